This is an optimization exercise on Yosys and OpenROAD, whose aim is small area, not a production implementation.
At most, simulation tests tie the RTL to the original design; equivalence was not proved.
Runs are listed by start time; runs that overlapped did not see each other's results, and the first one shown may already differ from the original design.
Not every run is shown, and edits may drop behaviour that the tests do not exercise.
For run 14, only the layout was checked, not whether the RTL still works.
Power is estimated from default activity; no workload was simulated.

==> flow/design.v <==
module pelcod_scaler (
    input  wire [2:0]  kind,
    input  wire [31:0] arg,
    output reg  [15:0] value,
    output wire        is_nan
);
    wire        sg = arg[31];
    wire [7:0]  ex = arg[30:23];
    wire [22:0] fr = arg[22:0];
    assign is_nan = (ex == 8'hFF) && (fr != 23'd0);
    wire        is_inf  = (ex == 8'hFF) && (fr == 23'd0);
    wire        is_zero = (ex == 8'h00) && (fr == 23'd0);
    wire [23:0] m = (ex == 8'h00) ? {1'b0, fr} : {1'b1, fr};
    wire [8:0]  sh_full = (ex == 8'h00) ? 9'd149 : (9'd150 - {1'b0, ex});
    wire [5:0]  sh = (sh_full > 9'd48) ? 6'd48 : sh_full[5:0];
    wire [30:0] mag = arg[30:0];
    wire        ge_360 = is_inf || (mag >= 31'h43B40000);
    wire        ge_90  = is_inf || (mag >= 31'h42B40000);
    wire        ge_1   = is_inf || (mag >= 31'h3F800000);
    wire [63:0] half   = 64'd1 << (sh - 6'd1);
    wire [63:0] p100   = {40'd0, m} * 64'd100;
    wire [63:0] p65535 = {40'd0, m} * 64'd65535;
    wire [63:0] r100   = (p100 + half) >> sh;
    wire [63:0] r65535 = (p65535 + half) >> sh;
    wire [63:0] t36k   = ((64'd36000 << sh) - p100 + half) >> sh;
    reg [15:0] pan_u, tilt_u, zoom_u;
    always @(*) begin
        if (sg || is_zero)
            pan_u = 16'd0;
        else if (ge_360)
            pan_u = 16'd35999;
        else if (r100 > 64'd35999)
            pan_u = 16'd35999;
        else
            pan_u = r100[15:0];
        if (is_zero)
            tilt_u = 16'd0;
        else if (sg) begin
            if (ge_90)
                tilt_u = 16'd9000;
            else
                tilt_u = r100[15:0];
        end else begin
            if (ge_90)
                tilt_u = 16'd27000;
            else if (t36k > 64'd35999)
                tilt_u = 16'd35999;
            else
                tilt_u = t36k[15:0];
        end
        if (sg || is_zero)
            zoom_u = 16'd0;
        else if (ge_1)
            zoom_u = 16'd65535;
        else
            zoom_u = r65535[15:0];
    end
    always @(*) begin
        case (kind)
            3'd0:    value = (arg[7:0] > 8'h3F) ? 16'h003F : {8'h00, arg[7:0]};
            3'd1:    value = (arg > 32'd255) ? 16'h00FF : {8'h00, arg[7:0]};
            3'd2:    value = (arg > 32'd35999) ? 16'd35999 : arg[15:0];
            3'd3:    value = (arg > 32'd65535) ? 16'hFFFF : arg[15:0];
            3'd4:    value = pan_u;
            3'd5:    value = tilt_u;
            3'd6:    value = zoom_u;
            default: value = 16'd0;
        endcase
    end
endmodule
module pelcod_packer #(
    parameter RAW_MAX = 8
) (
    input  wire       clk,
    input  wire       rst,              
    input  wire [7:0] addr_i,           
    input  wire       sink_present_i,
    input  wire       cmd_valid,
    output wire       cmd_ready,
    input  wire [4:0] cmd_op,
    input  wire [31:0] cmd_arg,
    input  wire       raw_valid,
    output wire       raw_ready,
    input  wire [7:0] raw_data,
    input  wire       raw_last,
    input  wire       raw_none,
    output wire       snk_valid,
    input  wire       snk_ready,
    output wire [7:0] snk_data,
    output wire       snk_first,
    output wire       snk_last,
    output wire       snk_empty,
    input  wire       snk_done,
    input  wire       snk_fail,
    input  wire [7:0] snk_err,
    output wire       st_valid,
    output reg  [2:0] st_code,
    output reg  [7:0] st_err
);
    localparam [2:0] ST_OK          = 3'd0;
    localparam [2:0] ST_ILLEGAL_OP  = 3'd1;
    localparam [2:0] ST_ILLEGAL_ARG = 3'd2;
    localparam [2:0] ST_SINK_ABSENT = 3'd3;
    localparam [2:0] ST_SINK_FAIL   = 3'd4;
    localparam [2:0] S_IDLE   = 3'd0;    
    localparam [2:0] S_EXEC   = 3'd1;    
    localparam [2:0] S_RAW    = 3'd2;    
    localparam [2:0] S_CHECK  = 3'd3;    
    localparam [2:0] S_SEND   = 3'd4;    
    localparam [2:0] S_WAIT   = 3'd5;    
    localparam [2:0] S_STATUS = 3'd6;    
    reg  [2:0]  state;
    reg  [7:0]  addr_q;                  
    reg  [4:0]  op_q;
    reg  [31:0] arg_q;
    reg  [7:0]  fb [0:6];                
    reg  [7:0]  rb [0:RAW_MAX-1];        
    reg  [4:0]  raw_cnt;                 
    reg  [4:0]  len;                     
    reg         use_raw;                 
    reg  [4:0]  idx;                     
    reg         dec_illegal;
    reg         dec_float;
    reg  [2:0]  dec_kind;                
    reg  [7:0]  dec_c1, dec_c2;
    reg  [1:0]  dec_data;                
    reg         dec_payload;             
    always @(*) begin
        dec_illegal = 1'b0;
        dec_float   = 1'b0;
        dec_kind    = 3'd0;
        dec_c1      = 8'h00;
        dec_c2      = 8'h00;
        dec_data    = 2'd0;
        dec_payload = 1'b0;
        case (op_q)
            5'h00: ;                                                  
            5'h01: begin dec_c2 = 8'h04; dec_data = 2'd1; end         
            5'h02: begin dec_c2 = 8'h02; dec_data = 2'd1; end         
            5'h03: begin dec_c2 = 8'h08; dec_data = 2'd2; end         
            5'h04: begin dec_c2 = 8'h10; dec_data = 2'd2; end         
            5'h05: begin dec_c2 = 8'h0C; dec_data = 2'd3; end         
            5'h06: begin dec_c2 = 8'h0A; dec_data = 2'd3; end         
            5'h07: begin dec_c2 = 8'h14; dec_data = 2'd3; end         
            5'h08: begin dec_c2 = 8'h12; dec_data = 2'd3; end         
            5'h09: dec_c2 = 8'h20;                                    
            5'h0A: dec_c2 = 8'h40;                                    
            5'h0B: dec_c1 = 8'h01;                                    
            5'h0C: dec_c2 = 8'h80;                                    
            5'h0D: dec_c1 = 8'h02;                                    
            5'h0E: dec_c1 = 8'h04;                                    
            5'h10: begin dec_c2 = 8'h03; dec_kind = 3'd1; dec_payload = 1'b1; end  
            5'h11: begin dec_c2 = 8'h05; dec_kind = 3'd1; dec_payload = 1'b1; end  
            5'h12: begin dec_c2 = 8'h07; dec_kind = 3'd1; dec_payload = 1'b1; end  
            5'h13: begin dec_c2 = 8'h4B; dec_kind = 3'd2; dec_payload = 1'b1; end  
            5'h14: begin dec_c2 = 8'h4D; dec_kind = 3'd2; dec_payload = 1'b1; end  
            5'h15: begin dec_c2 = 8'h4F; dec_kind = 3'd3; dec_payload = 1'b1; end  
            5'h16: dec_c2 = 8'h51;                                    
            5'h17: dec_c2 = 8'h53;                                    
            5'h18: dec_c2 = 8'h55;                                    
            5'h19: begin dec_c2 = 8'h4B; dec_kind = 3'd4; dec_payload = 1'b1; dec_float = 1'b1; end  
            5'h1A: begin dec_c2 = 8'h4D; dec_kind = 3'd5; dec_payload = 1'b1; dec_float = 1'b1; end  
            5'h1B: begin dec_c2 = 8'h4F; dec_kind = 3'd6; dec_payload = 1'b1; dec_float = 1'b1; end  
            5'h1C: ;                                                  
            default: dec_illegal = 1'b1;                              
        endcase
    end
    wire [15:0] sc_value;
    wire        sc_nan;
    pelcod_scaler u_scaler (
        .kind   (dec_kind),
        .arg    (arg_q),
        .value  (sc_value),
        .is_nan (sc_nan)
    );
    reg [7:0] d1, d2;
    always @(*) begin
        if (dec_payload) begin
            d1 = sc_value[15:8];
            d2 = sc_value[7:0];
        end else begin
            d1 = (dec_data == 2'd1 || dec_data == 2'd3) ? sc_value[7:0] : 8'h00;
            d2 = (dec_data == 2'd2 || dec_data == 2'd3) ? sc_value[7:0] : 8'h00;
        end
    end
    wire [7:0] cksum = addr_q + dec_c1 + dec_c2 + d1 + d2;
    wire cmd_fire = cmd_valid && cmd_ready;
    wire raw_fire = raw_valid && raw_ready;
    wire snk_fire = snk_valid && snk_ready;
    assign cmd_ready = (state == S_IDLE);
    assign raw_ready = (state == S_RAW);
    assign st_valid  = (state == S_STATUS);
    assign snk_valid = (state == S_SEND);
    assign snk_empty = (state == S_SEND) && (len == 5'd0);
    assign snk_first = (state == S_SEND) && (idx == 5'd0);
    assign snk_last  = (state == S_SEND) && ((len == 5'd0) || (idx == len - 5'd1));
    assign snk_data  = (state != S_SEND) ? 8'h00 :
                       use_raw ? rb[idx[2:0]] : fb[idx[2:0]];
    integer i;
    always @(posedge clk) begin
        if (rst) begin
            state    <= S_IDLE;
            addr_q   <= addr_i;
            op_q     <= 5'd0;
            arg_q    <= 32'd0;
            raw_cnt  <= 5'd0;
            len      <= 5'd0;
            use_raw  <= 1'b0;
            idx      <= 5'd0;
            st_code  <= 3'd0;
            st_err   <= 8'd0;
            for (i = 0; i < 7; i = i + 1)
                fb[i] <= 8'd0;
            for (i = 0; i < RAW_MAX; i = i + 1)
                rb[i] <= 8'd0;
        end else begin
            case (state)
                S_IDLE: begin
                    if (cmd_fire) begin
                        op_q  <= cmd_op;
                        arg_q <= cmd_arg;
                        state <= S_EXEC;
                    end
                end
                S_EXEC: begin
                    if (dec_illegal) begin
                        st_code <= ST_ILLEGAL_OP;
                        st_err  <= 8'd0;
                        state   <= S_STATUS;
                    end else if (op_q == 5'h1C) begin
                        raw_cnt <= 5'd0;
                        state   <= S_RAW;
                    end else if (dec_float && sc_nan) begin
                        st_code <= ST_ILLEGAL_ARG;
                        st_err  <= 8'd0;
                        state   <= S_STATUS;
                    end else begin
                        fb[0]   <= 8'hFF;
                        fb[1]   <= addr_q;
                        fb[2]   <= dec_c1;
                        fb[3]   <= dec_c2;
                        fb[4]   <= d1;
                        fb[5]   <= d2;
                        fb[6]   <= cksum;
                        len     <= 5'd7;
                        use_raw <= 1'b0;
                        state   <= S_CHECK;
                    end
                end
                S_RAW: begin
                    if (raw_fire) begin
                        if (raw_none) begin
                            len     <= 5'd0;
                            use_raw <= 1'b1;
                            state   <= S_CHECK;
                        end else begin
                            rb[raw_cnt[2:0]] <= raw_data;
                            raw_cnt <= raw_cnt + 5'd1;
                            if (raw_last) begin
                                len     <= raw_cnt + 5'd1;
                                use_raw <= 1'b1;
                                state   <= S_CHECK;
                            end
                        end
                    end
                end
                S_CHECK: begin
                    if (!sink_present_i) begin
                        st_code <= ST_SINK_ABSENT;
                        st_err  <= 8'd0;
                        state   <= S_STATUS;
                    end else begin
                        idx   <= 5'd0;
                        state <= S_SEND;
                    end
                end
                S_SEND: begin
                    if (snk_fire) begin
                        if (snk_last)
                            state <= S_WAIT;
                        else
                            idx <= idx + 5'd1;
                    end
                end
                S_WAIT: begin
                    if (snk_done) begin
                        st_code <= snk_fail ? ST_SINK_FAIL : ST_OK;
                        st_err  <= snk_fail ? snk_err : 8'd0;
                        state   <= S_STATUS;
                    end
                end
                S_STATUS: begin
                    state <= S_IDLE;
                end
                default: state <= S_IDLE;
            endcase
        end
    end
endmodule
==> flow/run.sh <==
#!/bin/bash
# synth_recipe.tcl (not shown) runs the flow's synth.tcl, then flattens the netlist and writes it again
# the make line also repeats each setting of config.mk as NAME=value (left out here)
make -C /OpenROAD-flow-scripts/flow DESIGN_CONFIG=/design/flow/config.mk WORK_HOME=/design/flow/orfs CLKGATE_MAP_FILE= SYNTH_SCRIPT=/design/flow/synth_recipe.tcl finish
==> flow/config.mk <==
export PLATFORM = sky130hd
export DESIGN_NAME = pelcod_packer
export DESIGN_NICKNAME = pelcod_packer
export VERILOG_FILES = /design/flow/design.v
export SDC_FILE = /design/flow/constraint.sdc
export NUM_CORES = 4
export LEC_CHECK = 0
export CAP_MARGIN = 20
export CORE_MARGIN = 2
export CORE_UTILIZATION = 40
export SLEW_MARGIN = 20
==> flow/constraint.sdc <==
create_clock -name core_clock -period 25.0 [get_ports {clk}]
set_input_delay 5.0000 -clock core_clock [delete_from_list [all_inputs] [get_ports {clk}]]
set_output_delay 5.0000 -clock core_clock [all_outputs]
set_load 0.01 [all_outputs]
==> results of run 1 <==
final cells by class:
cell class | count | area (um^2) | share of cell area
Timing Repair Buffer | 206 | 1810 | 0.0396
Inverter | 579 | 2170 | 0.0476
Tap cell | 1391 | 1740 | 0.0381
Sequential cell | 204 | 4810 | 0.105
Clock buffer | 29 | 576 | 0.0126
Clock inverter | 7 | 106 | 0.00233
Multi-Input combinational cell | 4677 | 34500 | 0.754
Antenna cell | 9 | 22.5 | 0.000493
layer usage:
metal,up-vias,part of all wire,track usage
met5,-,0.00027,0
met4,8,0.078,0.239
met3,648,0.088,0.0676
met2,2510,0.43,0.569
met1,22000,0.40,0.467
li1,20500,-,-
sequential cells by signal, indices dropped and copies added, names as in the netlist, 2 cells and up, named ones only:
name	flops
idx	5
st_code	3
dec_c1	3
arg_q	32
raw_cnt	5
rb	64
u_scaler.kind	3
st_err	8
addr_q	8
state	3
dec_data	2
fb	44
op_q	5
dec_c2	8
len	5
cells by family after synthesis:
kind of cell | after synthesis | share of synthesized area
compound gates | 1771 | 0.279
fa+ha+maj | 650 | 0.238
xor+xnor | 183 | 0.0378
simple gates | 1904 | 0.211
buf+inv | 897 | 0.0803
other cells | 2 | 0.000177
mux | 147 | 0.0406
flops | 204 | 0.113
synthesized netlist by cell type (17+ instances only):
master / n
sky130_fd_sc_hd__a2111oi_0: 19
sky130_fd_sc_hd__or3_1: 41
sky130_fd_sc_hd__edfxtp_1: 72
sky130_fd_sc_hd__a211o_1: 33
sky130_fd_sc_hd__o22ai_1: 46
sky130_fd_sc_hd__dfxtp_1: 132
sky130_fd_sc_hd__nor4_1: 43
sky130_fd_sc_hd__buf_1: 49
sky130_fd_sc_hd__o21ai_0: 292
sky130_fd_sc_hd__a211oi_1: 101
sky130_fd_sc_hd__o21a_1: 42
sky130_fd_sc_hd__a31o_2: 17
sky130_fd_sc_hd__nand3_1: 156
sky130_fd_sc_hd__nand2b_1: 39
sky130_fd_sc_hd__clkbuf_1: 243
sky130_fd_sc_hd__o211ai_1: 97
sky130_fd_sc_hd__buf_2: 25
sky130_fd_sc_hd__xnor2_1: 129
sky130_fd_sc_hd__mux2i_1: 91
sky130_fd_sc_hd__a31oi_1: 68
sky130_fd_sc_hd__and3_1: 60
sky130_fd_sc_hd__or2_2: 30
sky130_fd_sc_hd__nand2_1: 652
sky130_fd_sc_hd__nor2b_1: 30
sky130_fd_sc_hd__a221oi_1: 24
sky130_fd_sc_hd__inv_1: 578
sky130_fd_sc_hd__o2111ai_1: 18
sky130_fd_sc_hd__mux2_2: 40
sky130_fd_sc_hd__o221ai_1: 26
sky130_fd_sc_hd__fa_1: 259
sky130_fd_sc_hd__o211a_1: 18
sky130_fd_sc_hd__o21ai_1: 18
sky130_fd_sc_hd__and2_1: 115
sky130_fd_sc_hd__a21oi_1: 488
sky130_fd_sc_hd__a221o_1: 17
sky130_fd_sc_hd__a21boi_0: 17
sky130_fd_sc_hd__nor3_1: 130
sky130_fd_sc_hd__o31ai_1: 39
sky130_fd_sc_hd__xor2_1: 54
sky130_fd_sc_hd__a22oi_1: 29
sky130_fd_sc_hd__o21bai_1: 63
sky130_fd_sc_hd__nand4_1: 60
sky130_fd_sc_hd__nor2_1: 462
sky130_fd_sc_hd__ha_1: 388
sky130_fd_sc_hd__a21o_1: 111
how the worst max path moves through the flow:
| stage | from | end | slack (ps) | cells after the start |
|---|---|---|---|---|
| 5_1_grt | arg_q[0]$_SDFFE_PP0P_ | fb[6][7]$_SDFFE_PP0P_ | 860 | 87 |
| 3_5_place_dp | arg_q[0]$_SDFFE_PP0P_ | fb[6][7]$_SDFFE_PP0P_ | 3130 | 87 |
| 6_report | arg_q[0]$_SDFFE_PP0P_ | fb[6][7]$_SDFFE_PP0P_ | 2240 | 87 |
| 3_3_place_gp | arg_q[0]$_SDFFE_PP0P_ | fb[6][7]$_SDFFE_PP0P_ | 3430 | 85 |
| 4_1_cts | arg_q[0]$_SDFFE_PP0P_ | fb[6][7]$_SDFFE_PP0P_ | 3060 | 87 |
| 2_1_floorplan | arg_q[2]$_SDFFE_PP0P_ | fb[6][7]$_SDFFE_PP0P_ | 7320 | 91 |
metrics by stage:
step	instance area, um^2	hold WS (ps)	util	std cells
finish	45700	452	0.434	7102
global route	45700	479	0.434	7093
CTS	45600	456	0.433	7093
detailed placement	44900	446	0.427	7057
global placement	44900	439	0.427	7057
floorplan	42500	431	-	5778
worst reg2reg max path: cells and delay by family, from the launching register on:
kind                       cells  cell delay [ps]
xor gates and xnor gates       3             1100
adders and majority gates     12             4860
buffers and inverters          7             1040
DFF                            1              860
AOI/OAI and AO/OA             45            10640
and+or+nand+nor               20             4150
==> impl_summary.log, run 1 <==
[metrics] # rows: roughly 120
[metrics] fraction of the yosys area taken by sequential cells: 0.113
[metrics] hold path cells: 2
[metrics] number of antenna violations at the first check in global routing: 9
[metrics] final count of pins violating max slew: 0
[metrics] effective utilization at floorplan: 0.403
[metrics] Max transition margin: 0.115
[metrics] CTS tree: built
[metrics] final HPWL from detailed placement: ~170000 um
[metrics] overall die area: between 0.1 and 0.15 mm^2
[metrics] width of the die: 330 um
[metrics] setup repair after global routing missed its margin: false
[metrics] count of buffers inserted at the top-level ports: 96
[metrics] required time of the critical path: ~25000 ps
[metrics] synthesized flop and latch total: between 200 and 250
[metrics] unique cell type count in the Yosys netlist: 103
[metrics] cts bufs inserted: 20
[metrics] remaining number of nets flagged by the antenna check after routing: 0
[metrics] cell at the root of the clock tree: sky130_fd_sc_hd__clkbuf_16
[metrics] clock tree buffer depth: 3
[metrics] YS warnings: 3
[metrics] Clock Sinks: 204
[metrics] routability congestion estimate from global placement: ~1.1
[metrics] Min Clock Period, post-route: 22760 ps
[metrics] final hold violations: 0
[metrics] end of the worst register-to-register path: fb[6][7]$_SDFFE_PP0P_
[metrics] Top-Level Pins: 97
[metrics] final worst clock skew: between 30 and 40 ps
[metrics] Worst-Margin Slew: roughly 1300 ps
[metrics] result of the run: timing/DRC/antenna clean
[metrics] Pre-Repair DR Iteration Count: 8
[metrics] count of final setup violators: 0
[metrics] delay contributed by the slowest stage of the critical path: around 860 ps
[metrics] first-pass GRT wire length: between 200000 and 300000 um
[metrics] hold-fix buffers at CTS: 0
[metrics] Async S/R FF share, synth: 0
[metrics] die extent in y: between 300 and 400 um
[metrics] Cell Area, Synth: 0.0424 mm^2
[metrics] top library cells by usage in the layout, fill and taps aside: sky130_fd_sc_hd__nand2_1 (649), sky130_fd_sc_hd__inv_1 (578), sky130_fd_sc_hd__a21oi_1 (486)
[metrics] maximum achievable frequency: roughly 44 MHz
[metrics] dominant synthesized flop cell: sky130_fd_sc_hd__dfxtp_1
[metrics] end point of the most critical hold path: st_err[0]$_SDFFE_PP0P_
[metrics] Max Cap Viol: 0
[metrics] nets@finish: around 6400
[metrics] H-Tree Depth: 1
[metrics] setup slack, reg-to-reg: 2240 ps
[metrics] number of DRC violations after detailed routing: 0
[metrics] HP Start: st_err[0]$_SDFFE_PP0P_
[metrics] global router's overall resource usage: 0.367
[metrics] final global-route overflow total: 0
[metrics] launching point of the worst reg2reg path: arg_q[0]$_SDFFE_PP0P_
[metrics] most common cell after layout, fill and taps aside: sky130_fd_sc_hd__nand2_1
[metrics] number of buffers inserted to repair setup after CTS: 0
[metrics] leading area contributor after synthesis: sky130_fd_sc_hd__fa_1
[metrics] worst setup slack after layout: about 2200 ps
[metrics] maximum number of pins on one net before global-route repair: 96
[metrics] Synth-to-Final Area Change: 7.81%
[metrics] cell type group with the largest total delay on the critical path: compound AO/OA/AOI/OAI gates
[metrics] Setup Crit Path Kind: reg -> reg
[metrics] total of cells resized after clock tree synthesis: 0
[metrics] element type at the critical path end: flip-flop
[metrics] Total Neg Setup Slack: 0 ps
[metrics] worst r2r path cells: between 80 and 90
[metrics] Max FO, Critical Path: 10
[metrics] data arrival time of the critical path: ~23000 ps
[metrics] synthesized area divided by synthesized cell count: roughly 7.4 um^2
[metrics] later-pin clock latency in the skew report: around 560 ps
[metrics] Most common cell on crit path: sky130_fd_sc_hd__a21oi_1
[metrics] routed wire length: ~210000 um
[metrics] average wire per cell in the routed design: 28.9 um
[metrics] DR vias: 45700
[metrics] Initial DRC Count: between 5000 and 6000
[metrics] cell types occupying the most area after synthesis: sky130_fd_sc_hd__fa_1 (12%), sky130_fd_sc_hd__ha_1 (11%), sky130_fd_sc_hd__dfxtp_1 (6.2%)
[metrics] final critical-path share of the clock period: 0.910
[metrics] area share of the largest cell type after synthesis: 0.122
[metrics] Via-to-Cell Ratio: approximately 6.4
[metrics] via count of the first global-routing pass: 43400
[metrics] proportion of layout cells with a drive suffix above 1: 0.0535
[metrics] EDFF count, synth: 72
[metrics] combined buffer and inverter count along the critical path: 7
[metrics] type of the worst min-delay path: reg -> reg
[metrics] clock-pin slew reported for the worst setup and hold paths after clock tree synthesis: around 70 ps
[metrics] pre-CTS setup slack: about 3100 ps
[metrics] Syn Inst Count: around 5800
[metrics] Core Area: ~0.11 mm^2
[metrics] number of filler instances in the final layout: around 11000
[metrics] slowest CP cell: sky130_fd_sc_hd__dfxtp_1
[metrics] Startpoint Class: flip-flop
Power of run 1 is not shown: default switching activity piles up to over one toggle a cycle in this logic, so the estimate is an artifact.
==> inputs of run 2 (changes only) <==
==> flow/design.v (replaced) <==
module pelcod_scaler (
    input  wire [7:0] taps,      
    input  wire [1:0] t64,       
    input  wire       zm,        
    input  wire       mk100,     
    input  wire       mkzp,      
    input  wire       mkzn,      
    input  wire [1:0] rnd,       
    input  wire [1:0] c1,        
    input  wire       odd,       
    input  wire       ph,        
    input  wire       tpos,      
    input  wire [1:0] kdig,      
    input  wire       c2,        
    output wire [1:0] c1_n,
    output wire       ph_n,
    output wire [1:0] u,
    output wire       c2_n
);
    wire [1:0] zn  = taps[7:6];
    wire [1:0] zp  = taps[5:4];
    wire [1:0] t4  = taps[3:2];
    wire [1:0] t32 = taps[1:0];
    wire [1:0] o1 = zm ? (zp & {2{mkzp}})  : (t4  & {2{mk100}});
    wire [1:0] o2 = zm ? ~(zn & {2{mkzn}}) : (t32 & {2{mk100}});
    wire [1:0] o3 = zm ? 2'b00             : (t64 & {2{mk100}});
    wire [3:0] sum1 = {2'b00, o1} + {2'b00, o2} + {2'b00, o3} + {2'b00, rnd} + {2'b00, c1};
    assign c1_n = sum1[3:2];
    assign ph_n = sum1[1];
    wire [1:0] v = odd ? {sum1[0], ph} : sum1[1:0];
    wire [2:0] sum2 = {1'b0, kdig & {2{tpos}}} + {1'b0, v ^ {2{tpos}}} + {2'b00, c2};
    assign u    = sum2[1:0];
    assign c2_n = sum2[2];
endmodule
module pelcod_packer #(
    parameter RAW_MAX = 8
) (
    input  wire       clk,
    input  wire       rst,              
    input  wire [7:0] addr_i,           
    input  wire       sink_present_i,
    input  wire       cmd_valid,
    output wire       cmd_ready,
    input  wire [4:0] cmd_op,
    input  wire [31:0] cmd_arg,
    input  wire       raw_valid,
    output wire       raw_ready,
    input  wire [7:0] raw_data,
    input  wire       raw_last,
    input  wire       raw_none,
    output wire       snk_valid,
    input  wire       snk_ready,
    output wire [7:0] snk_data,
    output wire       snk_first,
    output wire       snk_last,
    output wire       snk_empty,
    input  wire       snk_done,
    input  wire       snk_fail,
    input  wire [7:0] snk_err,
    output wire       st_valid,
    output reg  [2:0] st_code,
    output wire [7:0] st_err
);
    localparam [2:0] ST_OK          = 3'd0;
    localparam [2:0] ST_ILLEGAL_OP  = 3'd1;
    localparam [2:0] ST_ILLEGAL_ARG = 3'd2;
    localparam [2:0] ST_SINK_ABSENT = 3'd3;
    localparam [2:0] ST_SINK_FAIL   = 3'd4;
    localparam [2:0] S_IDLE = 3'd0;     
    localparam [2:0] S_RAW  = 3'd1;     
    localparam [2:0] S_SEND = 3'd2;     
    localparam [2:0] S_WAIT = 3'd3;     
    localparam [2:0] S_STAT = 3'd4;     
    localparam [2:0] K_0 = 3'd0, K_255 = 3'd1, K_35999 = 3'd2, K_65535 = 3'd3,
                     K_9000 = 3'd4, K_27000 = 3'd5;
    reg  [2:0]  state;
    reg  [7:0]  addr_q;
    reg  [63:0] B;
    reg  [4:0]  op_q;
    reg         frame, first, empty;
    reg  [2:0]  ptr;                    
    reg  [4:0]  s;                      
    reg  [6:0]  X;                      
    reg         odd;
    reg  [1:0]  c1, cc;
    reg         c2, ph, eq;
    reg         m_const, m_mul, zm, tpos, fixen, sat6;
    reg  [2:0]  kc;
    wire cmd_fire = cmd_valid && cmd_ready;
    wire raw_fire = raw_valid && raw_ready;
    wire snk_fire = snk_valid && snk_ready;
    wire [7:0]  E   = cmd_arg[30:23];
    wire [22:0] F   = cmd_arg[22:0];
    wire        sg  = cmd_arg[31];
    wire        fnz = |F;
    wire        nan  = (&E) & fnz;
    wire        zero = ~(|E) & ~fnz;
    wire        fge  = F[22:18] >= 5'd13;           
    wire        ge360 = (E > 8'd135) | ((E == 8'd135) & fge);
    wire        ge90  = (E > 8'd133) | ((E == 8'd133) & fge);
    wire        ge1   = E >= 8'd127;
    wire        tiny  = E < 8'd119;                 
    wire        tinyz = E < 8'd110;                 
    wire        hi8   = |cmd_arg[31:8];
    wire        hi16  = |cmd_arg[31:16];
    wire        gt35999 = hi16 | (cmd_arg[15:0] > 16'd35999);
    wire        is_float = (cmd_op == 5'h19) | (cmd_op == 5'h1A) | (cmd_op == 5'h1B);
    wire        illegal  = (cmd_op == 5'h0F) | (cmd_op >= 5'h1D);
    wire        is_raw   = (cmd_op == 5'h1C);
    reg         a_const, a_mul, a_zm, a_tpos, a_fix;
    reg  [2:0]  a_kc;
    always @(*) begin
        a_const = 1'b0;
        a_mul   = 1'b0;
        a_zm    = 1'b0;
        a_tpos  = 1'b0;
        a_fix   = 1'b0;
        a_kc    = K_0;
        case (cmd_op)
            5'h01, 5'h02, 5'h03, 5'h04, 5'h05, 5'h06, 5'h07, 5'h08: ;   
            5'h10, 5'h11, 5'h12: begin a_const = hi8;     a_kc = K_255;   end
            5'h13, 5'h14:        begin a_const = gt35999; a_kc = K_35999; end
            5'h15:               begin a_const = hi16;    a_kc = K_65535; end
            5'h19: begin
                if (sg | tiny)  a_const = 1'b1;
                else if (ge360) begin a_const = 1'b1; a_kc = K_35999; end
                else begin a_mul = 1'b1; a_fix = 1'b1; end
            end
            5'h1A: begin
                if (zero) a_const = 1'b1;
                else if (sg) begin
                    if (ge90)      begin a_const = 1'b1; a_kc = K_9000; end
                    else if (tiny) a_const = 1'b1;
                    else           a_mul = 1'b1;
                end else begin
                    if (ge90)      begin a_const = 1'b1; a_kc = K_27000; end
                    else if (tiny) begin a_const = 1'b1; a_kc = K_35999; end
                    else begin a_mul = 1'b1; a_tpos = 1'b1; a_fix = 1'b1; end
                end
            end
            5'h1B: begin
                if (sg | tinyz) a_const = 1'b1;
                else if (ge1)   begin a_const = 1'b1; a_kc = K_65535; end
                else begin a_mul = 1'b1; a_zm = 1'b1; end
            end
            default: a_const = 1'b1;                                  
        endcase
    end
    wire motion = (op_q >= 5'h01) & (op_q <= 5'h08);
    wire keep1  = (op_q == 5'h01) | (op_q == 5'h02) | ((op_q >= 5'h05) & (op_q <= 5'h08));
    wire keep2  = (op_q >= 5'h03) & (op_q <= 5'h08);
    reg [7:0] C1, C2;
    always @(*) begin
        C1 = 8'h00;
        C2 = 8'h00;
        case (op_q)
            5'h01: C2 = 8'h04;
            5'h02: C2 = 8'h02;
            5'h03: C2 = 8'h08;
            5'h04: C2 = 8'h10;
            5'h05: C2 = 8'h0C;
            5'h06: C2 = 8'h0A;
            5'h07: C2 = 8'h14;
            5'h08: C2 = 8'h12;
            5'h09: C2 = 8'h20;
            5'h0A: C2 = 8'h40;
            5'h0B: C1 = 8'h01;
            5'h0C: C2 = 8'h80;
            5'h0D: C1 = 8'h02;
            5'h0E: C1 = 8'h04;
            5'h10: C2 = 8'h03;
            5'h11: C2 = 8'h05;
            5'h12: C2 = 8'h07;
            5'h13: C2 = 8'h4B;
            5'h14: C2 = 8'h4D;
            5'h15: C2 = 8'h4F;
            5'h16: C2 = 8'h51;
            5'h17: C2 = 8'h53;
            5'h18: C2 = 8'h55;
            5'h19: C2 = 8'h4B;
            5'h1A: C2 = 8'h4D;
            5'h1B: C2 = 8'h4F;
            default: ;
        endcase
    end
    wire [7:0] c12 = C1 | C2;                       
    wire done = (X >= 7'd87);
    wire d1ph = (X >= 7'd79) & (X <= 7'd82);
    wire ckph = (X >= 7'd83) & (X <= 7'd86);
    wire emit = (X >= 7'd75) & (X <= 7'd82);
    wire comp = (state == S_SEND) & frame & ~done;
    wire [2:0] d = X[2:0] - 3'd3;                   
    wire [1:0] t = d[1:0];
    wire [1:0] rnd = (X <= 7'd73) ? {tpos, tpos} :
                     (X == 7'd74) ? (tpos ? {1'b0, ~odd} : (odd ? 2'b01 : 2'b10)) :
                     2'b00;
    wire [15:0] k36 = 16'd36000;
    wire [1:0]  k36d = k36[{d, 1'b0} +: 2];
    wire [1:0] c1_n, u_mul;
    wire       ph_n, c2_n;
    pelcod_scaler u_scaler (
        .taps  ({B[23:22], B[7:6], B[5:4], B[2:1]}),
        .t64   (B[1:0]),
        .zm    (zm),
        .mk100 (~s[4]),
        .mkzp  (~(s[4] | (s[3] & s[2]))),
        .mkzn  (~(s[4] | s[3] | s[2])),
        .rnd   (rnd),
        .c1    (c1),
        .odd   (odd),
        .ph    (ph),
        .tpos  (tpos),
        .kdig  (k36d),
        .c2    (c2),
        .c1_n  (c1_n),
        .ph_n  (ph_n),
        .u     (u_mul),
        .c2_n  (c2_n)
    );
    reg [15:0] kval;
    always @(*) begin
        case (kc)
            K_255:   kval = 16'd255;
            K_35999: kval = 16'd35999;
            K_65535: kval = 16'd65535;
            K_9000:  kval = 16'd9000;
            K_27000: kval = 16'd27000;
            default: kval = 16'd0;
        endcase
    end
    wire [1:0] kdig  = kval[{d, 1'b0} +: 2];
    wire [1:0] s6dig = (d >= 3'd3) ? 2'b00 : (B[7:6] | {2{sat6}});
    wire [1:0] u = m_const ? kdig :
                   motion  ? s6dig :
                   m_mul   ? u_mul : B[7:6];
    wire       fix  = eq & fixen;
    wire [7:0] k9f  = 8'h9F;
    wire [1:0] d2f  = fix ? k9f[{t, 1'b0} +: 2] : B[57:56];
    wire [3:0] cks  = {2'b00, addr_q[{t, 1'b0} +: 2]} + {2'b00, c12[{t, 1'b0} +: 2]} +
                      {2'b00, d2f} + {2'b00, B[49:48]} + {2'b00, cc};
    wire [1:0] top_in = d1ph ? (B[57:56] & {2{~motion | keep2}}) :
                        ckph ? cks[1:0] : u;
    wire [1:0] in55   = (comp & d1ph) ? (motion ? (B[57:56] & {2{keep1}}) : u) :
                        (comp & ckph) ? d2f : B[57:56];
    wire s_ge3  = (s >= 5'd3);
    wire raw_ld = raw_fire & ~raw_none;
    wire raw_sh = (state == S_RAW) & ~raw_fire & ~s_ge3;
    wire sh_top = raw_sh | comp;                    
    wire sh_low = raw_sh | comp | raw_ld;
    wire ld8    = raw_ld | ((state == S_WAIT) & snk_done);
    always @(posedge clk) begin
        if (ld8)
            B[63:56] <= (state == S_RAW) ? raw_data : snk_err;
        else if (sh_top)
            B[63:56] <= {top_in, B[63:58]};
        if (cmd_fire)
            B[35:0] <= {6'b000000, 1'b1, cmd_arg[22:0], 6'b000000};
        else if (sh_low)
            B[35:0] <= B[37:2];
        if (sh_low)
            B[55:36] <= {in55, B[55:38]};
    end
    always @(posedge clk) begin
        if (cmd_fire) begin
            op_q    <= cmd_op;
            frame   <= ~is_raw;
            first   <= 1'b1;
            empty   <= 1'b0;
            ptr     <= is_raw ? 3'd0 : 3'd1;
            s       <= is_raw ? 5'd3 : 5'd0;
            X       <= a_mul ? (a_zm ? E[7:1] + 7'd8 : E[7:1]) : 7'd75;
            odd     <= a_mul & E[0];
            c1      <= {1'b0, a_zm & ~(|cmd_arg[15:0])};
            c2      <= a_tpos;
            cc      <= 2'b00;
            eq      <= 1'b1;
            m_const <= a_const;
            m_mul   <= a_mul;
            zm      <= a_zm;
            tpos    <= a_tpos;
            fixen   <= a_fix;
            kc      <= a_kc;
            sat6    <= |cmd_arg[7:6];
        end else begin
            if (raw_fire) begin
                s     <= 5'd0;
                first <= 1'b1;
                empty <= raw_none;
                if (~raw_none)
                    ptr <= ptr - 3'd1;
            end else if (s != 5'd31)
                s <= s + 5'd1;
            if (snk_fire) begin
                first <= 1'b0;
                ptr   <= ptr + 3'd1;
            end
            if (comp) begin
                X  <= X + 7'd1;
                c1 <= c1_n;
                ph <= ph_n;
                if (emit) begin
                    c2 <= c2_n;
                    eq <= eq & (u == k36d);
                end
                if (ckph)
                    cc <= cks[3:2];
            end
        end
    end
    always @(posedge clk) begin
        if (rst) begin
            state  <= S_IDLE;
            addr_q <= addr_i;
        end else begin
            case (state)
                S_IDLE: begin
                    if (cmd_valid) begin
                        if (illegal) begin
                            st_code <= ST_ILLEGAL_OP;
                            state   <= S_STAT;
                        end else if (is_float & nan) begin
                            st_code <= ST_ILLEGAL_ARG;
                            state   <= S_STAT;
                        end else if (is_raw) begin
                            state   <= S_RAW;
                        end else if (!sink_present_i) begin
                            st_code <= ST_SINK_ABSENT;
                            state   <= S_STAT;
                        end else begin
                            state   <= S_SEND;
                        end
                    end
                end
                S_RAW: begin
                    if (raw_fire && (raw_none || raw_last)) begin
                        if (sink_present_i)
                            state <= S_SEND;
                        else begin
                            st_code <= ST_SINK_ABSENT;
                            state   <= S_STAT;
                        end
                    end
                end
                S_SEND: begin
                    if (snk_fire && snk_last)
                        state <= S_WAIT;
                end
                S_WAIT: begin
                    if (snk_done) begin
                        st_code <= snk_fail ? ST_SINK_FAIL : ST_OK;
                        state   <= S_STAT;
                    end
                end
                S_STAT: state <= S_IDLE;
                default: state <= S_IDLE;
            endcase
        end
    end
    wire hdr = frame & ~ptr[2] | frame & (ptr == 3'd4);       
    reg sched;
    always @(*) begin
        case (ptr)
            3'd1:    sched = (s >= 5'd5);
            3'd2:    sched = (s >= 5'd11);
            3'd3:    sched = (s >= 5'd17);
            default: sched = (s >= 5'd23);
        endcase
    end
    reg [7:0] hbyte;
    always @(*) begin
        case (ptr[1:0])
            2'd1:    hbyte = 8'hFF;
            2'd2:    hbyte = addr_q;
            2'd3:    hbyte = C1;
            default: hbyte = C2;
        endcase
    end
    assign cmd_ready = (state == S_IDLE);
    assign raw_ready = (state == S_RAW) & s_ge3;
    assign st_valid  = (state == S_STAT);
    assign st_err    = B[63:56] & {8{st_code[2]}};
    assign snk_valid = (state == S_SEND) & (~frame | (hdr ? (sched | done) : done));
    assign snk_data  = hdr ? hbyte : B[{ptr, 3'b000} +: 8];
    assign snk_first = first;
    assign snk_last  = empty | (~hdr & (ptr == 3'd7));
    assign snk_empty = empty;
endmodule
==> run 2 against run 1 <==
  * Die area decreased by 79%
  * Sequential share of layout area is 23 points higher
  * First-iteration DRC count is 89% lower
  * Setup slack improved by 14000 ps
  * Critical path type is now reg -> out
==> impl_summary.log, run 2 <==
[metrics] Max Cap Viol: 0
[metrics] final count of pins violating max slew: 0
[metrics] register with the highest flop count: B
[metrics] Max FO, Critical Path: 19
[metrics] Total Neg Setup Slack: 0 ps
[metrics] final global-route overflow total: 0
[metrics] end of the worst register-to-register path: B[63]$_DFFE_PP_
[metrics] global router's overall resource usage: 0.206
[metrics] count of buffers inserted at the top-level ports: 96
[metrics] hold-fix buffers at CTS: 0
[metrics] post-route cell area: 0.0104 mm^2
[metrics] Synth-to-Final Area Change: 19.5%
[metrics] data arrival time of the critical path: roughly 3400 ps
[metrics] Initial DRC Count: 577
[metrics] final hold violations: 0
[metrics] Min Clock Period, post-route: between 8000 and 9000 ps
[metrics] cell count after placement: around 1200
[metrics] CP endpoint: snk_valid
[metrics] H-Tree Depth: 4
[metrics] synthesized flop and latch total: approximately 130
[metrics] Top-Level Pins: 97
[metrics] unique cell type count in the Yosys netlist: 83
[metrics] maximum vdd drop: between 0.00003 and 0.00004 V
[metrics] timing startpoint of the critical path: ptr[1]$_SDFFCE_PP0P_
[metrics] routed wire length: between 20000 and 25000 um
[metrics] later-pin clock latency in the skew report: about 420 ps
[metrics] final core utilization: 0.483
[metrics] leading area contributor after synthesis: sky130_fd_sc_hd__edfxtp_1
[metrics] launching point of the worst reg2reg path: s[4]$_SDFFCE_PP0P_
[metrics] remaining number of nets flagged by the antenna check after routing: 0
[metrics] setup repair after global routing missed its margin: false
[metrics] Pre-Repair DR Iteration Count: 5
[metrics] dominant synthesized flop cell: sky130_fd_sc_hd__edfxtp_1
[metrics] top library cells by usage in the layout, fill and taps aside: sky130_fd_sc_hd__nand2_1 (109), sky130_fd_sc_hd__edfxtp_1 (96), sky130_fd_sc_hd__clkdlybuf4s50_1 (96)
[metrics] final-layout worst hold slack: roughly 440 ps
[metrics] via count of the first global-routing pass: around 6700
[metrics] result of the run: timing/DRC/antenna clean
[metrics] Cell Area, Synth: about 0.0087 mm^2
[metrics] post-route non-filler standard cell count: 1270
[metrics] cell types occupying the most area after synthesis: sky130_fd_sc_hd__edfxtp_1 (33%), sky130_fd_sc_hd__dfxtp_1 (7.6%), sky130_fd_sc_hd__ha_1 (5.2%)
[metrics] nets@finish: roughly 1100
[metrics] most frequent cells after synthesis: sky130_fd_sc_hd__nand2_1 (109), sky130_fd_sc_hd__edfxtp_1 (96), sky130_fd_sc_hd__nor2_1 (87)
[metrics] clock tree buffer depth: 2
[metrics] type of the worst min-delay path: reg -> reg
[metrics] setup slack, reg-to-reg: slightly below 20000 ps
[metrics] final worst clock skew: between 9 and 10 ps
[metrics] effective utilization at floorplan: 0.404
[metrics] Async S/R FF share, synth: 0
[metrics] grt met2 use: 0.313
[metrics] global route hottest layer: met2
[metrics] final HPWL from detailed placement: about 18000 um
[metrics] total of cells resized after clock tree synthesis: 0
[metrics] EDFF count, synth: 96
[metrics] clock-pin slew reported for the worst setup and hold paths after clock tree synthesis: roughly 60 ps
[metrics] Syn Inst Count: roughly 900
[metrics] Startpoint Class: flip-flop
[metrics] count of final setup violators: 0
[metrics] most frequent cell after synthesis: sky130_fd_sc_hd__nand2_1
[metrics] met1 Track Usage GR: 0.297
[metrics] worst r2r path cells: 19
[metrics] maximum number of pins on one net before global-route repair: roughly 70
[metrics] width of the die: between 150 and 200 um
[metrics] die extent in y: ~150 um
[metrics] M3 GR Usage: 0.0442
[metrics] CTS tree: built
[metrics] area share of the largest cell type after synthesis: 0.330
[metrics] DR vias: 7105
[metrics] element type at the critical path end: output pin
[metrics] synthesized area divided by synthesized cell count: ~9.7 um^2
[metrics] most common cell after layout, fill and taps aside: sky130_fd_sc_hd__nand2_1
[metrics] required time of the critical path: ~20000 ps
[metrics] cell at the root of the clock tree: sky130_fd_sc_hd__clkbuf_16
[metrics] standard cell area after detailed placement: between 0.009 and 0.01 mm^2
[metrics] number of antenna violations at the first check in global routing: 0
[metrics] Largest register FFs: 64
[metrics] number of filler instances in the final layout: 2045
[metrics] average wire per cell in the routed design: 18.6 um
[metrics] cell leakage power: ~0.0040 uW
[metrics] number of DRC violations after detailed routing: 0
[metrics] cts bufs inserted: 17
[metrics] maximum achievable frequency: around 120 MHz
[metrics] final critical-path share of the clock period: 0.336
[metrics] Ant. Diodes: 0
[metrics] Max transition margin: 0.356
[metrics] first-pass GRT wire length: around 37000 um
[metrics] routability congestion estimate from global placement: 0.888
[metrics] number of buffers inserted to repair setup after CTS: 0
[metrics] Cell Pwr Density: 85.5 mW/mm^2
[metrics] Core Area: 0.0216 mm^2
[metrics] Setup Crit Path Kind: reg -> out
[metrics] proportion of layout cells with a drive suffix above 1: 0.0909
[metrics] fraction of the yosys area taken by sequential cells: 0.405
[metrics] YS warnings: 1
[metrics] Via-to-Cell Ratio: between 5 and 6
[metrics] Worst-Margin Slew: 966 ps
[metrics] overall die area: between 0.02 and 0.025 mm^2
[metrics] # rows: 54
[metrics] Clock Sinks: ~130
## run 2: how the worst min path moves through the flow
stage | slack (ps) | startpoint | cells after the start | to
floorplan | 420 | B[50]$_DFFE_PN_ | 0 | B[48]$_DFFE_PN_
global placement | 430 | B[38]$_DFFE_PN_ | 0 | B[36]$_DFFE_PN_
detailed placement | 430 | B[40]$_DFFE_PN_ | 0 | B[38]$_DFFE_PN_
CTS | 440 | B[40]$_DFFE_PN_ | 0 | B[38]$_DFFE_PN_
global route | 450 | B[40]$_DFFE_PN_ | 0 | B[38]$_DFFE_PN_
finish | 440 | B[44]$_DFFE_PN_ | 0 | B[42]$_DFFE_PN_
## run 2: cell type report
cell class | count | area [um^2] | share of cell area
clock inverters | 13 | 138 | 0.0132
clock buffers | 19 | 433 | 0.0414
multi-input cells | 672 | 4760 | 0.456
flip-flops and latches | 129 | 3540 | 0.339
repair buffers | 103 | 1020 | 0.0977
well taps | 280 | 350 | 0.0335
inverters | 54 | 203 | 0.0194
## run 2: kinds of logic (layout without fill, tap and decap cells)
logic type,Yosys count,after routing,share of synthesized area
buf+inv,104,189,0.0505
simple gates,325,325,0.178
flops,129,129,0.405
mux,64,64,0.101
compound gates,218,218,0.168
xor+xnor,15,15,0.0150
fa+ha+maj,50,50,0.0825
## run 2: metrics by stage
stage | setup slack, ps | power (uW)
floorplan | 17870 | 543
detailed placement | 17010 | 654
finish | 16600 | 893
global route | 16350 | 950
CTS | 16540 | 897
global placement | 17070 | 652
## run 2: critical path, stage by stage, from the launching register on
cell and delay (ps):
sky130_fd_sc_hd__edfxtp_1 960, sky130_fd_sc_hd__inv_1 210, sky130_fd_sc_hd__ha_1 370, sky130_fd_sc_hd__o21ai_0 310, sky130_fd_sc_hd__a21boi_0 140, sky130_fd_sc_hd__a31oi_1 380, sky130_fd_sc_hd__nor3_1 110, sky130_fd_sc_hd__clkdlybuf4s50_1 500
## run 2: metal layers
layer | up-vias | wire length, um
li1 | 3456 | -
met1 | 3376 | 11100
met2 | 253 | 10600
met3 | 20 | 1510
met4 | 0 | 433
met5 | - | 0
## run 2: report_power, final
part           leakage [uW]  switching (uW)  total [uW]  internal [uW]
logic               0.00254             183         332            149
clock network      0.000274            94.7         241            147
registers           0.00120            43.2         320            277
total               0.00401             321         893            572
==> inputs of run 3 (changes only) <==
--- a/flow/config.mk
+++ b/flow/config.mk
@@ -6,6 +6,7 @@
 export NUM_CORES = 4
 export LEC_CHECK = 0
+export ABC_AREA = 1
 export CAP_MARGIN = 20
 export CORE_MARGIN = 2
-export CORE_UTILIZATION = 40
+export CORE_UTILIZATION = 70
 export SLEW_MARGIN = 20
==> run 3 against run 2 <==
  * Still clean
  * Power is 62% higher
  * Utilization grew 36 points
  * Setup slack worse by 48 ps
  * Clock power decreased by 3%
  * Hold slack improved by 10 ps
  * Non-clock buffer count shrank 3
  * Critical path depth decreased by 1
  * Die area shrank 44%
  * First-iteration DRC count is 93% higher
  * Global-route usage rose by 17 points
  * Final cell count increased by 5.0%
  * Area after synthesis shrank 3.6%
  * Critical path type unchanged
  * Critical endpoint is now snk_data[2]
  * Largest cell class unchanged
  * Largest power group unchanged
==> impl_summary.log, run 3 <==
[metrics] result of the run: timing/DRC/antenna clean
[metrics] maximum vdd drop: roughly 0.000093 V
[metrics] synthesized flop and latch total: about 130
[metrics] Worst-Margin Slew: 998 ps
[metrics] clock tree buffer depth: 2
[metrics] number of buffers inserted to repair setup after CTS: 0
[metrics] leading area contributor after synthesis: sky130_fd_sc_hd__edfxtp_1
[metrics] width of the die: 114 um
[metrics] final worst clock skew: ~12 ps
[metrics] Async S/R FF share, synth: 0
[metrics] Syn Inst Count: roughly 1100
[metrics] count of final setup violators: 0
[metrics] Total Neg Setup Slack: 0 ps
[metrics] Synth-to-Final Area Change: 18.6%
[metrics] Largest register FFs: 64
[metrics] required time of the critical path: about 20000 ps
[metrics] most common cell after layout, fill and taps aside: sky130_fd_sc_hd__nand2_1
[metrics] effective utilization at floorplan: 0.710
[metrics] Cell Pwr Density: 145 mW/mm^2
[metrics] combined buffer and inverter count along the critical path: 3
[metrics] cell types occupying the most area after synthesis: sky130_fd_sc_hd__edfxtp_1 (34%), sky130_fd_sc_hd__nand2_1 (11%), sky130_fd_sc_hd__dfxtp_1 (7.8%)
[metrics] Initial DRC Count: roughly 1100
[metrics] final count of pins violating max slew: 0
[metrics] fraction of the yosys area taken by sequential cells: 0.420
[metrics] unique cell type count in the Yosys netlist: 51
[metrics] dominant synthesized flop cell: sky130_fd_sc_hd__edfxtp_1
[metrics] cts bufs inserted: 17
[metrics] final core utilization: 0.843
[metrics] YS warnings: 1
[metrics] average wire per cell in the routed design: about 18 um
[metrics] most frequent cells after synthesis: sky130_fd_sc_hd__nand2_1 (238), sky130_fd_sc_hd__inv_1 (149), sky130_fd_sc_hd__o21ai_0 (120)
[metrics] final critical-path share of the clock period: 0.338
[metrics] most frequent cell after synthesis: sky130_fd_sc_hd__nand2_1
[metrics] cell leakage power: approximately 0.0043 uW
[metrics] Ant. Diodes: 0
[metrics] die extent in y: 114 um
[metrics] Min Clock Period, post-route: 8450 ps
[metrics] Cell Area, Synth: about 0.0084 mm^2
[metrics] number of antenna violations at the first check in global routing: 0
[metrics] cell count after placement: ~1300
[metrics] global router's overall resource usage: 0.373
[metrics] via count of the first global-routing pass: between 7000 and 8000
[metrics] setup repair after global routing missed its margin: false
[metrics] delay contributed by the slowest stage of the critical path: 1000 ps
[metrics] CTS tree: built
[metrics] remaining number of nets flagged by the antenna check after routing: 0
[metrics] Startpoint Class: flip-flop
[metrics] Max Cap Viol: 0
[metrics] maximum achievable frequency: 118 MHz
[metrics] overall die area: between 0.01 and 0.015 mm^2
[metrics] total of cells resized after clock tree synthesis: 0
[metrics] final global-route overflow total: 0
[metrics] cell at the root of the clock tree: sky130_fd_sc_hd__clkbuf_16
[metrics] DR vias: between 8000 and 9000
[metrics] final HPWL from detailed placement: around 18000 um
[metrics] number of DRC violations after detailed routing: 0
[metrics] synthesized area divided by synthesized cell count: 7.76 um^2
[metrics] post-route non-filler standard cell count: between 1000 and 1500
[metrics] Setup Crit Path Kind: reg -> out
[metrics] H-Tree Depth: 4
[metrics] area share of the largest cell type after synthesis: 0.342
[metrics] proportion of layout cells with a drive suffix above 1: 0.0405
[metrics] element type at the critical path end: output pin
[metrics] Core Area: approximately 0.012 mm^2
[metrics] critical-path cell list: inv_1 -> ha_1 -> inv_1 -> o21ai_0 -> o21ai_0 -> clkdlybuf4s50_1
[metrics] final hold violations: 0
[metrics] # rows: 40
[metrics] routed wire length: 24100 um
[metrics] clock-pin slew reported for the worst setup and hold paths after clock tree synthesis: about 60 ps
[metrics] first-pass GRT wire length: 37400 um
[metrics] slowest CP cell: sky130_fd_sc_hd__edfxtp_1
[metrics] hold-fix buffers at CTS: 0
[metrics] Pre-Repair DR Iteration Count: 7
[metrics] Max transition margin: 0.335
[metrics] Top-Level Pins: between 90 and 100
[metrics] EDFF count, synth: 96
[metrics] count of buffers inserted at the top-level ports: 96
[metrics] Clock Sinks: ~130
[metrics] type of the worst min-delay path: reg -> reg
[metrics] Max FO, Critical Path: 31
[metrics] register with the highest flop count: B
[metrics] routability congestion estimate from global placement: ~0.97
[metrics] data arrival time of the critical path: about 3500 ps
[metrics] maximum number of pins on one net before global-route repair: 55
[metrics] top library cells by usage in the layout, fill and taps aside: sky130_fd_sc_hd__nand2_1 (238), sky130_fd_sc_hd__inv_1 (149), sky130_fd_sc_hd__o21ai_0 (120)
[metrics] cell type group with the largest total delay on the critical path: buffers and inverters
[metrics] nets@finish: 1293
[metrics] later-pin clock latency in the skew report: roughly 430 ps
[metrics] Via-to-Cell Ratio: about 6.2
run 3: cell types whose count changed in the layout (fill, tap and decap cells not counted), moves of 18 or more:
cell                      previous run  this run
sky130_fd_sc_hd__nand2_1           109       238
sky130_fd_sc_hd__inv_1              51       149
sky130_fd_sc_hd__o21ai_0            34       120
sky130_fd_sc_hd__mux2i_1            35         0
sky130_fd_sc_hd__nand3_1            20        55
sky130_fd_sc_hd__mux4_2             18         0
run 3: logic make-up (layout without fill, tap and decap cells):
| kind of cell | Yosys count | count (layout) | share of synthesized area |
|---|---|---|---|
| and+or+nand+nor | 435 | 435 | 0.218 |
| AOI/OAI and AO/OA | 278 | 278 | 0.183 |
| buffers and inverters | 187 | 287 | 0.0861 |
| DFF | 129 | 129 | 0.420 |
| adders and majority gates | 49 | 49 | 0.0843 |
| xor gates and xnor gates | 8 | 8 | 0.00832 |
run 3: worst paths after layout:
kind,from,endpoint,slack [ps],cells after the start
max,ptr[1]$_SDFFCE_PP0P_,snk_data[2],16550,6
min,eq$_SDFFE_PP1P_,eq$_SDFFE_PP1P_,450,2
max reg2reg,s[2]$_SDFFCE_PP0P_,B[63]$_DFFE_PP_,19900,21
min reg2reg,eq$_SDFFE_PP1P_,eq$_SDFFE_PP1P_,450,2
run 3: cell type report:
type	instances	area (um^2)
clock buffer	26	479
clock inverter	6	60.1
fill	737	1860
inverter	155	582
multi-input combinational	770	4160
sequential	129	3540
tap	147	184
timing repair buffer	100	991
run 3: routing by layer:
metal  share of wire  vias to the layer above  GRT usage  routed length (um)
met5               0                        -          0                   0
met4           0.047                        0      0.179                1130
met3            0.10                      103     0.0712                2520
met2            0.46                      573      0.597               11100
met1            0.39                     3809      0.494                9400
li1                -                     3839          -                   -
run 3: worst register-to-register path, cell delays in order, from the launching register on:
cell                       delay [ps]
sky130_fd_sc_hd__edfxtp_1         490
sky130_fd_sc_hd__nor2_1           240
sky130_fd_sc_hd__nand2_1          170
sky130_fd_sc_hd__o21ai_0          180
sky130_fd_sc_hd__nand2_1           80
sky130_fd_sc_hd__ha_1             200
sky130_fd_sc_hd__inv_1             70
sky130_fd_sc_hd__fa_1             430
sky130_fd_sc_hd__fa_1             490
sky130_fd_sc_hd__fa_1             550
sky130_fd_sc_hd__inv_1             40
sky130_fd_sc_hd__ha_1             310
sky130_fd_sc_hd__nand2_1          100
sky130_fd_sc_hd__nand2_1           80
sky130_fd_sc_hd__xor2_1           200
sky130_fd_sc_hd__fa_1             450
sky130_fd_sc_hd__nand2_1           80
sky130_fd_sc_hd__o211ai_1          90
sky130_fd_sc_hd__nand2_1          140
sky130_fd_sc_hd__nand2_1          100
sky130_fd_sc_hd__o21bai_1         230
sky130_fd_sc_hd__a21oi_1          130
run 3: power breakdown:
group / leakage, uW / switching, uW / internal, uW
clock network: 0.000258 / 91.6 / 141
logic: 0.00286 / 500 / 279
registers: 0.00120 / 76.5 / 359
total: 0.00432 / 668 / 780
run 3: per-stage QoR:
stage | cell area (um^2) | setup WS (ps) | hold WS (ps) | power [uW]
final | 10000 | 16550 | 449 | 1450
after global routing | 10000 | 16390 | 453 | 1540
after CTS | 10000 | 16700 | 446 | 1420
after detailed placement | 9460 | 16960 | 434 | 1180
after global placement | 9460 | 17070 | 428 | 1160
after floorplan | 8430 | 18010 | 418 | 940
==> inputs of run 4 (changes only) <==
==> flow/flow/run.sh (new file) <==
#!/bin/bash
# Standard layout, except: port buffers use the smallest buffer, and the
# clock tree uses clkbuf_4 without dummy loads.
set -euo pipefail
export BUFFER_PORTS_ARGS="-buffer_cell sky130_fd_sc_hd__buf_1"
export CTS_ARGS="-sink_clustering_enable -repair_clock_nets -buf_list sky130_fd_sc_hd__clkbuf_4 -dont_use_dummy_load"
bash standard.sh > standard_make.log 2>&1
==> flow/standard.sh (new file) <==
#!/bin/bash
# synth_recipe.tcl (not shown) runs the flow's synth.tcl, then flattens the netlist and writes it again
# the make line also repeats each setting of config.mk as NAME=value (left out here)
make -C /OpenROAD-flow-scripts/flow DESIGN_CONFIG=/design/flow/config.mk WORK_HOME=/design/flow/orfs CLKGATE_MAP_FILE= SYNTH_SCRIPT=/design/flow/synth_recipe.tcl "${@:-finish}"
removed: flow/run.sh
==> run 4 against run 3 <==
  * Still clean
  * Final cell count fell by 1.2%
  * Register-to-register slack improved by 100 ps
  * Non-clock buffer count fell by 1
  * Synthesized cell count did not move
  * Via count fell by 4.7%
  * First-iteration DRC count fell by 21%
  * Wire length fell by 8.0%
  * Setup slack got worse by 530 ps
  * Maximum frequency fell by 6.0%
  * Die area did not move
==> impl_summary.log, run 4 <==
[metrics] number of buffers inserted to repair setup after CTS: 0
[metrics] cell type group with the largest total delay on the critical path: buffers and inverters
[metrics] EDFF count, synth: 96
[metrics] number of filler instances in the final layout: roughly 950
[metrics] leading area contributor after synthesis: sky130_fd_sc_hd__edfxtp_1
[metrics] Startpoint Class: flip-flop
[metrics] most frequent cell after synthesis: sky130_fd_sc_hd__nand2_1
[metrics] Total Neg Setup Slack: 0 ps
[metrics] unique cell type count in the Yosys netlist: 51
[metrics] total of cells resized after clock tree synthesis: 0
[metrics] final HPWL from detailed placement: between 15000 and 20000 um
[metrics] synthesized area divided by synthesized cell count: 7.76 um^2
[metrics] required time of the critical path: around 20000 ps
[metrics] YS warnings: 1
[metrics] Max Cap Viol: 0
[metrics] most common cell after layout, fill and taps aside: sky130_fd_sc_hd__nand2_1
[metrics] die extent in y: between 100 and 150 um
[metrics] Via-to-Cell Ratio: around 6
[metrics] DR vias: slightly below 8000
[metrics] final worst clock skew: 34.6 ps
[metrics] data arrival time of the critical path: about 4000 ps
[metrics] hold-fix buffers at CTS: 0
[metrics] CTS tree: built
[metrics] final critical-path share of the clock period: 0.359
[metrics] Clock Sinks: approximately 130
[metrics] count of final setup violators: 0
[metrics] slowest CP cell: sky130_fd_sc_hd__edfxtp_1
[metrics] routed wire length: roughly 22000 um
[metrics] Most common cell on crit path: sky130_fd_sc_hd__o21ai_0
[metrics] most frequent cells after synthesis: sky130_fd_sc_hd__nand2_1 (238), sky130_fd_sc_hd__inv_1 (149), sky130_fd_sc_hd__o21ai_0 (120)
[metrics] proportion of layout cells with a drive suffix above 1: 0.0333
[metrics] average wire per cell in the routed design: approximately 17 um
[metrics] pre-CTS setup slack: between 15000 and 20000 ps
[metrics] count of buffers inserted at the top-level ports: 96
[metrics] number of DRC violations after detailed routing: 0
[metrics] cell at the root of the clock tree: sky130_fd_sc_hd__clkbuf_4
[metrics] via count of the first global-routing pass: 7081
[metrics] Pre-Repair DR Iteration Count: 6
[metrics] number of antenna violations at the first check in global routing: 0
[metrics] Setup Crit Path Kind: reg -> out
[metrics] Worst-Margin Slew: around 990 ps
[metrics] sequential cell area: around 0.0035 mm^2
[metrics] worst setup slack after layout: ~16000 ps
[metrics] critical-path cell list: inv_1 -> ha_1 -> o21ai_0 -> buf_4 -> nand3_1 -> o21ai_0 -> buf_1
[metrics] # rows: 40
[metrics] final count of pins violating max slew: 0
[metrics] Ant. Diodes: 0
[metrics] cell types occupying the most area after synthesis: sky130_fd_sc_hd__edfxtp_1 (34%), sky130_fd_sc_hd__nand2_1 (11%), sky130_fd_sc_hd__dfxtp_1 (7.8%)
[metrics] Synth-to-Final Area Change: 6.53%
[metrics] Largest register FFs: 64
[metrics] Initial DRC Count: around 900
[metrics] setup repair after global routing missed its margin: false
[metrics] Core Area: about 0.012 mm^2
[metrics] Cell Area, Synth: between 0.008 and 0.009 mm^2
[metrics] top library cells by usage in the layout, fill and taps aside: sky130_fd_sc_hd__nand2_1 (238), sky130_fd_sc_hd__inv_1 (149), sky130_fd_sc_hd__o21ai_0 (120)
[metrics] clock tree buffer depth: 2
[metrics] H-Tree Depth: 4
[metrics] overall die area: 0.0129 mm^2
[metrics] final hold violations: 0
[metrics] Top-Level Pins: 97
[metrics] register with the highest flop count: B
[metrics] element type at the critical path end: output pin
[metrics] Async S/R FF share, synth: 0
[metrics] result of the run: timing/DRC/antenna clean
[metrics] Min Clock Period, post-route: about 9000 ps
[metrics] first-pass GRT wire length: between 30000 and 40000 um
[metrics] remaining number of nets flagged by the antenna check after routing: 0
[metrics] maximum achievable frequency: 111 MHz
[metrics] type of the worst min-delay path: reg -> reg
[metrics] combined buffer and inverter count along the critical path: 3
[metrics] Max FO, Critical Path: 36
[metrics] routability congestion estimate from global placement: slightly below 1
[metrics] cts bufs inserted: 17
[metrics] synthesized flop and latch total: between 100 and 150
[metrics] dominant synthesized flop cell: sky130_fd_sc_hd__edfxtp_1
[metrics] fraction of the yosys area taken by sequential cells: 0.420
[metrics] maximum number of pins on one net before global-route repair: 55
[metrics] effective utilization at floorplan: 0.710
[metrics] nets@finish: about 1300
[metrics] later-pin clock latency in the skew report: roughly 560 ps
[metrics] Multi-input gate area: 0.00416 mm^2
[metrics] Max transition margin: 0.343
[metrics] Syn Inst Count: around 1100
[metrics] final global-route overflow total: 0
[metrics] delay contributed by the slowest stage of the critical path: between 1000 and 1500 ps
[metrics] global router's overall resource usage: 0.352
[metrics] final core utilization: 0.757
[metrics] width of the die: 114 um
[metrics] area share of the largest cell type after synthesis: 0.342
[metrics] clock-pin slew reported for the worst setup and hold paths after clock tree synthesis: about 110 ps
[metrics] final-layout worst hold slack: approximately 440 ps
==> run 4: per-stage QoR <==
stage,instances,instance area (um^2)
floorplan,1086,8430
global placement,1300,8850
detailed placement,1300,8850
CTS,1317,8980
global route,1317,8980
finish,1317,8980
==> run 4: per-layer routing <==
layer  global-route usage  wire length (um)  vias up
met3               0.0850              1910       62
met5                    0                 0        -
met1                0.477              9220     3665
li1                     -                 -     3829
met4                0.128               724        0
met2                0.556             10400      375
==> run 4: worst reg2reg max path, stage by stage, from the launching register on <==
cell and delay, ps:
sky130_fd_sc_hd__edfxtp_1 480, sky130_fd_sc_hd__nor2_1 240, sky130_fd_sc_hd__nand2_1 160, sky130_fd_sc_hd__o21ai_0 200, sky130_fd_sc_hd__nand2_1 90, sky130_fd_sc_hd__ha_1 210
sky130_fd_sc_hd__inv_1 60, sky130_fd_sc_hd__fa_1 420, sky130_fd_sc_hd__fa_1 500, sky130_fd_sc_hd__fa_1 560, sky130_fd_sc_hd__inv_1 50, sky130_fd_sc_hd__ha_1 300
sky130_fd_sc_hd__nand2_1 70, sky130_fd_sc_hd__nand2_1 60, sky130_fd_sc_hd__xor2_1 200, sky130_fd_sc_hd__fa_1 450, sky130_fd_sc_hd__nand2_1 80, sky130_fd_sc_hd__o211ai_1 80
sky130_fd_sc_hd__nand2_1 140, sky130_fd_sc_hd__nand2_1 100, sky130_fd_sc_hd__o21bai_1 210, sky130_fd_sc_hd__a21oi_1 90
==> run 4: area by class of cell <==
type,instances,area share
well taps,147,0.0205
clock buffers,17,0.0142
flip-flops and latches,129,0.395
repair buffers,99,0.0426
inverters,155,0.0648
multi-input cells,770,0.463
==> run 4: cell families (layout without fill, tap and decap cells) <==
| family | count (synthesis) | in the layout | share of synthesized area |
|---|---|---|---|
| fa+ha+maj | 49 | 49 | 0.0843 |
| buf+inv | 187 | 271 | 0.0861 |
| simple gates | 435 | 435 | 0.218 |
| flops | 129 | 129 | 0.420 |
| compound gates | 278 | 278 | 0.183 |
| xor+xnor | 8 | 8 | 0.00832 |
==> run 4: final timing paths <==
path	from	end	slack (ps)	cells past startpoint
worst max-delay path	ptr[0]$_DFFE_PP_	snk_data[0]	16020	7
worst min-delay path	B[53]$_DFFE_PN_	B[51]$_DFFE_PN_	440	0
worst max register to register	s[2]$_SDFFCE_PP0P_	B[63]$_DFFE_PP_	20000	21
worst min register to register	B[53]$_DFFE_PN_	B[51]$_DFFE_PN_	440	0
Power of run 4 is not shown: the default activity estimate is doubtful for this run.
==> inputs of run 5 (changes only) <==
==> flow/flow/run.sh (replaced) <==
#!/bin/bash
# Standard layout, except: port buffers use the smallest buffer, and the
# clock tree uses clkbuf_4 without dummy loads.
set -euo pipefail
export BUFFER_PORTS_ARGS="-buffer_cell sky130_fd_sc_hd__buf_1"
export CTS_ARGS="-sink_clustering_enable -repair_clock_nets -buf_list sky130_fd_sc_hd__clkbuf_8 -dont_use_dummy_load"
bash standard.sh > standard_make.log 2>&1
==> run 5 against run 4 <==
  * Clock-buffer cell count stayed put
  * First-iteration DRC count is 2.9% higher
  * Utilization is 0.90 points higher
  * Maximum frequency is 1.4% higher
  * Non-clock buffer count stayed put
  * Area after synthesis stayed put
  * Setup slack better by 120 ps
  * Highest routed layer unchanged
  * Via count is 0.76% lower
  * Die area stayed put
  * Cell area is 1.2% higher
  * Critical endpoint unchanged
  * Sequential share of layout area is 0.46 points lower
==> impl_summary.log, run 5 <==
[metrics] Synth-to-Final Area Change: 7.80%
[metrics] Initial DRC Count: slightly above 900
[metrics] remaining number of nets flagged by the antenna check after routing: 0
[metrics] type of the worst min-delay path: reg -> reg
[metrics] Total Neg Setup Slack: 0 ps
[metrics] post-synthesis simple-gate area fraction: 0.218
[metrics] xor and xnor area share after synthesis: 0.00831
[metrics] via count of the first global-routing pass: about 7100
[metrics] Max Cap Viol: 0
[metrics] Pre-Repair DR Iteration Count: 5
[metrics] Cell Area, Synth: ~0.0084 mm^2
[metrics] maximum achievable frequency: 113 MHz
[metrics] final worst clock skew: about 19 ps
[metrics] Max transition margin: 0.348
[metrics] die extent in y: around 110 um
[metrics] main combinational cell family by area after synthesis: simple AND/OR/NAND/NOR gates
[metrics] Largest register FFs: 64
[metrics] dominant synthesized flop cell: sky130_fd_sc_hd__edfxtp_1
[metrics] synthesized flop and latch total: 129
[metrics] Core Area: around 0.012 mm^2
[metrics] YS warnings: 1
[metrics] first-pass GRT wire length: between 30000 and 40000 um
[metrics] Via-to-Cell Ratio: 5.98
[metrics] unique cell type count in the Yosys netlist: 51
[metrics] global router's overall resource usage: 0.352
[metrics] width of the die: 114 um
[metrics] HP Start: B[53]$_DFFE_PN_
[metrics] Min Clock Period, post-route: roughly 9000 ps
[metrics] CTS tree: built
[metrics] Max FO, Critical Path: 36
[metrics] top library cells by usage in the layout, fill and taps aside: sky130_fd_sc_hd__nand2_1 (238), sky130_fd_sc_hd__inv_1 (149), sky130_fd_sc_hd__o21ai_0 (120)
[metrics] number of filler instances in the final layout: just over 900
[metrics] Syn Inst Count: 1086
[metrics] required time of the critical path: about 20000 ps
[metrics] end of the worst register-to-register path: B[63]$_DFFE_PP_
[metrics] area share of the largest cell type after synthesis: 0.342
[metrics] final global-route overflow total: 0
[metrics] Async S/R FF share, synth: 0
[metrics] cell types occupying the most area after synthesis: sky130_fd_sc_hd__edfxtp_1 (34%), sky130_fd_sc_hd__nand2_1 (11%), sky130_fd_sc_hd__dfxtp_1 (7.8%)
[metrics] Startpoint Class: flip-flop
[metrics] Ant. Diodes: 0
[metrics] Worst-Margin Slew: roughly 980 ps
[metrics] CP endpoint: snk_data[0]
[metrics] cts bufs inserted: 17
[metrics] number of buffers inserted to repair setup after CTS: 0
[metrics] number of DRC violations after detailed routing: 0
[metrics] clock tree buffer depth: 2
[metrics] pre-CTS setup slack: ~17000 ps
[metrics] synthesized area divided by synthesized cell count: approximately 7.8 um^2
[metrics] EDFF count, synth: 96
[metrics] final critical-path share of the clock period: 0.354
[metrics] clock-pin slew reported for the worst setup and hold paths after clock tree synthesis: ~80 ps
[metrics] setup repair after global routing missed its margin: false
[metrics] final count of pins violating max slew: 0
[metrics] launching point of the worst reg2reg path: s[2]$_SDFFCE_PP0P_
[metrics] post-synthesis mux area share: 0
[metrics] average wire per cell in the routed design: 16.9 um
[metrics] cell at the root of the clock tree: sky130_fd_sc_hd__clkbuf_8
[metrics] Setup Crit Path Kind: reg -> out
[metrics] result of the run: timing/DRC/antenna clean
[metrics] maximum number of pins on one net before global-route repair: 55
[metrics] final hold violations: 0
[metrics] # rows: 40
[metrics] routed wire length: approximately 22000 um
[metrics] most frequent cell after synthesis: sky130_fd_sc_hd__nand2_1
[metrics] worst r2r path cells: 21
[metrics] nets@finish: between 1000 and 1500
[metrics] count of final setup violators: 0
[metrics] Top-Level Pins: 97
[metrics] register with the highest flop count: B
[metrics] later-pin clock latency in the skew report: 460 ps
[metrics] Clock Sinks: about 130
[metrics] element type at the critical path end: output pin
[metrics] effective utilization at floorplan: 0.710
[metrics] timing startpoint of the critical path: ptr[0]$_DFFE_PP_
[metrics] most frequent cells after synthesis: sky130_fd_sc_hd__nand2_1 (238), sky130_fd_sc_hd__inv_1 (149), sky130_fd_sc_hd__o21ai_0 (120)
[metrics] routability congestion estimate from global placement: just under 1
[metrics] synthesized-area fraction occupied by ao, oa, aoi and oai cells: 0.183
[metrics] H-Tree Depth: 4
[metrics] final HPWL from detailed placement: 16900 um
[metrics] adder and majority cell fraction of the synthesized area: 0.0843
[metrics] fraction of the yosys area taken by sequential cells: 0.420
[metrics] overall die area: 0.0129 mm^2
[metrics] setup slack, reg-to-reg: ~20000 ps
[metrics] count of buffers inserted at the top-level ports: between 90 and 100
[metrics] total of cells resized after clock tree synthesis: 0
[metrics] proportion of layout cells with a drive suffix above 1: 0.0333
[metrics] leading area contributor after synthesis: sky130_fd_sc_hd__edfxtp_1
[metrics] hold-fix buffers at CTS: 0
[metrics] worst setup slack after layout: 16140 ps
[metrics] most common cell after layout, fill and taps aside: sky130_fd_sc_hd__nand2_1
[metrics] DR vias: between 7000 and 8000
[metrics] data arrival time of the critical path: just under 4000 ps
[metrics] number of antenna violations at the first check in global routing: 0
==> run 5: changes by cell type in the layout (fill, tap and decap cells not counted) <==
cell / delta
sky130_fd_sc_hd__clkbuf_4: -17
sky130_fd_sc_hd__clkbuf_8: +17
==> run 5: metrics by stage <==
step	hold WS [ps]	std cells	instance area, um^2	util
3_5_place_dp	434	1300	8850	0.746
4_1_cts	439	1317	9080	0.766
3_3_place_gp	425	1300	8850	0.746
5_1_grt	436	1317	9080	0.766
6_report	436	1317	9080	0.766
2_1_floorplan	418	1086	8430	-
==> run 5: worst min path at each step <==
stage | endpoint | slack [ps] | cells after the start
final | B[51]$_DFFE_PN_ | 440 | 0
after global routing | B[51]$_DFFE_PN_ | 440 | 0
after CTS | B[51]$_DFFE_PN_ | 440 | 0
after detailed placement | B[46]$_DFFE_PN_ | 430 | 0
after global placement | B[51]$_DFFE_PN_ | 420 | 0
after floorplan | eq$_SDFFE_PP1P_ | 420 | 2
==> run 5: layer usage <==
metal,up-vias,GRT usage,part of all wire
li1,3818,-,-
met1,3592,0.472,0.41
met2,397,0.557,0.46
met3,64,0.0744,0.097
met4,0,0.157,0.034
met5,-,0,0
==> run 5: kinds of logic (layout without fill, tap and decap cells) <==
logic type | count (synthesis) | after routing
buffers and inverters | 187 | 271
xor gates and xnor gates | 8 | 8
DFF | 129 | 129
adders and majority gates | 49 | 49
and+or+nand+nor | 435 | 435
AOI/OAI and AO/OA | 278 | 278
==> run 5: cell type report <==
class	count	area [um^2]	share of cell area
inverter	155	582	0.0640
timing repair buffer	99	383	0.0421
clock buffer	17	234	0.0258
tap	147	184	0.0202
sequential	129	3540	0.390
multi-input combinational	770	4160	0.458
==> run 5: critical path, stage by stage (launching register included) <==
cell                       delay (ps)
sky130_fd_sc_hd__edfxtp_1         990
sky130_fd_sc_hd__inv_1            720
sky130_fd_sc_hd__ha_1             470
sky130_fd_sc_hd__o21ai_0          480
sky130_fd_sc_hd__buf_4            270
sky130_fd_sc_hd__nand3_1          110
sky130_fd_sc_hd__o21ai_0          160
sky130_fd_sc_hd__buf_1            200
Power of run 5 is not shown: the default activity estimate is doubtful for this run.
==> inputs of run 6 (changes only) <==
==> flow/flow/run.sh (replaced) <==
#!/bin/bash
# Layout flow: the standard flow (standard.sh) with three changes.
#  1. Synthesis: the standard synthesis script, but ORFS's scripts are
#     taken from a copy in which the adder extraction (extract_fa and the
#     adder techmap) and the Kogge-Stone carry-lookahead map are left out,
#     and ABC maps with flow/abc_area.script. Registers are untouched:
#     they are mapped by the same dfflibmap before ABC runs.
#  2. Port buffers use sky130_fd_sc_hd__buf_1.
#  3. The clock tree is built from clkbuf_8 without dummy loads.
# Each step's output goes to a log file of its own in this folder.
set -euo pipefail
here=$(pwd)
rm -rf "$here/scripts_mod"
cp -r "$FLOW_HOME/scripts" "$here/scripts_mod"
cp "$here/flow/abc_area.script" "$here/scripts_mod/abc_area.script"
cp "$here/flow/abc_area.script" "$here/scripts_mod/abc_speed.script"
sed -i 's|"-extra-map $::env(FLOW_HOME)/platforms/common/lcu_kogge_stone.v"|""|' "$here/scripts_mod/synth.tcl"
sed -i 's|^\(\s*\)extract_fa |\1#extract_fa |; s|^\(\s*\)techmap -map $::env(ADDER_MAP_FILE)|\1#techmap -map $::env(ADDER_MAP_FILE)|' "$here/scripts_mod/synth.tcl"
grep -q '#extract_fa' "$here/scripts_mod/synth.tcl"
SCRIPTS_DIR="$here/scripts_mod" bash standard.sh synth > "$here/log_synth.txt" 2>&1
export BUFFER_PORTS_ARGS="-buffer_cell sky130_fd_sc_hd__buf_1"
export CTS_ARGS="-sink_clustering_enable -repair_clock_nets -buf_list sky130_fd_sc_hd__clkbuf_8 -dont_use_dummy_load"
bash standard.sh > "$here/log_layout.txt" 2>&1
==> flow/flow/abc_area.script (new file) <==
strash
&get -n
&fraig -x
&put
scorr
dc2
strash
&get -n
&dch -f
&nf -R 1000
&put
topo
stime -c
buffer -c
upsize -c
dnsize -c
==> run 6 against run 5 <==
  * Critical endpoint is now snk_data[3]
  * Via count down 8.0%
  * Clock skew up 4.8 ps
  * Area after synthesis down 10%
  * Global-route usage up 2.1 points
==> impl_summary.log, run 6 <==
[metrics] post-synthesis mux area share: 0.0145
[metrics] clock tree buffer depth: 2
[metrics] adder and majority cell fraction of the synthesized area: 0.00264
[metrics] width of the die: approximately 110 um
[metrics] Max FO, Critical Path: 19
[metrics] final HPWL from detailed placement: roughly 16000 um
[metrics] data arrival time of the critical path: around 2700 ps
[metrics] maximum achievable frequency: ~130 MHz
[metrics] Async S/R FF share, synth: 0
[metrics] routability congestion estimate from global placement: 0.986
[metrics] Top-Level Pins: between 90 and 100
[metrics] Max transition margin: 0.317
[metrics] Core Area: around 0.010 mm^2
[metrics] # rows: 37
[metrics] EDFF count, synth: 96
[metrics] Total Neg Setup Slack: 0 ps
[metrics] Max Cap Viol: 0
[metrics] post-route cell area: approximately 0.0082 mm^2
[metrics] cell types occupying the most area after synthesis: sky130_fd_sc_hd__edfxtp_1 (38%), sky130_fd_sc_hd__dfxtp_1 (8.7%), sky130_fd_sc_hd__nand2_1 (5.9%)
[metrics] worst setup slack after layout: 17350 ps
[metrics] register with the highest flop count: B
[metrics] first-pass GRT wire length: roughly 33000 um
[metrics] most frequent cells after synthesis: sky130_fd_sc_hd__nand2_1 (118), sky130_fd_sc_hd__nor2_1 (107), sky130_fd_sc_hd__edfxtp_1 (96)
[metrics] leading area contributor after synthesis: sky130_fd_sc_hd__edfxtp_1
[metrics] number of filler instances in the final layout: about 760
[metrics] global router's overall resource usage: 0.373
[metrics] synthesized-area fraction occupied by ao, oa, aoi and oai cells: 0.218
[metrics] DR vias: 7243
[metrics] final global-route overflow total: 0
[metrics] Worst-Margin Slew: 1020 ps
[metrics] Cell Area, Synth: between 0.007 and 0.008 mm^2
[metrics] YS warnings: 1
[metrics] main combinational cell family by area after synthesis: simple AND/OR/NAND/NOR gates
[metrics] later-pin clock latency in the skew report: roughly 450 ps
[metrics] hold path cells: 0
[metrics] nets@finish: 1004
[metrics] worst r2r path cells: 20
[metrics] synthesized flop and latch total: approximately 130
[metrics] post-synthesis simple-gate area fraction: 0.222
[metrics] most frequent cell after synthesis: sky130_fd_sc_hd__nand2_1
[metrics] dominant synthesized flop cell: sky130_fd_sc_hd__edfxtp_1
[metrics] number of antenna violations at the first check in global routing: 0
[metrics] Clock Sinks: roughly 130
[metrics] element type at the critical path end: output pin
[metrics] Ant. Diodes: 0
[metrics] required time of the critical path: approximately 20000 ps
[metrics] cts bufs inserted: 17
[metrics] top library cells by usage in the layout, fill and taps aside: sky130_fd_sc_hd__nand2_1 (118), sky130_fd_sc_hd__nor2_1 (107), sky130_fd_sc_hd__edfxtp_1 (96), sky130_fd_sc_hd__buf_1 (96), sky130_fd_sc_hd__o21ai_0 (66)
[metrics] overall die area: 0.0117 mm^2
[metrics] proportion of layout cells with a drive suffix above 1: 0.0462
[metrics] standard cell area after detailed placement: ~0.0080 mm^2
[metrics] average wire per cell in the routed design: 19.8 um
[metrics] Via-to-Cell Ratio: between 6 and 7
[metrics] maximum number of pins on one net before global-route repair: 57
[metrics] cell at the root of the clock tree: sky130_fd_sc_hd__clkbuf_8
[metrics] hold-fix buffers at CTS: 0
[metrics] via count of the first global-routing pass: 6687
[metrics] final worst clock skew: approximately 24 ps
[metrics] routed wire length: around 21000 um
[metrics] Startpoint Class: flip-flop
[metrics] H-Tree Depth: 4
[metrics] Setup Crit Path Kind: reg -> out
[metrics] final critical-path share of the clock period: 0.306
[metrics] Initial DRC Count: 1039
[metrics] synthesized area divided by synthesized cell count: about 8.9 um^2
[metrics] Syn Inst Count: 852
[metrics] result of the run: timing/DRC/antenna clean
[metrics] number of DRC violations after detailed routing: 0
[metrics] final hold violations: 0
[metrics] Min Clock Period, post-route: about 7600 ps
[metrics] count of final setup violators: 0
[metrics] total of cells resized after clock tree synthesis: 0
[metrics] count of buffers inserted at the top-level ports: 96
[metrics] type of the worst min-delay path: reg -> reg
[metrics] pre-CTS setup slack: around 17000 ps
[metrics] Synth-to-Final Area Change: 8.59%
[metrics] fraction of the yosys area taken by sequential cells: 0.468
[metrics] clock-pin slew reported for the worst setup and hold paths after clock tree synthesis: about 70 ps
[metrics] xor and xnor area share after synthesis: 0.0426
[metrics] Largest register FFs: 64
[metrics] area share of the largest cell type after synthesis: 0.381
[metrics] die extent in y: ~110 um
[metrics] setup repair after global routing missed its margin: false
[metrics] most common cell after layout, fill and taps aside: sky130_fd_sc_hd__nand2_1
[metrics] unique cell type count in the Yosys netlist: 69
[metrics] number of buffers inserted to repair setup after CTS: 0
[metrics] effective utilization at floorplan: 0.727
[metrics] remaining number of nets flagged by the antenna check after routing: 0
[metrics] CTS tree: built
[metrics] Pre-Repair DR Iteration Count: 9
[metrics] final count of pins violating max slew: 0
run 6: cell count changes after synthesis, sizes merged, moves of 18 or more:
cell / previous run / this run
inv: 153 / 21
nand2: 240 / 119
o21ai: 138 / 70
ha: 36 / 0
a22o: 0 / 26
xnor2: 1 / 24
nand3: 57 / 37
a21oi: 77 / 59
run 6: critical path, cell delays in order (launching register included):
cell and delay, ps:
sky130_fd_sc_hd__edfxtp_1 610, sky130_fd_sc_hd__and2_1 710, sky130_fd_sc_hd__a222oi_1 260, sky130_fd_sc_hd__nand2_1 160, sky130_fd_sc_hd__nand3_1 120, sky130_fd_sc_hd__o21ai_0 160, sky130_fd_sc_hd__buf_1 180
run 6: cell families after synthesis:
group,count (synthesis)
fa+ha+maj,2
simple gates,365
mux,11
flops,129
xor+xnor,36
buf+inv,61
compound gates,248
run 6: worst paths after layout:
| path | startpoint | to | slack [ps] |
|---|---|---|---|
| setup / recovery | ptr[0]$_DFFE_PP_ | snk_data[3] | 17350 |
| hold / removal | B[53]$_DFFE_PN_ | B[51]$_DFFE_PN_ | 450 |
| setup reg to reg | s[4]$_SDFFCE_PP0P_ | eq$_SDFFE_PP1P_ | 20760 |
| hold reg to reg | B[53]$_DFFE_PN_ | B[51]$_DFFE_PN_ | 450 |
run 6: area by class of cell:
class,instances,area (um^2),area share
multi-input combinational,662,3790,0.461
timing repair buffer,102,405,0.0493
sequential,129,3540,0.431
clock buffer,17,234,0.0285
tap,136,170,0.0207
inverter,21,78.8,0.00959
run 6: layer usage:
layer,part of all wire,vias to the layer above,track usage
met5,0,-,0
met4,0.036,0,0.184
met3,0.10,87,0.0862
met2,0.48,512,0.611
met1,0.38,3353,0.469
li1,-,3291,-
run 6: metrics by stage:
| stage | hold slack, ps | utilization | instances |
|---|---|---|---|
| global route | 467 | 0.789 | 1067 |
| detailed placement | 441 | 0.767 | 1050 |
| floorplan | 426 | - | 852 |
| global placement | 432 | 0.767 | 1050 |
| finish | 452 | 0.789 | 1067 |
| CTS | 451 | 0.789 | 1067 |
Power of run 6 is not shown: the default activity estimate is doubtful for this run.
==> inputs of run 7 (changes only) <==
--- a/flow/design.v
+++ b/flow/design.v
@@ -6,15 +6,15 @@
     input  wire       mkzp,      
     input  wire       mkzn,      
-    input  wire [1:0] rnd,       
-    input  wire [1:0] c1,        
+    input  wire       neg,       
+    input  wire [1:0] kd,        
+    input  wire       ck,        
+    input  wire [7:0] ckops,     
+    input  wire [1:0] cy,        
     input  wire       odd,       
     input  wire       ph,        
-    input  wire       tpos,      
-    input  wire [1:0] kdig,      
-    input  wire       c2,        
-    output wire [1:0] c1_n,
+    output wire [1:0] cy_n,
     output wire       ph_n,
-    output wire [1:0] u,
-    output wire       c2_n
+    output wire [1:0] s,         
+    output wire [1:0] u          
 );
     wire [1:0] zn  = taps[7:6];
@@ -22,14 +22,14 @@
     wire [1:0] t4  = taps[3:2];
     wire [1:0] t32 = taps[1:0];
-    wire [1:0] o1 = zm ? (zp & {2{mkzp}})  : (t4  & {2{mk100}});
-    wire [1:0] o2 = zm ? ~(zn & {2{mkzn}}) : (t32 & {2{mk100}});
-    wire [1:0] o3 = zm ? 2'b00             : (t64 & {2{mk100}});
-    wire [3:0] sum1 = {2'b00, o1} + {2'b00, o2} + {2'b00, o3} + {2'b00, rnd} + {2'b00, c1};
-    assign c1_n = sum1[3:2];
-    assign ph_n = sum1[1];
-    wire [1:0] v = odd ? {sum1[0], ph} : sum1[1:0];
-    wire [2:0] sum2 = {1'b0, kdig & {2{tpos}}} + {1'b0, v ^ {2{tpos}}} + {2'b00, c2};
-    assign u    = sum2[1:0];
-    assign c2_n = sum2[2];
+    wire [1:0] nn  = {2{neg}};
+    wire [1:0] o1 = ck ? ckops[7:6] : zm ? (zp & {2{mkzp}})  : ((t4  & {2{mk100}}) ^ nn);
+    wire [1:0] o2 = ck ? ckops[5:4] : zm ? ~(zn & {2{mkzn}}) : ((t32 & {2{mk100}}) ^ nn);
+    wire [1:0] o3 = ck ? ckops[3:2] : zm ? 2'b00             : ((t64 & {2{mk100}}) ^ nn);
+    wire [1:0] o4 = ck ? ckops[1:0] : kd;
+    wire [3:0] sum = {2'b00, o1} + {2'b00, o2} + {2'b00, o3} + {2'b00, o4} + {2'b00, cy};
+    assign cy_n = sum[3:2];
+    assign ph_n = sum[1];
+    assign s    = sum[1:0];
+    assign u    = odd ? {sum[0], ph} : sum[1:0];
 endmodule
 module pelcod_packer #(
@@ -78,12 +78,12 @@
     reg  [63:0] B;
     reg  [4:0]  op_q;
-    reg         frame, first, empty;
+    reg         first, empty;
     reg  [2:0]  ptr;                    
     reg  [4:0]  s;                      
     reg  [6:0]  X;                      
     reg         odd;
-    reg  [1:0]  c1, cc;
-    reg         c2, ph, eq;
-    reg         m_const, m_mul, zm, tpos, fixen, sat6;
+    reg  [1:0]  cy;
+    reg         ph, eq;
+    reg         m_const;
     reg  [2:0]  kc;
     wire cmd_fire = cmd_valid && cmd_ready;
@@ -147,41 +147,40 @@
         endcase
     end
+    wire frame  = (op_q != 5'h1C);
+    wire is_fl  = (op_q[4:2] == 3'b110) & (op_q[1] | op_q[0]);      
+    wire m_mul  = is_fl & ~m_const;
+    wire zm     = m_mul & op_q[1] & op_q[0];
+    wire tpos   = m_mul & (op_q == 5'h1A) & kc[0];
+    wire fixen  = m_mul & ((op_q == 5'h19) | kc[0]);
+    wire sat6   = kc[0];
     wire motion = (op_q >= 5'h01) & (op_q <= 5'h08);
     wire keep1  = (op_q == 5'h01) | (op_q == 5'h02) | ((op_q >= 5'h05) & (op_q <= 5'h08));
     wire keep2  = (op_q >= 5'h03) & (op_q <= 5'h08);
-    reg [7:0] C1, C2;
-    always @(*) begin
-        C1 = 8'h00;
-        C2 = 8'h00;
-        case (op_q)
-            5'h01: C2 = 8'h04;
-            5'h02: C2 = 8'h02;
-            5'h03: C2 = 8'h08;
-            5'h04: C2 = 8'h10;
-            5'h05: C2 = 8'h0C;
-            5'h06: C2 = 8'h0A;
-            5'h07: C2 = 8'h14;
-            5'h08: C2 = 8'h12;
-            5'h09: C2 = 8'h20;
-            5'h0A: C2 = 8'h40;
-            5'h0B: C1 = 8'h01;
-            5'h0C: C2 = 8'h80;
-            5'h0D: C1 = 8'h02;
-            5'h0E: C1 = 8'h04;
-            5'h10: C2 = 8'h03;
-            5'h11: C2 = 8'h05;
-            5'h12: C2 = 8'h07;
-            5'h13: C2 = 8'h4B;
-            5'h14: C2 = 8'h4D;
-            5'h15: C2 = 8'h4F;
-            5'h16: C2 = 8'h51;
-            5'h17: C2 = 8'h53;
-            5'h18: C2 = 8'h55;
-            5'h19: C2 = 8'h4B;
-            5'h1A: C2 = 8'h4D;
-            5'h1B: C2 = 8'h4F;
-            default: ;
-        endcase
-    end
+    wire [7:0] C1 = (op_q == 5'h0B) ? 8'h01 :
+                    (op_q == 5'h0D) ? 8'h02 :
+                    (op_q == 5'h0E) ? 8'h04 : 8'h00;
+    wire [7:0] C2 = (op_q == 5'h01) ? 8'h04 :
+                    (op_q == 5'h02) ? 8'h02 :
+                    (op_q == 5'h03) ? 8'h08 :
+                    (op_q == 5'h04) ? 8'h10 :
+                    (op_q == 5'h05) ? 8'h0C :
+                    (op_q == 5'h06) ? 8'h0A :
+                    (op_q == 5'h07) ? 8'h14 :
+                    (op_q == 5'h08) ? 8'h12 :
+                    (op_q == 5'h09) ? 8'h20 :
+                    (op_q == 5'h0A) ? 8'h40 :
+                    (op_q == 5'h0C) ? 8'h80 :
+                    (op_q == 5'h10) ? 8'h03 :
+                    (op_q == 5'h11) ? 8'h05 :
+                    (op_q == 5'h12) ? 8'h07 :
+                    (op_q == 5'h13) ? 8'h4B :
+                    (op_q == 5'h14) ? 8'h4D :
+                    (op_q == 5'h15) ? 8'h4F :
+                    (op_q == 5'h16) ? 8'h51 :
+                    (op_q == 5'h17) ? 8'h53 :
+                    (op_q == 5'h18) ? 8'h55 :
+                    (op_q == 5'h19) ? 8'h4B :
+                    (op_q == 5'h1A) ? 8'h4D :
+                    (op_q == 5'h1B) ? 8'h4F : 8'h00;
     wire [7:0] c12 = C1 | C2;                       
     wire done = (X >= 7'd87);
@@ -192,11 +191,16 @@
     wire [2:0] d = X[2:0] - 3'd3;                   
     wire [1:0] t = d[1:0];
-    wire [1:0] rnd = (X <= 7'd73) ? {tpos, tpos} :
-                     (X == 7'd74) ? (tpos ? {1'b0, ~odd} : (odd ? 2'b01 : 2'b10)) :
-                     2'b00;
-    wire [15:0] k36 = 16'd36000;
+    wire [1:0] rnd = (X == 7'd74) ? (odd ? 2'b01 : 2'b10) : 2'b00;
+    wire [17:0] k36  = {2'b00, 16'd36000};
     wire [1:0]  k36d = k36[{d, 1'b0} +: 2];
-    wire [1:0] c1_n, u_mul;
-    wire       ph_n, c2_n;
+    wire [1:0]  wdig = odd ? k36[{d, 1'b0} + 5'd1 +: 2] : k36d;
+    wire [1:0]  kd   = ~tpos ? rnd :
+                       (s == 5'd0) ? 2'b11 :                
+                       emit ? wdig : rnd;
+    wire       fix  = eq & fixen;
+    wire [7:0] k9f  = 8'h9F;
+    wire [1:0] d2f  = fix ? k9f[{t, 1'b0} +: 2] : B[57:56];
+    wire [1:0] cy_n, u_mul, ssum;
+    wire       ph_n;
     pelcod_scaler u_scaler (
         .taps  ({B[23:22], B[7:6], B[5:4], B[2:1]}),
@@ -206,27 +210,21 @@
         .mkzp  (~(s[4] | (s[3] & s[2]))),
         .mkzn  (~(s[4] | s[3] | s[2])),
-        .rnd   (rnd),
-        .c1    (c1),
+        .neg   (tpos),
+        .kd    (kd),
+        .ck    (ckph),
+        .ckops ({addr_q[{t, 1'b0} +: 2], c12[{t, 1'b0} +: 2], d2f, B[49:48]}),
+        .cy    (cy),
         .odd   (odd),
         .ph    (ph),
-        .tpos  (tpos),
-        .kdig  (k36d),
-        .c2    (c2),
-        .c1_n  (c1_n),
+        .cy_n  (cy_n),
         .ph_n  (ph_n),
-        .u     (u_mul),
-        .c2_n  (c2_n)
+        .s     (ssum),
+        .u     (u_mul)
     );
-    reg [15:0] kval;
-    always @(*) begin
-        case (kc)
-            K_255:   kval = 16'd255;
-            K_35999: kval = 16'd35999;
-            K_65535: kval = 16'd65535;
-            K_9000:  kval = 16'd9000;
-            K_27000: kval = 16'd27000;
-            default: kval = 16'd0;
-        endcase
-    end
+    wire [15:0] kval = (kc == K_255)   ? 16'd255 :
+                       (kc == K_35999) ? 16'd35999 :
+                       (kc == K_65535) ? 16'd65535 :
+                       (kc == K_9000)  ? 16'd9000 :
+                       (kc == K_27000) ? 16'd27000 : 16'd0;
     wire [1:0] kdig  = kval[{d, 1'b0} +: 2];
     wire [1:0] s6dig = (d >= 3'd3) ? 2'b00 : (B[7:6] | {2{sat6}});
@@ -234,11 +232,6 @@
                    motion  ? s6dig :
                    m_mul   ? u_mul : B[7:6];
-    wire       fix  = eq & fixen;
-    wire [7:0] k9f  = 8'h9F;
-    wire [1:0] d2f  = fix ? k9f[{t, 1'b0} +: 2] : B[57:56];
-    wire [3:0] cks  = {2'b00, addr_q[{t, 1'b0} +: 2]} + {2'b00, c12[{t, 1'b0} +: 2]} +
-                      {2'b00, d2f} + {2'b00, B[49:48]} + {2'b00, cc};
     wire [1:0] top_in = d1ph ? (B[57:56] & {2{~motion | keep2}}) :
-                        ckph ? cks[1:0] : u;
+                        ckph ? ssum : u;
     wire [1:0] in55   = (comp & d1ph) ? (motion ? (B[57:56] & {2{keep1}}) : u) :
                         (comp & ckph) ? d2f : B[57:56];
@@ -264,5 +257,4 @@
         if (cmd_fire) begin
             op_q    <= cmd_op;
-            frame   <= ~is_raw;
             first   <= 1'b1;
             empty   <= 1'b0;
@@ -271,15 +263,8 @@
             X       <= a_mul ? (a_zm ? E[7:1] + 7'd8 : E[7:1]) : 7'd75;
             odd     <= a_mul & E[0];
-            c1      <= {1'b0, a_zm & ~(|cmd_arg[15:0])};
-            c2      <= a_tpos;
-            cc      <= 2'b00;
+            cy      <= {1'b0, a_zm & ~(|cmd_arg[15:0])};
             eq      <= 1'b1;
             m_const <= a_const;
-            m_mul   <= a_mul;
-            zm      <= a_zm;
-            tpos    <= a_tpos;
-            fixen   <= a_fix;
-            kc      <= a_kc;
-            sat6    <= |cmd_arg[7:6];
+            kc      <= a_const ? a_kc : {2'b00, a_tpos | (|cmd_arg[7:6] & ~is_float)};
         end else begin
             if (raw_fire) begin
@@ -297,12 +282,8 @@
             if (comp) begin
                 X  <= X + 7'd1;
-                c1 <= c1_n;
+                cy <= (X == 7'd82) ? 2'b00 : cy_n;    
                 ph <= ph_n;
-                if (emit) begin
-                    c2 <= c2_n;
+                if (emit)
                     eq <= eq & (u == k36d);
-                end
-                if (ckph)
-                    cc <= cks[3:2];
             end
         end
==> flow/flow/abc_area.script (replaced) <==
strash
&get -n
&fraig -x
&put
scorr
dc2
strash
&get -n
&dch -f
&nf -R 1000
&put
topo
--- a/flow/config.mk
+++ b/flow/config.mk
@@ -9,4 +9,4 @@
 export CAP_MARGIN = 20
 export CORE_MARGIN = 2
-export CORE_UTILIZATION = 70
+export CORE_UTILIZATION = 65
 export SLEW_MARGIN = 20
==> run 7 against run 6 <==
  * Sequential share of layout area is 1.7 points lower
  * Die area shrank 4.7%
  * Area after synthesis shrank 12%
  * First-iteration DRC count shrank 19%
  * Hold slack gained 4.8 ps
  * Synthesized cell count decreased by 12%
  * Cell area decreased by 9.6%
  * Register-to-register slack worse by 1500 ps
  * Utilization fell by 5.6 points
  * Via count down 5.1%
  * Largest cell class unchanged
==> impl_summary.log, run 7 <==
[metrics] Min Clock Period, post-route: 7630 ps
[metrics] Pre-Repair DR Iteration Count: 9
[metrics] Async S/R FF share, synth: 0
[metrics] final hold violations: 0
[metrics] data arrival time of the critical path: about 2600 ps
[metrics] routed wire length: ~21000 um
[metrics] later-pin clock latency in the skew report: around 400 ps
[metrics] synthesized-area fraction occupied by ao, oa, aoi and oai cells: 0.257
[metrics] die extent in y: between 100 and 150 um
[metrics] total of cells resized after clock tree synthesis: 0
[metrics] routability congestion estimate from global placement: between 1 and 1.5
[metrics] Initial DRC Count: 837
[metrics] leading area contributor after synthesis: sky130_fd_sc_hd__edfxtp_1
[metrics] EDFF count, synth: between 80 and 90
[metrics] main combinational cell family by area after synthesis: compound AO/OA/AOI/OAI gates
[metrics] width of the die: 105 um
[metrics] average wire per cell in the routed design: ~21 um
[metrics] unique cell type count in the Yosys netlist: 52
[metrics] fraction of the yosys area taken by sequential cells: 0.460
[metrics] post-synthesis simple-gate area fraction: 0.234
[metrics] final global-route overflow total: 0
[metrics] Core Area: between 0.01 and 0.015 mm^2
[metrics] Cell Area, Synth: 0.00668 mm^2
[metrics] end of the worst register-to-register path: B[63]$_DFFE_PP_
[metrics] Max FO, Critical Path: 12
[metrics] Clock Sinks: ~110
[metrics] global router's overall resource usage: 0.377
[metrics] post-synthesis mux area share: 0.00300
[metrics] Syn Inst Count: roughly 750
[metrics] Max transition margin: 0.392
[metrics] register with the highest flop count: B
[metrics] CTS tree: built
[metrics] final count of pins violating max slew: 0
[metrics] final critical-path share of the clock period: 0.305
[metrics] cts bufs inserted: 9
[metrics] synthesized flop and latch total: 109
[metrics] launching point of the worst reg2reg path: op_q[3]$_DFFE_PP_
[metrics] Worst-Margin Slew: ~910 ps
[metrics] most frequent cell after synthesis: sky130_fd_sc_hd__nand2_1
[metrics] Multi-input gate area: roughly 0.0036 mm^2
[metrics] synthesized area divided by synthesized cell count: 8.92 um^2
[metrics] maximum achievable frequency: about 130 MHz
[metrics] Setup Crit Path Kind: reg -> out
[metrics] H-Tree Depth: 3
[metrics] nets@finish: 938
[metrics] proportion of layout cells with a drive suffix above 1: 0.0243
[metrics] number of buffers inserted to repair setup after CTS: 0
[metrics] dominant synthesized flop cell: sky130_fd_sc_hd__edfxtp_1
[metrics] clock tree buffer depth: 2
[metrics] Max Cap Viol: 0
[metrics] remaining number of nets flagged by the antenna check after routing: 0
[metrics] Total Neg Setup Slack: 0 ps
[metrics] most common cell after layout, fill and taps aside: sky130_fd_sc_hd__nand2_1
[metrics] required time of the critical path: ~20000 ps
[metrics] maximum number of pins on one net before global-route repair: 58
[metrics] Top-Level Pins: 97
[metrics] HP Start: B[54]$_DFFE_PN_
[metrics] setup slack, reg-to-reg: 19220 ps
[metrics] count of final setup violators: 0
[metrics] adder and majority cell fraction of the synthesized area: 0.00449
[metrics] Largest register FFs: 64
[metrics] YS warnings: 1
[metrics] effective utilization at floorplan: 0.659
[metrics] first-pass GRT wire length: ~33000 um
[metrics] timing startpoint of the critical path: ptr[1]$_SDFFCE_PP0P_
[metrics] final HPWL from detailed placement: between 15000 and 20000 um
[metrics] Synth-to-Final Area Change: 11.2%
[metrics] hold path cells: 0
[metrics] end point of the most critical hold path: B[52]$_DFFE_PN_
[metrics] number of antenna violations at the first check in global routing: 0
[metrics] cell at the root of the clock tree: sky130_fd_sc_hd__clkbuf_8
[metrics] Ant. Diodes: 0
[metrics] area share of the largest cell type after synthesis: 0.400
[metrics] xor and xnor area share after synthesis: 0.0322
[metrics] type of the worst min-delay path: reg -> reg
[metrics] setup repair after global routing missed its margin: false
[metrics] Via-to-Cell Ratio: about 6.9
[metrics] # rows: 37
[metrics] DR vias: 6871
[metrics] top library cells by usage in the layout, fill and taps aside: sky130_fd_sc_hd__nand2_1 (104), sky130_fd_sc_hd__buf_1 (96), sky130_fd_sc_hd__edfxtp_1 (89)
[metrics] overall die area: 0.0111 mm^2
[metrics] count of buffers inserted at the top-level ports: 96
[metrics] number of DRC violations after detailed routing: 0
[metrics] result of the run: timing/DRC/antenna clean
[metrics] final worst clock skew: ~28 ps
[metrics] clock-pin slew reported for the worst setup and hold paths after clock tree synthesis: around 100 ps
[metrics] Startpoint Class: flip-flop
[metrics] sequential cell area: roughly 0.0031 mm^2
[metrics] most frequent cells after synthesis: sky130_fd_sc_hd__nand2_1 (104), sky130_fd_sc_hd__edfxtp_1 (89), sky130_fd_sc_hd__nor2_1 (85)
[metrics] cell types occupying the most area after synthesis: sky130_fd_sc_hd__edfxtp_1 (40%), sky130_fd_sc_hd__dfxtp_1 (6.0%), sky130_fd_sc_hd__nand2_1 (5.8%)
[metrics] worst r2r path cells: 20
[metrics] number of filler instances in the final layout: between 700 and 800
[metrics] via count of the first global-routing pass: around 6400
[metrics] hold-fix buffers at CTS: 0
[metrics] element type at the critical path end: output pin
-- run 7: cell count changes after synthesis, moves of 12 or more --
cell	delta
sky130_fd_sc_hd__inv_1	-20
sky130_fd_sc_hd__and2_1	-16
sky130_fd_sc_hd__clkinv_1	+18
sky130_fd_sc_hd__and2_0	+16
sky130_fd_sc_hd__o21ai_0	-12
sky130_fd_sc_hd__nand2_1	-14
sky130_fd_sc_hd__nor2_1	-22
sky130_fd_sc_hd__dfxtp_1	-13
sky130_fd_sc_hd__a21oi_1	+15
sky130_fd_sc_hd__clkbuf_1	-33
-- run 7: how the worst max path moves through the flow --
stage / end / slack, ps / depth (start not counted)
after detailed placement: X[3]$_DFFE_PP_ / 17550 / 9
final: snk_data[2] / 17370 / 7
after floorplan: B[10]$_DFFE_PP_ / 16030 / 3
after global placement: kc[0]$_DFFE_PP_ / 17680 / 11
after global routing: snk_data[4] / 17230 / 9
after CTS: snk_data[2] / 17450 / 7
-- run 7: critical path, stage by stage (launching register included) --
cell                       delay [ps]
sky130_fd_sc_hd__edfxtp_1         550
sky130_fd_sc_hd__nor2b_1          640
sky130_fd_sc_hd__buf_4            310
sky130_fd_sc_hd__a22o_1           150
sky130_fd_sc_hd__a221o_1          120
sky130_fd_sc_hd__o21ai_0           70
sky130_fd_sc_hd__o21ai_0          210
sky130_fd_sc_hd__buf_1            170
-- run 7: kinds of logic (layout without fill, tap and decap cells) --
logic type / Yosys count / after routing
AO/OA/AOI/OAI: 261 / 261
XOR/XNOR: 23 / 23
adder cells (fa/ha/maj): 3 / 3
buffers and inverters: 18 / 134
flip-flops: 109 / 109
multiplexers: 2 / 2
AND/OR/NAND/NOR: 333 / 333
-- run 7: layout make-up --
cell class,instances,area share
tap,136,0.0229
clock buffer,9,0.0167
timing repair buffer,107,0.0593
inverter,18,0.00909
sequential,109,0.414
multi-input combinational,622,0.478
-- run 7: stage by stage --
step / cell area [um^2] / utilization / hold slack (ps) / worst slack (ps) / std cells
detailed placement: 7310 / 0.721 / 432 / 17550 / 992
global placement: 7300 / 0.720 / 431 / 17680 / 991
finish: 7430 / 0.733 / 457 / 17370 / 1001
global route: 7430 / 0.733 / 473 / 17230 / 1001
CTS: 7430 / 0.733 / 456 / 17450 / 1001
floorplan: 6680 / - / 423 / 16030 / 749
-- run 7: metal layers --
metal,wire [um],global-route usage
met4,656,0.143
met3,2180,0.0835
met1,8160,0.501
met5,0,0
met2,9870,0.605
Power of run 7 is not shown: the default activity estimate is doubtful for this run.
==> inputs of run 8 (changes only) <==
--- a/flow/design.v
+++ b/flow/design.v
@@ -80,4 +80,5 @@
     reg         first, empty;
     reg  [2:0]  ptr;                    
+    reg  [1:0]  rs;                     
     reg  [4:0]  s;                      
     reg  [6:0]  X;                      
@@ -88,4 +89,5 @@
     reg  [2:0]  kc;
     wire cmd_fire = cmd_valid && cmd_ready;
+    wire [2:0] ptr_dec = ptr - 3'd1;
     wire raw_fire = raw_valid && raw_ready;
     wire snk_fire = snk_valid && snk_ready;
@@ -232,5 +234,9 @@
                    motion  ? s6dig :
                    m_mul   ? u_mul : B[7:6];
-    wire [1:0] top_in = d1ph ? (B[57:56] & {2{~motion | keep2}}) :
+    wire s_ge4    = |s[4:2];
+    wire dready   = s_ge4 | (first & (ptr[0] | empty));
+    wire hdr      = frame & (~ptr[2] | (ptr == 3'd4));       
+    wire rotating = (state == S_SEND) & ~hdr & (~frame | done) & ~dready;
+    wire [1:0] top_in = rotating ? B[1:0] : d1ph ? (B[57:56] & {2{~motion | keep2}}) :
                         ckph ? ssum : u;
     wire [1:0] in55   = (comp & d1ph) ? (motion ? (B[57:56] & {2{keep1}}) : u) :
@@ -239,6 +245,6 @@
     wire raw_ld = raw_fire & ~raw_none;
     wire raw_sh = (state == S_RAW) & ~raw_fire & ~s_ge3;
-    wire sh_top = raw_sh | comp;                    
-    wire sh_low = raw_sh | comp | raw_ld;
+    wire sh_top = raw_sh | comp | rotating;         
+    wire sh_low = raw_sh | comp | rotating | raw_ld;
     wire ld8    = raw_ld | ((state == S_WAIT) & snk_done);
     always @(posedge clk) begin
@@ -260,4 +266,5 @@
             empty   <= 1'b0;
             ptr     <= is_raw ? 3'd0 : 3'd1;
+            rs      <= 2'b10;                   
             s       <= is_raw ? 5'd3 : 5'd0;
             X       <= a_mul ? (a_zm ? E[7:1] + 7'd8 : E[7:1]) : 7'd75;
@@ -273,5 +280,6 @@
                 empty <= raw_none;
                 if (~raw_none)
-                    ptr <= ptr - 3'd1;
+                    ptr <= ptr_dec;
+                rs <= ptr_dec[0] ? ptr_dec[2:1] : ptr_dec[2:1] - 2'd1;
             end else if (s != 5'd31)
                 s <= s + 5'd1;
@@ -279,4 +287,6 @@
                 first <= 1'b0;
                 ptr   <= ptr + 3'd1;
+                if (~hdr)
+                    s <= 5'd0;
             end
             if (comp) begin
@@ -338,5 +348,4 @@
         end
     end
-    wire hdr = frame & ~ptr[2] | frame & (ptr == 3'd4);       
     reg sched;
     always @(*) begin
@@ -361,6 +370,6 @@
     assign st_valid  = (state == S_STAT);
     assign st_err    = B[63:56] & {8{st_code[2]}};
-    assign snk_valid = (state == S_SEND) & (~frame | (hdr ? (sched | done) : done));
-    assign snk_data  = hdr ? hbyte : B[{ptr, 3'b000} +: 8];
+    assign snk_valid = (state == S_SEND) & (hdr ? (sched | done) : ((~frame | done) & dready));
+    assign snk_data  = hdr ? hbyte : B[{rs, 1'b1, 3'b000} +: 8];
     assign snk_first = first;
     assign snk_last  = empty | (~hdr & (ptr == 3'd7));
==> flow/flow/abc_area.script (replaced) <==
strash
&get -n
&fraig -x
&put
scorr
dc2
strash
&get -n
&deepsyn -T 120
&put
strash
&get -n
&dch -f
&nf -R 1000
&put
topo
==> run 8 against run 7 <==
  * Still clean
  * Sequential share of layout area is 3.8 points higher
  * Synthesized cell count is 15% lower
  * Area after synthesis is 8.3% lower
  * Utilization is 0.42 points higher
  * Register-to-register slack better by 250 ps
  * Non-clock buffer count is 8 lower
  * Setup slack worse by 420 ps
  * Die area is 8.0% lower
  * Critical path depth is 1 higher
  * Critical path type unchanged
  * Largest cell class is now flip-flops and latches
==> impl_summary.log, run 8 <==
[metrics] result of the run: timing/DRC/antenna clean
[metrics] combined buffer and inverter count along the critical path: 1
[metrics] first-pass GRT wire length: around 28000 um
[metrics] required time of the critical path: 20000 ps
[metrics] number of antenna violations at the first check in global routing: 0
[metrics] data arrival time of the critical path: around 3100 ps
[metrics] maximum achievable frequency: approximately 120 MHz
[metrics] most frequent cells after synthesis: sky130_fd_sc_hd__edfxtp_1 (84), sky130_fd_sc_hd__nor2_1 (66), sky130_fd_sc_hd__nand2_1 (64)
[metrics] Cell Area, Synth: 0.00613 mm^2
[metrics] H-Tree Depth: 3
[metrics] Max Cap Viol: 0
[metrics] worst setup slack after layout: ~17000 ps
[metrics] YS warnings: 1
[metrics] count of final setup violators: 0
[metrics] Syn Inst Count: 636
[metrics] most common cell after layout, fill and taps aside: sky130_fd_sc_hd__buf_1
[metrics] cell leakage power: approximately 0.0022 uW
[metrics] HP Start: B[39]$_DFFE_PN_
[metrics] CTS tree: built
[metrics] delay contributed by the slowest stage of the critical path: approximately 480 ps
[metrics] maximum vdd drop: roughly 0.000066 V
[metrics] clock share of power: 0.110
[metrics] width of the die: between 100 and 150 um
[metrics] final critical-path share of the clock period: 0.322
[metrics] later-pin clock latency in the skew report: just under 400 ps
[metrics] Clock Sinks: around 110
[metrics] Most common cell on crit path: sky130_fd_sc_hd__o21ai_0
[metrics] cell type group with the largest total delay on the critical path: simple AND/OR/NAND/NOR gates
[metrics] Max FO, Critical Path: 9
[metrics] setup slack, reg-to-reg: around 19000 ps
[metrics] end of the worst register-to-register path: B[63]$_DFFE_PP_
[metrics] leading area contributor after synthesis: sky130_fd_sc_hd__edfxtp_1
[metrics] Core Area: approximately 0.009 mm^2
[metrics] Setup Crit Path Kind: reg -> out
[metrics] global router's overall resource usage: 0.364
[metrics] number of DRC violations after detailed routing: 0
[metrics] count of buffers inserted at the top-level ports: 96
[metrics] type of the worst min-delay path: reg -> reg
[metrics] launching point of the worst reg2reg path: X[0]$_DFFE_PP_
[metrics] via count of the first global-routing pass: between 5000 and 6000
[metrics] end point of the most critical hold path: B[37]$_DFFE_PN_
[metrics] most frequent cell after synthesis: sky130_fd_sc_hd__edfxtp_1
[metrics] effective utilization at floorplan: 0.666
[metrics] final global-route overflow total: 0
[metrics] clock tree buffer depth: 2
[metrics] # rows: 35
[metrics] Total Neg Setup Slack: 0 ps
[metrics] dominant synthesized flop cell: sky130_fd_sc_hd__edfxtp_1
[metrics] Internal Dissipation: ~440 uW
[metrics] area share of the largest cell type after synthesis: 0.412
[metrics] register with the highest flop count: B
[metrics] overall die area: approximately 0.010 mm^2
[metrics] hold-fix buffers at CTS: 0
[metrics] Worst-Margin Slew: between 800 and 900 ps
[metrics] synthesized flop and latch total: roughly 110
[metrics] critical-path cell list: nand2_1 -> nor3_1 -> and2_0 -> nor2_1 -> o21ai_0 -> o21ai_0 -> o32ai_1 -> buf_1
[metrics] top library cells by usage in the layout, fill and taps aside: sky130_fd_sc_hd__buf_1 (96), sky130_fd_sc_hd__edfxtp_1 (84), sky130_fd_sc_hd__nor2_1 (66)
[metrics] hold path cells: 0
[metrics] proportion of layout cells with a drive suffix above 1: 0.0175
[metrics] total of cells resized after clock tree synthesis: 0
[metrics] cell types occupying the most area after synthesis: sky130_fd_sc_hd__edfxtp_1 (41%), sky130_fd_sc_hd__dfxtp_1 (8.8%), sky130_fd_sc_hd__a22o_1 (4.9%)
[metrics] Via-to-Cell Ratio: 6.92
[metrics] element type at the critical path end: output pin
[metrics] Ant. Diodes: 0
[metrics] worst r2r path cells: 21
[metrics] cell at the root of the clock tree: sky130_fd_sc_hd__clkbuf_8
[metrics] final HPWL from detailed placement: roughly 14000 um
[metrics] EDFF count, synth: 84
[metrics] unique cell type count in the Yosys netlist: 56
[metrics] routed wire length: between 15000 and 20000 um
[metrics] number of buffers inserted to repair setup after CTS: 0
[metrics] routability congestion estimate from global placement: about 1
[metrics] pre-CTS setup slack: between 15000 and 20000 ps
[metrics] net switching share of the total power: 0.434
[metrics] Pre-Repair DR Iteration Count: 7
[metrics] Startpoint Class: flip-flop
[metrics] die extent in y: a little over 100 um
[metrics] net switching power: around 340 uW
[metrics] Top-Level Pins: 97
[metrics] final worst clock skew: between 20 and 25 ps
[metrics] nets@finish: about 800
[metrics] Cell Pwr Density: 115 mW/mm^2
[metrics] DR vias: 5920
[metrics] average wire per cell in the routed design: about 22 um
[metrics] Async S/R FF share, synth: 0
[metrics] final hold violations: 0
[metrics] fraction of the yosys area taken by sequential cells: 0.500
[metrics] final count of pins violating max slew: 0
[metrics] Largest register FFs: 64
[metrics] remaining number of nets flagged by the antenna check after routing: 0
[metrics] setup repair after global routing missed its margin: false
[metrics] Gate power share: 0.427
[metrics] slowest CP cell: sky130_fd_sc_hd__edfxtp_1
[metrics] maximum number of pins on one net before global-route repair: 58
[metrics] Max transition margin: 0.418
[metrics] Flop pwr share: 0.463
[metrics] Initial DRC Count: 740
[metrics] Min Clock Period, post-route: around 8000 ps
[metrics] clock-pin slew reported for the worst setup and hold paths after clock tree synthesis: ~100 ps
[metrics] synthesized area divided by synthesized cell count: slightly below 10 um^2
[metrics] cts bufs inserted: 9
[metrics] Synth-to-Final Area Change: 10.6%
==> run 8: cells by family after synthesis <==
logic type	Yosys count	synth area share
flops	111	0.500
compound gates	225	0.248
mux	3	0.00511
buf+inv	18	0.0110
simple gates	256	0.203
xor+xnor	22	0.0314
fa+ha+maj	1	0.00163
==> run 8: final cells by class <==
class	instances	area [um^2]
Sequential cell	111	3060
Multi-Input combinational cell	507	3000
Fill cell	714	2420
Timing Repair Buffer	99	383
Tap cell	111	139
Clock buffer	9	124
Inverter	18	67.6
==> run 8: power groups by stage <==
stage | clock network [uW] | logic (uW) | registers [uW]
6_report | 85.9 | 333 | 361
5_1_grt | 92.0 | 362 | 366
4_1_cts | 86.3 | 324 | 357
3_5_place_dp | 0 | 323 | 360
3_3_place_gp | 0 | 311 | 357
2_1_floorplan | 0 | 232 | 333
==> run 8: worst register-to-register path: stages (launching register included) <==
cell and delay [ps]:
sky130_fd_sc_hd__edfxtp_1 600, sky130_fd_sc_hd__and2_0 520, sky130_fd_sc_hd__a21o_1 220, sky130_fd_sc_hd__nand2_1 50, sky130_fd_sc_hd__nand2_1 110, sky130_fd_sc_hd__nor2_1 110, sky130_fd_sc_hd__nand2_1 250, sky130_fd_sc_hd__nand3_1 260
sky130_fd_sc_hd__nor4b_1 680, sky130_fd_sc_hd__a21o_1 170, sky130_fd_sc_hd__nor2_1 50, sky130_fd_sc_hd__xnor2_1 210, sky130_fd_sc_hd__nand2b_1 120, sky130_fd_sc_hd__a21oi_1 310, sky130_fd_sc_hd__nand2b_1 200, sky130_fd_sc_hd__xor2_1 230
sky130_fd_sc_hd__xor2_1 300, sky130_fd_sc_hd__a21oi_1 110, sky130_fd_sc_hd__or3_1 440, sky130_fd_sc_hd__o21ai_0 290, sky130_fd_sc_hd__nand2_1 90, sky130_fd_sc_hd__nand3_1 70
==> run 8: per-stage QoR <==
stage          hold WS (ps)  total power, uW   util  std cells  area [um^2]
6_report                420              780  0.737        855         6780
5_1_grt                 415              820  0.737        855         6780
4_1_cts                 422              767  0.737        855         6780
3_5_place_dp            405              683  0.724        846         6650
3_3_place_gp            401              668  0.724        846         6650
2_1_floorplan           400              564      -        636         6130
==> run 8: per-layer routing <==
metal  up-vias  part of all wire  global-route usage
met2       448              0.44               0.547
met5         -                 0                   0
met3        64              0.13              0.0888
met1      2710              0.39               0.508
li1       2698                 -                   -
met4         0             0.043               0.152
==> run 8: how the worst max path moves through the flow <==
stage / from / endpoint / slack (ps) / cells past startpoint
floorplan: raw_valid / B[29]$_SDFFE_PP1N_ / 16310 / 7
global placement: raw_valid / B[18]$_DFFE_PP_ / 16900 / 9
detailed placement: raw_valid / B[18]$_DFFE_PP_ / 16720 / 9
CTS: op_q[3]$_DFFE_PP_ / snk_data[5] / 17080 / 8
global route: raw_valid / B[6]$_DFFE_PP_ / 16670 / 9
finish: op_q[3]$_DFFE_PP_ / snk_data[6] / 16940 / 8
==> inputs of run 9 (changes only) <==
--- a/flow/design.v
+++ b/flow/design.v
@@ -3,5 +3,7 @@
     input  wire [1:0] t64,       
     input  wire       zm,        
-    input  wire       mk100,     
+    input  wire       mk4,       
+    input  wire [1:0] mk32,      
+    input  wire       mk64,      
     input  wire       mkzp,      
     input  wire       mkzn,      
@@ -23,7 +25,7 @@
     wire [1:0] t32 = taps[1:0];
     wire [1:0] nn  = {2{neg}};
-    wire [1:0] o1 = ck ? ckops[7:6] : zm ? (zp & {2{mkzp}})  : ((t4  & {2{mk100}}) ^ nn);
-    wire [1:0] o2 = ck ? ckops[5:4] : zm ? ~(zn & {2{mkzn}}) : ((t32 & {2{mk100}}) ^ nn);
-    wire [1:0] o3 = ck ? ckops[3:2] : zm ? 2'b00             : ((t64 & {2{mk100}}) ^ nn);
+    wire [1:0] o1 = ck ? ckops[7:6] : zm ? (zp & {2{mkzp}})  : ((t4  & {2{mk4}}) ^ nn);
+    wire [1:0] o2 = ck ? ckops[5:4] : zm ? ~(zn & {2{mkzn}}) : ((t32 & mk32) ^ nn);
+    wire [1:0] o3 = ck ? ckops[3:2] : zm ? 2'b00             : ((t64 & {2{mk64}}) ^ nn);
     wire [1:0] o4 = ck ? ckops[1:0] : kd;
     wire [3:0] sum = {2'b00, o1} + {2'b00, o2} + {2'b00, o3} + {2'b00, o4} + {2'b00, cy};
@@ -59,5 +61,5 @@
     input  wire [7:0] snk_err,
     output wire       st_valid,
-    output reg  [2:0] st_code,
+    output wire [2:0] st_code,
     output wire [7:0] st_err
 );
@@ -86,6 +88,5 @@
     reg  [1:0]  cy;
     reg         ph, eq;
-    reg         m_const;
-    reg  [2:0]  kc;
+    reg  [2:0]  kc;                     
     wire cmd_fire = cmd_valid && cmd_ready;
     wire [2:0] ptr_dec = ptr - 3'd1;
@@ -151,9 +152,11 @@
     wire frame  = (op_q != 5'h1C);
     wire is_fl  = (op_q[4:2] == 3'b110) & (op_q[1] | op_q[0]);      
+    wire m_const = ~(kc[2] & kc[1]);
+    wire kflag   = ~kc[0];
     wire m_mul  = is_fl & ~m_const;
     wire zm     = m_mul & op_q[1] & op_q[0];
-    wire tpos   = m_mul & (op_q == 5'h1A) & kc[0];
-    wire fixen  = m_mul & ((op_q == 5'h19) | kc[0]);
-    wire sat6   = kc[0];
+    wire tpos   = m_mul & (op_q == 5'h1A) & kflag;
+    wire fixen  = m_mul & ((op_q == 5'h19) | kflag);
+    wire sat6   = kflag;
     wire motion = (op_q >= 5'h01) & (op_q <= 5'h08);
     wire keep1  = (op_q == 5'h01) | (op_q == 5'h02) | ((op_q >= 5'h05) & (op_q <= 5'h08));
@@ -186,12 +189,13 @@
                     (op_q == 5'h1B) ? 8'h4F : 8'h00;
     wire [7:0] c12 = C1 | C2;                       
-    wire done = (X >= 7'd87);
-    wire d1ph = (X >= 7'd79) & (X <= 7'd82);
-    wire ckph = (X >= 7'd83) & (X <= 7'd86);
-    wire emit = (X >= 7'd75) & (X <= 7'd82);
+    wire xhi  = X[6] & X[4];                        
+    wire emit = xhi & ~X[3];
+    wire d1ph = xhi & ~X[3] & X[2];
+    wire ckph = xhi & X[3] & ~X[2];
+    wire done = xhi & X[3] & X[2];
     wire comp = (state == S_SEND) & frame & ~done;
-    wire [2:0] d = X[2:0] - 3'd3;                   
+    wire [2:0] d = X[2:0];                          
     wire [1:0] t = d[1:0];
-    wire [1:0] rnd = (X == 7'd74) ? (odd ? 2'b01 : 2'b10) : 2'b00;
+    wire [1:0] rnd = (X == 7'd79) ? (odd ? 2'b01 : 2'b10) : 2'b00;
     wire [17:0] k36  = {2'b00, 16'd36000};
     wire [1:0]  k36d = k36[{d, 1'b0} +: 2];
@@ -209,5 +213,8 @@
         .t64   (B[1:0]),
         .zm    (zm),
-        .mk100 (~s[4]),
+        .mk4   (~(s[4] | (s[3] & s[2] & (s[1] | s[0])))),    
+        .mk32  ({~(s[4] | (s[3] & s[2] & s[1])),              
+                 ~(s[4] | (&s[3:0]))}),                        
+        .mk64  (~(s[4] | (&s[3:0]))),
         .mkzp  (~(s[4] | (s[3] & s[2]))),
         .mkzn  (~(s[4] | s[3] | s[2])),
@@ -254,9 +261,9 @@
             B[63:56] <= {top_in, B[63:58]};
         if (cmd_fire)
-            B[35:0] <= {6'b000000, 1'b1, cmd_arg[22:0], 6'b000000};
+            B[29:0] <= {1'b1, cmd_arg[22:0], 6'b000000};
         else if (sh_low)
-            B[35:0] <= B[37:2];
+            B[29:0] <= B[31:2];
         if (sh_low)
-            B[55:36] <= {in55, B[55:38]};
+            B[55:30] <= {in55, B[55:32]};
     end
     always @(posedge clk) begin
@@ -268,12 +275,15 @@
             rs      <= 2'b10;                   
             s       <= is_raw ? 5'd3 : 5'd0;
-            X       <= a_mul ? (a_zm ? E[7:1] + 7'd8 : E[7:1]) : 7'd75;
+            X       <= a_mul ? E[7:1] + (a_zm ? 7'd13 : 7'd5) : 7'd80;
             odd     <= a_mul & E[0];
             cy      <= {1'b0, a_zm & ~(|cmd_arg[15:0])};
             eq      <= 1'b1;
-            m_const <= a_const;
-            kc      <= a_const ? a_kc : {2'b00, a_tpos | (|cmd_arg[7:6] & ~is_float)};
+            kc      <= illegal                      ? ST_ILLEGAL_OP :
+                       (is_float & nan)             ? ST_ILLEGAL_ARG :
+                       (~is_raw & ~sink_present_i)  ? ST_SINK_ABSENT :
+                       a_const ? a_kc : {2'b11, ~(a_tpos | (|cmd_arg[7:6] & ~is_float))};
         end else begin
             if (raw_fire) begin
+                kc    <= ST_SINK_ABSENT;               
                 s     <= 5'd0;
                 first <= 1'b1;
@@ -284,4 +294,6 @@
             end else if (s != 5'd31)
                 s <= s + 5'd1;
+            if (snk_done && state == S_WAIT)
+                kc <= snk_fail ? ST_SINK_FAIL : ST_OK;
             if (snk_fire) begin
                 first <= 1'b0;
@@ -292,5 +304,5 @@
             if (comp) begin
                 X  <= X + 7'd1;
-                cy <= (X == 7'd82) ? 2'b00 : cy_n;    
+                cy <= (d1ph & (&X[1:0])) ? 2'b00 : cy_n;    
                 ph <= ph_n;
                 if (emit)
@@ -308,13 +320,10 @@
                     if (cmd_valid) begin
                         if (illegal) begin
-                            st_code <= ST_ILLEGAL_OP;
                             state   <= S_STAT;
                         end else if (is_float & nan) begin
-                            st_code <= ST_ILLEGAL_ARG;
                             state   <= S_STAT;
                         end else if (is_raw) begin
                             state   <= S_RAW;
                         end else if (!sink_present_i) begin
-                            st_code <= ST_SINK_ABSENT;
                             state   <= S_STAT;
                         end else begin
@@ -328,5 +337,4 @@
                             state <= S_SEND;
                         else begin
-                            st_code <= ST_SINK_ABSENT;
                             state   <= S_STAT;
                         end
@@ -339,5 +347,4 @@
                 S_WAIT: begin
                     if (snk_done) begin
-                        st_code <= snk_fail ? ST_SINK_FAIL : ST_OK;
                         state   <= S_STAT;
                     end
@@ -369,5 +376,6 @@
     assign raw_ready = (state == S_RAW) & s_ge3;
     assign st_valid  = (state == S_STAT);
-    assign st_err    = B[63:56] & {8{st_code[2]}};
+    assign st_code   = kc;
+    assign st_err    = B[63:56] & {8{kc[2]}};
     assign snk_valid = (state == S_SEND) & (hdr ? (sched | done) : ((~frame | done) & dready));
     assign snk_data  = hdr ? hbyte : B[{rs, 1'b1, 3'b000} +: 8];
==> run 9 against run 8 <==
  * Still clean on timing, DRC and antenna
  * Clock-buffer cell count unchanged
  * Clock skew increased by 14 ps
  * Global-route usage increased by 1.0 points
  * Final cell count decreased by 0.94%
  * Combinational power decreased by 58%
  * Critical path depth increased by 3
  * Largest cell class is now multi-input gates
==> impl_summary.log, run 9 <==
[metrics] final worst clock skew: around 37 ps
[metrics] Total Neg Setup Slack: 0 ps
[metrics] area share of the largest cell type after synthesis: 0.425
[metrics] count of buffers inserted at the top-level ports: between 90 and 100
[metrics] final count of pins violating max slew: 0
[metrics] Pre-Repair DR Iteration Count: 6
[metrics] most frequent cell after synthesis: sky130_fd_sc_hd__edfxtp_1
[metrics] Core Area: approximately 0.0092 mm^2
[metrics] global router's overall resource usage: 0.374
[metrics] delay contributed by the slowest stage of the critical path: approximately 540 ps
[metrics] main combinational cell family by area after synthesis: compound AO/OA/AOI/OAI gates
[metrics] via count of the first global-routing pass: approximately 5600
[metrics] routability congestion estimate from global placement: 1.05
[metrics] critical-path cell list: clkinv_1 -> nor2_1 -> clkinv_1 -> a21boi_0 -> a31oi_1 -> a32oi_1 -> a21boi_0 -> a21o_1 -> a21oi_1 -> o22ai_1 -> buf_1
[metrics] data arrival time of the critical path: roughly 3400 ps
[metrics] leading area contributor after synthesis: sky130_fd_sc_hd__edfxtp_1
[metrics] register with the highest flop count: B
[metrics] setup repair after global routing missed its margin: false
[metrics] effective utilization at floorplan: 0.663
[metrics] fraction of the yosys area taken by sequential cells: 0.495
[metrics] CTS tree: built
[metrics] met1 Track Usage GR: 0.497
[metrics] die extent in y: about 100 um
[metrics] element type at the critical path end: output pin
[metrics] final critical-path share of the clock period: 0.336
[metrics] Worst-Margin Slew: 911 ps
[metrics] synthesized-area fraction occupied by ao, oa, aoi and oai cells: 0.243
[metrics] DR vias: roughly 6000
[metrics] Ant. Diodes: 0
[metrics] dominant synthesized flop cell: sky130_fd_sc_hd__edfxtp_1
[metrics] Async S/R FF share, synth: 0
[metrics] post-synthesis mux area share: 0.0126
[metrics] Max transition margin: 0.390
[metrics] YS warnings: 1
[metrics] nets@finish: 809
[metrics] M3 GR Usage: 0.0714
[metrics] H-Tree Depth: 3
[metrics] xor and xnor area share after synthesis: 0.0260
[metrics] Syn Inst Count: approximately 630
[metrics] final hold violations: 0
[metrics] # rows: 35
[metrics] Clock Sinks: about 110
[metrics] clock tree buffer depth: 2
[metrics] Largest register FFs: 64
[metrics] average wire per cell in the routed design: approximately 22 um
[metrics] Cell Area, Synth: ~0.0061 mm^2
[metrics] required time of the critical path: ~20000 ps
[metrics] Max FO, Critical Path: 8
[metrics] synthesized area divided by synthesized cell count: around 9.7 um^2
[metrics] number of DRC violations after detailed routing: 0
[metrics] global route hottest layer: met2
[metrics] maximum achievable frequency: roughly 120 MHz
[metrics] maximum vdd drop: slightly above 0.00004 V
[metrics] final HPWL from detailed placement: about 14000 um
[metrics] overall die area: around 0.01 mm^2
[metrics] Top-Level Pins: 97
[metrics] Via-to-Cell Ratio: just over 7
[metrics] hold-fix buffers at CTS: 0
[metrics] Startpoint Class: flip-flop
[metrics] Initial DRC Count: roughly 750
[metrics] first-pass GRT wire length: 29000 um
[metrics] result of the run: timing/DRC/antenna clean
[metrics] adder and majority cell fraction of the synthesized area: 0.00165
[metrics] Cell Pwr Density: approximately 71 mW/mm^2
[metrics] EDFF count, synth: 86
[metrics] final-layout worst hold slack: a little over 400 ps
[metrics] Synth-to-Final Area Change: 10.6%
[metrics] cell types occupying the most area after synthesis: sky130_fd_sc_hd__edfxtp_1 (43%), sky130_fd_sc_hd__dfxtp_1 (6.9%), sky130_fd_sc_hd__nand2_1 (4.6%)
[metrics] Min Clock Period, post-route: between 8000 and 9000 ps
[metrics] grt met2 use: 0.595
[metrics] most common cell after layout, fill and taps aside: sky130_fd_sc_hd__buf_1
[metrics] maximum number of pins on one net before global-route repair: 57
[metrics] standard cell area after detailed placement: 0.00659 mm^2
[metrics] synthesized flop and latch total: approximately 110
[metrics] routed wire length: about 19000 um
[metrics] count of final setup violators: 0
[metrics] post-synthesis simple-gate area fraction: 0.213
[metrics] proportion of layout cells with a drive suffix above 1: 0.0190
[metrics] number of buffers inserted to repair setup after CTS: 0
[metrics] final global-route overflow total: 0
[metrics] number of antenna violations at the first check in global routing: 0
[metrics] Setup Crit Path Kind: reg -> out
[metrics] Final Power: between 400 and 500 uW
[metrics] clock-pin slew reported for the worst setup and hold paths after clock tree synthesis: around 110 ps
[metrics] remaining number of nets flagged by the antenna check after routing: 0
[metrics] most frequent cells after synthesis: sky130_fd_sc_hd__edfxtp_1 (86), sky130_fd_sc_hd__nand2_1 (74), sky130_fd_sc_hd__nor2_1 (53)
[metrics] post-route cell area: between 0.006 and 0.007 mm^2
[metrics] top library cells by usage in the layout, fill and taps aside: sky130_fd_sc_hd__buf_1 (96), sky130_fd_sc_hd__edfxtp_1 (86), sky130_fd_sc_hd__nand2_1 (74)
[metrics] Max Cap Viol: 0
[metrics] cts bufs inserted: 9
[metrics] type of the worst min-delay path: reg -> reg
[metrics] cell leakage power: about 0.0022 uW
[metrics] cell at the root of the clock tree: sky130_fd_sc_hd__clkbuf_8
[metrics] width of the die: a little over 100 um
[metrics] later-pin clock latency in the skew report: between 300 and 400 ps
[metrics] total of cells resized after clock tree synthesis: 0
[metrics] slowest CP cell: sky130_fd_sc_hd__edfxtp_1
[metrics] unique cell type count in the Yosys netlist: 58
[run 9: cell count changes after synthesis, sizes merged, moves of 5 or more]
cell / change
nand2: +10
o22ai: -7
nand4: +7
a31o: +5
nand3: +7
dfxtp: -6
nor2: -13
o21ai: -6
[run 9: area by class of cell]
type / count / area, um^2
sequential: 107 / 3000
timing repair buffer: 99 / 383
fill: 657 / 2440
clock buffer: 9 / 124
multi-input combinational: 505 / 3010
inverter: 16 / 60.1
tap: 111 / 139
[run 9: kinds of logic after synthesis]
family,count (synthesis)
compound gates,216
xor+xnor,18
fa+ha+maj,1
buf+inv,16
flops,107
mux,5
simple gates,265
[run 9: worst max-delay path, delay by kind of cell, from the launching register on]
family / cells / cell delay, ps
buf+inv: 3 / 470
compound gates: 7 / 1690
simple gates: 1 / 330
flops: 1 / 540
[run 9: worst paths after layout]
path / from / cells past startpoint / slack [ps] / end
min reg2reg: B[53]$_DFFE_PN_ / 0 / 410 / B[51]$_DFFE_PN_
max reg2reg: op_q[3]$_DFFE_PP_ / 21 / 19520 / B[63]$_DFFE_PP_
max: op_q[3]$_DFFE_PP_ / 11 / 16590 / snk_data[1]
min: B[53]$_DFFE_PN_ / 0 / 410 / B[51]$_DFFE_PN_
[run 9: stage by stage]
step	util	cells	setup slack [ps]
after global placement	0.720	838	17250
after detailed placement	0.720	838	17230
after global routing	0.734	847	16290
after CTS	0.734	847	16760
after floorplan	-	628	16190
final	0.734	847	16590
[run 9: routing by layer]
layer  wire, um  vias to the layer above
met1       7020                     2789
met3       2410                      106
met4        995                        0
li1           -                     2676
met2       8450                      553
met5          0                        -
[run 9: report_power, final]
group	total [uW]	internal (uW)	switching, uW
clock network	85.3	32.5	52.7
logic	141	49.5	91.8
registers	253	224	29.9
==> inputs of run 10 (changes only) <==
--- a/flow/flow/run.sh
+++ b/flow/flow/run.sh
@@ -20,4 +20,4 @@
 SCRIPTS_DIR="$here/scripts_mod" bash standard.sh synth > "$here/log_synth.txt" 2>&1
 export BUFFER_PORTS_ARGS="-buffer_cell sky130_fd_sc_hd__buf_1"
-export CTS_ARGS="-sink_clustering_enable -repair_clock_nets -buf_list sky130_fd_sc_hd__clkbuf_8 -dont_use_dummy_load"
+export CTS_ARGS="-sink_clustering_enable -repair_clock_nets -buf_list sky130_fd_sc_hd__clkbuf_16 -dont_use_dummy_load"
 bash standard.sh > "$here/log_layout.txt" 2>&1
==> run 10 against run 9 <==
  * Setup slack better by 51 ps
  * Via count increased by 0.54%
  * Utilization increased by 1.1 points
  * Clock-buffer cell count stayed put
  * Die area unchanged
  * Sequential cell count stayed put
  * Clock skew is 14 ps lower
  * Maximum frequency increased by 0.61%
  * Sequential power about the same
  * Synthesized cell count unchanged
  * Critical endpoint unchanged
  * Largest cell class unchanged
  * Largest power group unchanged
==> impl_summary.log, run 10 <==
[metrics] end of the worst register-to-register path: B[63]$_DFFE_PP_
[metrics] result of the run: timing/DRC/antenna clean
[metrics] via count of the first global-routing pass: about 5700
[metrics] routability congestion estimate from global placement: 1.05
[metrics] overall die area: just over 0.01 mm^2
[metrics] post-route non-filler standard cell count: roughly 850
[metrics] # rows: 35
[metrics] number of antenna violations at the first check in global routing: 0
[metrics] later-pin clock latency in the skew report: around 350 ps
[metrics] setup slack, reg-to-reg: 19500 ps
[metrics] Setup Crit Path Kind: reg -> out
[metrics] Ant. Diodes: 0
[metrics] area share of the largest cell type after synthesis: 0.425
[metrics] cell types occupying the most area after synthesis: sky130_fd_sc_hd__edfxtp_1 (43%), sky130_fd_sc_hd__dfxtp_1 (6.9%), sky130_fd_sc_hd__nand2_1 (4.6%)
[metrics] cts bufs inserted: 9
[metrics] register with the highest flop count: B
[metrics] unique cell type count in the Yosys netlist: 58
[metrics] EDFF count, synth: 86
[metrics] maximum achievable frequency: 120 MHz
[metrics] type of the worst min-delay path: reg -> reg
[metrics] synthesized flop and latch total: 107
[metrics] fraction of the yosys area taken by sequential cells: 0.495
[metrics] maximum number of pins on one net before global-route repair: between 50 and 60
[metrics] Flop pwr share: 0.491
[metrics] Cell Area, Synth: just over 0.006 mm^2
[metrics] Internal Dissipation: between 300 and 400 uW
[metrics] Via-to-Cell Ratio: approximately 7.3
[metrics] dominant synthesized flop cell: sky130_fd_sc_hd__edfxtp_1
[metrics] remaining number of nets flagged by the antenna check after routing: 0
[metrics] data arrival time of the critical path: roughly 3400 ps
[metrics] number of buffers inserted to repair setup after CTS: 0
[metrics] main combinational cell family by area after synthesis: compound AO/OA/AOI/OAI gates
[metrics] Syn Inst Count: around 630
[metrics] top library cells by usage in the layout, fill and taps aside: sky130_fd_sc_hd__buf_1 (96), sky130_fd_sc_hd__edfxtp_1 (86), sky130_fd_sc_hd__nand2_1 (74)
[metrics] cell count after placement: 838
[metrics] hold path cells: 0
[metrics] H-Tree Depth: 3
[metrics] final core utilization: 0.745
[metrics] maximum vdd drop: about 0.000041 V
[metrics] Worst-Margin Slew: 929 ps
[metrics] Max transition margin: 0.378
[metrics] nets@finish: approximately 810
[metrics] proportion of layout cells with a drive suffix above 1: 0.0190
[metrics] global router's overall resource usage: 0.384
[metrics] routed wire length: between 15000 and 20000 um
[metrics] total of cells resized after clock tree synthesis: 0
[metrics] final HPWL from detailed placement: about 14000 um
[metrics] clock tree buffer depth: 2
[metrics] end point of the most critical hold path: B[36]$_DFFE_PN_
[metrics] final worst clock skew: ~23 ps
[metrics] Async S/R FF share, synth: 0
[metrics] Gate power share: 0.274
[metrics] combined buffer and inverter count along the critical path: 3
[metrics] final hold violations: 0
[metrics] worst r2r path cells: 21
[metrics] count of buffers inserted at the top-level ports: between 90 and 100
[metrics] required time of the critical path: roughly 20000 ps
[metrics] Total Neg Setup Slack: 0 ps
[metrics] Min Clock Period, post-route: 8360 ps
[metrics] die extent in y: just over 100 um
[metrics] clock-pin slew reported for the worst setup and hold paths after clock tree synthesis: ~80 ps
[metrics] delay contributed by the slowest stage of the critical path: around 540 ps
[metrics] Max FO, Critical Path: 8
[metrics] leading area contributor after synthesis: sky130_fd_sc_hd__edfxtp_1
[metrics] element type at the critical path end: output pin
[metrics] HP Start: B[38]$_DFFE_PN_
[metrics] adder and majority cell fraction of the synthesized area: 0.00165
[metrics] net switching power: 181 uW
[metrics] setup repair after global routing missed its margin: false
[metrics] number of DRC violations after detailed routing: 0
[metrics] YS warnings: 1
[metrics] cell type group with the largest total delay on the critical path: compound AO/OA/AOI/OAI gates
[metrics] effective utilization at floorplan: 0.663
[metrics] most common cell after layout, fill and taps aside: sky130_fd_sc_hd__buf_1
[metrics] Startpoint Class: flip-flop
[metrics] final critical-path share of the clock period: 0.334
[metrics] Max Cap Viol: 0
[metrics] first-pass GRT wire length: about 30000 um
[metrics] xor and xnor area share after synthesis: 0.0260
[metrics] DR vias: just over 6000
[metrics] Largest register FFs: 64
[metrics] Pre-Repair DR Iteration Count: 9
[metrics] synthesized area divided by synthesized cell count: ~9.7 um^2
[metrics] final count of pins violating max slew: 0
[metrics] final global-route overflow total: 0
[metrics] width of the die: ~100 um
[metrics] hold-fix buffers at CTS: 0
[metrics] critical-path cell list: clkinv_1 -> nor2_1 -> clkinv_1 -> a21boi_0 -> a31oi_1 -> a32oi_1 -> a21boi_0 -> a21o_1 -> a21oi_1 -> o22ai_1 -> buf_1
[metrics] most frequent cell after synthesis: sky130_fd_sc_hd__edfxtp_1
[metrics] count of final setup violators: 0
[metrics] net switching share of the total power: 0.349
[metrics] Initial DRC Count: between 800 and 900
[metrics] Synth-to-Final Area Change: 12.3%
[metrics] slowest CP cell: sky130_fd_sc_hd__edfxtp_1
[metrics] synthesized-area fraction occupied by ao, oa, aoi and oai cells: 0.243
[metrics] post-synthesis mux area share: 0.0126
[metrics] most frequent cells after synthesis: sky130_fd_sc_hd__edfxtp_1 (86), sky130_fd_sc_hd__nand2_1 (74), sky130_fd_sc_hd__nor2_1 (53)
[metrics] CTS tree: built
[metrics] cell at the root of the clock tree: sky130_fd_sc_hd__clkbuf_16
[metrics] Cell Pwr Density: 75.9 mW/mm^2
[metrics] launching point of the worst reg2reg path: op_q[3]$_DFFE_PP_
[metrics] Core Area: roughly 0.0092 mm^2
[metrics] average wire per cell in the routed design: around 23 um
[metrics] Clock Sinks: ~110
[metrics] cell leakage power: 0.00228 uW
[metrics] Top-Level Pins: a little under 100
[metrics] clock share of power: 0.235
[metrics] post-synthesis simple-gate area fraction: 0.213
==> run 10: cell counts after synthesis <==
Identical to the previous run, type by type.
==> run 10: power by group through the flow <==
stage / registers [uW] / clock network [uW] / logic, uW
2_1_floorplan: 243 / 0 / 95.3
3_3_place_gp: 254 / 0 / 130
3_5_place_dp: 255 / 0 / 135
4_1_cts: 252 / 120 / 136
5_1_grt: 256 / 125 / 153
6_report: 254 / 121 / 142
==> run 10: layer usage <==
layer,vias up,share of wire,global-route usage
li1,2684,-,-
met1,2801,0.37,0.503
met2,555,0.45,0.602
met3,117,0.13,0.0853
met4,0,0.053,0.195
met5,-,0,0
==> run 10: how the worst max path moves through the flow <==
stage                            from               to  slack (ps)  cells after the start
detailed placement  op_q[3]$_DFFE_PP_      snk_data[1]       17230                     11
CTS                 op_q[3]$_DFFE_PP_      snk_data[1]       16820                     11
global route        op_q[3]$_DFFE_PP_      snk_data[1]       16380                     11
global placement          cmd_arg[13]  kc[0]$_DFFE_PP_       17250                     12
finish              op_q[3]$_DFFE_PP_      snk_data[1]       16640                     11
floorplan                   raw_valid  B[10]$_DFFE_PP_       16190                      4
==> run 10: area by class of cell <==
class                   count  area, um^2
repair buffers             99         383
fillers                   636        2330
clock buffers               9         225
well taps                 111         139
multi-input cells         505        3010
inverters                  16        60.1
flip-flops and latches    107        3000
==> run 10: cells by family after synthesis <==
kind of cell	count (synthesis)
simple gates	265
compound gates	216
flops	107
xor+xnor	18
buf+inv	16
mux	5
fa+ha+maj	1
==> run 10: worst register-to-register path, cell delays in order (launching register included) <==
cell	delay, ps
sky130_fd_sc_hd__edfxtp_1	540
sky130_fd_sc_hd__clkinv_1	170
sky130_fd_sc_hd__nor2_1	340
sky130_fd_sc_hd__clkinv_1	140
sky130_fd_sc_hd__a21boi_0	280
sky130_fd_sc_hd__a31oi_1	170
sky130_fd_sc_hd__a32oi_1	340
sky130_fd_sc_hd__a21boi_0	190
sky130_fd_sc_hd__a21o_1	210
sky130_fd_sc_hd__a21oi_1	310
sky130_fd_sc_hd__a21oi_1	110
sky130_fd_sc_hd__o31a_1	120
sky130_fd_sc_hd__a211oi_1	350
sky130_fd_sc_hd__xnor2_1	200
sky130_fd_sc_hd__xnor2_1	360
sky130_fd_sc_hd__xnor2_1	210
sky130_fd_sc_hd__xor2_1	330
sky130_fd_sc_hd__o21ai_0	130
sky130_fd_sc_hd__a22oi_1	420
sky130_fd_sc_hd__and3_1	220
sky130_fd_sc_hd__o21ai_0	120
sky130_fd_sc_hd__nand2_1	110
==> run 10: per-stage QoR <==
step	hold slack (ps)	cell area, um^2	setup WS [ps]	power (uW)
after floorplan	400	6070	16190	339
after CTS	416	6820	16820	508
after global placement	400	6590	17250	384
after detailed placement	406	6590	17230	390
after global routing	415	6820	16380	533
final	416	6820	16640	518
==> inputs of run 11 (changes only) <==
--- a/flow/flow/run.sh
+++ b/flow/flow/run.sh
@@ -20,4 +20,4 @@
 SCRIPTS_DIR="$here/scripts_mod" bash standard.sh synth > "$here/log_synth.txt" 2>&1
 export BUFFER_PORTS_ARGS="-buffer_cell sky130_fd_sc_hd__buf_1"
-export CTS_ARGS="-sink_clustering_enable -repair_clock_nets -buf_list sky130_fd_sc_hd__clkbuf_16 -dont_use_dummy_load"
+export CTS_ARGS="-sink_clustering_enable -repair_clock_nets -buf_list sky130_fd_sc_hd__clkbuf_8 -dont_use_dummy_load -sink_clustering_size 20 -sink_clustering_max_diameter 60"
 bash standard.sh > "$here/log_layout.txt" 2>&1
==> run 11 against run 10 <==
  * Still clean on timing, DRC and antenna
  * Via count down 0.54%
  * Synthesized cell count stayed put
  * Setup slack lost 51 ps
  * Largest cell class unchanged
==> impl_summary.log, run 11 <==
[metrics] result of the run: timing/DRC/antenna clean
[metrics] Worst-Margin Slew: roughly 900 ps
[metrics] Max transition margin: 0.390
[metrics] setup repair after global routing missed its margin: false
[metrics] DR vias: 6124
[metrics] Max Cap Viol: 0
[metrics] nets@finish: a little over 800
[metrics] number of buffers inserted to repair setup after CTS: 0
[metrics] unique cell type count in the Yosys netlist: between 50 and 60
[metrics] clock tree buffer depth: 2
[metrics] Synth-to-Final Area Change: 10.6%
[metrics] Startpoint Class: flip-flop
[metrics] number of DRC violations after detailed routing: 0
[metrics] cell at the root of the clock tree: sky130_fd_sc_hd__clkbuf_8
[metrics] Initial DRC Count: about 750
[metrics] Ant. Diodes: 0
[metrics] EDFF count, synth: 86
[metrics] routability congestion estimate from global placement: 1.05
[metrics] most frequent cells after synthesis: sky130_fd_sc_hd__edfxtp_1 (86), sky130_fd_sc_hd__nand2_1 (74), sky130_fd_sc_hd__nor2_1 (53)
[metrics] Top-Level Pins: 97
[metrics] overall die area: 0.0101 mm^2
[metrics] first-pass GRT wire length: approximately 29000 um
[metrics] HP Start: B[53]$_DFFE_PN_
[metrics] combined buffer and inverter count along the critical path: 3
[metrics] cell type group with the largest total delay on the critical path: compound AO/OA/AOI/OAI gates
[metrics] dominant synthesized flop cell: sky130_fd_sc_hd__edfxtp_1
[metrics] most frequent cell after synthesis: sky130_fd_sc_hd__edfxtp_1
[metrics] type of the worst min-delay path: reg -> reg
[metrics] Core Area: about 0.009 mm^2
[metrics] timing startpoint of the critical path: op_q[3]$_DFFE_PP_
[metrics] Largest register FFs: between 60 and 70
[metrics] Total Neg Setup Slack: 0 ps
[metrics] number of antenna violations at the first check in global routing: 0
[metrics] synthesized flop and latch total: 107
[metrics] final hold violations: 0
[metrics] critical-path cell list: clkinv_1 -> nor2_1 -> clkinv_1 -> a21boi_0 -> a31oi_1 -> a32oi_1 -> a21boi_0 -> a21o_1 -> a21oi_1 -> o22ai_1 -> buf_1
[metrics] required time of the critical path: around 20000 ps
[metrics] maximum number of pins on one net before global-route repair: between 50 and 60
[metrics] count of final setup violators: 0
[metrics] worst setup slack after layout: 16590 ps
[metrics] YS warnings: 1
[metrics] routed wire length: 18900 um
[metrics] final critical-path share of the clock period: 0.336
[metrics] final worst clock skew: between 30 and 40 ps
[metrics] width of the die: 101 um
[metrics] Setup Crit Path Kind: reg -> out
[metrics] effective utilization at floorplan: 0.663
[metrics] H-Tree Depth: 3
[metrics] via count of the first global-routing pass: about 5600
[metrics] number of filler instances in the final layout: approximately 660
[metrics] Via-to-Cell Ratio: 7.23
[metrics] launching point of the worst reg2reg path: op_q[3]$_DFFE_PP_
[metrics] maximum achievable frequency: between 100 and 150 MHz
[metrics] final global-route overflow total: 0
[metrics] # rows: 35
[metrics] fraction of the yosys area taken by sequential cells: 0.495
[metrics] Clock Sinks: about 110
[metrics] Final Power: between 400 and 500 uW
[metrics] Cell Area, Synth: ~0.006 mm^2
[metrics] post-route non-filler standard cell count: between 800 and 900
[metrics] slowest CP cell: sky130_fd_sc_hd__edfxtp_1
[metrics] proportion of layout cells with a drive suffix above 1: 0.0190
[metrics] maximum vdd drop: between 0.00004 and 0.00005 V
[metrics] total of cells resized after clock tree synthesis: 0
[metrics] cts bufs inserted: 9
[metrics] global router's overall resource usage: 0.374
[metrics] pre-CTS setup slack: 17230 ps
[metrics] most common cell after layout, fill and taps aside: sky130_fd_sc_hd__buf_1
[metrics] clock-pin slew reported for the worst setup and hold paths after clock tree synthesis: about 110 ps
[metrics] cell types occupying the most area after synthesis: sky130_fd_sc_hd__edfxtp_1 (43%), sky130_fd_sc_hd__dfxtp_1 (6.9%), sky130_fd_sc_hd__nand2_1 (4.6%)
[metrics] element type at the critical path end: output pin
[metrics] top library cells by usage in the layout, fill and taps aside: sky130_fd_sc_hd__buf_1 (96), sky130_fd_sc_hd__edfxtp_1 (86), sky130_fd_sc_hd__nand2_1 (74)
[metrics] Min Clock Period, post-route: around 8400 ps
[metrics] cell leakage power: around 0.0022 uW
[metrics] die extent in y: around 100 um
[metrics] Async S/R FF share, synth: 0
[metrics] data arrival time of the critical path: roughly 3400 ps
[metrics] remaining number of nets flagged by the antenna check after routing: 0
[metrics] area share of the largest cell type after synthesis: 0.425
[metrics] Syn Inst Count: roughly 630
[metrics] CTS tree: built
[metrics] later-pin clock latency in the skew report: 370 ps
[metrics] delay contributed by the slowest stage of the critical path: approximately 540 ps
[metrics] register with the highest flop count: B
[metrics] Pre-Repair DR Iteration Count: 6
[metrics] final HPWL from detailed placement: between 10000 and 15000 um
[metrics] leading area contributor after synthesis: sky130_fd_sc_hd__edfxtp_1
[metrics] cell count after placement: 838
[metrics] synthesized area divided by synthesized cell count: between 9 and 10 um^2
[metrics] hold-fix buffers at CTS: 0
[metrics] final count of pins violating max slew: 0
[metrics] count of buffers inserted at the top-level ports: 96
[metrics] Max FO, Critical Path: 8
[metrics] average wire per cell in the routed design: 22.3 um
[metrics] Cell Pwr Density: 71.5 mW/mm^2
run 11: kinds of logic (layout without fill, tap and decap cells):
logic type	count (synthesis)	count (layout)	share of synthesized area
buffers and inverters	16	124	0.00989
AO/OA/AOI/OAI	216	216	0.243
flip-flops	107	107	0.495
multiplexers	5	5	0.0126
XOR/XNOR	18	18	0.0260
AND/OR/NAND/NOR	265	265	0.213
adder cells (fa/ha/maj)	1	1	0.00165
run 11: final cells by class:
| cell class | count | area (um^2) | share of cell area |
|---|---|---|---|
| Tap cell | 111 | 139 | 0.0207 |
| Timing Repair Buffer | 99 | 383 | 0.0570 |
| Multi-Input combinational cell | 505 | 3010 | 0.448 |
| Clock buffer | 9 | 124 | 0.0184 |
| Inverter | 16 | 60.1 | 0.00894 |
| Sequential cell | 107 | 3000 | 0.447 |
run 11: report_power, final:
part | internal, uW | total (uW) | leakage (uW) | switching (uW)
clock | 32.5 | 85.3 | 0.0000647 | 52.7
sequential | 224 | 253 | 0.000992 | 29.9
combinational | 49.5 | 141 | 0.00117 | 91.8
total | 306 | 480 | 0.00223 | 174
run 11: worst reg2reg max path: stages, from the launching register on:
cell	delay [ps]
sky130_fd_sc_hd__edfxtp_1	540
sky130_fd_sc_hd__clkinv_1	180
sky130_fd_sc_hd__nor2_1	330
sky130_fd_sc_hd__clkinv_1	140
sky130_fd_sc_hd__a21boi_0	270
sky130_fd_sc_hd__a31oi_1	170
sky130_fd_sc_hd__a32oi_1	340
sky130_fd_sc_hd__a21boi_0	180
sky130_fd_sc_hd__a21o_1	210
sky130_fd_sc_hd__a21oi_1	340
sky130_fd_sc_hd__a21oi_1	110
sky130_fd_sc_hd__o31a_1	140
sky130_fd_sc_hd__a211oi_1	340
sky130_fd_sc_hd__xnor2_1	200
sky130_fd_sc_hd__xnor2_1	360
sky130_fd_sc_hd__xnor2_1	210
sky130_fd_sc_hd__xor2_1	310
sky130_fd_sc_hd__o21ai_0	120
sky130_fd_sc_hd__a22oi_1	430
sky130_fd_sc_hd__and3_1	220
sky130_fd_sc_hd__o21ai_0	110
sky130_fd_sc_hd__nand2_1	90
run 11: through the flow:
| stage | area [um^2] | hold slack, ps | util |
|---|---|---|---|
| floorplan | 6070 | 400 | - |
| global placement | 6590 | 400 | 0.720 |
| detailed placement | 6590 | 406 | 0.720 |
| CTS | 6720 | 416 | 0.734 |
| global route | 6720 | 415 | 0.734 |
| finish | 6720 | 413 | 0.734 |
run 11: per-layer routing:
metal / share of wire / track usage
met5: 0 / 0
met4: 0.053 / 0.176
met1: 0.37 / 0.497
met3: 0.13 / 0.0714
met2: 0.45 / 0.595
run 11: worst paths after layout:
| check | to | slack [ps] | cells past startpoint |
|---|---|---|---|
| setup / recovery | snk_data[1] | 16590 | 11 |
| hold / removal | B[51]$_DFFE_PN_ | 410 | 0 |
| setup reg to reg | B[63]$_DFFE_PP_ | 19520 | 21 |
| hold reg to reg | B[51]$_DFFE_PN_ | 410 | 0 |
==> inputs of run 12 (changes only) <==
--- a/flow/flow/run.sh
+++ b/flow/flow/run.sh
@@ -20,4 +20,4 @@
 SCRIPTS_DIR="$here/scripts_mod" bash standard.sh synth > "$here/log_synth.txt" 2>&1
 export BUFFER_PORTS_ARGS="-buffer_cell sky130_fd_sc_hd__buf_1"
-export CTS_ARGS="-sink_clustering_enable -repair_clock_nets -buf_list sky130_fd_sc_hd__clkbuf_8 -dont_use_dummy_load -sink_clustering_size 20 -sink_clustering_max_diameter 60"
+export CTS_ARGS="-sink_clustering_enable -repair_clock_nets -buf_list sky130_fd_sc_hd__clkbuf_8 -dont_use_dummy_load"
 bash standard.sh > "$here/log_layout.txt" 2>&1
--- a/flow/config.mk
+++ b/flow/config.mk
@@ -9,4 +9,4 @@
 export CAP_MARGIN = 20
 export CORE_MARGIN = 2
-export CORE_UTILIZATION = 65
+export CORE_UTILIZATION = 78
 export SLEW_MARGIN = 20
==> run 12 against run 11 <==
  * Still clean
  * First-iteration DRC count is 93% higher
  * Power increased by 1.4%
  * Non-clock buffer count did not move
  * Synthesized cell count did not move
  * Largest power group unchanged
==> impl_summary.log, run 12 <==
[metrics] result of the run: timing/DRC/antenna clean
[metrics] final hold violations: 0
[metrics] Cell Area, Synth: just over 0.006 mm^2
[metrics] H-Tree Depth: 3
[metrics] cell at the root of the clock tree: sky130_fd_sc_hd__clkbuf_8
[metrics] maximum number of pins on one net before global-route repair: just under 60
[metrics] final count of pins violating max slew: 0
[metrics] most frequent cell after synthesis: sky130_fd_sc_hd__edfxtp_1
[metrics] Async S/R FF share, synth: 0
[metrics] via count of the first global-routing pass: between 5000 and 6000
[metrics] unique cell type count in the Yosys netlist: 58
[metrics] DR vias: roughly 6500
[metrics] proportion of layout cells with a drive suffix above 1: 0.0190
[metrics] total of cells resized after clock tree synthesis: 0
[metrics] Largest register FFs: between 60 and 70
[metrics] YS warnings: 1
[metrics] clock tree buffer depth: 2
[metrics] routability congestion estimate from global placement: 1.08
[metrics] Top-Level Pins: 97
[metrics] number of antenna violations at the first check in global routing: 1
[metrics] Max transition margin: 0.339
[metrics] first-pass GRT wire length: ~31000 um
[metrics] remaining number of nets flagged by the antenna check after routing: 0
[metrics] later-pin clock latency in the skew report: ~380 ps
[metrics] global router's overall resource usage: 0.478
[metrics] most common cell after layout, fill and taps aside: sky130_fd_sc_hd__buf_1
[metrics] standard cell area after detailed placement: about 0.0066 mm^2
[metrics] cell leakage power: 0.00223 uW
[metrics] Setup Crit Path Kind: reg -> out
[metrics] routed length on met3: about 3300 um
[metrics] nets@finish: 809
[metrics] Max FO, Critical Path: 8
[metrics] Max Cap Viol: 0
[metrics] post-route non-filler standard cell count: around 840
[metrics] final critical-path share of the clock period: 0.335
[metrics] EDFF count, synth: 86
[metrics] setup repair after global routing missed its margin: false
[metrics] pre-CTS setup slack: approximately 17000 ps
[metrics] Startpoint Class: flip-flop
[metrics] data arrival time of the critical path: between 3000 and 4000 ps
[metrics] cts bufs inserted: 9
[metrics] maximum vdd drop: about 0.000042 V
[metrics] Via-to-Cell Ratio: roughly 7.7
[metrics] dominant synthesized flop cell: sky130_fd_sc_hd__edfxtp_1
[metrics] number of buffers inserted to repair setup after CTS: 0
[metrics] area share of the largest cell type after synthesis: 0.425
[metrics] final global-route overflow total: 0
[metrics] worst setup slack after layout: ~17000 ps
[metrics] CTS tree: built
[metrics] hold-fix buffers at CTS: 0
[metrics] post-route met1 wirelength: around 6400 um
[metrics] Final Power: approximately 490 uW
[metrics] register with the highest flop count: B
[metrics] topmost layer with routed signal wires: met4
[metrics] synthesized area divided by synthesized cell count: slightly below 10 um^2
[metrics] Pre-Repair DR Iteration Count: 14
[metrics] maximum achievable frequency: around 120 MHz
[metrics] width of the die: 92.2 um
[metrics] leading area contributor after synthesis: sky130_fd_sc_hd__edfxtp_1
[metrics] Detail Route met2 WL: between 8000 and 9000 um
[metrics] clock-pin slew reported for the worst setup and hold paths after clock tree synthesis: around 90 ps
[metrics] synthesized flop and latch total: ~110
[metrics] count of final setup violators: 0
[metrics] element type at the critical path end: output pin
[metrics] Clock Sinks: between 100 and 150
[metrics] fraction of the yosys area taken by sequential cells: 0.495
[metrics] overall die area: between 0.008 and 0.009 mm^2
[metrics] Total Neg Setup Slack: 0 ps
[metrics] count of buffers inserted at the top-level ports: 96
[metrics] post-route cell area: roughly 0.0067 mm^2
[metrics] required time of the critical path: 20000 ps
[metrics] Synth-to-Final Area Change: 10.5%
[metrics] Cell Pwr Density: ~73 mW/mm^2
[metrics] number of DRC violations after detailed routing: 0
[metrics] Initial DRC Count: ~1400
[metrics] final worst clock skew: approximately 27 ps
[metrics] routed wire length: between 15000 and 20000 um
[metrics] average wire per cell in the routed design: approximately 24 um
[metrics] most frequent cells after synthesis: sky130_fd_sc_hd__edfxtp_1 (86), sky130_fd_sc_hd__nand2_1 (74), sky130_fd_sc_hd__nor2_1 (53)
[metrics] Syn Inst Count: 628
[metrics] Core Area: 0.00765 mm^2
[metrics] type of the worst min-delay path: reg -> reg
[metrics] Worst-Margin Slew: a little under 1000 ps
[metrics] cell count after placement: between 800 and 900
[metrics] cell types occupying the most area after synthesis: sky130_fd_sc_hd__edfxtp_1 (43%), sky130_fd_sc_hd__dfxtp_1 (6.9%), sky130_fd_sc_hd__nand2_1 (4.6%)
[metrics] Min Clock Period, post-route: 8370 ps
[metrics] # rows: 32
[metrics] top library cells by usage in the layout, fill and taps aside: sky130_fd_sc_hd__buf_1 (96), sky130_fd_sc_hd__edfxtp_1 (86), sky130_fd_sc_hd__nand2_1 (74)
[metrics] die extent in y: roughly 92 um
[metrics] final HPWL from detailed placement: 14400 um
[metrics] effective utilization at floorplan: 0.794
## run 12: cell count changes in the layout (fill, tap and decap cells not counted)
cell / delta
sky130_fd_sc_hd__diode_2: +1
## run 12: kinds of logic after synthesis
family	share of synthesized area
simple gates	0.213
compound gates	0.243
flops	0.495
xor+xnor	0.0260
buf+inv	0.00989
mux	0.0126
fa+ha+maj	0.00165
## run 12: metal layers
layer,vias to the layer above,GRT usage
met3,204,0.164
met4,0,0.311
met1,2784,0.611
li1,2681,-
met2,802,0.694
met5,-,0
## run 12: critical path, cell delays in order, from the launching register on
cell and delay, ps:
sky130_fd_sc_hd__edfxtp_1 530, sky130_fd_sc_hd__clkinv_1 180, sky130_fd_sc_hd__nor2_1 290, sky130_fd_sc_hd__clkinv_1 160, sky130_fd_sc_hd__a21boi_0 270, sky130_fd_sc_hd__a31oi_1 170, sky130_fd_sc_hd__a32oi_1 340, sky130_fd_sc_hd__a21boi_0 190
sky130_fd_sc_hd__a21o_1 210, sky130_fd_sc_hd__a21oi_1 320, sky130_fd_sc_hd__o22ai_1 170, sky130_fd_sc_hd__buf_1 160
## run 12: report_power, final
group | internal [uW] | switching, uW | total (uW)
registers | 224 | 31.1 | 255
logic | 49.5 | 97.1 | 147
clock network | 32.5 | 52.8 | 85.2
## run 12: cell type report
| type | count | area (um^2) |
|---|---|---|
| antenna | 1 | 2.50 |
| sequential | 107 | 3000 |
| inverter | 16 | 60.1 |
| timing repair buffer | 99 | 383 |
| clock buffer | 9 | 124 |
| tap | 102 | 128 |
| fill | 385 | 940 |
| multi-input combinational | 505 | 3010 |
## run 12: worst paths after layout
check / start / to / slack (ps) / cells after the start
hold / removal: B[39]$_DFFE_PN_ / B[37]$_DFFE_PN_ / 400 / 0
setup reg to reg: op_q[3]$_DFFE_PP_ / B[63]$_DFFE_PP_ / 19350 / 21
setup / recovery: op_q[3]$_DFFE_PP_ / snk_data[1] / 16630 / 11
hold reg to reg: B[39]$_DFFE_PN_ / B[37]$_DFFE_PN_ / 400 / 0
## run 12: through the flow
| step | util | hold slack, ps |
|---|---|---|
| finish | 0.877 | 404 |
| global route | 0.877 | 405 |
| CTS | 0.877 | 404 |
| detailed placement | 0.861 | 406 |
| global placement | 0.861 | 404 |
| floorplan | - | 400 |
==> inputs of run 13 (changes only) <==
--- a/flow/design.v
+++ b/flow/design.v
@@ -355,13 +355,7 @@
         end
     end
-    reg sched;
-    always @(*) begin
-        case (ptr)
-            3'd1:    sched = (s >= 5'd5);
-            3'd2:    sched = (s >= 5'd11);
-            3'd3:    sched = (s >= 5'd17);
-            default: sched = (s >= 5'd23);
-        endcase
-    end
+    wire sched = (ptr == 3'd1) ? (|s[4:2]) :
+                 (ptr == 3'd2) ? (s[4] | (s[3] & s[2])) :
+                 (ptr == 3'd3) ? s[4] : (s[4] & s[3]);
     reg [7:0] hbyte;
     always @(*) begin
==> flow/flow/abc_area.script (replaced) <==
strash
&get -n
&fraig -x
&put
scorr
dc2
strash
&get -n
&deepsyn -T 300
&put
strash
&get -n
&dch -f
&nf -R 1000
&put
topo
--- a/flow/config.mk
+++ b/flow/config.mk
@@ -9,4 +9,4 @@
 export CAP_MARGIN = 20
 export CORE_MARGIN = 2
-export CORE_UTILIZATION = 78
+export CORE_UTILIZATION = 50
 export SLEW_MARGIN = 20
==> run 13 against run 12 <==
  * Still clean on timing, DRC and antenna
  * Sequential power rose by 5%
  * Via count shrank 12%
  * Critical path depth fell by 3
  * Hold slack improved by 7.4 ps
  * Critical path type unchanged
==> impl_summary.log, run 13 <==
[metrics] result of the run: timing/DRC/antenna clean
[metrics] unique cell type count in the Yosys netlist: 55
[metrics] Clock Sinks: approximately 110
[metrics] average wire per cell in the routed design: between 20 and 25 um
[metrics] type of the worst min-delay path: reg -> reg
[metrics] number of antenna violations at the first check in global routing: 0
[metrics] maximum achievable frequency: 122 MHz
[metrics] setup slack, reg-to-reg: 18820 ps
[metrics] Setup Crit Path Kind: reg -> out
[metrics] post-route non-filler standard cell count: 867
[metrics] final worst clock skew: between 15 and 20 ps
[metrics] first-pass GRT wire length: roughly 30000 um
[metrics] routed wire length: about 19000 um
[metrics] setup repair after global routing missed its margin: false
[metrics] nets@finish: about 800
[metrics] global router's overall resource usage: 0.301
[metrics] remaining number of nets flagged by the antenna check after routing: 0
[metrics] worst r2r path cells: 21
[metrics] area share of the largest cell type after synthesis: 0.433
[metrics] number of DRC violations after detailed routing: 0
[metrics] via count of the first global-routing pass: roughly 5300
[metrics] Async S/R FF share, synth: 0
[metrics] synthesized area divided by synthesized cell count: 9.69 um^2
[metrics] CTS tree: built
[metrics] YS warnings: 1
[metrics] proportion of layout cells with a drive suffix above 1: 0.0221
[metrics] top library cells by usage in the layout, fill and taps aside: sky130_fd_sc_hd__buf_1 (96), sky130_fd_sc_hd__edfxtp_1 (86), sky130_fd_sc_hd__nand2_1 (86)
[metrics] number of buffers inserted to repair setup after CTS: 0
[metrics] Startpoint Class: flip-flop
[metrics] fraction of the yosys area taken by sequential cells: 0.504
[metrics] count of buffers inserted at the top-level ports: 96
[metrics] dominant synthesized flop cell: sky130_fd_sc_hd__edfxtp_1
[metrics] HP Start: B[36]$_DFFE_PN_
[metrics] total of cells resized after clock tree synthesis: 0
[metrics] Top-Level Pins: 97
[metrics] count of final setup violators: 0
[metrics] Worst-Margin Slew: slightly below 900 ps
[metrics] EDFF count, synth: 86
[metrics] hold-fix buffers at CTS: 0
[metrics] Largest register FFs: 64
[metrics] final core utilization: 0.578
[metrics] Ant. Diodes: 0
[metrics] Max FO, Critical Path: 10
[metrics] cell count after placement: 858
[metrics] cts bufs inserted: 9
[metrics] effective utilization at floorplan: 0.518
[metrics] cell at the root of the clock tree: sky130_fd_sc_hd__clkbuf_8
[metrics] most frequent cells after synthesis: sky130_fd_sc_hd__edfxtp_1 (86), sky130_fd_sc_hd__nand2_1 (86), sky130_fd_sc_hd__nor2_1 (56)
[metrics] leading area contributor after synthesis: sky130_fd_sc_hd__edfxtp_1
[metrics] Synth-to-Final Area Change: 11.7%
[metrics] die extent in y: 113 um
[metrics] # rows: 39
[metrics] cell leakage power: between 0.002 and 0.0025 uW
[metrics] final critical-path share of the clock period: 0.327
[metrics] Total Neg Setup Slack: 0 ps
[metrics] Cell Area, Synth: roughly 0.0060 mm^2
[metrics] final count of pins violating max slew: 0
[metrics] overall die area: approximately 0.013 mm^2
[metrics] width of the die: around 110 um
[metrics] Cell Pwr Density: about 77 mW/mm^2
[metrics] final HPWL from detailed placement: 14600 um
[metrics] most common cell after layout, fill and taps aside: sky130_fd_sc_hd__buf_1
[metrics] routability congestion estimate from global placement: approximately 0.94
[metrics] Core Area: around 0.012 mm^2
[metrics] DR vias: around 5700
[metrics] H-Tree Depth: 3
[metrics] Max Cap Viol: 0
[metrics] launching point of the worst reg2reg path: op_q[1]$_DFFE_PP_
[metrics] data arrival time of the critical path: around 3200 ps
[metrics] Via-to-Cell Ratio: approximately 6.6
[metrics] clock tree buffer depth: 2
[metrics] cell types occupying the most area after synthesis: sky130_fd_sc_hd__edfxtp_1 (43%), sky130_fd_sc_hd__dfxtp_1 (7.1%), sky130_fd_sc_hd__nand2_1 (5.4%)
[metrics] hold path cells: 0
[metrics] element type at the critical path end: output pin
[metrics] end point of the most critical hold path: B[34]$_DFFE_PN_
[metrics] synthesized flop and latch total: roughly 110
[metrics] clock-pin slew reported for the worst setup and hold paths after clock tree synthesis: ~90 ps
[metrics] Max transition margin: 0.413
[metrics] final hold violations: 0
[metrics] maximum vdd drop: 0.0000550 V
[metrics] timing startpoint of the critical path: op_q[3]$_DFFE_PP_
[metrics] final global-route overflow total: 0
[metrics] Min Clock Period, post-route: 8170 ps
[metrics] later-pin clock latency in the skew report: between 300 and 400 ps
[metrics] Pre-Repair DR Iteration Count: 17
[metrics] maximum number of pins on one net before global-route repair: between 50 and 60
[metrics] Initial DRC Count: approximately 630
[metrics] register with the highest flop count: B
[metrics] required time of the critical path: roughly 20000 ps
[metrics] Syn Inst Count: 615
[metrics] end of the worst register-to-register path: B[63]$_DFFE_PP_
run 13: cell families (layout without fill, tap and decap cells):
logic type,count (synthesis),after routing,synth area share
buf+inv,11,120,0.00693
xor+xnor,18,18,0.0264
flops,107,107,0.504
mux,3,3,0.00923
compound gates,192,192,0.222
simple gates,283,283,0.230
fa+ha+maj,1,1,0.00168
run 13: per-layer routing:
| layer | vias to the layer above | global-route usage | routed length, um |
|---|---|---|---|
| li1 | 2622 | - | - |
| met1 | 2713 | 0.429 | 8130 |
| met2 | 346 | 0.453 | 8450 |
| met3 | 41 | 0.0637 | 1820 |
| met4 | 0 | 0.119 | 598 |
| met5 | - | 0 | 0 |
run 13: metrics by stage:
| step | hold WS, ps | setup slack, ps | total power, uW | instance area, um^2 |
|---|---|---|---|---|
| floorplan | 400 | 17040 | 365 | 5960 |
| global placement | 402 | 16560 | 422 | 6530 |
| detailed placement | 405 | 16450 | 425 | 6530 |
| CTS | 413 | 16860 | 508 | 6660 |
| global route | 409 | 16620 | 536 | 6660 |
| finish | 411 | 16830 | 510 | 6660 |
run 13: critical path, stage by stage, from the launching register on:
cell,delay [ps]
sky130_fd_sc_hd__edfxtp_1,540
sky130_fd_sc_hd__nand2_1,270
sky130_fd_sc_hd__nor3_1,410
sky130_fd_sc_hd__nand2_1,170
sky130_fd_sc_hd__and2_0,260
sky130_fd_sc_hd__nor3_1,550
sky130_fd_sc_hd__a222oi_1,260
sky130_fd_sc_hd__nand3_1,150
sky130_fd_sc_hd__buf_1,180
run 13: power by group:
part / switching, uW / internal (uW)
combinational: 99.6 / 57.9
sequential: 34.9 / 234
clock: 51.1 / 32.4
run 13: worst max-delay path by stage:
stage	to	depth (start not counted)
after detailed placement	B[18]$_DFFE_PP_	7
after CTS	B[22]$_DFFE_PP_	7
after global routing	snk_data[4]	8
after floorplan	B[29]$_SDFFE_PP1N_	6
final	snk_data[3]	8
after global placement	B[18]$_DFFE_PP_	7
run 13: area by class of cell:
cell class | count | area, um^2
sequential | 107 | 3000
multi-input combinational | 497 | 2920
clock buffer | 9 | 124
inverter | 11 | 41.3
tap | 143 | 179
timing repair buffer | 100 | 390
fill | 1048 | 4860
==> inputs of run 14 (changes only) <==
--- a/flow/design.v
+++ b/flow/design.v
@@ -1,10 +1,11 @@
 module pelcod_scaler (
-    input  wire [7:0] taps,      
+    input  wire [1:0] t1,        
+    input  wire [1:0] tz,        
+    input  wire [1:0] t32,       
     input  wire [1:0] t64,       
     input  wire       zm,        
-    input  wire       mk4,       
+    input  wire       mk1,       
     input  wire [1:0] mk32,      
     input  wire       mk64,      
-    input  wire       mkzp,      
     input  wire       mkzn,      
     input  wire       neg,       
@@ -20,11 +21,7 @@
     output wire [1:0] u          
 );
-    wire [1:0] zn  = taps[7:6];
-    wire [1:0] zp  = taps[5:4];
-    wire [1:0] t4  = taps[3:2];
-    wire [1:0] t32 = taps[1:0];
-    wire [1:0] nn  = {2{neg}};
-    wire [1:0] o1 = ck ? ckops[7:6] : zm ? (zp & {2{mkzp}})  : ((t4  & {2{mk4}}) ^ nn);
-    wire [1:0] o2 = ck ? ckops[5:4] : zm ? ~(zn & {2{mkzn}}) : ((t32 & mk32) ^ nn);
+    wire [1:0] nn = {2{neg}};
+    wire [1:0] o1 = ck ? ckops[7:6] : ((t1 & {2{mk1}}) ^ nn);
+    wire [1:0] o2 = ck ? ckops[5:4] : zm ? ~(tz & {2{mkzn}}) : ((t32 & mk32) ^ nn);
     wire [1:0] o3 = ck ? ckops[3:2] : zm ? 2'b00             : ((t64 & {2{mk64}}) ^ nn);
     wire [1:0] o4 = ck ? ckops[1:0] : kd;
@@ -202,5 +199,4 @@
     wire [1:0]  wdig = odd ? k36[{d, 1'b0} + 5'd1 +: 2] : k36d;
     wire [1:0]  kd   = ~tpos ? rnd :
-                       (s == 5'd0) ? 2'b11 :                
                        emit ? wdig : rnd;
     wire       fix  = eq & fixen;
@@ -210,12 +206,13 @@
     wire       ph_n;
     pelcod_scaler u_scaler (
-        .taps  ({B[23:22], B[7:6], B[5:4], B[2:1]}),
-        .t64   (B[1:0]),
+        .t1    (B[7:6]),
+        .tz    (B[23:22]),
+        .t32   (B[4:3]),
+        .t64   (B[3:2]),
         .zm    (zm),
-        .mk4   (~(s[4] | (s[3] & s[2] & (s[1] | s[0])))),    
-        .mk32  ({~(s[4] | (s[3] & s[2] & s[1])),              
-                 ~(s[4] | (&s[3:0]))}),                        
-        .mk64  (~(s[4] | (&s[3:0]))),
-        .mkzp  (~(s[4] | (s[3] & s[2]))),
+        .mk1   (~(s[4] | (s[3] & s[2]))),                     
+        .mk32  ({~(s[4] | (s[3] & s[2] & (s[1] | s[0]))),     
+                 ~(s[4] | (s[3] & s[2] & s[1]))}),             
+        .mk64  (~(s[4] | (s[3] & s[2] & s[1]))),
         .mkzn  (~(s[4] | s[3] | s[2])),
         .neg   (tpos),
@@ -261,7 +258,9 @@
             B[63:56] <= {top_in, B[63:58]};
         if (cmd_fire)
-            B[29:0] <= {1'b1, cmd_arg[22:0], 6'b000000};
+            B[29:2] <= {1'b1, cmd_arg[22:0], 4'b0000};
         else if (sh_low)
-            B[29:0] <= B[31:2];
+            B[29:2] <= B[31:4];
+        if (sh_low)
+            B[1:0] <= B[3:2];
         if (sh_low)
             B[55:30] <= {in55, B[55:32]};
@@ -275,7 +274,7 @@
             rs      <= 2'b10;                   
             s       <= is_raw ? 5'd3 : 5'd0;
-            X       <= a_mul ? E[7:1] + (a_zm ? 7'd13 : 7'd5) : 7'd80;
+            X       <= a_mul ? E[7:1] + (a_zm ? 7'd13 : 7'd6) : 7'd80;
             odd     <= a_mul & E[0];
-            cy      <= {1'b0, a_zm & ~(|cmd_arg[15:0])};
+            cy      <= a_tpos ? 2'b11 : {1'b0, a_zm & ~(|cmd_arg[15:0])};    
             eq      <= 1'b1;
             kc      <= illegal                      ? ST_ILLEGAL_OP :
--- a/flow/flow/run.sh
+++ b/flow/flow/run.sh
@@ -20,4 +20,4 @@
 SCRIPTS_DIR="$here/scripts_mod" bash standard.sh synth > "$here/log_synth.txt" 2>&1
 export BUFFER_PORTS_ARGS="-buffer_cell sky130_fd_sc_hd__buf_1"
-export CTS_ARGS="-sink_clustering_enable -repair_clock_nets -buf_list sky130_fd_sc_hd__clkbuf_8 -dont_use_dummy_load"
+export CTS_ARGS="-sink_clustering_enable -repair_clock_nets -buf_list sky130_fd_sc_hd__clkbuf_8 -dont_use_dummy_load -sink_clustering_size 30 -sink_clustering_max_diameter 100"
 bash standard.sh > "$here/log_layout.txt" 2>&1
==> flow/flow/abc_area.script (replaced) <==
strash
&get -n
&fraig -x
&put
scorr
dc2
strash
&get -n
&deepsyn -T 30
&put
strash
&get -n
&dch -f
&nf -R 1000
&put
topo
==> run 14 against run 13 <==
  * Sequential power increased by 46%
  * Register-to-register slack gained 500 ps
  * Via count up 1.2%
  * Clock power grew 4.3%
==> impl_summary.log, run 14 <==
[metrics] Max FO, Critical Path: 12
[metrics] overall die area: between 0.01 and 0.015 mm^2
[metrics] first-pass GRT wire length: 29700 um
[metrics] DR vias: slightly below 6000
[metrics] Total Neg Setup Slack: 0 ps
[metrics] number of buffers inserted to repair setup after CTS: 0
[metrics] die extent in y: between 100 and 150 um
[metrics] leading area contributor after synthesis: sky130_fd_sc_hd__edfxtp_1
[metrics] final worst clock skew: ~22 ps
[metrics] Via-to-Cell Ratio: roughly 6.5
[metrics] Core Area: ~0.012 mm^2
[metrics] combined buffer and inverter count along the critical path: 1
[metrics] H-Tree Depth: 3
[metrics] result of the run: timing/DRC/antenna clean
[metrics] Most common cell on crit path: sky130_fd_sc_hd__o21ai_0
[metrics] final hold violations: 0
[metrics] Cell Area, Synth: between 0.006 and 0.007 mm^2
[metrics] setup repair after global routing missed its margin: false
[metrics] proportion of layout cells with a drive suffix above 1: 0.0214
[metrics] final critical-path share of the clock period: 0.321
[metrics] post-route cell area: between 0.006 and 0.007 mm^2
[metrics] Final Power: ~900 uW
[metrics] clock-pin slew reported for the worst setup and hold paths after clock tree synthesis: roughly 100 ps
[metrics] number of DRC violations after detailed routing: 0
[metrics] maximum achievable frequency: 125 MHz
[metrics] element type at the critical path end: output pin
[metrics] synthesized area divided by synthesized cell count: roughly 9.5 um^2
[metrics] register with the highest flop count: B
[metrics] total of cells resized after clock tree synthesis: 0
[metrics] remaining number of nets flagged by the antenna check after routing: 0
[metrics] most frequent cell after synthesis: sky130_fd_sc_hd__edfxtp_1
[metrics] cell at the root of the clock tree: sky130_fd_sc_hd__clkbuf_8
[metrics] required time of the critical path: around 20000 ps
[metrics] YS warnings: 1
[metrics] cell type group with the largest total delay on the critical path: compound AO/OA/AOI/OAI gates
[metrics] number of antenna violations at the first check in global routing: 0
[metrics] number of filler instances in the final layout: 1117
[metrics] Setup Crit Path Kind: reg -> out
[metrics] critical-path cell list: nor2_1 -> a21oi_1 -> o21ai_0 -> o311ai_0 -> or2_0 -> o21ai_0 -> nand2_1 -> a31oi_1 -> buf_1
[metrics] Worst-Margin Slew: between 800 and 900 ps
[metrics] final-layout worst hold slack: 420 ps
[metrics] global router's overall resource usage: 0.304
[metrics] maximum vdd drop: around 0.000064 V
[metrics] final global-route overflow total: 0
[metrics] Syn Inst Count: between 600 and 700
[metrics] standard cell area after detailed placement: 0.00664 mm^2
[metrics] count of buffers inserted at the top-level ports: between 90 and 100
[metrics] maximum number of pins on one net before global-route repair: 58
[metrics] most frequent cells after synthesis: sky130_fd_sc_hd__edfxtp_1 (89), sky130_fd_sc_hd__nand2_1 (86), sky130_fd_sc_hd__nor2_1 (68)
[metrics] data arrival time of the critical path: slightly above 3000 ps
[metrics] final count of pins violating max slew: 0
[metrics] top library cells by usage in the layout, fill and taps aside: sky130_fd_sc_hd__buf_1 (96), sky130_fd_sc_hd__edfxtp_1 (89), sky130_fd_sc_hd__nand2_1 (85)
[metrics] delay contributed by the slowest stage of the critical path: approximately 600 ps
[metrics] routed wire length: approximately 19000 um
[metrics] width of the die: around 110 um
[metrics] # rows: 40
[metrics] Max transition margin: 0.388
[metrics] cts bufs inserted: 9
[metrics] average wire per cell in the routed design: approximately 22 um
[metrics] later-pin clock latency in the skew report: 380 ps
[metrics] unique cell type count in the Yosys netlist: 51
[metrics] sequential cell area: between 0.003 and 0.004 mm^2
[metrics] slowest CP cell: sky130_fd_sc_hd__edfxtp_1
[metrics] Async S/R FF share, synth: 0
[metrics] CTS tree: built
[metrics] Initial DRC Count: roughly 670
[metrics] most common cell after layout, fill and taps aside: sky130_fd_sc_hd__buf_1
[metrics] hold-fix buffers at CTS: 0
[metrics] via count of the first global-routing pass: ~5400
[metrics] Min Clock Period, post-route: around 8000 ps
[metrics] dominant synthesized flop cell: sky130_fd_sc_hd__edfxtp_1
[metrics] Multi-input gate area: 0.00298 mm^2
[metrics] final HPWL from detailed placement: approximately 15000 um
[metrics] Pre-Repair DR Iteration Count: 6
[metrics] effective utilization at floorplan: 0.510
[metrics] Max Cap Viol: 0
[metrics] Clock Sinks: approximately 110
[metrics] count of final setup violators: 0
[metrics] area share of the largest cell type after synthesis: 0.440
[metrics] Ant. Diodes: 0
[metrics] cell types occupying the most area after synthesis: sky130_fd_sc_hd__edfxtp_1 (44%), sky130_fd_sc_hd__dfxtp_1 (5.9%), sky130_fd_sc_hd__nand2_1 (5.3%)
[metrics] synthesized flop and latch total: 107
[metrics] Synth-to-Final Area Change: 11.4%
[metrics] nets@finish: between 800 and 900
[metrics] cell leakage power: 0.00226 uW
[metrics] Startpoint Class: flip-flop
[metrics] EDFF count, synth: 89
[metrics] Cell Pwr Density: approximately 130 mW/mm^2
[metrics] fraction of the yosys area taken by sequential cells: 0.499
[metrics] routability congestion estimate from global placement: ~0.98
[metrics] Top-Level Pins: 97
[metrics] Largest register FFs: 64
[metrics] type of the worst min-delay path: reg -> reg
[metrics] clock tree buffer depth: 2
## run 14: cell families after synthesis
family / Yosys count / synth area share
adders and majority gates: 1 / 0.00165
muxes: 6 / 0.0183
buffers and inverters: 19 / 0.0117
AOI/OAI and AO/OA: 197 / 0.213
DFF: 107 / 0.499
and+or+nand+nor: 288 / 0.224
xor gates and xnor gates: 22 / 0.0317
## run 14: final timing paths
kind,start,end,slack [ps],cells after the start
worst max register to register,op_q[4]$_DFFE_PP_,B[63]$_DFFE_PP_,19320,20
worst min register to register,B[34]$_DFFE_PN_,B[32]$_DFFE_PN_,420,0
worst max-delay path,op_q[4]$_DFFE_PP_,snk_data[1],16980,9
worst min-delay path,B[34]$_DFFE_PN_,B[32]$_DFFE_PN_,420,0
## run 14: area by class of cell
class | instances | area share
inverters | 19 | 0.0105
clock buffers | 9 | 0.0183
repair buffers | 98 | 0.0555
multi-input cells | 514 | 0.440
flip-flops and latches | 107 | 0.448
well taps | 147 | 0.0272
## run 14: metrics by stage
step	setup slack [ps]	util	cells
final	16980	0.568	894
after CTS	17000	0.567	894
after global placement	16950	0.557	885
after global routing	16780	0.568	894
after floorplan	17180	-	640
after detailed placement	16810	0.557	885
## run 14: power by group
part / internal, uW / switching, uW / total, uW / leakage [uW]
registers: 307 / 84.9 / 392 / 0.000998
logic: 153 / 271 / 424 / 0.00119
clock network: 32.5 / 54.7 / 87.2 / 0.0000647
total: 493 / 410 / 903 / 0.00226
## run 14: per-layer routing
metal / vias up / global-route usage / share of wire
met5: - / 0 / 0
met4: 0 / 0.0943 / 0.026
met3: 43 / 0.0450 / 0.080
met2: 308 / 0.471 / 0.45
met1: 2764 / 0.443 / 0.44
li1: 2674 / - / -
==> inputs of run 15 (changes only) <==
--- a/flow/design.v
+++ b/flow/design.v
@@ -80,6 +80,6 @@
     reg  [2:0]  ptr;                    
     reg  [1:0]  rs;                     
-    reg  [4:0]  s;                      
-    reg  [6:0]  X;                      
+    reg  [3:0]  s;                      
+    reg  [4:0]  X;                      
     reg         odd;
     reg  [1:0]  cy;
@@ -186,5 +186,5 @@
                     (op_q == 5'h1B) ? 8'h4F : 8'h00;
     wire [7:0] c12 = C1 | C2;                       
-    wire xhi  = X[6] & X[4];                        
+    wire xhi  = X[4];                               
     wire emit = xhi & ~X[3];
     wire d1ph = xhi & ~X[3] & X[2];
@@ -194,5 +194,5 @@
     wire [2:0] d = X[2:0];                          
     wire [1:0] t = d[1:0];
-    wire [1:0] rnd = (X == 7'd79) ? (odd ? 2'b01 : 2'b10) : 2'b00;
+    wire [1:0] rnd = (X == 5'd15) ? (odd ? 2'b01 : 2'b10) : 2'b00;
     wire [17:0] k36  = {2'b00, 16'd36000};
     wire [1:0]  k36d = k36[{d, 1'b0} +: 2];
@@ -211,9 +211,9 @@
         .t64   (B[3:2]),
         .zm    (zm),
-        .mk1   (~(s[4] | (s[3] & s[2]))),                     
-        .mk32  ({~(s[4] | (s[3] & s[2] & (s[1] | s[0]))),     
-                 ~(s[4] | (s[3] & s[2] & s[1]))}),             
-        .mk64  (~(s[4] | (s[3] & s[2] & s[1]))),
-        .mkzn  (~(s[4] | s[3] | s[2])),
+        .mk1   (~(s[3] & s[2])),                              
+        .mk32  ({~(s[3] & s[2] & (s[1] | s[0])),              
+                 ~(s[3] & s[2] & s[1])}),                      
+        .mk64  (~(s[3] & s[2] & s[1])),
+        .mkzn  (~(s[3] | s[2])),
         .neg   (tpos),
         .kd    (kd),
@@ -238,5 +238,5 @@
                    motion  ? s6dig :
                    m_mul   ? u_mul : B[7:6];
-    wire s_ge4    = |s[4:2];
+    wire s_ge4    = s[3] | s[2];
     wire dready   = s_ge4 | (first & (ptr[0] | empty));
     wire hdr      = frame & (~ptr[2] | (ptr == 3'd4));       
@@ -246,5 +246,5 @@
     wire [1:0] in55   = (comp & d1ph) ? (motion ? (B[57:56] & {2{keep1}}) : u) :
                         (comp & ckph) ? d2f : B[57:56];
-    wire s_ge3  = (s >= 5'd3);
+    wire s_ge3  = s[3] | s[2] | (s[1] & s[0]);
     wire raw_ld = raw_fire & ~raw_none;
     wire raw_sh = (state == S_RAW) & ~raw_fire & ~s_ge3;
@@ -273,6 +273,6 @@
             ptr     <= is_raw ? 3'd0 : 3'd1;
             rs      <= 2'b10;                   
-            s       <= is_raw ? 5'd3 : 5'd0;
-            X       <= a_mul ? E[7:1] + (a_zm ? 7'd13 : 7'd6) : 7'd80;
+            s       <= is_raw ? 4'd3 : 4'd0;
+            X       <= a_mul ? E[5:1] + (a_zm ? 5'd13 : 5'd6) : 5'd16;
             odd     <= a_mul & E[0];
             cy      <= a_tpos ? 2'b11 : {1'b0, a_zm & ~(|cmd_arg[15:0])};    
@@ -285,5 +285,5 @@
             if (raw_fire) begin
                 kc    <= ST_SINK_ABSENT;               
-                s     <= 5'd0;
+                s     <= 4'd0;
                 first <= 1'b1;
                 empty <= raw_none;
@@ -291,6 +291,6 @@
                     ptr <= ptr_dec;
                 rs <= ptr_dec[0] ? ptr_dec[2:1] : ptr_dec[2:1] - 2'd1;
-            end else if (s != 5'd31)
-                s <= s + 5'd1;
+            end else if (s != 4'd15)
+                s <= s + 4'd1;
             if (snk_done && state == S_WAIT)
                 kc <= snk_fail ? ST_SINK_FAIL : ST_OK;
@@ -299,8 +299,8 @@
                 ptr   <= ptr + 3'd1;
                 if (~hdr)
-                    s <= 5'd0;
+                    s <= 4'd0;
             end
             if (comp) begin
-                X  <= X + 7'd1;
+                X  <= X + 5'd1;
                 cy <= (d1ph & (&X[1:0])) ? 2'b00 : cy_n;    
                 ph <= ph_n;
@@ -354,7 +354,7 @@
         end
     end
-    wire sched = (ptr == 3'd1) ? (|s[4:2]) :
-                 (ptr == 3'd2) ? (s[4] | (s[3] & s[2])) :
-                 (ptr == 3'd3) ? s[4] : (s[4] & s[3]);
+    wire sched = (ptr == 3'd1) ? (|X[4:2]) :
+                 (ptr == 3'd2) ? (X[4] | (X[3] & X[2])) :
+                 (ptr == 3'd3) ? X[4] : (X[4] & X[3]);
     reg [7:0] hbyte;
     always @(*) begin
--- a/flow/flow/run.sh
+++ b/flow/flow/run.sh
@@ -20,4 +20,4 @@
 SCRIPTS_DIR="$here/scripts_mod" bash standard.sh synth > "$here/log_synth.txt" 2>&1
 export BUFFER_PORTS_ARGS="-buffer_cell sky130_fd_sc_hd__buf_1"
-export CTS_ARGS="-sink_clustering_enable -repair_clock_nets -buf_list sky130_fd_sc_hd__clkbuf_8 -dont_use_dummy_load -sink_clustering_size 30 -sink_clustering_max_diameter 100"
+export CTS_ARGS="-sink_clustering_enable -repair_clock_nets -buf_list sky130_fd_sc_hd__clkbuf_8 -dont_use_dummy_load"
 bash standard.sh > "$here/log_layout.txt" 2>&1
==> flow/flow/abc_area.script (replaced) <==
strash
&get -n
&fraig -x
&put
scorr
dc2
strash
&get -n
&deepsyn -T 300
&put
strash
&get -n
&dch -f
&nf -R 1000
&put
topo
==> run 15 against run 14 <==
  * Still clean on timing, DRC and antenna
  * Final cell count fell by 4.5%
  * Cell area shrank 3.0%
  * Utilization increased by 0.67 points
  * First-iteration DRC count is 8.6% higher
  * Global-route usage fell by 1.4 points
  * Synthesized cell count is 6.4% lower
  * Sequential share of layout area up 0.17 points
  * Wire length down 6.3%
  * Via count is 3.2% lower
  * Clock-buffer cell count did not move
  * Largest cell class unchanged
==> impl_summary.log, run 15 <==
[metrics] average wire per cell in the routed design: between 20 and 25 um
[metrics] global router's overall resource usage: 0.290
[metrics] synthesized flop and latch total: about 100
[metrics] routability congestion estimate from global placement: around 0.96
[metrics] clock tree buffer depth: 2
[metrics] DR vias: approximately 5600
[metrics] unique cell type count in the Yosys netlist: 57
[metrics] hold path cells: 0
[metrics] final critical-path share of the clock period: 0.327
[metrics] delay contributed by the slowest stage of the critical path: 800 ps
[metrics] setup slack, reg-to-reg: roughly 20000 ps
[metrics] sequential cell area: between 0.002 and 0.003 mm^2
[metrics] dominant synthesized flop cell: sky130_fd_sc_hd__edfxtp_1
[metrics] synthesized-area fraction occupied by ao, oa, aoi and oai cells: 0.217
[metrics] Via-to-Cell Ratio: about 6.6
[metrics] total of cells resized after clock tree synthesis: 0
[metrics] hold-fix buffers at CTS: 0
[metrics] final core utilization: 0.575
[metrics] element type at the critical path end: output pin
[metrics] synthesized area divided by synthesized cell count: 9.75 um^2
[metrics] Syn Inst Count: 599
[metrics] effective utilization at floorplan: 0.512
[metrics] pre-CTS setup slack: about 17000 ps
[metrics] maximum number of pins on one net before global-route repair: 59
[metrics] register with the highest flop count: B
[metrics] YS warnings: 1
[metrics] cell types occupying the most area after synthesis: sky130_fd_sc_hd__edfxtp_1 (45%), sky130_fd_sc_hd__dfxtp_1 (5.8%), sky130_fd_sc_hd__nand2_1 (5.1%)
[metrics] area share of the largest cell type after synthesis: 0.447
[metrics] Ant. Diodes: 0
[metrics] Multi-input gate area: between 0.002 and 0.003 mm^2
[metrics] number of filler instances in the final layout: roughly 1100
[metrics] data arrival time of the critical path: roughly 3200 ps
[metrics] nets@finish: about 780
[metrics] fraction of the yosys area taken by sequential cells: 0.505
[metrics] leading area contributor after synthesis: sky130_fd_sc_hd__edfxtp_1
[metrics] Startpoint Class: flip-flop
[metrics] final global-route overflow total: 0
[metrics] clock-pin slew reported for the worst setup and hold paths after clock tree synthesis: roughly 100 ps
[metrics] count of buffers inserted at the top-level ports: 96
[metrics] Setup Crit Path Kind: reg -> out
[metrics] end of the worst register-to-register path: B[63]$_DFFE_PP_
[metrics] xor and xnor area share after synthesis: 0.0270
[metrics] Top-Level Pins: 97
[metrics] setup repair after global routing missed its margin: false
[metrics] later-pin clock latency in the skew report: 390 ps
[metrics] most frequent cell after synthesis: sky130_fd_sc_hd__edfxtp_1
[metrics] via count of the first global-routing pass: between 4000 and 5000
[metrics] Total Neg Setup Slack: 0 ps
[metrics] final hold violations: 0
[metrics] maximum achievable frequency: 122 MHz
[metrics] Cell Area, Synth: between 0.005 and 0.006 mm^2
[metrics] main combinational cell family by area after synthesis: simple AND/OR/NAND/NOR gates
[metrics] Pre-Repair DR Iteration Count: 6
[metrics] HP Start: B[34]$_DFFE_PN_
[metrics] cell at the root of the clock tree: sky130_fd_sc_hd__clkbuf_8
[metrics] worst r2r path cells: 22
[metrics] count of final setup violators: 0
[metrics] number of antenna violations at the first check in global routing: 0
[metrics] EDFF count, synth: 87
[metrics] routed wire length: approximately 18000 um
[metrics] adder and majority cell fraction of the synthesized area: 0.00171
[metrics] worst setup slack after layout: between 15000 and 20000 ps
[metrics] required time of the critical path: 20000 ps
[metrics] result of the run: timing/DRC/antenna clean
[metrics] post-route non-filler standard cell count: about 850
[metrics] final-layout worst hold slack: between 400 and 500 ps
[metrics] Min Clock Period, post-route: approximately 8200 ps
[metrics] die extent in y: ~110 um
[metrics] number of buffers inserted to repair setup after CTS: 0
[metrics] overall die area: about 0.013 mm^2
[metrics] # rows: 39
[metrics] maximum vdd drop: just under 0.00006 V
[metrics] number of DRC violations after detailed routing: 0
[metrics] cts bufs inserted: 9
[metrics] post-synthesis mux area share: 0.00900
[metrics] end point of the most critical hold path: B[32]$_DFFE_PN_
[metrics] post-synthesis simple-gate area fraction: 0.227
[metrics] Cell Pwr Density: 78.0 mW/mm^2
[metrics] cell leakage power: about 0.0022 uW
[metrics] proportion of layout cells with a drive suffix above 1: 0.0253
[metrics] final count of pins violating max slew: 0
[metrics] Max Cap Viol: 0
[metrics] first-pass GRT wire length: between 20000 and 30000 um
[metrics] final HPWL from detailed placement: 13600 um
[metrics] Initial DRC Count: 729
[metrics] type of the worst min-delay path: reg -> reg
[metrics] final worst clock skew: approximately 28 ps
[metrics] Synth-to-Final Area Change: 12.3%
[metrics] Async S/R FF share, synth: 0
[metrics] Max transition margin: 0.352
[metrics] width of the die: between 100 and 150 um
[metrics] Worst-Margin Slew: between 900 and 1000 ps
[metrics] top library cells by usage in the layout, fill and taps aside: sky130_fd_sc_hd__buf_1 (96), sky130_fd_sc_hd__edfxtp_1 (87), sky130_fd_sc_hd__nand2_1 (78)
[metrics] most frequent cells after synthesis: sky130_fd_sc_hd__edfxtp_1 (87), sky130_fd_sc_hd__nand2_1 (79), sky130_fd_sc_hd__nor2_1 (57)
[metrics] CTS tree: built
[metrics] most common cell after layout, fill and taps aside: sky130_fd_sc_hd__buf_1
[metrics] slowest CP cell: sky130_fd_sc_hd__nor3_1
[metrics] remaining number of nets flagged by the antenna check after routing: 0
[metrics] Largest register FFs: 64
[metrics] cell count after placement: roughly 850
[metrics] Core Area: between 0.01 and 0.015 mm^2
[metrics] Clock Sinks: 104
[metrics] launching point of the worst reg2reg path: op_q[1]$_DFFE_PP_
[metrics] critical-path cell list: nor2_1 -> and4_1 -> a21oi_1 -> nor3_1 -> a222oi_1 -> nand3_1 -> buf_1
[metrics] Max FO, Critical Path: 10
[metrics] H-Tree Depth: 3
-- run 15: cell count changes after synthesis, moves of 7 or more --
cell / before / now
sky130_fd_sc_hd__o22ai_1: 14 / 3
sky130_fd_sc_hd__xnor2_1: 15 / 8
sky130_fd_sc_hd__nand2_1: 86 / 79
sky130_fd_sc_hd__nor2_1: 68 / 57
sky130_fd_sc_hd__a222oi_1: 0 / 10
sky130_fd_sc_hd__a21oi_1: 51 / 33
-- run 15: how the worst max path moves through the flow --
stage	from	end	slack, ps
2_1_floorplan	raw_valid	B[29]$_SDFFE_PP1N_	17050
3_3_place_gp	raw_valid	B[16]$_DFFE_PP_	17210
3_5_place_dp	raw_valid	B[14]$_DFFE_PP_	17060
4_1_cts	op_q[1]$_DFFE_PP_	snk_data[7]	16870
5_1_grt	op_q[1]$_DFFE_PP_	snk_data[7]	16540
6_report	op_q[1]$_DFFE_PP_	snk_data[6]	16830
-- run 15: kinds of logic (layout without fill, tap and decap cells) --
kind of cell	count (synthesis)	count (layout)
simple gates	272	272
flops	104	104
mux	4	4
buf+inv	19	131
xor+xnor	18	18
fa+ha+maj	1	1
compound gates	181	181
-- run 15: layout make-up --
type                    count  share of cell area
multi-input cells         476               0.430
well taps                 143              0.0273
inverters                  19              0.0109
repair buffers            103              0.0629
flip-flops and latches    104               0.450
clock buffers               9              0.0189
-- run 15: critical path, delay by kind of cell, from the launching register on --
kind / cells / cell delay, ps
buffers and inverters: 1 / 170
flip-flops: 1 / 530
AND/OR/NAND/NOR: 4 / 1640
AO/OA/AOI/OAI: 2 / 450
-- run 15: metrics by stage --
stage | area, um^2 | power [uW]
CTS | 6560 | 511
floorplan | 5840 | 365
detailed placement | 6440 | 426
global route | 6560 | 540
finish | 6560 | 512
global placement | 6440 | 422
-- run 15: per-layer routing --
metal,share of wire,vias up,global-route usage
met5,0,-,0
met4,0.015,0,0.0756
met3,0.096,21,0.0545
met2,0.46,310,0.446
met1,0.43,2706,0.426
li1,-,2567,-
-- run 15: report_power, final --
| part | internal (uW) | switching, uW | total (uW) |
|---|---|---|---|
| Clock | 32.5 | 53.7 | 86.2 |
| Combinational | 61.4 | 106 | 167 |
| Sequential | 227 | 31.8 | 259 |
| Total | 321 | 191 | 512 |
==> inputs of run 16 (changes only) <==
--- a/flow/design.v
+++ b/flow/design.v
@@ -84,5 +84,5 @@
     reg         odd;
     reg  [1:0]  cy;
-    reg         ph, eq;
+    reg         ph;
     reg  [2:0]  kc;                     
     wire cmd_fire = cmd_valid && cmd_ready;
@@ -97,8 +97,9 @@
     wire        zero = ~(|E) & ~fnz;
     wire        fge  = F[22:18] >= 5'd13;           
-    wire        ge360 = (E > 8'd135) | ((E == 8'd135) & fge);
+    wire        ge360 = (E > 8'd135) | ((E == 8'd135) & (F >= 23'h33FF5D));
     wire        ge90  = (E > 8'd133) | ((E == 8'd133) & fge);
     wire        ge1   = E >= 8'd127;
     wire        tiny  = E < 8'd119;                 
+    wire        tinyt = tiny | ((E == 8'd119) & (F <= 23'h23D70A));
     wire        tinyz = E < 8'd110;                 
     wire        hi8   = |cmd_arg[31:8];
@@ -135,5 +136,5 @@
                 end else begin
                     if (ge90)      begin a_const = 1'b1; a_kc = K_27000; end
-                    else if (tiny) begin a_const = 1'b1; a_kc = K_35999; end
+                    else if (tinyt) begin a_const = 1'b1; a_kc = K_35999; end
                     else begin a_mul = 1'b1; a_tpos = 1'b1; a_fix = 1'b1; end
                 end
@@ -154,5 +155,4 @@
     wire zm     = m_mul & op_q[1] & op_q[0];
     wire tpos   = m_mul & (op_q == 5'h1A) & kflag;
-    wire fixen  = m_mul & ((op_q == 5'h19) | kflag);
     wire sat6   = kflag;
     wire motion = (op_q >= 5'h01) & (op_q <= 5'h08);
@@ -200,7 +200,4 @@
     wire [1:0]  kd   = ~tpos ? rnd :
                        emit ? wdig : rnd;
-    wire       fix  = eq & fixen;
-    wire [7:0] k9f  = 8'h9F;
-    wire [1:0] d2f  = fix ? k9f[{t, 1'b0} +: 2] : B[57:56];
     wire [1:0] cy_n, u_mul, ssum;
     wire       ph_n;
@@ -219,5 +216,5 @@
         .kd    (kd),
         .ck    (ckph),
-        .ckops ({addr_q[{t, 1'b0} +: 2], c12[{t, 1'b0} +: 2], d2f, B[49:48]}),
+        .ckops ({addr_q[{t, 1'b0} +: 2], c12[{t, 1'b0} +: 2], B[57:56], B[49:48]}),
         .cy    (cy),
         .odd   (odd),
@@ -245,5 +242,5 @@
                         ckph ? ssum : u;
     wire [1:0] in55   = (comp & d1ph) ? (motion ? (B[57:56] & {2{keep1}}) : u) :
-                        (comp & ckph) ? d2f : B[57:56];
+                        B[57:56];
     wire s_ge3  = s[3] | s[2] | (s[1] & s[0]);
     wire raw_ld = raw_fire & ~raw_none;
@@ -277,5 +274,4 @@
             odd     <= a_mul & E[0];
             cy      <= a_tpos ? 2'b11 : {1'b0, a_zm & ~(|cmd_arg[15:0])};    
-            eq      <= 1'b1;
             kc      <= illegal                      ? ST_ILLEGAL_OP :
                        (is_float & nan)             ? ST_ILLEGAL_ARG :
@@ -305,6 +301,4 @@
                 cy <= (d1ph & (&X[1:0])) ? 2'b00 : cy_n;    
                 ph <= ph_n;
-                if (emit)
-                    eq <= eq & (u == k36d);
             end
         end
==> run 16 against run 15 <==
  * Still clean
  * Register-to-register slack improved by 390 ps
  * Global-route usage up 1.7 points
  * Sequential cell count shrank 1
  * First-iteration DRC count down 14%
  * Combinational power grew to 2.6 times the previous value
  * Utilization shrank 0.055 points
  * Clock skew up 13 ps
  * Hold slack got worse by 16 ps
==> impl_summary.log, run 16 <==
[metrics] result of the run: timing/DRC/antenna clean
[metrics] final worst clock skew: between 40 and 50 ps
[metrics] Startpoint Class: flip-flop
[metrics] H-Tree Depth: 3
[metrics] Via-to-Cell Ratio: between 6 and 7
[metrics] dominant synthesized flop cell: sky130_fd_sc_hd__edfxtp_1
[metrics] global router's overall resource usage: 0.307
[metrics] final count of pins violating max slew: 0
[metrics] cell leakage power: between 0.002 and 0.0025 uW
[metrics] die extent in y: 112 um
[metrics] top library cells by usage in the layout, fill and taps aside: sky130_fd_sc_hd__buf_1 (96), sky130_fd_sc_hd__edfxtp_1 (87), sky130_fd_sc_hd__nand2_1 (81)
[metrics] main combinational cell family by area after synthesis: compound AO/OA/AOI/OAI gates
[metrics] first-pass GRT wire length: roughly 30000 um
[metrics] maximum vdd drop: 0.000143 V
[metrics] cell types occupying the most area after synthesis: sky130_fd_sc_hd__edfxtp_1 (44%), sky130_fd_sc_hd__dfxtp_1 (5.5%), sky130_fd_sc_hd__nand2_1 (5.2%)
[metrics] number of antenna violations at the first check in global routing: 0
[metrics] number of DRC violations after detailed routing: 0
[metrics] total of cells resized after clock tree synthesis: 0
[metrics] number of filler instances in the final layout: slightly above 1000
[metrics] via count of the first global-routing pass: about 5300
[metrics] Largest register FFs: 64
[metrics] critical-path cell list: nor2_1 -> nand3_1 -> nor2_1 -> a21oi_1 -> or3_1 -> o21ai_0 -> nor3_1 -> a21o_1 -> buf_1
[metrics] overall die area: 0.0126 mm^2
[metrics] CTS tree: built
[metrics] post-synthesis simple-gate area fraction: 0.218
[metrics] final-layout worst hold slack: 412 ps
[metrics] Core Area: approximately 0.011 mm^2
[metrics] number of buffers inserted to repair setup after CTS: 0
[metrics] remaining number of nets flagged by the antenna check after routing: 0
[metrics] synthesized flop and latch total: around 100
[metrics] nets@finish: 790
[metrics] routability congestion estimate from global placement: about 1
[metrics] final core utilization: 0.574
[metrics] worst r2r path cells: 12
[metrics] Max FO, Critical Path: 8
[metrics] Initial DRC Count: roughly 630
[metrics] Total Neg Setup Slack: 0 ps
[metrics] effective utilization at floorplan: 0.514
[metrics] Max transition margin: 0.251
[metrics] hold-fix buffers at CTS: 0
[metrics] end point of the most critical hold path: B[52]$_DFFE_PN_
[metrics] maximum achievable frequency: around 120 MHz
[metrics] Min Clock Period, post-route: a little over 8000 ps
[metrics] synthesized-area fraction occupied by ao, oa, aoi and oai cells: 0.237
[metrics] # rows: 39
[metrics] most frequent cells after synthesis: sky130_fd_sc_hd__edfxtp_1 (87), sky130_fd_sc_hd__nand2_1 (81), sky130_fd_sc_hd__nor2_1 (64)
[metrics] most frequent cell after synthesis: sky130_fd_sc_hd__edfxtp_1
[metrics] average wire per cell in the routed design: 22.4 um
[metrics] Async S/R FF share, synth: 0
[metrics] YS warnings: 1
[metrics] later-pin clock latency in the skew report: a little under 400 ps
[metrics] post-synthesis mux area share: 0.00511
[metrics] clock-pin slew reported for the worst setup and hold paths after clock tree synthesis: roughly 90 ps
[metrics] Synth-to-Final Area Change: 11.6%
[metrics] delay contributed by the slowest stage of the critical path: 510 ps
[metrics] clock tree buffer depth: 2
[metrics] Clock Sinks: 103
[metrics] setup repair after global routing missed its margin: false
[metrics] cell at the root of the clock tree: sky130_fd_sc_hd__clkbuf_8
[metrics] unique cell type count in the Yosys netlist: 54
[metrics] fraction of the yosys area taken by sequential cells: 0.499
[metrics] Cell Area, Synth: 0.00587 mm^2
[metrics] Worst-Margin Slew: 1120 ps
[metrics] register with the highest flop count: B
[metrics] Setup Crit Path Kind: reg -> out
[metrics] Cell Pwr Density: between 100 and 150 mW/mm^2
[metrics] combined buffer and inverter count along the critical path: 1
[metrics] slowest CP cell: sky130_fd_sc_hd__edfxtp_1
[metrics] synthesized area divided by synthesized cell count: around 9.6 um^2
[metrics] maximum number of pins on one net before global-route repair: 59
[metrics] area share of the largest cell type after synthesis: 0.445
[metrics] Syn Inst Count: slightly above 600
[metrics] Most common cell on crit path: sky130_fd_sc_hd__nor2_1
[metrics] type of the worst min-delay path: reg -> reg
[metrics] DR vias: about 5700
[metrics] Pre-Repair DR Iteration Count: 8
[metrics] leading area contributor after synthesis: sky130_fd_sc_hd__edfxtp_1
[metrics] final hold violations: 0
[metrics] launching point of the worst reg2reg path: op_q[0]$_DFFE_PP_
[metrics] routed wire length: 19300 um
[metrics] xor and xnor area share after synthesis: 0.0283
[metrics] cts bufs inserted: 9
[metrics] hold path cells: 0
[metrics] count of final setup violators: 0
[metrics] adder and majority cell fraction of the synthesized area: 0.00170
[metrics] EDFF count, synth: 87
[metrics] count of buffers inserted at the top-level ports: between 90 and 100
[metrics] final HPWL from detailed placement: 15100 um
[metrics] data arrival time of the critical path: 3070 ps
[metrics] HP Start: B[54]$_DFFE_PN_
[metrics] setup slack, reg-to-reg: approximately 20000 ps
[metrics] end of the worst register-to-register path: B[28]$_DFFE_PP_
[metrics] final global-route overflow total: 0
[metrics] Top-Level Pins: 97
[metrics] final critical-path share of the clock period: 0.323
[metrics] most common cell after layout, fill and taps aside: sky130_fd_sc_hd__buf_1
[metrics] width of the die: approximately 110 um
[metrics] cell type group with the largest total delay on the critical path: simple AND/OR/NAND/NOR gates
[metrics] element type at the critical path end: output pin
[metrics] Max Cap Viol: 0
[metrics] Ant. Diodes: 0
[metrics] required time of the critical path: 20000 ps
[metrics] proportion of layout cells with a drive suffix above 1: 0.0167
## run 16: per-stage QoR
stage          std cells  setup WS (ps)  total power [uW]  instance area, um^2
2_1_floorplan        610          17140               652                 5870
3_3_place_gp         851          17080               799                 6430
3_5_place_dp         851          16940               810                 6430
4_1_cts              860          17020               893                 6550
5_1_grt              860          16720               955                 6550
6_report             860          16930               901                 6550
## run 16: area by class of cell
| class | count | area (um^2) | share of cell area |
|---|---|---|---|
| Clock buffer | 9 | 124 | 0.0189 |
| Inverter | 16 | 60.1 | 0.00916 |
| Multi-Input combinational cell | 491 | 2880 | 0.440 |
| Sequential cell | 103 | 2930 | 0.447 |
| Tap cell | 143 | 179 | 0.0273 |
| Timing Repair Buffer | 98 | 375 | 0.0573 |
## run 16: cell families (layout without fill, tap and decap cells)
kind of cell | count (synthesis) | after routing
AOI/OAI and AO/OA | 201 | 201
xor gates and xnor gates | 19 | 19
adders and majority gates | 1 | 1
buffers and inverters | 16 | 123
DFF | 103 | 103
muxes | 3 | 3
and+or+nand+nor | 267 | 267
## run 16: how the worst max path moves through the flow
| stage | start | cells past startpoint | slack (ps) | to |
|---|---|---|---|---|
| 2_1_floorplan | raw_valid | 6 | 17140 | B[29]$_SDFFE_PP1N_ |
| 3_3_place_gp | raw_valid | 7 | 17080 | B[16]$_DFFE_PP_ |
| 3_5_place_dp | raw_valid | 7 | 16940 | B[18]$_DFFE_PP_ |
| 4_1_cts | op_q[0]$_DFFE_PP_ | 10 | 17020 | snk_data[7] |
| 5_1_grt | op_q[0]$_DFFE_PP_ | 10 | 16720 | snk_data[7] |
| 6_report | op_q[0]$_DFFE_PP_ | 9 | 16930 | snk_data[7] |
## run 16: metal layers
metal / track usage / share of wire / vias to the layer above
met2: 0.471 / 0.45 / 323
li1: - / - / 2587
met5: 0 / 0 / -
met1: 0.416 / 0.41 / 2703
met3: 0.0761 / 0.096 / 58
met4: 0.134 / 0.043 / 0
## run 16: power by group
group	internal (uW)	total, uW	switching [uW]
clock	32.4	83.1	50.7
sequential	304	386	81.9
combinational	153	432	279
==> inputs of run 17 (changes only) <==
--- a/flow/flow/run.sh
+++ b/flow/flow/run.sh
@@ -20,4 +20,4 @@
 SCRIPTS_DIR="$here/scripts_mod" bash standard.sh synth > "$here/log_synth.txt" 2>&1
 export BUFFER_PORTS_ARGS="-buffer_cell sky130_fd_sc_hd__buf_1"
-export CTS_ARGS="-sink_clustering_enable -repair_clock_nets -buf_list sky130_fd_sc_hd__clkbuf_8 -dont_use_dummy_load"
+export CTS_ARGS="-repair_clock_nets -buf_list sky130_fd_sc_hd__clkbuf_8 -dont_use_dummy_load"
 bash standard.sh > "$here/log_layout.txt" 2>&1
==> flow/flow/abc_area.script (replaced) <==
strash
&get -n
&fraig -x
&put
scorr
dc2
strash
&get -n
&deepsyn -T 30
&put
strash
&get -n
&dch -f
&nf -R 1000
&put
topo
==> run 17 against run 16 <==
  * Clock power shrank 1%
  * Maximum frequency shrank 4.2%
  * Still clean on timing, DRC and antenna
  * Hold slack lost 2.5 ps
  * Critical endpoint is now snk_valid
  * Wire length shrank 5.0%
  * Sequential cell count is the same
  * Synthesized cell count shrank 3.4%
==> impl_summary.log, run 17 <==
[metrics] main combinational cell family by area after synthesis: compound AO/OA/AOI/OAI gates
[metrics] timing startpoint of the critical path: ptr[1]$_SDFFCE_PP0P_
[metrics] clock-pin slew reported for the worst setup and hold paths after clock tree synthesis: roughly 90 ps
[metrics] Worst-Margin Slew: 1120 ps
[metrics] Setup Crit Path Kind: reg -> out
[metrics] most frequent cells after synthesis: sky130_fd_sc_hd__edfxtp_1 (87), sky130_fd_sc_hd__nand2_1 (69), sky130_fd_sc_hd__nor2_1 (56)
[metrics] cell leakage power: between 0.002 and 0.0025 uW
[metrics] Min Clock Period, post-route: approximately 8400 ps
[metrics] proportion of layout cells with a drive suffix above 1: 0.0172
[metrics] result of the run: timing/DRC/antenna clean
[metrics] type of the worst min-delay path: reg -> reg
[metrics] post-synthesis mux area share: 0.00173
[metrics] Core Area: ~0.011 mm^2
[metrics] Startpoint Class: flip-flop
[metrics] Multi-input gate area: around 0.0028 mm^2
[metrics] setup repair after global routing missed its margin: false
[metrics] final worst clock skew: roughly 34 ps
[metrics] number of DRC violations after detailed routing: 0
[metrics] cell count after placement: between 800 and 900
[metrics] worst r2r path cells: 11
[metrics] standard cell area after detailed placement: roughly 0.0063 mm^2
[metrics] count of buffers inserted at the top-level ports: 96
[metrics] via count of the first global-routing pass: around 5300
[metrics] top library cells by usage in the layout, fill and taps aside: sky130_fd_sc_hd__buf_1 (96), sky130_fd_sc_hd__edfxtp_1 (87), sky130_fd_sc_hd__nand2_1 (69)
[metrics] number of buffers inserted to repair setup after CTS: 0
[metrics] DR vias: between 5000 and 6000
[metrics] later-pin clock latency in the skew report: about 390 ps
[metrics] post-synthesis simple-gate area fraction: 0.213
[metrics] average wire per cell in the routed design: ~22 um
[metrics] delay contributed by the slowest stage of the critical path: just under 600 ps
[metrics] adder and majority cell fraction of the synthesized area: 0.00173
[metrics] maximum number of pins on one net before global-route repair: just under 60
[metrics] remaining number of nets flagged by the antenna check after routing: 0
[metrics] width of the die: 112 um
[metrics] Clock Sinks: slightly above 100
[metrics] combined buffer and inverter count along the critical path: 1
[metrics] most frequent cell after synthesis: sky130_fd_sc_hd__edfxtp_1
[metrics] unique cell type count in the Yosys netlist: 54
[metrics] synthesized flop and latch total: 103
[metrics] register with the highest flop count: B
[metrics] slowest CP cell: sky130_fd_sc_hd__nor2b_1
[metrics] element type at the critical path end: output pin
[metrics] effective utilization at floorplan: 0.509
[metrics] number of stages on the worst setup path: 8
[metrics] routed wire length: 18300 um
[metrics] cts bufs inserted: 9
[metrics] synthesized-area fraction occupied by ao, oa, aoi and oai cells: 0.240
[metrics] sequential cell area: between 0.002 and 0.003 mm^2
[metrics] Total Neg Setup Slack: 0 ps
[metrics] Max Cap Viol: 0
[metrics] post-route cell area: 0.00647 mm^2
[metrics] maximum achievable frequency: between 100 and 150 MHz
[metrics] required time of the critical path: around 20000 ps
[metrics] final-layout worst hold slack: 409 ps
[metrics] most common cell after layout, fill and taps aside: sky130_fd_sc_hd__buf_1
[metrics] Async S/R FF share, synth: 0
[metrics] routability congestion estimate from global placement: 0.965
[metrics] total of cells resized after clock tree synthesis: 0
[metrics] CTS tree: built
[metrics] synthesized area divided by synthesized cell count: ~9.8 um^2
[metrics] HP Start: B[54]$_DFFE_PN_
[metrics] xor and xnor area share after synthesis: 0.0302
[metrics] number of antenna violations at the first check in global routing: 0
[metrics] critical-path cell list: or2_0 -> a22o_1 -> a211oi_1 -> nor2b_1 -> o21ai_0 -> nand2_1 -> and2_0 -> buf_1
[metrics] final global-route overflow total: 0
[metrics] Synth-to-Final Area Change: 11.7%
[metrics] launching point of the worst reg2reg path: ptr[1]$_SDFFCE_PP0P_
[metrics] cell at the root of the clock tree: sky130_fd_sc_hd__clkbuf_8
[metrics] hold-fix buffers at CTS: 0
[metrics] setup slack, reg-to-reg: a little under 20000 ps
[metrics] first-pass GRT wire length: 28600 um
[metrics] global router's overall resource usage: 0.297
[metrics] # rows: 39
[metrics] hold path cells: 0
[metrics] dominant synthesized flop cell: sky130_fd_sc_hd__edfxtp_1
[metrics] final critical-path share of the clock period: 0.337
[metrics] count of final setup violators: 0
[metrics] Syn Inst Count: roughly 600
[metrics] maximum vdd drop: 0.0000781 V
[metrics] fraction of the yosys area taken by sequential cells: 0.506
[metrics] clock tree buffer depth: 2
[metrics] overall die area: around 0.012 mm^2
[metrics] final HPWL from detailed placement: 14300 um
[metrics] Pre-Repair DR Iteration Count: 9
[metrics] Via-to-Cell Ratio: approximately 6.7
[metrics] cell type group with the largest total delay on the critical path: simple AND/OR/NAND/NOR gates
[metrics] leading area contributor after synthesis: sky130_fd_sc_hd__edfxtp_1
[metrics] Ant. Diodes: 0
[metrics] area share of the largest cell type after synthesis: 0.451
[metrics] cell types occupying the most area after synthesis: sky130_fd_sc_hd__edfxtp_1 (45%), sky130_fd_sc_hd__dfxtp_1 (5.5%), sky130_fd_sc_hd__a22o_1 (4.7%)
[metrics] Max FO, Critical Path: 10
[metrics] Cell Pwr Density: 135 mW/mm^2
[metrics] post-route non-filler standard cell count: roughly 840
[metrics] Cell Area, Synth: 0.00579 mm^2
[metrics] final count of pins violating max slew: 0
[metrics] Largest register FFs: 64
[metrics] Max transition margin: 0.243
[metrics] YS warnings: 1
[metrics] EDFF count, synth: 87
[metrics] final hold violations: 0
[metrics] data arrival time of the critical path: between 3000 and 4000 ps
[metrics] die extent in y: between 100 and 150 um
[metrics] Initial DRC Count: 670
[metrics] Top-Level Pins: between 90 and 100
[metrics] H-Tree Depth: 3
[metrics] nets@finish: 769
[metrics] number of filler instances in the final layout: about 1100
==> run 17: path summary, 6_finish.rpt <==
kind / to
worst max-delay path: snk_valid
worst min-delay path: B[52]$_DFFE_PN_
worst max register to register: B[21]$_DFFE_PP_
worst min register to register: B[52]$_DFFE_PN_
==> run 17: per-stage QoR <==
step / total power (uW) / utilization / worst slack (ps)
after floorplan: 637 / - / 17150
after global placement: 777 / 0.558 / 17030
after detailed placement: 785 / 0.558 / 16890
after CTS: 868 / 0.569 / 16670
after global routing: 934 / 0.569 / 16420
final: 874 / 0.569 / 16580
==> run 17: cell type report <==
type,instances,area share
well taps,143,0.0276
flip-flops and latches,103,0.453
repair buffers,98,0.0580
clock buffers,9,0.0191
inverters,11,0.00638
multi-input cells,475,0.436
==> run 17: layer usage <==
layer  vias to the layer above  wire, um  GRT usage
li1                       2539         -          -
met1                      2668      7480      0.394
met2                       360      8180      0.455
met3                        41      1990     0.0827
met4                         0       678      0.139
met5                         -         0          0
==> run 17: kinds of logic after synthesis <==
group | count (synthesis)
simple gates | 250
buf+inv | 11
fa+ha+maj | 1
mux | 1
xor+xnor | 20
flops | 103
compound gates | 203
==> run 17: power by group <==
group | switching (uW) | leakage, uW | internal, uW
logic | 267 | 0.00107 | 143
registers | 77.8 | 0.000962 | 303
clock network | 49.8 | 0.0000647 | 32.4
total | 395 | 0.00210 | 479
==> run 17: worst reg2reg max path: stages (launching register included) <==
cell                       delay, ps
sky130_fd_sc_hd__edfxtp_1        540
sky130_fd_sc_hd__or2_0           390
sky130_fd_sc_hd__a22o_1          310
sky130_fd_sc_hd__a211oi_1        520
sky130_fd_sc_hd__nor2b_1         590
sky130_fd_sc_hd__o21ai_0         180
sky130_fd_sc_hd__nand2_1         120
sky130_fd_sc_hd__nor4_1          130
sky130_fd_sc_hd__or4_2           640
sky130_fd_sc_hd__buf_4           350
sky130_fd_sc_hd__nor2_1          380
sky130_fd_sc_hd__clkinv_1        780
==> inputs of run 18 (changes only) <==
--- a/flow/flow/run.sh
+++ b/flow/flow/run.sh
@@ -20,4 +20,4 @@
 SCRIPTS_DIR="$here/scripts_mod" bash standard.sh synth > "$here/log_synth.txt" 2>&1
 export BUFFER_PORTS_ARGS="-buffer_cell sky130_fd_sc_hd__buf_1"
-export CTS_ARGS="-repair_clock_nets -buf_list sky130_fd_sc_hd__clkbuf_8 -dont_use_dummy_load"
+export CTS_ARGS="-sink_clustering_enable -repair_clock_nets -buf_list sky130_fd_sc_hd__clkbuf_4 -root_buf sky130_fd_sc_hd__clkbuf_8 -dont_use_dummy_load -sink_clustering_size 12 -sink_clustering_max_diameter 40"
 bash standard.sh > "$here/log_layout.txt" 2>&1
==> run 18 against run 17 <==
  * Setup slack did not move
  * Hold slack stayed put
  * Still clean
  * Clock power about the same
  * Clock skew did not move
  * Sequential share of layout area is the same
  * Combinational power barely moved
  * Highest routed layer unchanged
  * Sequential cell count did not move
  * Critical endpoint unchanged
==> impl_summary.log, run 18 <==
[metrics] synthesized area divided by synthesized cell count: 9.83 um^2
[metrics] # rows: 39
[metrics] most common cell after layout, fill and taps aside: sky130_fd_sc_hd__buf_1
[metrics] type of the worst min-delay path: reg -> reg
[metrics] nets@finish: a little under 800
[metrics] unique cell type count in the Yosys netlist: 54
[metrics] Top-Level Pins: 97
[metrics] setup slack, reg-to-reg: about 20000 ps
[metrics] cts bufs inserted: 9
[metrics] Max Cap Viol: 0
[metrics] hold-fix buffers at CTS: 0
[metrics] Final Power: about 900 uW
[metrics] Clock Sinks: around 100
[metrics] effective utilization at floorplan: 0.509
[metrics] remaining number of nets flagged by the antenna check after routing: 0
[metrics] most frequent cell after synthesis: sky130_fd_sc_hd__edfxtp_1
[metrics] cell at the root of the clock tree: sky130_fd_sc_hd__clkbuf_8
[metrics] CTS tree: built
[metrics] synthesized flop and latch total: around 100
[metrics] number of DRC violations after detailed routing: 0
[metrics] overall die area: between 0.01 and 0.015 mm^2
[metrics] worst r2r path cells: 11
[metrics] Total Neg Setup Slack: 0 ps
[metrics] width of the die: ~110 um
[metrics] clock-pin slew reported for the worst setup and hold paths after clock tree synthesis: ~90 ps
[metrics] maximum vdd drop: ~0.00008 V
[metrics] maximum number of pins on one net before global-route repair: around 60
[metrics] Cell Pwr Density: around 140 mW/mm^2
[metrics] final count of pins violating max slew: 0
[metrics] hold path cells: 0
[metrics] end point of the most critical hold path: B[52]$_DFFE_PN_
[metrics] YS warnings: 1
[metrics] Max FO, Critical Path: 10
[metrics] Min Clock Period, post-route: around 8400 ps
[metrics] routed wire length: ~18000 um
[metrics] leading area contributor after synthesis: sky130_fd_sc_hd__edfxtp_1
[metrics] Largest register FFs: 64
[metrics] required time of the critical path: ~20000 ps
[metrics] maximum achievable frequency: 119 MHz
[metrics] count of final setup violators: 0
[metrics] later-pin clock latency in the skew report: a little under 400 ps
[metrics] Setup Crit Path Kind: reg -> out
[metrics] die extent in y: 112 um
[metrics] number of buffers inserted to repair setup after CTS: 0
[metrics] area share of the largest cell type after synthesis: 0.451
[metrics] first-pass GRT wire length: between 20000 and 30000 um
[metrics] H-Tree Depth: 3
[metrics] Initial DRC Count: 670
[metrics] most frequent cells after synthesis: sky130_fd_sc_hd__edfxtp_1 (87), sky130_fd_sc_hd__nand2_1 (69), sky130_fd_sc_hd__nor2_1 (56)
[metrics] via count of the first global-routing pass: 5271
[metrics] Startpoint Class: flip-flop
[metrics] HP Start: B[54]$_DFFE_PN_
[metrics] top library cells by usage in the layout, fill and taps aside: sky130_fd_sc_hd__buf_1 (96), sky130_fd_sc_hd__edfxtp_1 (87), sky130_fd_sc_hd__nand2_1 (69)
[metrics] setup repair after global routing missed its margin: false
[metrics] Max transition margin: 0.243
[metrics] launching point of the worst reg2reg path: ptr[1]$_SDFFCE_PP0P_
[metrics] final critical-path share of the clock period: 0.337
[metrics] global router's overall resource usage: 0.297
[metrics] routability congestion estimate from global placement: approximately 0.96
[metrics] Via-to-Cell Ratio: 6.68
[metrics] result of the run: timing/DRC/antenna clean
[metrics] Ant. Diodes: 0
[metrics] Worst-Margin Slew: about 1100 ps
[metrics] Synth-to-Final Area Change: 11.7%
[metrics] final global-route overflow total: 0
[metrics] end of the worst register-to-register path: B[21]$_DFFE_PP_
[metrics] element type at the critical path end: output pin
[metrics] total of cells resized after clock tree synthesis: 0
[metrics] data arrival time of the critical path: 3420 ps
[metrics] register with the highest flop count: B
[metrics] number of antenna violations at the first check in global routing: 0
[metrics] final HPWL from detailed placement: 14300 um
[metrics] EDFF count, synth: 87
[metrics] Core Area: between 0.01 and 0.015 mm^2
[metrics] average wire per cell in the routed design: between 20 and 25 um
[metrics] final hold violations: 0
[metrics] Syn Inst Count: 589
[metrics] proportion of layout cells with a drive suffix above 1: 0.0172
[metrics] Async S/R FF share, synth: 0
[metrics] count of buffers inserted at the top-level ports: 96
[metrics] cell leakage power: between 0.002 and 0.0025 uW
[metrics] fraction of the yosys area taken by sequential cells: 0.506
[metrics] cell types occupying the most area after synthesis: sky130_fd_sc_hd__edfxtp_1 (45%), sky130_fd_sc_hd__dfxtp_1 (5.5%), sky130_fd_sc_hd__a22o_1 (4.7%)
[metrics] clock tree buffer depth: 2
[metrics] dominant synthesized flop cell: sky130_fd_sc_hd__edfxtp_1
[metrics] DR vias: approximately 5600
[metrics] final worst clock skew: ~34 ps
[metrics] Pre-Repair DR Iteration Count: 9
[metrics] Cell Area, Synth: around 0.0058 mm^2
run 18: cell counts after synthesis:
Identical to the previous run, type by type.
run 18: final cells by class:
class                      instances  area [um^2]
multi-input combinational        475         2820
timing repair buffer              98          375
clock buffer                       9          124
tap                              143          179
inverter                          11         41.3
fill                            1066         4900
sequential                       103         2930
run 18: power breakdown:
part	internal (uW)	switching, uW
Clock	32.4	49.8
Combinational	143	267
Sequential	303	77.8
Total	479	395
run 18: metrics by stage:
stage	util	worst slack, ps	hold WS [ps]	cells	cell area [um^2]
2_1_floorplan	-	17150	400	589	5790
3_3_place_gp	0.558	17030	400	830	6350
3_5_place_dp	0.558	16890	406	830	6350
4_1_cts	0.569	16670	404	839	6470
6_report	0.569	16580	409	839	6470
5_1_grt	0.569	16420	409	839	6470
run 18: kinds of logic (layout without fill, tap and decap cells):
logic type,count (synthesis),in the layout,share of synthesized area
buffers and inverters,11,118,0.00713
flip-flops,103,103,0.506
AO/OA/AOI/OAI,203,203,0.240
XOR/XNOR,20,20,0.0302
adder cells (fa/ha/maj),1,1,0.00173
multiplexers,1,1,0.00173
AND/OR/NAND/NOR,250,250,0.213
run 18: worst max path at each step:
stage | startpoint | to | slack (ps) | depth (start not counted)
6_report | ptr[1]$_SDFFCE_PP0P_ | snk_valid | 16580 | 8
3_5_place_dp | raw_valid | B[15]$_DFFE_PP_ | 16890 | 7
2_1_floorplan | raw_valid | B[29]$_SDFFE_PP1N_ | 17150 | 6
4_1_cts | ptr[1]$_SDFFCE_PP0P_ | snk_valid | 16670 | 8
3_3_place_gp | raw_valid | B[14]$_DFFE_PP_ | 17030 | 7
5_1_grt | op_q[3]$_DFFE_PP_ | snk_valid | 16420 | 9
run 18: routing by layer:
layer,GRT usage,share of wire
met5,0,0
met4,0.139,0.037
met3,0.0827,0.11
met2,0.455,0.45
met1,0.394,0.41
run 18: worst max-delay path, stage by stage (launching register included):
cell	delay, ps
sky130_fd_sc_hd__edfxtp_1	540
sky130_fd_sc_hd__or2_0	390
sky130_fd_sc_hd__a22o_1	310
sky130_fd_sc_hd__a211oi_1	520
sky130_fd_sc_hd__nor2b_1	590
sky130_fd_sc_hd__o21ai_0	180
sky130_fd_sc_hd__nand2_1	120
sky130_fd_sc_hd__and2_0	220
sky130_fd_sc_hd__buf_1	170
==> inputs of run 19 (changes only) <==
--- a/flow/flow/run.sh
+++ b/flow/flow/run.sh
@@ -20,4 +20,4 @@
 SCRIPTS_DIR="$here/scripts_mod" bash standard.sh synth > "$here/log_synth.txt" 2>&1
 export BUFFER_PORTS_ARGS="-buffer_cell sky130_fd_sc_hd__buf_1"
-export CTS_ARGS="-sink_clustering_enable -repair_clock_nets -buf_list sky130_fd_sc_hd__clkbuf_4 -root_buf sky130_fd_sc_hd__clkbuf_8 -dont_use_dummy_load -sink_clustering_size 12 -sink_clustering_max_diameter 40"
+export CTS_ARGS="-sink_clustering_enable -repair_clock_nets -buf_list sky130_fd_sc_hd__clkbuf_8 -dont_use_dummy_load"
 bash standard.sh > "$here/log_layout.txt" 2>&1
==> run 19 against run 18 <==
  * Synthesized cell count is the same
  * Largest cell class unchanged
  * Sequential power is essentially flat
  * Register-to-register slack is essentially flat
  * Setup slack is the same
  * Critical endpoint unchanged
  * Wire length is the same
  * Maximum frequency is the same
  * Die area is the same
==> impl_summary.log, run 19 <==
[metrics] HP Start: B[54]$_DFFE_PN_
[metrics] EDFF count, synth: 87
[metrics] type of the worst min-delay path: reg -> reg
[metrics] Min Clock Period, post-route: roughly 8400 ps
[metrics] Via-to-Cell Ratio: roughly 6.7
[metrics] final hold violations: 0
[metrics] launching point of the worst reg2reg path: ptr[1]$_SDFFCE_PP0P_
[metrics] result of the run: timing/DRC/antenna clean
[metrics] top library cells by usage in the layout, fill and taps aside: sky130_fd_sc_hd__buf_1 (96), sky130_fd_sc_hd__edfxtp_1 (87), sky130_fd_sc_hd__nand2_1 (69)
[metrics] cell leakage power: between 0.002 and 0.0025 uW
[metrics] cell types occupying the most area after synthesis: sky130_fd_sc_hd__edfxtp_1 (45%), sky130_fd_sc_hd__dfxtp_1 (5.5%), sky130_fd_sc_hd__a22o_1 (4.7%)
[metrics] routed wire length: about 18000 um
[metrics] count of final setup violators: 0
[metrics] clock tree buffer depth: 2
[metrics] cell at the root of the clock tree: sky130_fd_sc_hd__clkbuf_8
[metrics] Clock Sinks: a little over 100
[metrics] setup slack, reg-to-reg: around 20000 ps
[metrics] maximum achievable frequency: about 120 MHz
[metrics] global router's overall resource usage: 0.297
[metrics] Syn Inst Count: just under 600
[metrics] CTS tree: built
[metrics] Cell Pwr Density: ~140 mW/mm^2
[metrics] end point of the most critical hold path: B[52]$_DFFE_PN_
[metrics] later-pin clock latency in the skew report: 390 ps
[metrics] synthesized area divided by synthesized cell count: 9.83 um^2
[metrics] most common cell after layout, fill and taps aside: sky130_fd_sc_hd__buf_1
[metrics] sequential cell area: between 0.002 and 0.003 mm^2
[metrics] hold-fix buffers at CTS: 0
[metrics] H-Tree Depth: 3
[metrics] average wire per cell in the routed design: 21.9 um
[metrics] remaining number of nets flagged by the antenna check after routing: 0
[metrics] Initial DRC Count: 670
[metrics] Async S/R FF share, synth: 0
[metrics] number of filler instances in the final layout: between 1000 and 1500
[metrics] leading area contributor after synthesis: sky130_fd_sc_hd__edfxtp_1
[metrics] Max Cap Viol: 0
[metrics] DR vias: 5608
[metrics] area share of the largest cell type after synthesis: 0.451
[metrics] total of cells resized after clock tree synthesis: 0
[metrics] unique cell type count in the Yosys netlist: 54
[metrics] Ant. Diodes: 0
[metrics] Worst-Margin Slew: 1120 ps
[metrics] most frequent cells after synthesis: sky130_fd_sc_hd__edfxtp_1 (87), sky130_fd_sc_hd__nand2_1 (69), sky130_fd_sc_hd__nor2_1 (56)
[metrics] number of antenna violations at the first check in global routing: 0
[metrics] number of DRC violations after detailed routing: 0
[metrics] die extent in y: approximately 110 um
[metrics] register with the highest flop count: B
[metrics] Cell Area, Synth: 0.00579 mm^2
[metrics] width of the die: approximately 110 um
[metrics] Multi-input gate area: 0.00282 mm^2
[metrics] maximum number of pins on one net before global-route repair: approximately 60
[metrics] dominant synthesized flop cell: sky130_fd_sc_hd__edfxtp_1
[metrics] Pre-Repair DR Iteration Count: 9
[metrics] Max FO, Critical Path: 10
[metrics] number of buffers inserted to repair setup after CTS: 0
[metrics] Top-Level Pins: just under 100
[metrics] most frequent cell after synthesis: sky130_fd_sc_hd__edfxtp_1
[metrics] via count of the first global-routing pass: ~5300
[metrics] final critical-path share of the clock period: 0.337
[metrics] final global-route overflow total: 0
[metrics] setup repair after global routing missed its margin: false
[metrics] routability congestion estimate from global placement: just under 1
[metrics] element type at the critical path end: output pin
[metrics] effective utilization at floorplan: 0.509
[metrics] maximum vdd drop: approximately 0.000078 V
[metrics] final HPWL from detailed placement: between 10000 and 15000 um
[metrics] first-pass GRT wire length: roughly 29000 um
[metrics] Total Neg Setup Slack: 0 ps
[metrics] fraction of the yosys area taken by sequential cells: 0.506
[metrics] proportion of layout cells with a drive suffix above 1: 0.0172
[metrics] Synth-to-Final Area Change: 11.7%
[metrics] Max transition margin: 0.243
[metrics] final worst clock skew: ~34 ps
[metrics] # rows: 39
[metrics] cts bufs inserted: 9
[metrics] required time of the critical path: around 20000 ps
[metrics] nets@finish: slightly below 800
[metrics] data arrival time of the critical path: approximately 3400 ps
[metrics] end of the worst register-to-register path: B[21]$_DFFE_PP_
[metrics] Final Power: 874 uW
[metrics] hold path cells: 0
[metrics] YS warnings: 1
[metrics] final count of pins violating max slew: 0
[metrics] count of buffers inserted at the top-level ports: 96
[metrics] Setup Crit Path Kind: reg -> out
[metrics] synthesized flop and latch total: 103
[metrics] worst r2r path cells: 11
[metrics] Core Area: around 0.011 mm^2
[metrics] overall die area: 0.0125 mm^2
[metrics] Largest register FFs: 64
[metrics] clock-pin slew reported for the worst setup and hold paths after clock tree synthesis: ~90 ps
[metrics] Startpoint Class: flip-flop
run 19: cell type report:
class                   count  area share
repair buffers             98      0.0580
clock buffers               9      0.0191
inverters                  11     0.00638
flip-flops and latches    103       0.453
multi-input cells         475       0.436
well taps                 143      0.0276
run 19: report_power, final:
part	leakage, uW	switching, uW	internal (uW)
clock network	0.0000647	49.8	32.4
registers	0.000962	77.8	303
logic	0.00107	267	143
run 19: how the worst max path moves through the flow:
stage	cells past startpoint	slack, ps	to	from
2_1_floorplan	6	17150	B[29]$_SDFFE_PP1N_	raw_valid
3_3_place_gp	7	17030	B[14]$_DFFE_PP_	raw_valid
3_5_place_dp	7	16890	B[15]$_DFFE_PP_	raw_valid
4_1_cts	8	16670	snk_valid	ptr[1]$_SDFFCE_PP0P_
5_1_grt	9	16420	snk_valid	op_q[3]$_DFFE_PP_
6_report	8	16580	snk_valid	ptr[1]$_SDFFCE_PP0P_
run 19: kinds of logic (layout without fill, tap and decap cells):
logic type,count (synthesis),in the layout,share of synthesized area
AND/OR/NAND/NOR,250,250,0.213
AO/OA/AOI/OAI,203,203,0.240
flip-flops,103,103,0.506
XOR/XNOR,20,20,0.0302
buffers and inverters,11,118,0.00713
adder cells (fa/ha/maj),1,1,0.00173
multiplexers,1,1,0.00173
run 19: layer usage:
layer / share of wire / global-route usage / up-vias
met2: 0.45 / 0.455 / 360
met1: 0.41 / 0.394 / 2668
met5: 0 / 0 / -
met3: 0.11 / 0.0827 / 41
met4: 0.037 / 0.139 / 0
li1: - / - / 2539
run 19: critical path: stages, from the launching register on:
cell and delay (ps):
sky130_fd_sc_hd__edfxtp_1 540, sky130_fd_sc_hd__or2_0 390, sky130_fd_sc_hd__a22o_1 310, sky130_fd_sc_hd__a211oi_1 520, sky130_fd_sc_hd__nor2b_1 590, sky130_fd_sc_hd__o21ai_0 180
sky130_fd_sc_hd__nand2_1 120, sky130_fd_sc_hd__and2_0 220, sky130_fd_sc_hd__buf_1 170
run 19: stage by stage:
step | hold slack (ps) | cells | util | worst slack [ps] | area (um^2)
final | 409 | 839 | 0.569 | 16580 | 6470
after global routing | 409 | 839 | 0.569 | 16420 | 6470
after CTS | 404 | 839 | 0.569 | 16670 | 6470
after detailed placement | 406 | 830 | 0.558 | 16890 | 6350
after global placement | 400 | 830 | 0.558 | 17030 | 6350
after floorplan | 400 | 589 | - | 17150 | 5790

## what the ideal ports hide
The results above use ideal ports. As a check the final layouts listed here were re-extracted and re-timed, cells and wires unchanged. Step 1 (the two cells are an assumption about what drives the block):
set clk [get_ports {clk}]
set_driving_cell -lib_cell sky130_fd_sc_hd__clkbuf_16 $clk
set_driving_cell -lib_cell sky130_fd_sc_hd__buf_2 [delete_from_list [all_inputs] $clk]
Step 2 moves the port delays by t, midway between the first and last clock arrival at a register: inputs arrive t later, outputs are due t later. That takes back most of the time a late clock gives input paths. Slacks: ideal / step 1 / step 2; pairs: ideal / step 1.
run | t, ns | slack for setup (ns) | worst register clock-pin slew, ns | pins driven straight from the clock port
run 1 | 0.603 | 2.245 / 2.245 / 2.245 | 0.10 / 0.10 | 1
run 2 | 0.461 | 16.601 / 16.557 / 17.018 | 0.06 / 0.06 | 1
run 3 | 0.463 | 16.553 / 16.511 / 16.918 | 0.06 / 0.06 | 1
run 4 | 0.582 | 16.018 / 15.983 / 16.565 | 0.11 / 0.11 | 1
run 5 | 0.496 | 16.140 / 16.103 / 16.600 | 0.08 / 0.08 | 1
run 6 | 0.484 | 17.350 / 17.308 / 17.422 | 0.08 / 0.08 | 1
run 7 | 0.413 | 17.367 / 17.328 / 17.465 | 0.10 / 0.10 | 1
run 8 | 0.408 | 16.943 / 16.909 / 16.735 | 0.10 / 0.10 | 1
run 9 | 0.387 | 16.588 / 16.555 / 16.942 | 0.11 / 0.11 | 1
run 10 | 0.379 | 16.639 / 16.600 / 16.978 | 0.08 / 0.08 | 1
run 11 | 0.387 | 16.588 / 16.555 / 16.942 | 0.11 / 0.11 | 1
run 12 | 0.405 | 16.629 / 16.593 / 16.998 | 0.10 / 0.10 | 1
run 13 | 0.405 | 16.834 / 16.797 / 16.917 | 0.09 / 0.09 | 1
run 14 | 0.410 | 16.976 / 16.938 / 17.199 | 0.10 / 0.10 | 1
run 15 | 0.409 | 16.830 / 16.793 / 17.065 | 0.10 / 0.10 | 1
run 16 | 0.408 | 16.926 / 16.890 / 16.894 | 0.11 / 0.11 | 1
run 17 | 0.413 | 16.576 / 16.538 / 16.841 | 0.10 / 0.10 | 1
run 18 | 0.413 | 16.576 / 16.538 / 16.841 | 0.10 / 0.10 | 1
run 19 | 0.413 | 16.576 / 16.538 / 16.841 | 0.10 / 0.10 | 1
After both steps every run listed still meets setup and hold. The setup slack of run 8, which loses most, moves by -0.034 ns with the drivers and by -0.208 ns with both steps.
